This is an optimization exercise on Yosys and OpenROAD, whose aim is small area, not a production implementation. RTL that was checked went through simulation tests only; none was proved equivalent to the original. The runs stand in the order in which they began. Some may have run side by side, so a run need not build on the results above it, and the first need not be the original design. Not every run is shown, and edits may drop behaviour that the tests do not exercise. Only the layout flow was run in run 1; the RTL was not checked for function there. No driver is modelled on the clock port, so clocking that relies on it looks cheaper here than on a real chip. No activity file was given, so power comes from the tool's default toggle rates.

<file path="design/flow/design.v">
module pwmcore (
    input  wire        clk,
    input  wire        rst,           
    input  wire        cmd_valid,
    input  wire [31:0] cmd_word,
    output reg         resp_valid,
    output reg  [31:0] resp_word,
    input  wire [7:0]  ev_in,
    output wire [3:0]  pin_h,
    output wire [3:0]  pin_l,
    output wire        irq_fault,
    output wire [3:0]  irq_match,
    output wire        irq_ovf
);
    localparam N = 4;
    reg [15:0] period;
    reg        direction;       
    reg        mode;            
    reg [9:0]  div;
    reg        enabled;
    reg [15:0] cnt;
    reg        phase;
    reg [9:0]  presc;
    reg [15:0] max_duty;
    reg [15:0] active  [0:N-1];
    reg [15:0] pending [0:N-1];
    reg [N-1:0] raw;
    reg [7:0]  dt_low  [0:N-1];
    reg [7:0]  dt_high [0:N-1];
    reg [7:0]  dt_cnt  [0:N-1];
    reg        fstate;          
    reg        forced;
    reg        restart;         
    reg        safe;            
    reg [7:0]  evmask;
    reg [N-1:0] match;
    reg        ovf;
    reg        faultif;
    reg        cfgerr;
    reg [7:0]  ev_prev;         
    wire [3:0]  op     = cmd_word[31:28];
    wire [3:0]  idx    = cmd_word[27:24];
    wire [15:0] value  = cmd_word[15:0];
    wire [15:0] c_period = cmd_word[15:0];
    wire [9:0]  c_div    = cmd_word[25:16];
    wire        c_mode   = cmd_word[26];
    wire        c_dir    = cmd_word[27];
    wire [7:0]  c_low    = cmd_word[15:8];
    wire [7:0]  c_high   = cmd_word[7:0];
    localparam OP_CFGCAR  = 4'h1, OP_CFGMAX = 4'h2, OP_CFGDT   = 4'h3,
               OP_CFGFLT  = 4'h4, OP_START  = 4'h5, OP_STOP    = 4'h6,
               OP_WRDUTY  = 4'h7, OP_RDDUTY = 4'h8, OP_FIRE    = 4'h9,
               OP_CLRFLT  = 4'hA, OP_STATUS = 4'hB, OP_RDFLAGS = 4'hC,
               OP_ACK     = 4'hD;
    reg illegal;
    always @(*) begin
        case (op)
            OP_CFGCAR:  illegal = 1'b0;
            OP_CFGMAX:  illegal = |cmd_word[27:16];
            OP_CFGDT:   illegal = (|cmd_word[23:16]) || (idx >= N);
            OP_CFGFLT:  illegal = |cmd_word[25:8];
            OP_START, OP_STOP, OP_CLRFLT, OP_STATUS, OP_RDFLAGS:
                        illegal = |cmd_word[27:0];
            OP_WRDUTY:  illegal = (|cmd_word[23:16]) || (idx >= N);
            OP_RDDUTY:  illegal = (|cmd_word[23:17]) || (|cmd_word[15:0]) || (idx >= N);
            OP_FIRE:    illegal = (|cmd_word[23:0]) || (idx >= 8);
            OP_ACK:     illegal = |cmd_word[27:10];
            default:    illegal = 1'b1;
        endcase
    end
    reg car_dt_bad;
    reg max_val_bad;
    integer k;
    always @(*) begin
        car_dt_bad  = 1'b0;
        max_val_bad = 1'b0;
        for (k = 0; k < N; k = k + 1) begin
            if ({8'd0, dt_low[k]} + {8'd0, dt_high[k]} >= {1'b0, c_period})
                car_dt_bad = 1'b1;
            if (active[k] > value || pending[k] > value)
                max_val_bad = 1'b1;
        end
    end
    reg cfg_error;
    always @(*) begin
        case (op)
            OP_CFGCAR: cfg_error = enabled || (c_period == 16'd0) || (c_div == 10'd0) ||
                                   (c_period <= max_duty) || car_dt_bad;
            OP_CFGMAX: cfg_error = enabled || (value >= period) || max_val_bad;
            OP_CFGDT:  cfg_error = enabled || ({8'd0, c_low} + {8'd0, c_high} >= {1'b0, period});
            OP_CFGFLT: cfg_error = enabled;
            OP_WRDUTY: cfg_error = (value > max_duty);
            OP_START:  cfg_error = cfgerr;
            default:   cfg_error = 1'b0;
        endcase
    end
    wire cmd_ok  = cmd_valid && !illegal && !cfg_error;
    wire cmd_cfe = cmd_valid && !illegal && cfg_error;
    wire do_cfgcar = cmd_ok && (op == OP_CFGCAR);
    wire do_cfgmax = cmd_ok && (op == OP_CFGMAX);
    wire do_cfgdt  = cmd_ok && (op == OP_CFGDT);
    wire do_cfgflt = cmd_ok && (op == OP_CFGFLT);
    wire do_start  = cmd_ok && (op == OP_START);
    wire do_stop   = cmd_ok && (op == OP_STOP);
    wire do_wrduty = cmd_ok && (op == OP_WRDUTY);
    wire do_fire   = cmd_ok && (op == OP_FIRE);
    wire do_clrflt = cmd_ok && (op == OP_CLRFLT);
    wire do_ack    = cmd_ok && (op == OP_ACK);
    wire [15:0] flags_word = {2'b00, fstate, enabled, forced, cfgerr, faultif, ovf,
                              4'b0000, match};
    reg [15:0] rd_data;
    always @(*) begin
        case (op)
            OP_RDDUTY:  rd_data = cmd_word[16] ? pending[idx[1:0]] : active[idx[1:0]];
            OP_STATUS:  rd_data = {15'd0, fstate};
            OP_RDFLAGS: rd_data = flags_word;
            default:    rd_data = 16'd0;
        endcase
    end
    wire        en1      = do_start ? 1'b1 : (do_stop ? 1'b0 : enabled);
    wire        fstate1  = do_fire && evmask[idx[2:0]] ? 1'b1 :
                           (do_clrflt ? 1'b0 : fstate);
    wire        fire_latch = do_fire && evmask[idx[2:0]] && !fstate;
    wire        forced1   = fire_latch ? 1'b1 : forced;
    wire        restart1 = do_cfgflt ? cmd_word[27] : restart;
    wire        safe1    = do_cfgflt ? cmd_word[26] : safe;
    wire [7:0]  evmask1  = do_cfgflt ? cmd_word[7:0] : evmask;
    wire [N-1:0] match1  = do_ack ? (match & ~cmd_word[N-1:0]) : match;
    wire        ovf1     = do_ack ? (ovf & ~cmd_word[8]) : ovf;
    wire        faultif1 = fire_latch ? 1'b1 :
                           (do_ack ? (faultif & ~cmd_word[9]) : faultif);
    wire [15:0] pending1 [0:N-1];
    genvar g;
    generate
        for (g = 0; g < N; g = g + 1) begin : g_pend
            assign pending1[g] = (do_wrduty && idx[1:0] == g) ? value : pending[g];
        end
    endgenerate
    wire tick = en1 && ({1'b0, presc} + 11'd1 >= {1'b0, div});
    reg [15:0] cnt2;
    reg        phase2;
    reg        boundary;
    always @(*) begin
        cnt2     = cnt;
        phase2   = phase;
        boundary = 1'b0;
        if (mode == 1'b0) begin
            if (direction == 1'b0) begin
                if (cnt == 16'd0) begin
                    cnt2 = period; boundary = 1'b1;
                end else begin
                    cnt2 = cnt - 16'd1;
                end
            end else begin
                if (cnt == period) begin
                    cnt2 = 16'd0; boundary = 1'b1;
                end else begin
                    cnt2 = cnt + 16'd1;
                end
            end
        end else begin
            if (direction == 1'b0) begin
                if (phase == 1'b0 && cnt > 16'd0) begin
                    cnt2 = cnt - 16'd1;
                end else begin
                    cnt2 = cnt + 16'd1;
                    if (cnt2 == period) begin
                        phase2 = 1'b0; boundary = 1'b1;
                    end else begin
                        phase2 = 1'b1;
                    end
                end
            end else begin
                if (phase == 1'b0 && cnt < period) begin
                    cnt2 = cnt + 16'd1;
                end else begin
                    cnt2 = cnt - 16'd1;
                    if (cnt2 == 16'd0) begin
                        phase2 = 1'b0; boundary = 1'b1;
                    end else begin
                        phase2 = 1'b1;
                    end
                end
            end
        end
    end
    wire tick_b = tick && boundary;
    wire fstate2 = (tick_b && fstate1 && restart1) ? 1'b0 : fstate1;
    wire forced2  = (tick_b && !fstate2) ? 1'b0 : forced1;
    wire [15:0] active2 [0:N-1];
    wire [N-1:0] r2;
    wire [N-1:0] match_hit;
    wire [7:0]  dt_cnt2 [0:N-1];
    generate
        for (g = 0; g < N; g = g + 1) begin : g_ch
            assign active2[g]   = tick_b ? pending1[g] : active[g];
            assign match_hit[g] = (cnt2 == active2[g]) && !phase2;
            assign r2[g]        = (cnt2 < active2[g]);
            assign dt_cnt2[g]   = (r2[g] != raw[g]) ? (r2[g] ? dt_high[g] : dt_low[g]) :
                                  (dt_cnt[g] != 8'd0 ? dt_cnt[g] - 8'd1 : 8'd0);
        end
    endgenerate
    wire [7:0] ev_rise = ev_in & ~ev_prev;
    wire       ev_latch = (|(ev_rise & evmask1)) && !fstate2;
    integer i;
    always @(posedge clk) begin
        if (rst) begin
            period    <= 16'hFFFF;
            direction <= 1'b0;
            mode      <= 1'b0;
            div       <= 10'd1;
            enabled   <= 1'b0;
            cnt       <= 16'hFFFF;
            phase     <= 1'b0;
            presc     <= 10'd0;
            max_duty  <= 16'd0;
            for (i = 0; i < N; i = i + 1) begin
                active[i]  <= 16'd0;
                pending[i] <= 16'd0;
                dt_low[i]  <= 8'd0;
                dt_high[i] <= 8'd0;
                dt_cnt[i]  <= 8'd0;
            end
            raw        <= {N{1'b0}};
            fstate     <= 1'b0;
            forced      <= 1'b0;
            restart    <= 1'b0;
            safe       <= 1'b0;
            evmask     <= 8'h00;
            match      <= {N{1'b0}};
            ovf        <= 1'b0;
            faultif    <= 1'b0;
            cfgerr     <= 1'b0;
            ev_prev    <= 8'h00;
            resp_valid <= 1'b0;
            resp_word  <= 32'd0;
        end else begin
            ev_prev    <= ev_in;
            resp_valid <= cmd_valid;
            if (cmd_valid) begin
                if (illegal)
                    resp_word <= 32'hA000_0000;
                else if (cfg_error)
                    resp_word <= 32'h9000_0000;
                else
                    resp_word <= {16'd0, rd_data};
            end
            if (cmd_cfe)
                cfgerr <= 1'b1;
            if (do_cfgcar) begin
                period    <= c_period;
                direction <= c_dir;
                mode      <= c_mode;
                div       <= c_div;
            end
            if (do_cfgmax)
                max_duty <= value;
            if (do_cfgdt) begin
                dt_low[idx[1:0]]  <= c_low;
                dt_high[idx[1:0]] <= c_high;
            end
            restart <= restart1;
            safe    <= safe1;
            evmask  <= evmask1;
            enabled <= en1;
            for (i = 0; i < N; i = i + 1)
                pending[i] <= pending1[i];
            if (do_cfgcar) begin
                cnt   <= c_dir ? 16'd0 : c_period;
                phase <= 1'b0;
                presc <= 10'd0;
                for (i = 0; i < N; i = i + 1) begin
                    raw[i]    <= ((c_dir ? 16'd0 : c_period) < active[i]);
                    dt_cnt[i] <= 8'd0;
                end
            end else if (en1) begin
                if (tick) begin
                    presc <= 10'd0;
                    cnt   <= cnt2;
                    phase <= phase2;
                    for (i = 0; i < N; i = i + 1) begin
                        active[i] <= active2[i];
                        raw[i]    <= r2[i];
                        dt_cnt[i] <= dt_cnt2[i];
                    end
                end else begin
                    presc <= presc + 10'd1;
                end
            end
            match <= tick ? (match1 | match_hit) : match1;
            ovf   <= tick_b ? 1'b1 : ovf1;
            if (ev_latch) begin
                fstate  <= 1'b1;
                forced   <= 1'b1;
                faultif <= 1'b1;
            end else begin
                fstate  <= fstate2;
                forced   <= forced2;
                faultif <= faultif1;
            end
        end
    end
    generate
        for (g = 0; g < N; g = g + 1) begin : g_pin
            wire dt_zero = (dt_cnt[g] == 8'd0);
            wire out_h   = enabled &&  raw[g] && dt_zero;
            wire out_l   = enabled && !raw[g] && dt_zero;
            assign pin_h[g] = forced ? safe : out_h;
            assign pin_l[g] = forced ? safe : out_l;
        end
    endgenerate
    assign irq_fault = faultif;
    assign irq_match = match;
    assign irq_ovf   = ovf;
endmodule
</file>
<file path="design/flow/run.sh">
#!/bin/bash
# synth_recipe.tcl (not shown) runs the flow's synth.tcl, then flattens the netlist and writes it again
# the make line also repeats each setting of config.mk as NAME=value (left out here)
make -C /OpenROAD-flow-scripts/flow DESIGN_CONFIG=/design/flow/config.mk WORK_HOME=/design/flow/orfs CLKGATE_MAP_FILE= SYNTH_SCRIPT=/design/flow/synth_recipe.tcl finish
</file>
<file path="design/flow/config.mk">
export PLATFORM = sky130hd
export DESIGN_NAME = pwmcore
export DESIGN_NICKNAME = pwmcore
export VERILOG_FILES = /design/flow/design.v
export SDC_FILE = /design/flow/constraint.sdc
export NUM_CORES = 4
export LEC_CHECK = 0
export CAP_MARGIN = 20
export CORE_MARGIN = 2
export CORE_UTILIZATION = 40
export PLACE_DENSITY = 0.6
export SLEW_MARGIN = 20
</file>
<file path="design/flow/constraint.sdc">
create_clock -name core_clock -period 12.0 [get_ports {clk}]
set_input_delay 2.4000 -clock core_clock [delete_from_list [all_inputs] [get_ports {clk}]]
set_output_delay 2.4000 -clock core_clock [all_outputs]
set_load 0.01 [all_outputs]
</file>
==> results of run 1 <==
-- flip-flops by register name (all words and copies together), names as in the netlist, 4 cells and up --
signal,count
match,4
div,10
period,16
raw,4
dt_low,32
resp_word,19
active,64
presc,10
pending,64
cnt,16
evmask,8
dt_cnt,32
max_duty,16
ev_prev,8
dt_high,32
-- worst max path at each step --
stage | to | depth (start not counted) | startpoint
global route | dt_cnt[1][6] | 29 | cmd_word[9]
floorplan | dt_cnt[1][4] | 31 | cmd_word[1]
detailed placement | dt_cnt[1][5] | 29 | cmd_word[9]
CTS | dt_cnt[1][6] | 29 | cmd_word[9]
global placement | dt_cnt[1][5] | 29 | cmd_word[9]
finish | dt_cnt[1][5] | 29 | cmd_word[9]
-- logic make-up (layout without fill, tap and decap cells) --
| logic type | Yosys count | count (layout) | share of synthesized area (%) |
|---|---|---|---|
| compound gates | 700 | 700 | 16.79 |
| xor+xnor | 93 | 93 | 2.982 |
| fa+ha+maj | 412 | 412 | 19.01 |
| buf+inv | 376 | 418 | 5.478 |
| flops | 347 | 347 | 27.78 |
| mux | 232 | 232 | 10.44 |
| other cells | 1 | 13 | 0.01373 |
| simple gates | 943 | 943 | 17.52 |
-- per-stage QoR --
| step | hold slack, ps | std cells | utilization [%] | cell area, um^2 |
|---|---|---|---|---|
| floorplan | 436.3 | 3116 | - | 27360 |
| global placement | 441.7 | 3956 | 43.07 | 29030 |
| detailed placement | 446.8 | 3956 | 43.07 | 29030 |
| CTS | 455.2 | 4031 | 45.11 | 30400 |
| global route | 480.4 | 4031 | 45.11 | 30400 |
| finish | 453.0 | 4031 | 45.11 | 30400 |
-- worst min-delay path: stages (launching register included) --
cell and delay, ps:
dfxtp_1 310, nand2_1 50, a21oi_1 50
-- area by class of cell --
class	instances	area (um^2)
Timing Repair Buffer	145	1265
Clock inverter	22	250.2
Multi-Input combinational cell	2393	18350
Fill cell	6529	36990
Tap cell	873	1092
Clock buffer	53	1121
Sequential cell	347	7587
Inverter	198	743.2
-- cells in the final DEF (no fill, tap or decap), drive strengths merged, types with 14 or more instances in the layout --
cell type / synthesis / final
o22ai: 26 / 26
or2: 16 / 16
nand2: 234 / 234
mux2: 83 / 83
nand4: 58 / 58
nor2b: 45 / 45
edfxtp: 64 / 64
nor4: 38 / 38
nor3: 58 / 58
clkbuf: 134 / 53
dfxtp: 283 / 283
clkdlybuf4s50: 0 / 72
a31oi: 20 / 20
o21a: 22 / 22
a21o: 99 / 99
ha: 407 / 407
or4: 18 / 18
buf: 44 / 73
a21oi: 187 / 187
a211oi: 26 / 26
mux2i: 115 / 115
o21ai: 131 / 131
xnor2: 57 / 57
and3: 14 / 14
o2111ai: 15 / 15
nand2b: 30 / 30
inv: 198 / 201
a221oi: 20 / 20
xor2: 36 / 36
and2: 111 / 111
mux4: 34 / 34
o211ai: 38 / 38
nand3: 42 / 42
nor2: 230 / 230
-- where the power goes --
group,switching (mW),total (mW),internal [mW]
Sequential,0.00716,1.20,1.19
Combinational,0.209,0.319,0.110
Clock,0.555,1.31,0.752
Total,0.771,2.83,2.05
-- metal layers --
layer,routed length [um],track usage (%)
met5,0,0
met2,42700,42.40
met3,8048,4.592
met4,3406,9.055
met1,43400,38.09
==> metrics.cfg, run 1 <==
[outcome]
outcome = timing/DRC/antenna clean

[route]
final_antenna_net_count = 0
vias = 23870
drt_iter0_drc = 2344
routed_wl_um = 97550
dr.pass1.iters = 6
post-route-drc-count = 0
vias_per_cell = 5.923
wl_per_cell_um = 24.20

[synth]
yosysMostFrequentCell = ha_1
synth_cell_types = 80
synth-edff-count = 64
synth_seq_cells = 347
yosysTopAreaCellShare_pct = 20.74
synth_warnings = 4
synth_commonest_cells = ha_1, dfxtp_1, nand2_1
netlist_area_um2 = 27320
synth_flop_cell = dfxtp_1
async_flop_share_pct = 0
yosys-top-cells-area = dfxtp_1, ha_1, edfxtp_1
synth-seq-area-share_pct = 27.78
yosys.area.top_type = dfxtp_1
avgSynthCellArea_um2 = 8.800
synth_cells = 3104

[final_layout]
drive_gt1_share_pct = 9.436
finalNetCount = 3581
antennaDiodeCount = 0
areaGrowthSynthToFinish_pct = 11.30

[floorplanning]
fp.dieH_um = 265.3
start_util_pct = 40.53
dieArea_um2 = 70400
dieWidth_um = 265.3
core_um2 = 67400
io_pins = 90
rows = 95

[cts]
cts_setup_buffers = 0
clk_latency_ps = 590
tritoncts = built
htreeDepth = 2
hold_buffers = 0
cts_buffers = 41
cts_sinks = 347
clk_pin_slew_worst_paths_ps = 60
clock-root-buffer = clkbuf_16
clockBufferDepth = 3
cts_resized = 0

[grt]
grt_start_max_net_pins = 89
grt_pass1_wl_um = 145000
antenna_found_initial = 4
grt_overflow = 0
grtUsageTotal_pct = 27.22
grt_pass1_vias = 22310

[placement]
dpl_worst_slack_ps = 1183
portBuffers = 76
dpl.hpwl_um = 71730
gp_congestion = 0.9296

[sta]
tightest_slew_ps = 1287
maxSlewHeadroom_pct = 14.02
fin_ws_ps = 1723
setup_viol = 0
period_share_pct = 85.65
fin_skew_ps = 25.66
rsz0062_at_grt = false
post-route-min-period_ps = 10280
drv_slew = 0
tns_ps = 0
clock.fmax_ghz = 0.09730
finalHoldViolations = 0

[worst_setup_path]
critPathKind = primary input to flop
slowest_delay_ps = 880
path_max_fanout = 50
r2r_cells = 21
cp-start-kind = primary input
r2r_start = cnt[0]
timing.rr.end = dt_cnt[1][5]
critPathCaptureType = flop
slowest_stage = or3b_4
r2r_setup_slack_ps = 4430
cp_data_required_time_ps = 12440
cp_num_buf_inv = 1
cp_top_family = compound AO/OA/AOI/OAI gates
arrival_ps = 10720

[pwr]
leakage_nw = 13.55
cellPowerDensity_nw_per_um2 = 92.96
peakVddDrop_mv = 0.08738
power_mw = 2.826

[job]
drv_cap = 0

[min_path]
hold_class = flop to flop
holdPathStages = 2
worstHoldStart = div[1]
min_delay_worst_endpoint = div[1]

==> inputs of run 2 (changes only) <==
==> design/flow/design.v (replaced) <==
module pwmcore (
    input  wire        clk,
    input  wire        rst,           
    input  wire        cmd_valid,
    input  wire [31:0] cmd_word,
    output reg         resp_valid,
    output wire [31:0] resp_word,
    input  wire [7:0]  ev_in,
    output wire [3:0]  pin_h,
    output wire [3:0]  pin_l,
    output wire        irq_fault,
    output wire [3:0]  irq_match,
    output wire        irq_ovf
);
    reg [15:0] period;
    reg        direction;       
    reg        mode;            
    reg [9:0]  div;
    reg        enabled;
    reg [15:0] cnt;
    reg        phase;
    reg [9:0]  q;               
    reg        eqp;             
    reg [15:0] max_duty;
    reg [15:0] active0, active1, active2, active3;
    reg [15:0] pending0, pending1, pending2, pending3;
    reg [3:0]  raw;
    reg [3:0]  e;               
    reg [7:0]  dt_low0, dt_low1, dt_low2, dt_low3;
    reg [7:0]  dt_high0, dt_high1, dt_high2, dt_high3;
    reg [7:0]  dt_cnt0, dt_cnt1, dt_cnt2, dt_cnt3;
    reg        fstate;          
    reg        forced;
    reg        restart;         
    reg        safe;
    reg [7:0]  evmask;
    reg [3:0]  match;
    reg        ovf;
    reg        faultif;
    reg        cfgerr;
    reg [7:0]  ev_prev;
    reg        r_ill, r_cfe;
    reg [15:0] r_data;
    wire [3:0]  op  = cmd_word[31:28];
    wire [3:0]  idx = cmd_word[27:24];
    wire [15:0] w   = cmd_word[15:0];
    wire op_car  = (op == 4'h1);
    wire op_max  = (op == 4'h2);
    wire op_dt   = (op == 4'h3);
    wire op_flt  = (op == 4'h4);
    wire op_start= (op == 4'h5);
    wire op_stop = (op == 4'h6);
    wire op_wr   = (op == 4'h7);
    wire op_rd   = (op == 4'h8);
    wire op_fire = (op == 4'h9);
    wire op_clr  = (op == 4'hA);
    wire op_stat = (op == 4'hB);
    wire op_flg  = (op == 4'hC);
    wire op_ack  = (op == 4'hD);
    wire z27_24 = ~|cmd_word[27:24];
    wire z23_17 = ~|cmd_word[23:17];
    wire z16    = ~cmd_word[16];
    wire z15_10 = ~|cmd_word[15:10];
    wire z9_8   = ~|cmd_word[9:8];
    wire z7_0   = ~|cmd_word[7:0];
    wire idx_hi = cmd_word[27] | cmd_word[26];
    wire z23_16 = z23_17 & z16;
    wire z27_0  = z27_24 & z23_16 & z15_10 & z9_8 & z7_0;
    wire illegal =
        op_max  ? ~(z27_24 & z23_16) :
        op_dt   ? ~z23_16 | idx_hi :
        op_flt  ? ~(z23_16 & z15_10 & z9_8) | cmd_word[25] | cmd_word[24] :
        op_wr   ? ~z23_16 | idx_hi :
        op_rd   ? ~(z23_17 & z15_10 & z9_8 & z7_0) | idx_hi :
        op_fire ? ~(z23_16 & z15_10 & z9_8 & z7_0) | cmd_word[27] :
        op_ack  ? ~(z27_24 & z23_16 & z15_10) :
        (op_start | op_stop | op_clr | op_stat | op_flg) ? ~z27_0 :
        ~op_car;
    wire w_gt_max = (w > max_duty);                  
    wire w_ge_per = (w >= period);                   
    wire [8:0] dtc = {1'b0, cmd_word[15:8]} + {1'b0, cmd_word[7:0]};
    wire dtc_bad = ({7'd0, dtc} >= period);          
    wire [8:0] s0 = {1'b0, dt_low0} + {1'b0, dt_high0};
    wire [8:0] s1 = {1'b0, dt_low1} + {1'b0, dt_high1};
    wire [8:0] s2 = {1'b0, dt_low2} + {1'b0, dt_high2};
    wire [8:0] s3 = {1'b0, dt_low3} + {1'b0, dt_high3};
    wire car_dt_bad = ({7'd0, s0} >= w) | ({7'd0, s1} >= w) |
                      ({7'd0, s2} >= w) | ({7'd0, s3} >= w);
    wire max_val_bad = (active0 > w) | (active1 > w) | (active2 > w) | (active3 > w) |
                       (pending0 > w) | (pending1 > w) | (pending2 > w) | (pending3 > w);
    wire w_zero = ~|w;
    wire cfg_error =
        op_car   ? enabled | w_zero | ~|cmd_word[25:16] | ~w_gt_max | car_dt_bad :
        op_max   ? enabled | w_ge_per | max_val_bad :
        op_dt    ? enabled | dtc_bad :
        op_flt   ? enabled :
        op_wr    ? w_gt_max :
        op_start ? cfgerr :
        1'b0;
    wire cmd_ok = cmd_valid & ~illegal & ~cfg_error;
    wire cmd_cfe = cmd_valid & ~illegal & cfg_error;
    wire do_car  = cmd_ok & op_car;
    wire do_max  = cmd_ok & op_max;
    wire do_dt   = cmd_ok & op_dt;
    wire do_flt  = cmd_ok & op_flt;
    wire do_start= cmd_ok & op_start;
    wire do_stop = cmd_ok & op_stop;
    wire do_wr   = cmd_ok & op_wr;
    wire do_fire = cmd_ok & op_fire;
    wire do_clr  = cmd_ok & op_clr;
    wire do_ack  = cmd_ok & op_ack;
    wire [3:0] sel = {idx[1:0] == 2'd3, idx[1:0] == 2'd2, idx[1:0] == 2'd1, idx[1:0] == 2'd0};
    reg [15:0] duty_rd;
    always @(*) begin
        case ({cmd_word[16], idx[1:0]})
            3'd0: duty_rd = active0;
            3'd1: duty_rd = active1;
            3'd2: duty_rd = active2;
            3'd3: duty_rd = active3;
            3'd4: duty_rd = pending0;
            3'd5: duty_rd = pending1;
            3'd6: duty_rd = pending2;
            default: duty_rd = pending3;
        endcase
    end
    wire [15:0] flags_word = {2'b00, fstate, enabled, forced, cfgerr, faultif, ovf,
                              4'b0000, match};
    wire [15:0] rd_data = ({16{op_rd}} & duty_rd) |
                          ({16{op_flg}} & flags_word) |
                          {15'd0, op_stat & fstate};
    wire en1 = do_start | (enabled & ~do_stop);
    wire fire_hit = do_fire & evmask[idx[2:0]];
    wire fstate1  = fire_hit | (fstate & ~do_clr);
    wire forced1  = (fire_hit & ~fstate) | forced;
    wire [7:0] evmask1 = do_flt ? cmd_word[7:0] : evmask;
    wire [3:0] match1 = do_ack ? (match & ~cmd_word[3:0]) : match;
    wire ovf1     = ovf & ~(do_ack & cmd_word[8]);
    wire faultif1 = (fire_hit & ~fstate) | (faultif & ~(do_ack & cmd_word[9]));
    wire [3:0] wr = {4{do_wr}} & sel;
    wire tick = en1 & (q == 10'd1);
    wire cz  = (cnt == 16'd0);
    wire c1  = (cnt == 16'd1);
    wire up_s = mode ? (direction ? (~phase & ~eqp) : (phase | cz)) : direction;
    wire [15:0] inc = cnt + {{15{~up_s}}, 1'b1};
    wire inc_eqp = (inc == period);
    wire bnd = mode ? (direction ? (~up_s & c1) : (up_s & inc_eqp))
                    : (direction ? eqp : cz);
    wire wrap = ~mode & bnd;
    wire [15:0] cnt_t = wrap ? (direction ? 16'd0 : period) : inc;
    wire phase_t = mode & ~bnd & (direction ? ~up_s : up_s);
    wire eqp_t = wrap ? ~direction : inc_eqp;
    wire tick_b = tick & bnd;
    wire fstate2 = fstate1 & ~(tick_b & restart);
    wire forced2 = forced1 & ~(tick_b & ~fstate2);
    wire [15:0] act [0:3];
    wire [15:0] pen [0:3];
    wire [7:0]  dlo [0:3];
    wire [7:0]  dhi [0:3];
    wire [7:0]  dtc_r [0:3];
    assign act[0] = active0;  assign act[1] = active1;  assign act[2] = active2;  assign act[3] = active3;
    assign pen[0] = pending0; assign pen[1] = pending1; assign pen[2] = pending2; assign pen[3] = pending3;
    assign dlo[0] = dt_low0;  assign dlo[1] = dt_low1;  assign dlo[2] = dt_low2;  assign dlo[3] = dt_low3;
    assign dhi[0] = dt_high0; assign dhi[1] = dt_high1; assign dhi[2] = dt_high2; assign dhi[3] = dt_high3;
    assign dtc_r[0] = dt_cnt0; assign dtc_r[1] = dt_cnt1; assign dtc_r[2] = dt_cnt2; assign dtc_r[3] = dt_cnt3;
    wire [3:0] e_t, r_t, hit;
    wire [7:0] dt_t [0:3];
    wire [3:0] e_c, r_c;
    genvar g;
    generate
        for (g = 0; g < 4; g = g + 1) begin : g_ch
            wire pz  = wr[g] ? w_zero : ~|pen[g];
            wire az  = ~|act[g];
            wire enb = (inc == act[g]);
            assign e_t[g] = bnd ? (direction & pz) : enb;
            assign r_t[g] = bnd ? (direction & ~pz) :
                            (up_s ? (raw[g] & ~enb) : (raw[g] | e[g]));
            assign hit[g] = e_t[g] & ~phase_t;
            wire dz = ~|dtc_r[g];
            assign dt_t[g] = (r_t[g] != raw[g]) ? (r_t[g] ? dhi[g] : dlo[g]) :
                             (dz ? 8'd0 : dtc_r[g] - 8'd1);
            assign e_c[g] = cmd_word[27] & az;
            assign r_c[g] = cmd_word[27] & ~az;
        end
    endgenerate
    wire ev_latch = (|(ev_in & ~ev_prev & evmask1)) & ~fstate2;
    always @(posedge clk) begin
        r_ill  <= illegal;
        r_cfe  <= ~illegal & cfg_error;
        r_data <= illegal ? 16'd0 : rd_data;
    end
    always @(posedge clk) begin
        if (rst) begin
            period    <= 16'hFFFF;
            direction <= 1'b0;
            mode      <= 1'b0;
            div       <= 10'd1;
            enabled   <= 1'b0;
            cnt       <= 16'hFFFF;
            phase     <= 1'b0;
            q         <= 10'd1;
            eqp       <= 1'b1;
            max_duty  <= 16'd0;
            active0 <= 16'd0; active1 <= 16'd0; active2 <= 16'd0; active3 <= 16'd0;
            pending0 <= 16'd0; pending1 <= 16'd0; pending2 <= 16'd0; pending3 <= 16'd0;
            dt_low0 <= 8'd0; dt_low1 <= 8'd0; dt_low2 <= 8'd0; dt_low3 <= 8'd0;
            dt_high0 <= 8'd0; dt_high1 <= 8'd0; dt_high2 <= 8'd0; dt_high3 <= 8'd0;
            dt_cnt0 <= 8'd0; dt_cnt1 <= 8'd0; dt_cnt2 <= 8'd0; dt_cnt3 <= 8'd0;
            raw       <= 4'd0;
            e         <= 4'd0;
            fstate    <= 1'b0;
            forced    <= 1'b0;
            restart   <= 1'b0;
            safe      <= 1'b0;
            evmask    <= 8'h00;
            match     <= 4'd0;
            ovf       <= 1'b0;
            faultif   <= 1'b0;
            cfgerr    <= 1'b0;
            ev_prev   <= 8'h00;
            resp_valid <= 1'b0;
        end else begin
            ev_prev    <= ev_in;
            resp_valid <= cmd_valid;
            if (cmd_cfe) cfgerr <= 1'b1;
            if (do_car) begin
                period    <= w;
                direction <= cmd_word[27];
                mode      <= cmd_word[26];
                div       <= cmd_word[25:16];
            end
            if (do_max) max_duty <= w;
            if (do_dt & sel[0]) begin dt_low0 <= cmd_word[15:8]; dt_high0 <= cmd_word[7:0]; end
            if (do_dt & sel[1]) begin dt_low1 <= cmd_word[15:8]; dt_high1 <= cmd_word[7:0]; end
            if (do_dt & sel[2]) begin dt_low2 <= cmd_word[15:8]; dt_high2 <= cmd_word[7:0]; end
            if (do_dt & sel[3]) begin dt_low3 <= cmd_word[15:8]; dt_high3 <= cmd_word[7:0]; end
            if (do_flt) begin
                restart <= cmd_word[27];
                safe    <= cmd_word[26];
                evmask  <= cmd_word[7:0];
            end
            enabled <= en1;
            if (wr[0]) pending0 <= w;
            if (wr[1]) pending1 <= w;
            if (wr[2]) pending2 <= w;
            if (wr[3]) pending3 <= w;
            if (do_car) begin
                cnt   <= cmd_word[27] ? 16'd0 : w;
                phase <= 1'b0;
                q     <= cmd_word[25:16];
                eqp   <= ~cmd_word[27];
                raw   <= r_c;
                e     <= e_c;
                dt_cnt0 <= 8'd0; dt_cnt1 <= 8'd0; dt_cnt2 <= 8'd0; dt_cnt3 <= 8'd0;
            end else if (tick) begin
                q     <= div;
                cnt   <= cnt_t;
                phase <= phase_t;
                eqp   <= eqp_t;
                raw   <= r_t;
                e     <= e_t;
                dt_cnt0 <= dt_t[0]; dt_cnt1 <= dt_t[1]; dt_cnt2 <= dt_t[2]; dt_cnt3 <= dt_t[3];
                if (bnd) begin
                    active0 <= wr[0] ? w : pending0;
                    active1 <= wr[1] ? w : pending1;
                    active2 <= wr[2] ? w : pending2;
                    active3 <= wr[3] ? w : pending3;
                end
            end else if (en1) begin
                q <= q - 10'd1;
            end
            match <= tick ? (match1 | hit) : match1;
            ovf   <= tick_b | ovf1;
            fstate  <= ev_latch | fstate2;
            forced  <= ev_latch | forced2;
            faultif <= ev_latch | faultif1;
        end
    end
    assign resp_word = {r_ill | r_cfe, 1'b0, r_ill, r_cfe, 12'd0, r_data};
    wire [3:0] dtz = {~|dt_cnt3, ~|dt_cnt2, ~|dt_cnt1, ~|dt_cnt0};
    assign pin_h = forced ? {4{safe}} : ({4{enabled}} &  raw & dtz);
    assign pin_l = forced ? {4{safe}} : ({4{enabled}} & ~raw & dtz);
    assign irq_fault = faultif;
    assign irq_match = match;
    assign irq_ovf   = ovf;
endmodule
--- a/design/flow/config.mk
+++ b/design/flow/config.mk
@@ -7,2 +7,3 @@
 export LEC_CHECK = 0
+export ABC_AREA = 1
 export CAP_MARGIN = 20
==> run 2 against run 1 <==
  * Now fails the layout checks on max-capacitance violations
  * Routed wire length decreased by 5.5%
  * Synthesized cell count rose by 18%
  * Hold slack better by 7.8 ps
  * Worst setup slack better by 2400 ps
  * Sequential cell count grew 4
  * Clock skew up 4.3 ps
  * Via count rose by 5.0%
  * Register-to-register slack improved by 680 ps
  * Sequential power about the same
  * Largest power group unchanged
==> metrics.cfg, run 2 <==
[outcome]
outcome = complete, but fails checks
so.violations = max-capacitance violations

[route]
final_antenna_net_count = 0
drt_iter0_drc = 2234
routed_wl_um = 92180
vias = 25070
dr.pass1.iters = 8
vias_per_cell = 5.472
wl_per_cell_um = 20.12
post-route-drc-count = 0

[floorplanning]
dieWidth_um = 253.7
core_um2 = 61710
fp.dieH_um = 253.7
start_util_pct = 40.42
dieArea_um2 = 64370
rows = 91
io_pins = 90

[grt]
grt_start_max_net_pins = 98
grt_overflow = 0
use_met2_pct = 46.04
grtUsageTotal_pct = 28.36
grt_busiest_layer = met2
met3_usage_pct = 4.671
grt_pass1_wl_um = 139400
antenna_found_initial = 1
grt_pass1_vias = 23010
grt_use_met1_pct = 37.55

[worst_setup_path]
arrival_ps = 8300
slowest_delay_ps = 740
critPathKind = primary input to flop
crit_top_cell = nand2_1
cp_data_required_time_ps = 12410
path_max_fanout = 41
cp-start-kind = primary input
r2r_setup_slack_ps = 5110
critPathCaptureType = flop
slowest_stage = nor2_4

[final_layout]
fill_cells = 6517
final_common_cell = nand2_1
multi_input_area_um2 = 15800
areaGrowthSynthToFinish_pct = 12.22
drive_gt1_share_pct = 5.475
finalNetCount = 4026
fin_area_um2 = 27990
final_cell_mix = nand2_1, nor2_1, a21oi_1
seq_area_um2 = 7027

[sta]
tns_ps = 0
period_share_pct = 65.71
post-route-min-period_ps = 7886
setup_viol = 0
clock.fmax_ghz = 0.1268
drv_slew = 0
maxSlewHeadroom_pct = 3.014
fin_skew_ps = 29.93
rsz0062_at_grt = false
finalHoldViolations = 0
tightest_slew_ps = 1418

[synth]
yosys.area.top_type = dfxtp_1
synth_cells = 3677
synth_commonest_cells = nand2_1, nor2_1, a21oi_1
synth-seq-area-share_pct = 28.17
yosys-top-cells-area = dfxtp_1, ha_1, nand2_1
synth_seq_cells = 351
synth-edff-count = 0
synth_warnings = 1
avgSynthCellArea_um2 = 6.783
synth_cell_types = 66
netlist_area_um2 = 24940
synth_flop_cell = dfxtp_1
yosysMostFrequentCell = nand2_1
async_flop_share_pct = 0
yosysTopAreaCellShare_pct = 28.17

[cts]
clk_latency_ps = 590
hold_buffers = 0
cts_resized = 0
clock-root-buffer = clkbuf_16
tritoncts = built
clk_pin_slew_worst_paths_ps = 50
cts_sinks = 351
cts_buffers = 44
clockBufferDepth = 3
cts_setup_buffers = 0
htreeDepth = 2

[pwr]
leakage_nw = 12.36
pwr-share-clk_pct = 49.2
power_mw = 2.888
peakVddDrop_mv = 0.09168
cellPowerDensity_nw_per_um2 = 103.2
pwr-share-seq_pct = 40.8
switchingPower_uw = 776.7
switching_share_pct = 26.90
comb_power_share_pct = 10.0
p_int_mw = 2.111

[placement]
postPlaceCellArea_um2 = 26440
portBuffers = 76
gp_congestion = 1.002
dpl.hpwl_um = 68020

[min_path]
hold_class = flop to flop

[job]
drv_cap = 1

[run 2: layer usage]
layer	vias to the layer above	routed length, um
met3	211	7414
met2	1013	41310
met5	-	0
li1	12340	-
met1	11510	39640
met4	0	3817
[run 2: metrics by stage]
stage                     util [%]  instances  setup WS [ps]  hold slack, ps
after floorplan                  -       3689           5506           421.5
after global placement       42.84       4498           3667           435.0
after detailed placement     42.85       4499           3579           440.7
after CTS                    45.35       4581           4154           456.6
after global routing         45.35       4581           3544           474.2
final                        45.36       4582           4114           460.7
[run 2: critical path, delay by kind of cell]
| family | cells | cell delay [ps] |
|---|---|---|
| fa+ha+maj | 2 | 750 |
| simple gates | 14 | 2140 |
| buf+inv | 5 | 1570 |
| compound gates | 8 | 1230 |
| xor+xnor | 1 | 160 |
[run 2: logic make-up after synthesis]
kind of cell / Yosys count / share of synthesized area (%)
AO/OA/AOI/OAI: 798 / 17.54
XOR/XNOR: 106 / 4.073
adder cells (fa/ha/maj): 275 / 13.98
buffers and inverters: 545 / 8.679
AND/OR/NAND/NOR: 1601 / 27.54
other: 1 / 0.01504
flip-flops: 351 / 28.17
[run 2: final cells by class]
type	instances	area share, %
multi-input cells	2793	56.46
flip-flops and latches	351	25.11
inverters	404	5.427
clock buffers	60	4.694
repair buffers	114	3.742
well taps	837	3.742
clock inverters	22	0.8225
diodes	1	0.008941
[run 2: worst paths after layout]
check              startpoint     endpoint  cells past startpoint
hold / removal    max_duty[6]  max_duty[6]                      2
setup / recovery  cmd_word[1]       forced                     30
setup reg to reg    direction       forced                     28
hold reg to reg   max_duty[6]  max_duty[6]                      2
[run 2: power groups by stage]
stage / combinational (mW) / clock, mW / sequential, mW
final: 0.290 / 1.42 / 1.18
after global routing: 0.318 / 1.49 / 1.18
after CTS: 0.285 / 1.44 / 1.18
after detailed placement: 0.284 / 0 / 1.20
after global placement: 0.283 / 0 / 1.20
after floorplan: 0.176 / 0 / 1.20
==> inputs of run 3 (changes only) <==
--- a/design/flow/design.v
+++ b/design/flow/design.v
@@ -43,2 +43,65 @@
     reg [15:0] r_data;
+    function cmp16(input [15:0] a, input [15:0] b, input ci);
+        integer i; reg c;
+        begin
+            c = ci;
+            for (i = 0; i < 16; i = i + 1)
+                c = (a[i] & ~b[i]) | (a[i] & c) | (~b[i] & c);
+            cmp16 = c;
+        end
+    endfunction
+    function cmp9(input [8:0] a, input [8:0] b, input ci);
+        integer i; reg c;
+        begin
+            c = ci;
+            for (i = 0; i < 9; i = i + 1)
+                c = (a[i] & ~b[i]) | (a[i] & c) | (~b[i] & c);
+            cmp9 = c;
+        end
+    endfunction
+    function [8:0] add8(input [7:0] a, input [7:0] b);
+        integer i; reg c; reg [8:0] s;
+        begin
+            c = 1'b0;
+            for (i = 0; i < 8; i = i + 1) begin
+                s[i] = a[i] ^ b[i] ^ c;
+                c = (a[i] & b[i]) | (a[i] & c) | (b[i] & c);
+            end
+            s[8] = c;
+            add8 = s;
+        end
+    endfunction
+    function [7:0] dec8(input [7:0] a);
+        integer i; reg b; reg [7:0] s;
+        begin
+            b = 1'b1;
+            for (i = 0; i < 8; i = i + 1) begin
+                s[i] = a[i] ^ b;
+                b = b & ~a[i];
+            end
+            dec8 = s;
+        end
+    endfunction
+    function [9:0] dec10(input [9:0] a);
+        integer i; reg b; reg [9:0] s;
+        begin
+            b = 1'b1;
+            for (i = 0; i < 10; i = i + 1) begin
+                s[i] = a[i] ^ b;
+                b = b & ~a[i];
+            end
+            dec10 = s;
+        end
+    endfunction
+    function [15:0] step16(input [15:0] a, input up);
+        integer i; reg c; reg [15:0] s;
+        begin
+            c = 1'b1;
+            for (i = 0; i < 16; i = i + 1) begin
+                s[i] = a[i] ^ c;
+                c = c & ~(a[i] ^ up);
+            end
+            step16 = s;
+        end
+    endfunction
     wire [3:0]  op  = cmd_word[31:28];
@@ -78,14 +141,16 @@
         ~op_car;
-    wire w_gt_max = (w > max_duty);                  
-    wire w_ge_per = (w >= period);                   
-    wire [8:0] dtc = {1'b0, cmd_word[15:8]} + {1'b0, cmd_word[7:0]};
-    wire dtc_bad = ({7'd0, dtc} >= period);          
-    wire [8:0] s0 = {1'b0, dt_low0} + {1'b0, dt_high0};
-    wire [8:0] s1 = {1'b0, dt_low1} + {1'b0, dt_high1};
-    wire [8:0] s2 = {1'b0, dt_low2} + {1'b0, dt_high2};
-    wire [8:0] s3 = {1'b0, dt_low3} + {1'b0, dt_high3};
-    wire car_dt_bad = ({7'd0, s0} >= w) | ({7'd0, s1} >= w) |
-                      ({7'd0, s2} >= w) | ({7'd0, s3} >= w);
-    wire max_val_bad = (active0 > w) | (active1 > w) | (active2 > w) | (active3 > w) |
-                       (pending0 > w) | (pending1 > w) | (pending2 > w) | (pending3 > w);
+    wire w_gt_max = cmp16(w, max_duty, 1'b0);                  
+    wire w_ge_per = cmp16(w, period, 1'b1);                   
+    wire [8:0] dtc = add8(cmd_word[15:8], cmd_word[7:0]);
+    wire dtc_bad = ~|period[15:9] & cmp9(dtc, period[8:0], 1'b1);          
+    wire [8:0] s0 = add8(dt_low0, dt_high0);
+    wire [8:0] s1 = add8(dt_low1, dt_high1);
+    wire [8:0] s2 = add8(dt_low2, dt_high2);
+    wire [8:0] s3 = add8(dt_low3, dt_high3);
+    wire car_dt_bad = ~|w[15:9] & (cmp9(s0, w[8:0], 1'b1) | cmp9(s1, w[8:0], 1'b1) |
+                                   cmp9(s2, w[8:0], 1'b1) | cmp9(s3, w[8:0], 1'b1));
+    wire max_val_bad = cmp16(active0, w, 1'b0) | cmp16(active1, w, 1'b0) |
+                       cmp16(active2, w, 1'b0) | cmp16(active3, w, 1'b0) |
+                       cmp16(pending0, w, 1'b0) | cmp16(pending1, w, 1'b0) |
+                       cmp16(pending2, w, 1'b0) | cmp16(pending3, w, 1'b0);
     wire w_zero = ~|w;
@@ -143,3 +208,3 @@
     wire up_s = mode ? (direction ? (~phase & ~eqp) : (phase | cz)) : direction;
-    wire [15:0] inc = cnt + {{15{~up_s}}, 1'b1};
+    wire [15:0] inc = step16(cnt, up_s);
     wire inc_eqp = (inc == period);
@@ -179,3 +244,3 @@
             assign dt_t[g] = (r_t[g] != raw[g]) ? (r_t[g] ? dhi[g] : dlo[g]) :
-                             (dz ? 8'd0 : dtc_r[g] - 8'd1);
+                             (dz ? 8'd0 : dec8(dtc_r[g]));
             assign e_c[g] = cmd_word[27] & az;
@@ -190,88 +255,60 @@
     end
+    wire nr = ~rst;
+    wire [15:0] wz = w & {16{nr}};
+    wire [15:0] pend0_n = wr[0] ? wz : (pending0 & {16{nr}});
+    wire [15:0] pend1_n = wr[1] ? wz : (pending1 & {16{nr}});
+    wire [15:0] pend2_n = wr[2] ? wz : (pending2 & {16{nr}});
+    wire [15:0] pend3_n = wr[3] ? wz : (pending3 & {16{nr}});
+    wire ld_cnt = do_car | tick | rst;      
+    wire clr_dt = do_car | rst;
+    wire [15:0] cnt_n = (do_car ? (cmd_word[27] ? 16'd0 : w) : cnt_t) | {16{rst}};
     always @(posedge clk) begin
-        if (rst) begin
-            period    <= 16'hFFFF;
-            direction <= 1'b0;
-            mode      <= 1'b0;
-            div       <= 10'd1;
-            enabled   <= 1'b0;
-            cnt       <= 16'hFFFF;
-            phase     <= 1'b0;
-            q         <= 10'd1;
-            eqp       <= 1'b1;
-            max_duty  <= 16'd0;
-            active0 <= 16'd0; active1 <= 16'd0; active2 <= 16'd0; active3 <= 16'd0;
-            pending0 <= 16'd0; pending1 <= 16'd0; pending2 <= 16'd0; pending3 <= 16'd0;
-            dt_low0 <= 8'd0; dt_low1 <= 8'd0; dt_low2 <= 8'd0; dt_low3 <= 8'd0;
-            dt_high0 <= 8'd0; dt_high1 <= 8'd0; dt_high2 <= 8'd0; dt_high3 <= 8'd0;
-            dt_cnt0 <= 8'd0; dt_cnt1 <= 8'd0; dt_cnt2 <= 8'd0; dt_cnt3 <= 8'd0;
-            raw       <= 4'd0;
-            e         <= 4'd0;
-            fstate    <= 1'b0;
-            forced    <= 1'b0;
-            restart   <= 1'b0;
-            safe      <= 1'b0;
-            evmask    <= 8'h00;
-            match     <= 4'd0;
-            ovf       <= 1'b0;
-            faultif   <= 1'b0;
-            cfgerr    <= 1'b0;
-            ev_prev   <= 8'h00;
-            resp_valid <= 1'b0;
-        end else begin
-            ev_prev    <= ev_in;
-            resp_valid <= cmd_valid;
-            if (cmd_cfe) cfgerr <= 1'b1;
-            if (do_car) begin
-                period    <= w;
-                direction <= cmd_word[27];
-                mode      <= cmd_word[26];
-                div       <= cmd_word[25:16];
-            end
-            if (do_max) max_duty <= w;
-            if (do_dt & sel[0]) begin dt_low0 <= cmd_word[15:8]; dt_high0 <= cmd_word[7:0]; end
-            if (do_dt & sel[1]) begin dt_low1 <= cmd_word[15:8]; dt_high1 <= cmd_word[7:0]; end
-            if (do_dt & sel[2]) begin dt_low2 <= cmd_word[15:8]; dt_high2 <= cmd_word[7:0]; end
-            if (do_dt & sel[3]) begin dt_low3 <= cmd_word[15:8]; dt_high3 <= cmd_word[7:0]; end
-            if (do_flt) begin
-                restart <= cmd_word[27];
-                safe    <= cmd_word[26];
-                evmask  <= cmd_word[7:0];
-            end
-            enabled <= en1;
-            if (wr[0]) pending0 <= w;
-            if (wr[1]) pending1 <= w;
-            if (wr[2]) pending2 <= w;
-            if (wr[3]) pending3 <= w;
-            if (do_car) begin
-                cnt   <= cmd_word[27] ? 16'd0 : w;
-                phase <= 1'b0;
-                q     <= cmd_word[25:16];
-                eqp   <= ~cmd_word[27];
-                raw   <= r_c;
-                e     <= e_c;
-                dt_cnt0 <= 8'd0; dt_cnt1 <= 8'd0; dt_cnt2 <= 8'd0; dt_cnt3 <= 8'd0;
-            end else if (tick) begin
-                q     <= div;
-                cnt   <= cnt_t;
-                phase <= phase_t;
-                eqp   <= eqp_t;
-                raw   <= r_t;
-                e     <= e_t;
-                dt_cnt0 <= dt_t[0]; dt_cnt1 <= dt_t[1]; dt_cnt2 <= dt_t[2]; dt_cnt3 <= dt_t[3];
-                if (bnd) begin
-                    active0 <= wr[0] ? w : pending0;
-                    active1 <= wr[1] ? w : pending1;
-                    active2 <= wr[2] ? w : pending2;
-                    active3 <= wr[3] ? w : pending3;
-                end
-            end else if (en1) begin
-                q <= q - 10'd1;
-            end
-            match <= tick ? (match1 | hit) : match1;
-            ovf   <= tick_b | ovf1;
-            fstate  <= ev_latch | fstate2;
-            forced  <= ev_latch | forced2;
-            faultif <= ev_latch | faultif1;
+        ev_prev    <= ev_in & {8{nr}};
+        resp_valid <= cmd_valid & nr;
+        cfgerr     <= (cfgerr | cmd_cfe) & nr;
+        enabled    <= en1 & nr;
+        if (do_car | rst) begin
+            period    <= w | {16{rst}};
+            direction <= cmd_word[27] & nr;
+            mode      <= cmd_word[26] & nr;
+            div       <= {cmd_word[25:17] & {9{nr}}, cmd_word[16] | rst};
+        end
+        if (do_max | rst) max_duty <= wz;
+        if ((do_dt & sel[0]) | rst) begin dt_low0 <= wz[15:8]; dt_high0 <= wz[7:0]; end
+        if ((do_dt & sel[1]) | rst) begin dt_low1 <= wz[15:8]; dt_high1 <= wz[7:0]; end
+        if ((do_dt & sel[2]) | rst) begin dt_low2 <= wz[15:8]; dt_high2 <= wz[7:0]; end
+        if ((do_dt & sel[3]) | rst) begin dt_low3 <= wz[15:8]; dt_high3 <= wz[7:0]; end
+        if (do_flt | rst) begin
+            restart <= cmd_word[27] & nr;
+            safe    <= cmd_word[26] & nr;
+            evmask  <= cmd_word[7:0] & {8{nr}};
+        end
+        pending0 <= pend0_n;
+        pending1 <= pend1_n;
+        pending2 <= pend2_n;
+        pending3 <= pend3_n;
+        if (tick_b | rst) begin
+            active0 <= pend0_n;
+            active1 <= pend1_n;
+            active2 <= pend2_n;
+            active3 <= pend3_n;
+        end
+        if (ld_cnt) begin
+            cnt   <= cnt_n;
+            phase <= ~do_car & phase_t & nr;
+            eqp   <= rst | (do_car ? ~cmd_word[27] : eqp_t);
+            raw   <= (do_car ? r_c : r_t) & {4{nr}};
+            e     <= (do_car ? e_c : e_t) & {4{nr}};
+            dt_cnt0 <= dt_t[0] & {8{~clr_dt}};
+            dt_cnt1 <= dt_t[1] & {8{~clr_dt}};
+            dt_cnt2 <= dt_t[2] & {8{~clr_dt}};
+            dt_cnt3 <= dt_t[3] & {8{~clr_dt}};
         end
+        if (do_car | en1 | rst)
+            q <= rst ? 10'd1 : (do_car ? cmd_word[25:16] : (tick ? div : dec10(q)));
+        match   <= (tick ? (match1 | hit) : match1) & {4{nr}};
+        ovf     <= (tick_b | ovf1) & nr;
+        fstate  <= (ev_latch | fstate2) & nr;
+        forced  <= (ev_latch | forced2) & nr;
+        faultif <= (ev_latch | faultif1) & nr;
     end
--- a/design/flow/config.mk
+++ b/design/flow/config.mk
@@ -8,6 +8,6 @@
 export ABC_AREA = 1
-export CAP_MARGIN = 20
+export CAP_MARGIN = 30
 export CORE_MARGIN = 2
-export CORE_UTILIZATION = 40
-export PLACE_DENSITY = 0.6
+export CORE_UTILIZATION = 50
+export PLACE_DENSITY = 0.65
 export SLEW_MARGIN = 20
==> run 3 against run 2 <==
  * Now clean on timing, DRC and antenna
  * Combinational power increased by 140%
  * Non-clock buffer count rose by 13
  * Critical endpoint is now active0[10]
  * Sequential share of layout area increased by 13 points
  * Global-route usage is 10 points higher
  * Largest cell class unchanged
  * Area after synthesis fell by 12%
  * Worst setup slack got worse by 1400 ps
  * Total power rose by 17%
  * Clock skew decreased by 4.2 ps
==> metrics.cfg, run 3 <==
[sta]
tns_ps = 0
maxSlewHeadroom_pct = 27.98
fin_skew_ps = 25.70
finalHoldViolations = 0
clock.fmax_ghz = 0.1074
post-route-min-period_ps = 9308
rsz0062_at_grt = false
tightest_slew_ps = 1070
drv_slew = 0
worst_hold_slack_ps = 496.8
period_share_pct = 77.57
setup_viol = 0

[worst_setup_path]
crit_top_cell = nand2_1
arrival_ps = 9500
r2r_cells = 24
cp_top_family = adder cells
critPathKind = primary input to flop
timing.rr.end = active0[10]
r2r_setup_slack_ps = 4760
cp.depth = 26
r2r_start = dt_low2[1]
slowest_delay_ps = 950
slowest_stage = clkdlybuf4s50_1
critPathCaptureType = flop
cp_data_required_time_ps = 12190
path_max_fanout = 64
cp-start-kind = primary input
cp_num_buf_inv = 5

[route]
wl_per_cell_um = 25.54
vias = 20800
routed_wl_um = 88200
highest_layer = met5
wl_met3_um = 13090
final_antenna_net_count = 0
dr.pass1.iters = 6
drt_iter0_drc = 3037
route.met2.wl_um = 35180
post-route-drc-count = 0
vias_per_cell = 6.023
drt-met1-wl_um = 36040

[min_path]
worstHoldStart = cfgerr
hold_class = flop to flop
holdPathStages = 2
min_delay_worst_endpoint = cfgerr

[synth]
synth_flop_cell = edfxtp_1
synth-edff-count = 250
yosys-top-cells-area = edfxtp_1, nand2_1, dfxtp_1
synth_commonest_cells = nand2_1, inv_1, edfxtp_1
async_flop_share_pct = 0
synth_cell_types = 57
netlist_area_um2 = 21920
synth_cells = 2760
synth-seq-area-share_pct = 43.48
synth_seq_cells = 351
synth_warnings = 1
yosysTopAreaCellShare_pct = 34.25
yosysMostFrequentCell = nand2_1
yosys.area.top_type = edfxtp_1
avgSynthCellArea_um2 = 7.941

[cts]
hold_buffers = 0
cts_buffers = 39
clock-root-buffer = clkbuf_16
clockBufferDepth = 3
cts_sinks = 351
htreeDepth = 2
clk_pin_slew_worst_paths_ps = 70
clk_latency_ps = 590
tritoncts = built
cts_resized = 0
cts_setup_buffers = 0

[floorplanning]
fp.dieH_um = 213.4
core_um2 = 43170
rows = 76
dieWidth_um = 213.4
start_util_pct = 50.77
dieArea_um2 = 45520
io_pins = 90

[final_layout]
finalNetCount = 2952
drive_gt1_share_pct = 6.557
fill_cells = 4032
areaGrowthSynthToFinish_pct = 12.66
multi_input_area_um2 = 9965
seq_area_um2 = 9529
final_common_cell = nand2_1
final_core_util_pct = 57.19
finalNonFillerCells = 3453
final_cell_mix = nand2_1, inv_1, edfxtp_1

[outcome]
outcome = timing/DRC/antenna clean

[pwr]
leakage_nw = 10.88
peakVddDrop_mv = 0.1345
cellPowerDensity_nw_per_um2 = 136.7
power_mw = 3.375

[placement]
place_inst = 3377
portBuffers = 76
dpl.hpwl_um = 67170
gp_congestion = 1.036

[grt]
grtUsageTotal_pct = 38.74
antenna_found_initial = 2
grt_pass1_vias = 19160
grt_overflow = 0
grt_start_max_net_pins = 71
grt_pass1_wl_um = 126000

[job]
drv_cap = 0

run 3: changes by cell type after synthesis, sizes merged, moves of 29 or more:
cell	before	now
a21oi	386	70
dfxtp	351	101
edfxtp	0	250
ha	269	38
nor2	408	187
nand2	827	652
o22ai	24	171
inv	394	524
o21ai	272	162
xor2	76	38
clkbuf	85	52
fa	6	35
run 3: final cells by class:
class / count / share of cell area, %
inverter: 529 / 8.082
multi-input combinational: 1788 / 40.36
timing repair buffer: 127 / 4.642
tap: 585 / 2.964
clock buffer: 50 / 4.282
clock inverter: 22 / 1.069
sequential: 351 / 38.59
antenna: 1 / 0.01013
run 3: worst reg2reg max path: stages (launching register included):
cell and delay (ps):
edfxtp_1 510, fa_1 230, inv_1 50, fa_1 370, fa_1 390, fa_1 400, fa_1 420, fa_1 420
fa_1 420, a41oi_1 350, a21oi_1 70, o21ai_0 190, nand2_1 90, nand4_1 190, nand2_1 70, nand3_1 140
nand2_1 150, nand2_1 220, o21ai_0 100, o21ai_0 160, nand2_1 570, nor2_1 370, inv_1 110, nand2_2 60
buf_4 670
run 3: logic make-up (layout without fill, tap and decap cells):
group	Yosys count	after routing	synth area share (%)
other cells	1	14	0.01711
flops	351	351	43.48
fa+ha+maj	73	73	5.367
xor+xnor	44	44	1.758
buf+inv	633	728	11.37
compound gates	508	508	14.34
simple gates	1150	1150	23.68
run 3: how the worst max path moves through the flow:
stage                       from           to  slack (ps)
floorplan           cmd_word[10]   active0[0]        3360
global placement     cmd_word[1]      cnt[11]        2450
detailed placement   cmd_word[1]  active2[14]        2340
CTS                  cmd_word[1]      cnt[13]        2900
global route         cmd_word[1]   active3[9]        2310
finish               cmd_word[1]  active0[10]        2690
run 3: stage by stage:
stage               setup WS, ps  cell area (um^2)
finish                      2692             24690
global route                2314             24690
floorplan                   3357             21960
CTS                         2901             24660
global placement            2455             23290
detailed placement          2345             23340
run 3: routing by layer:
metal	GRT usage [%]	vias up
li1	-	9400
met3	14.02	192
met4	16.07	2
met5	0	-
met2	53.39	1456
met1	54.80	9747
run 3: power breakdown:
group | switching (mW) | internal (mW) | total (mW) | leakage, nW
Combinational | 0.475 | 0.215 | 0.691 | 6.93
Clock | 0.527 | 0.720 | 1.25 | 0.651
Sequential | 0.0575 | 1.38 | 1.44 | 3.30
==> inputs of run 4 (changes only) <==
==> design/flow/flow/run.sh (new file) <==
#!/bin/bash
# Own layout flow: the standard flow, with one change: the ABC step of
# synthesis uses an area-oriented script (flow/area.abc) in place of ORFS's.
# Everything else (synthesis passes, registers, floorplan, PDN, placement,
# CTS, routing) is the standard flow as standard.sh runs it.
set -euo pipefail
W=$(pwd)
{
  echo "proc abc {args} {"
  echo "  set i [lsearch -exact \$args -script]"
  echo "  if {\$i >= 0} { lset args [expr {\$i + 1}] {$W/flow/area.abc} }"
  echo "  yosys abc {*}\$args"
  echo "}"
  cat synth_recipe.tcl
} > own_synth.tcl
grep -q "SYNTH_SCRIPT=[^ ]*synth_recipe.tcl" standard.sh
sed "s#SYNTH_SCRIPT=[^ ]*synth_recipe.tcl#SYNTH_SCRIPT=$W/own_synth.tcl#" standard.sh > own_standard.sh
bash own_standard.sh > own_flow.log 2>&1
==> design/flow/flow/area.abc (new file) <==
strash
dch -f
map -a
strash
dch -f
map -a
topo
stime -c
==> design/flow/standard.sh (new file) <==
#!/bin/bash
# synth_recipe.tcl (not shown) runs the flow's synth.tcl, then flattens the netlist and writes it again
# the make line also repeats each setting of config.mk as NAME=value (left out here)
make -C /OpenROAD-flow-scripts/flow DESIGN_CONFIG=/design/flow/config.mk WORK_HOME=/design/flow/orfs CLKGATE_MAP_FILE= SYNTH_SCRIPT=/design/flow/synth_recipe.tcl "${@:-finish}"
removed: design/flow/run.sh
==> run 4 against run 3 <==
  * Sequential share of layout area grew 3.8 points
  * Maximum frequency shrank 5.5%
  * Hold slack gained 49 ps
  * Final area shrank 9.0%
  * Sequential power is essentially flat
  * Clock power is essentially flat
  * Critical path depth grew 2
  * First-iteration DRC count shrank 8.9%
  * Combinational power shrank 19%
  * Clock-buffer cell count grew 5
  * Critical endpoint is now dt_cnt3[7]
  * Largest power group unchanged
  * Highest routed layer is now met4
==> metrics.cfg, run 4 <==
[route]
vias = 18030
post-route-drc-count = 0
drt_iter0_drc = 2766
wl_per_cell_um = 28.21
final_antenna_net_count = 0
dr.pass1.iters = 6
vias_per_cell = 6.587
routed_wl_um = 77210

[synth]
netlist_area_um2 = 19180
yosys-top-cells-area = edfxtp_1, dfxtp_1, clkinv_1
synth_flop_cell = edfxtp_1
synth-edff-count = 250
yosysTopAreaCellShare_pct = 39.14
synth_seq_cells = 351
avgSynthCellArea_um2 = 9.586
synth_cell_types = 39
synth-seq-area-share_pct = 49.68
synth_commonest_cells = clkinv_1, edfxtp_1, nor2_1
synth_cells = 2001
yosys.area.top_type = edfxtp_1
async_flop_share_pct = 0
yosysMostFrequentCell = clkinv_1
synth_warnings = 1

[worst_setup_path]
cp-start-kind = primary input
path_max_fanout = 13
critPathKind = primary input to flop
critPathCaptureType = flop
arrival_ps = 10230
cp_data_required_time_ps = 12380

[sta]
maxSlewHeadroom_pct = 32.31
clock.fmax_ghz = 0.1015
worst_hold_slack_ps = 546.2
setup_viol = 0
fin_skew_ps = 17.42
post-route-min-period_ps = 9849
tns_ps = 0
rsz0062_at_grt = false
period_share_pct = 82.07
tightest_slew_ps = 1006
finalHoldViolations = 0
drv_slew = 0

[floorplanning]
dieArea_um2 = 39950
core_um2 = 37760
start_util_pct = 50.81
fp.dieH_um = 199.9
dieWidth_um = 199.9
io_pins = 90
rows = 71

[final_layout]
finalNetCount = 2311
final_cell_mix = clkinv_1, edfxtp_1, nor2_1
final_common_cell = clkinv_1
fin_area_um2 = 22470
seq_area_um2 = 9529
areaGrowthSynthToFinish_pct = 17.12
finalNonFillerCells = 2737
fill_cells = 3273
multi_input_area_um2 = 8409
drive_gt1_share_pct = 7.685

[grt]
grt_pass1_wl_um = 111300
grtUsageTotal_pct = 38.96
antenna_found_initial = 0
grt_overflow = 0
grt_start_max_net_pins = 65
grt_pass1_vias = 16820

[cts]
cts_setup_buffers = 0
cts_buffers = 39
cts_resized = 0
cts_sinks = 351
clk_latency_ps = 570
tritoncts = built
clk_pin_slew_worst_paths_ps = 60
htreeDepth = 2
hold_buffers = 0
clockBufferDepth = 3
clock-root-buffer = clkbuf_16

[pwr]
power_mw = 3.243
leakage_nw = 7.775
peakVddDrop_mv = 0.1358
cellPowerDensity_nw_per_um2 = 144.3

[job]
drv_cap = 0

[placement]
postPlaceCellArea_um2 = 21120
dpl.hpwl_um = 57190
gp_congestion = 1.006
place_inst = 2663
portBuffers = 76

[min_path]
hold_class = flop to flop

[outcome]
outcome = timing/DRC/antenna clean

## run 4: power breakdown
part,internal [mW],leakage (nW),switching (mW)
clock network,0.745,0.657,0.507
registers,1.38,3.30,0.0560
logic,0.195,3.82,0.364
## run 4: path summary, 6_finish.rpt
path | from | end | slack (ps) | cells after the start
setup reg to reg | cnt[5] | dt_cnt2[4] | 2260 | 40
setup / recovery | cmd_word[0] | dt_cnt3[7] | 2150 | 28
hold / removal | pending2[11] | pending2[11] | 550 | 2
hold reg to reg | pending2[11] | pending2[11] | 550 | 2
## run 4: per-layer routing
layer / up-vias / global-route usage (%) / wire [um]
li1: 7825 / - / -
met1: 8598 / 54.45 / 30900
met2: 1367 / 56.44 / 32520
met3: 238 / 9.375 / 9590
met4: 0 / 20.05 / 4196
met5: - / 0 / 0
## run 4: logic make-up (layout without fill, tap and decap cells)
logic type      count (synthesis)  in the layout  synth area share [%]
buf+inv                       333            545                 6.810
fa+ha+maj                      73             73                 6.131
simple gates                  546            546                 12.48
flops                         351            351                 49.68
other cells                     1             14               0.01955
xor+xnor                       92             92                 4.201
compound gates                605            605                 20.68
## run 4: cell type report
| type | instances | area share (%) |
|---|---|---|
| Clock buffer | 55 | 5.213 |
| Timing Repair Buffer | 156 | 6.098 |
| Clock inverter | 16 | 0.6739 |
| Antenna cell | 1 | 0.01114 |
| Multi-Input combinational cell | 1329 | 37.43 |
| Tap cell | 511 | 2.846 |
| Inverter | 318 | 5.313 |
| Sequential cell | 351 | 42.41 |
## run 4: metrics by stage
stage,util [%],setup slack [ps]
after floorplan,-,2263
after global placement,55.93,1999
after detailed placement,55.95,1833
after CTS,59.45,2410
after global routing,59.50,1426
final,59.51,2151
## run 4: worst max-delay path, cell delays in order
cell	delay [ps]
clkdlybuf4s50_1	900
ha_1	270
fa_1	170
clkinv_1	70
fa_1	400
fa_1	400
fa_1	410
fa_1	400
fa_1	400
fa_1	520
a22oi_1	80
a21oi_1	150
nor4_1	80
o22ai_1	170
a21oi_1	80
o21ai_0	360
nand2_1	220
clkinv_1	230
nand3_1	460
o21ai_0	680
nor2_1	90
nand2_1	130
nand2_1	150
clkinv_1	150
nor2_1	70
nor2_1	430
a21oi_1	120
a211oi_1	210
==> inputs of run 5 (changes only) <==
--- a/design/flow/config.mk
+++ b/design/flow/config.mk
@@ -11,2 +11,4 @@
 export CORE_UTILIZATION = 50
+export CTS_BUF_LIST = sky130_fd_sc_hd__clkbuf_4
+export CTS_CLUSTER_SIZE = 20
 export PLACE_DENSITY = 0.65
==> run 5 against run 4 <==
  * Critical path type is now flop to flop
  * Via count grew 1.4%
  * Critical endpoint is now active1[15]
  * Combinational power about the same
  * Still clean
  * Routed wire length rose by 0.60%
==> metrics.cfg, run 5 <==
[pwr]
pwr-share-seq_pct = 46.4
p_int_mw = 2.139
peakVddDrop_mv = 0.1166
leakage_nw = 7.852
cellPowerDensity_nw_per_um2 = 138.1
comb_power_share_pct = 18.1
switchingPower_uw = 950.5
switching_share_pct = 30.76
pwr-share-clk_pct = 35.6

[grt]
grt_overflow = 0
grt_pass1_wl_um = 112400
grt_start_max_net_pins = 65
grt_pass1_vias = 17180
antenna_found_initial = 4
grtUsageTotal_pct = 39.33

[synth]
yosys-top-cells-area = edfxtp_1, dfxtp_1, clkinv_1
synth_warnings = 1
synth-edff-count = 250
yosysTopAreaCellShare_pct = 39.14
synth_seq_cells = 351
synth_flop_cell = edfxtp_1
avgSynthCellArea_um2 = 9.586
yosysMostFrequentCell = clkinv_1
synth-seq-area-share_pct = 49.68
synth_cells = 2001
async_flop_share_pct = 0
yosys.area.top_type = edfxtp_1
synth_commonest_cells = clkinv_1, edfxtp_1, nor2_1
synth_cell_types = 39
netlist_area_um2 = 19180

[cts]
clockBufferDepth = 3
htreeDepth = 3
clk_latency_ps = 860
cts_sinks = 351
clock-root-buffer = clkbuf_4
cts_setup_buffers = 0
cts_resized = 0
hold_buffers = 0
cts_buffers = 91
tritoncts = built
clk_pin_slew_worst_paths_ps = 80

[final_layout]
drive_gt1_share_pct = 11.44
finalNonFillerCells = 2839
final_common_cell = clkinv_1
areaGrowthSynthToFinish_pct = 16.65
final_core_util_pct = 59.26
final_cell_mix = clkinv_1, edfxtp_1, nor2_1
finalNetCount = 2363

[sta]
tns_ps = 0
period_share_pct = 81.63
drv_slew = 0
clock.fmax_ghz = 0.1021
fin_skew_ps = 63.29
fin_ws_ps = 2205
setup_viol = 0
post-route-min-period_ps = 9795
maxSlewHeadroom_pct = 30.82
worst_hold_slack_ps = 542.1
finalHoldViolations = 0
rsz0062_at_grt = false
tightest_slew_ps = 1030

[min_path]
hold_class = flop to flop

[route]
dr.pass1.iters = 8
post-route-drc-count = 0
wl_per_cell_um = 27.36
routed_wl_um = 77670
drt_iter0_drc = 2692
vias_per_cell = 6.440
vias = 18280
final_antenna_net_count = 0

[worst_setup_path]
crit_top_cell = nor2_1
slowest_delay_ps = 750
arrival_ps = 10240
cp_num_buf_inv = 8
cp-start-kind = flop
critPathKind = flop to flop
path_max_fanout = 64
critPathCaptureType = flop
slowest_stage = buf_4
cp_data_required_time_ps = 12440
cp_top_family = simple AND/OR/NAND/NOR gates

[floorplanning]
fp.dieH_um = 199.9
dieArea_um2 = 39950
io_pins = 90
dieWidth_um = 199.9
start_util_pct = 50.81
rows = 71
core_um2 = 37760

[placement]
dpl.hpwl_um = 57190
gp_congestion = 1.006
dpl_worst_slack_ps = 1833
place_inst = 2663
portBuffers = 76

[outcome]
outcome = timing/DRC/antenna clean

[job]
drv_cap = 0

==> run 5: per-stage QoR <==
stage	power (mW)	instance area, um^2
6_report	3.090	22380
5_1_grt	3.213	22380
4_1_cts	3.085	22350
3_5_place_dp	1.995	21120
3_3_place_gp	1.983	21120
2_1_floorplan	1.770	19230
==> run 5: power groups by stage <==
stage                     combinational (mW)  sequential, mW  clock [mW]
after floorplan                        0.334            1.44           0
after global placement                 0.529            1.45           0
after detailed placement               0.540            1.46           0
after CTS                              0.543            1.43        1.11
after global routing                   0.603            1.44        1.17
final                                  0.559            1.43        1.10
==> run 5: path summary, 6_finish.rpt <==
path	start	depth (start not counted)	to	slack, ps
min reg2reg	pending1[14]	2	pending1[14]	540
max	cnt[5]	36	active1[15]	2200
max reg2reg	cnt[5]	36	active1[15]	2200
min	pending1[14]	2	pending1[14]	540
==> run 5: cell type report <==
| type | count | area, um^2 |
|---|---|---|
| clock inverters | 28 | 147.6 |
| flip-flops and latches | 351 | 9529 |
| multi-input cells | 1329 | 8409 |
| inverters | 318 | 1194 |
| repair buffers | 156 | 1370 |
| well taps | 511 | 639.4 |
| diodes | 2 | 5.005 |
| clock buffers | 144 | 1081 |
| fillers | 3359 | 15380 |
==> run 5: logic make-up (layout without fill, tap and decap cells) <==
kind of cell / Yosys count / in the layout / share of synthesized area, %
flops: 351 / 351 / 49.68
other cells: 1 / 15 / 0.01955
compound gates: 605 / 605 / 20.68
xor+xnor: 92 / 92 / 4.201
simple gates: 546 / 546 / 12.48
fa+ha+maj: 73 / 73 / 6.131
buf+inv: 333 / 646 / 6.810
==> run 5: worst register-to-register path: cells and delay by family, from the launching register on <==
| family | cells | cell delay (ps) |
|---|---|---|
| simple gates | 16 | 3260 |
| buf+inv | 8 | 2690 |
| compound gates | 10 | 2040 |
| xor+xnor | 2 | 900 |
| flops | 1 | 440 |
==> run 5: layer usage <==
layer | part of all wire, % | global-route usage (%) | wire, um
met5 | 0 | 0.2469 | 0
met4 | 5.3 | 20.63 | 4095
met3 | 13 | 11.19 | 10010
met2 | 42 | 56.79 | 32740
met1 | 40 | 53.81 | 30830
==> inputs of run 6 (changes only) <==
==> design/flow/flow/run.sh (replaced) <==
#!/bin/bash
# Own layout flow: the standard flow (standard.sh) with these changes:
#  - the ABC step of synthesis uses an area-oriented script (flow/area.abc);
#  - extra ORFS make variables from flow/make_args.txt (one per line):
#    the port buffers' cell and the clock tree options.
# Synthesis passes, registers, floorplan, PDN, placement and routing are
# otherwise the standard flow's. Each tool's log is in orfs/logs/; make's
# own output is in own_flow.log.
set -euo pipefail
W=$(pwd)
{
  echo "proc abc {args} {"
  echo "  set i [lsearch -exact \$args -script]"
  echo "  if {\$i >= 0} { lset args [expr {\$i + 1}] {$W/flow/area.abc} }"
  echo "  yosys abc {*}\$args"
  echo "}"
  cat synth_recipe.tcl
} > own_synth.tcl
grep -q "SYNTH_SCRIPT=[^ ]*synth_recipe.tcl" standard.sh
sed "s#SYNTH_SCRIPT=[^ ]*synth_recipe.tcl#SYNTH_SCRIPT=$W/own_synth.tcl#" standard.sh > own_standard.sh
extra=()
if [[ -f flow/make_args.txt ]]; then
  while IFS= read -r line; do
    [[ -n "$line" ]] && extra+=("$line")
  done < flow/make_args.txt
fi
# standard.sh passes its own arguments to make as the targets; put the
# extra variables first, then the target.
bash own_standard.sh "${extra[@]}" finish > own_flow.log 2>&1
==> design/flow/flow/make_args.txt (new file) <==
BUFFER_PORTS_ARGS=-buffer_cell sky130_fd_sc_hd__buf_1
CTS_ARGS=-sink_clustering_enable -repair_clock_nets -dont_use_dummy_load
--- a/design/flow/config.mk
+++ b/design/flow/config.mk
@@ -11,4 +11,2 @@
 export CORE_UTILIZATION = 50
-export CTS_BUF_LIST = sky130_fd_sc_hd__clkbuf_4
-export CTS_CLUSTER_SIZE = 20
 export PLACE_DENSITY = 0.65
==> run 6 against run 5 <==
  * Critical endpoint is now dt_cnt2[5]
  * First-iteration DRC count rose by 0.11%
  * Maximum frequency rose by 3.7%
  * Hold slack got worse by 12 ps
  * Worst setup slack improved by 350 ps
  * Non-clock buffer count rose by 3
  * Largest cell class unchanged
  * Clock skew fell by 42 ps
  * Via count fell by 3.1%
  * Combinational power fell by 3%
  * Still clean
  * Register-to-register slack improved by 1300 ps
==> metrics.cfg, run 6 <==
[job]
drv_cap = 0

[cts]
cts_resized = 0
clockBufferDepth = 3
tritoncts = built
cts_sinks = 351
clk_latency_ps = 570
cts_setup_buffers = 0
clk_pin_slew_worst_paths_ps = 50
hold_buffers = 0
cts_buffers = 40
htreeDepth = 2
clock-root-buffer = clkbuf_16

[pwr]
cellPowerDensity_nw_per_um2 = 139.4
leakage_nw = 7.434
peakVddDrop_mv = 0.1305

[synth]
yosysTopAreaCellShare_pct = 39.14
synth_xor_area_share_pct = 4.201
synth-compound-area-share_pct = 20.68
synth-seq-area-share_pct = 49.68
synth-edff-count = 250
async_flop_share_pct = 0
synth_cells = 2001
synth_comb_area_leader = compound AO/OA/AOI/OAI gates
synth_cell_types = 39
synth-simple-area-share_pct = 12.48
yosysMostFrequentCell = clkinv_1
synth_seq_cells = 351
synthMuxAreaShare_pct = 0
synth_flop_cell = edfxtp_1
netlist_area_um2 = 19180
yosys.area.top_type = edfxtp_1
synth_warnings = 1
yosys-top-cells-area = edfxtp_1, dfxtp_1, clkinv_1
avgSynthCellArea_um2 = 9.586
synth_commonest_cells = clkinv_1, edfxtp_1, nor2_1
synthAdderAreaFrac_pct = 6.131

[worst_setup_path]
cp-start-kind = primary input
slowest_stage = buf_1
path_max_fanout = 9
arrival_ps = 9770
critPathCaptureType = flop
crit_top_cell = fa_1
critPathKind = primary input to flop
cp_data_required_time_ps = 12320
slowest_delay_ps = 500

[sta]
post-route-min-period_ps = 9448
finalHoldViolations = 0
rsz0062_at_grt = false
fin_ws_ps = 2552
tightest_slew_ps = 1079
fin_skew_ps = 21.04
drv_slew = 0
clock.fmax_ghz = 0.1058
setup_viol = 0
tns_ps = 0
maxSlewHeadroom_pct = 27.42
period_share_pct = 78.74

[route]
post-route-drc-count = 0
final_antenna_net_count = 0
drt_iter0_drc = 2695
vias_per_cell = 6.542
vias = 17720
dr.pass1.iters = 9
routed_wl_um = 75700
wl_per_cell_um = 27.94

[final_layout]
drive_gt1_share_pct = 7.010
finalNetCount = 2315
fin_area_um2 = 21690
final_common_cell = clkinv_1
finalNonFillerCells = 2709
areaGrowthSynthToFinish_pct = 13.10
final_cell_mix = clkinv_1, edfxtp_1, nor2_1

[floorplanning]
rows = 71
fp.dieH_um = 199.9
io_pins = 90
core_um2 = 37760
dieWidth_um = 199.9
dieArea_um2 = 39950
start_util_pct = 50.81

[placement]
gp_congestion = 1.014
place_inst = 2667
dpl_worst_slack_ps = 2119
postPlaceCellArea_um2 = 20680
portBuffers = 76
dpl.hpwl_um = 57230

[grt]
grt_overflow = 0
grt_start_max_net_pins = 47
antenna_found_initial = 0
grtUsageTotal_pct = 38.46
grt_pass1_wl_um = 110600
grt_pass1_vias = 16720

[outcome]
outcome = timing/DRC/antenna clean

[min_path]
hold_class = flop to flop

## run 6: cell counts after synthesis
No cell type changed its count.
## run 6: logic make-up after synthesis
| group | after synthesis |
|---|---|
| AO/OA/AOI/OAI | 605 |
| AND/OR/NAND/NOR | 546 |
| flip-flops | 351 |
| buffers and inverters | 333 |
| XOR/XNOR | 92 |
| adder cells (fa/ha/maj) | 73 |
| other | 1 |
## run 6: path summary, 6_finish.rpt
path,end,startpoint,depth (start not counted),slack (ps)
hold reg to reg,pending1[0],pending1[0],2,530
hold / removal,pending1[0],pending1[0],2,530
setup / recovery,dt_cnt2[5],cmd_word[0],29,2550
setup reg to reg,dt_cnt0[3],cnt[5],40,3520
## run 6: area by class of cell
class	count	area, um^2
Antenna cell	1	2.502
Clock buffer	40	1001
Fill cell	3428	16060
Inverter	318	1194
Multi-Input combinational cell	1329	8407
Sequential cell	351	9529
Tap cell	511	639.4
Timing Repair Buffer	159	922.1
## run 6: per-layer routing
metal / vias up / part of all wire [%] / track usage (%)
met2: 1176 / 42 / 55.72
met1: 8579 / 41 / 55.28
met3: 187 / 12 / 8.787
li1: 7781 / - / -
met5: - / 0 / 0
met4: 0 / 4.8 / 16.65
## run 6: power breakdown
group | switching [mW] | internal [mW] | leakage, nW | total [mW]
Combinational | 0.358 | 0.184 | 3.64 | 0.542
Sequential | 0.0546 | 1.38 | 3.30 | 1.43
Clock | 0.467 | 0.584 | 0.493 | 1.05
## run 6: worst max-delay path, delay by kind of cell
| family | cells | cell delay [ps] |
|---|---|---|
| adder cells (fa/ha/maj) | 8 | 2890 |
| AO/OA/AOI/OAI | 8 | 1250 |
| AND/OR/NAND/NOR | 8 | 1980 |
| buffers and inverters | 5 | 1210 |
## run 6: stage by stage
stage                     total power [mW]  hold WS [ps]  util (%)
after floorplan                      1.770         464.2         -
after global placement               1.969         511.6     54.68
after detailed placement             1.978         517.4     54.78
after CTS                            3.015         527.2     57.44
after global routing                 3.125         554.2     57.45
final                                3.025         530.0     57.46
==> inputs of run 7 (changes only) <==
==> design/flow/flow/make_args.txt (replaced) <==
BUFFER_PORTS_ARGS=-buffer_cell sky130_fd_sc_hd__buf_1
CTS_ARGS=-sink_clustering_enable -repair_clock_nets -dont_use_dummy_load -sink_clustering_size 30 -sink_clustering_max_diameter 80 -buf_list sky130_fd_sc_hd__clkbuf_16
==> run 7 against run 6 <==
  * Total power decreased by 11%
  * Combinational power about the same
  * Cell count decreased by 0.66%
  * Synthesized cell count unchanged
  * First-iteration DRC count decreased by 0.63%
  * Largest cell class unchanged
  * Highest routed layer is now met5
  * Critical endpoint is now dt_cnt2[7]
==> metrics.cfg, run 7 <==
[cts]
clk_latency_ps = 590
cts_setup_buffers = 0
cts_resized = 0
clock-root-buffer = clkbuf_16
cts_sinks = 351
htreeDepth = 1
clk_pin_slew_worst_paths_ps = 70
tritoncts = built
clockBufferDepth = 3
cts_buffers = 22
hold_buffers = 0

[worst_setup_path]
cp-startpoint = cmd_word[0]
crit_top_cell = fa_1
arrival_ps = 9800
r2r_start = cnt[5]
r2r_cells = 40
cp_data_required_time_ps = 12310
critPathCaptureType = flop
path_max_fanout = 9
cp_num_buf_inv = 5
timing.rr.end = dt_cnt0[3]
slowest_stage = buf_1
cp-start-kind = primary input
cp_top_family = adder cells
slowest_delay_ps = 510
critPathKind = primary input to flop
r2r_setup_slack_ps = 3490

[grt]
antenna_found_initial = 2
grt_overflow = 0
grt_pass1_wl_um = 109700
grtUsageTotal_pct = 37.94
grt_pass1_vias = 16570
grt_start_max_net_pins = 47

[route]
drt_iter0_drc = 2678
dr.pass1.iters = 6
vias_per_cell = 6.526
routed_wl_um = 74910
vias = 17560
wl_per_cell_um = 27.84
post-route-drc-count = 0
final_antenna_net_count = 0

[synth]
synth_warnings = 1
synth-seq-area-share_pct = 49.68
avgSynthCellArea_um2 = 9.586
synth_seq_cells = 351
synth_flop_cell = edfxtp_1
synth_cell_types = 39
yosys.area.top_type = edfxtp_1
yosysMostFrequentCell = clkinv_1
synth_cells = 2001
yosysTopAreaCellShare_pct = 39.14
async_flop_share_pct = 0
yosys-top-cells-area = edfxtp_1, dfxtp_1, clkinv_1
synth_commonest_cells = clkinv_1, edfxtp_1, nor2_1
synth-edff-count = 250
netlist_area_um2 = 19180

[job]
drv_cap = 0

[sta]
tns_ps = 0
rsz0062_at_grt = false
finalHoldViolations = 0
tightest_slew_ps = 1111
maxSlewHeadroom_pct = 25.23
period_share_pct = 79.05
drv_slew = 0
fin_skew_ps = 89.27
setup_viol = 0
clock.fmax_ghz = 0.1054
post-route-min-period_ps = 9486

[final_layout]
final_cell_mix = clkinv_1, edfxtp_1, nor2_1
fill_cells = 3481
final_common_cell = clkinv_1
finalNetCount = 2297
final_core_util_pct = 56.27
areaGrowthSynthToFinish_pct = 10.75
drive_gt1_share_pct = 6.241

[floorplanning]
dieArea_um2 = 39950
core_um2 = 37760
start_util_pct = 50.81
fp.dieH_um = 199.9
io_pins = 90
dieWidth_um = 199.9
rows = 71

[placement]
dpl.hpwl_um = 57230
gp_congestion = 1.014
portBuffers = 76

[min_path]
worstHoldStart = pending1[0]
min_delay_worst_endpoint = pending1[0]
holdPathStages = 2
hold_class = flop to flop

[pwr]
power_mw = 2.695
peakVddDrop_mv = 0.1227
leakage_nw = 7.213
cellPowerDensity_nw_per_um2 = 126.8

[outcome]
outcome = timing/DRC/antenna clean

==> run 7: worst max path at each step <==
stage,endpoint,slack [ps],depth (start not counted)
global placement,dt_cnt0[0],2280,29
CTS,dt_cnt2[7],2700,30
global route,dt_cnt2[7],1970,30
floorplan,phase,2260,20
detailed placement,dt_cnt2[3],2120,29
finish,dt_cnt2[7],2510,30
==> run 7: layout make-up <==
cell class | instances | area, um^2 | area share [%]
diodes | 1 | 2.502 | 0.01178
flip-flops and latches | 351 | 9529 | 44.86
multi-input cells | 1329 | 8407 | 39.57
repair buffers | 159 | 922.1 | 4.341
clock buffers | 22 | 550.5 | 2.591
well taps | 511 | 639.4 | 3.010
inverters | 318 | 1194 | 5.619
==> run 7: metrics by stage <==
stage | std cells | area [um^2] | setup slack (ps) | hold slack, ps
finish | 2691 | 21240 | 2514 | 527.0
global route | 2690 | 21240 | 1969 | 561.4
CTS | 2689 | 21230 | 2699 | 527.3
detailed placement | 2667 | 20680 | 2119 | 517.4
global placement | 2664 | 20650 | 2285 | 511.6
floorplan | 2013 | 19230 | 2263 | 464.2
==> run 7: worst register-to-register path: cells and delay by family (launching register included) <==
| family | cells | cell delay [ps] |
|---|---|---|
| AOI/OAI and AO/OA | 11 | 1890 |
| DFF | 1 | 450 |
| and+or+nand+nor | 20 | 3810 |
| xor gates and xnor gates | 2 | 330 |
| buffers and inverters | 7 | 1820 |
==> run 7: cell families (layout without fill, tap and decap cells) <==
kind of cell,Yosys count,count (layout),share of synthesized area [%]
other cells,1,14,0.01955
fa+ha+maj,73,73,6.131
buf+inv,333,499,6.810
simple gates,546,546,12.48
compound gates,605,605,20.68
flops,351,351,49.68
xor+xnor,92,92,4.201
==> run 7: routing by layer <==
layer / part of all wire (%) / global-route usage, % / vias up
met5: 0.043 / 0 / -
met4: 4.6 / 15.45 / 4
met3: 12 / 7.493 / 185
met2: 42 / 55.59 / 1103
met1: 42 / 55.17 / 8514
li1: - / - / 7755
==> run 7: power breakdown <==
part | internal, mW | switching, mW
Combinational | 0.184 | 0.357
Clock | 0.326 | 0.399
Sequential | 1.37 | 0.0544
==> inputs of run 8 (changes only) <==
==> design/flow/flow/make_args.txt (replaced) <==
BUFFER_PORTS_ARGS=-buffer_cell sky130_fd_sc_hd__buf_1
CTS_ARGS=-sink_clustering_enable -repair_clock_nets -dont_use_dummy_load -sink_clustering_size 16 -sink_clustering_max_diameter 60 -buf_list sky130_fd_sc_hd__clkbuf_8
==> run 8 against run 7 <==
  * Total power decreased by 2.4%
  * Clock-buffer cell count increased by 13
  * First-iteration DRC count fell by 0.90%
  * Largest cell class unchanged
  * Critical path depth is 1 lower
  * Still clean on timing, DRC and antenna
  * Area after synthesis unchanged
==> metrics.cfg, run 8 <==
[sta]
tightest_slew_ps = 1133
maxSlewHeadroom_pct = 23.80
tns_ps = 0
fin_ws_ps = 2586
fin_skew_ps = 83.34
clock.fmax_ghz = 0.1062
finalHoldViolations = 0
rsz0062_at_grt = false
setup_viol = 0
period_share_pct = 78.45
post-route-min-period_ps = 9414
drv_slew = 0

[final_layout]
areaGrowthSynthToFinish_pct = 10.42
finalNetCount = 2310
final_core_util_pct = 56.10
fill_cells = 3483
multi_input_area_um2 = 8407
final_cell_mix = clkinv_1, edfxtp_1, nor2_1
drive_gt1_share_pct = 6.797
final_common_cell = clkinv_1
seq_area_um2 = 9529

[floorplanning]
dieArea_um2 = 39950
fp.dieH_um = 199.9
io_pins = 90
core_um2 = 37760
dieWidth_um = 199.9
rows = 71
start_util_pct = 50.81

[placement]
portBuffers = 76
dpl_worst_slack_ps = 2119
dpl.hpwl_um = 57230
gp_congestion = 1.014

[cts]
cts_buffers = 35
tritoncts = built
cts_sinks = 351
clockBufferDepth = 3
clk_pin_slew_worst_paths_ps = 60
clk_latency_ps = 640
cts_resized = 0
hold_buffers = 0
htreeDepth = 2
clock-root-buffer = clkbuf_8
cts_setup_buffers = 0

[outcome]
outcome = timing/DRC/antenna clean

[synth]
yosysTopAreaCellShare_pct = 39.14
yosys-top-cells-area = edfxtp_1, dfxtp_1, clkinv_1
synth_seq_cells = 351
yosys.area.top_type = edfxtp_1
synth-edff-count = 250
synth_commonest_cells = clkinv_1, edfxtp_1, nor2_1
synth_cells = 2001
yosysMostFrequentCell = clkinv_1
async_flop_share_pct = 0
synth_warnings = 1
avgSynthCellArea_um2 = 9.586
synth_cell_types = 39
synth-seq-area-share_pct = 49.68
synth_flop_cell = edfxtp_1
netlist_area_um2 = 19180

[route]
vias = 17750
final_antenna_net_count = 0
drt_iter0_drc = 2654
wl_per_cell_um = 27.77
dr.pass1.iters = 5
routed_wl_um = 75160
post-route-drc-count = 0
vias_per_cell = 6.559

[grt]
grt_pass1_vias = 16740
antenna_found_initial = 2
grt_start_max_net_pins = 47
grtUsageTotal_pct = 38.32
grt_overflow = 0
grt_pass1_wl_um = 110000

[worst_setup_path]
critPathCaptureType = flop
slowest_stage = buf_1
critPathKind = primary input to flop
cp-start-kind = primary input
r2r_cells = 40
path_max_fanout = 9
cp.depth = 29
cp_num_buf_inv = 5
arrival_ps = 9780
cp_top_family = adder cells
slowest_delay_ps = 520
crit_top_cell = fa_1
cp_data_required_time_ps = 12360

[pwr]
peakVddDrop_mv = 0.09864
leakage_nw = 7.193
cellPowerDensity_nw_per_um2 = 124.2

[min_path]
hold_class = flop to flop
holdPathStages = 2

[job]
drv_cap = 0

run 8: cell count changes in the layout (fill, tap and decap cells not counted), sizes merged:
cell    delta
clkbuf    +13
diode      +2
run 8: worst paths after layout:
check | from | endpoint | slack (ps)
worst min-delay path | pending1[0] | pending1[0] | 530
worst max register to register | cnt[5] | dt_cnt0[3] | 3480
worst max-delay path | cmd_word[0] | dt_cnt2[5] | 2590
worst min register to register | pending1[0] | pending1[0] | 530
run 8: kinds of logic (layout without fill, tap and decap cells):
family | after synthesis | after routing | share of synthesized area (%)
buffers and inverters | 333 | 512 | 6.810
flip-flops | 351 | 351 | 49.68
XOR/XNOR | 92 | 92 | 4.201
AO/OA/AOI/OAI | 605 | 605 | 20.68
AND/OR/NAND/NOR | 546 | 546 | 12.48
adder cells (fa/ha/maj) | 73 | 73 | 6.131
other | 1 | 16 | 0.01955
run 8: worst min-delay path: stages, from the launching register on:
cell and delay, ps:
dfxtp_1 310, clkinv_1 70, o22ai_1 90
run 8: through the flow:
stage	cells	total power, mW	cell area (um^2)	hold WS [ps]
floorplan	2013	1.770	19230	464.2
global placement	2664	1.969	20650	511.6
detailed placement	2667	1.978	20680	517.4
CTS	2702	2.626	21170	528.8
global route	2703	2.740	21170	561.1
finish	2706	2.631	21180	534.8
run 8: final cells by class:
class / instances / share of cell area [%]
multi-input cells: 1329 / 39.69
flip-flops and latches: 351 / 44.99
inverters: 318 / 5.636
well taps: 511 / 3.019
repair buffers: 159 / 4.354
clock buffers: 35 / 2.274
diodes: 3 / 0.03544
run 8: where the power goes:
group	internal (mW)	switching [mW]
registers	1.37	0.0543
clock network	0.261	0.401
logic	0.183	0.357
run 8: routing by layer:
| metal | global-route usage, % | up-vias | part of all wire (%) |
|---|---|---|---|
| met3 | 8.619 | 210 | 12 |
| met4 | 18.13 | 2 | 4.9 |
| met2 | 54.99 | 1199 | 42 |
| met1 | 55.02 | 8565 | 41 |
| met5 | 0 | - | 0.024 |
| li1 | - | 7774 | - |
==> inputs of run 9 (changes only) <==
--- a/design/flow/config.mk
+++ b/design/flow/config.mk
@@ -11,2 +11,3 @@
 export CORE_UTILIZATION = 50
+export GPL_TIMING_DRIVEN = 0
 export PLACE_DENSITY = 0.65
==> run 9 against run 8 <==
  * Still clean
  * Combinational power down 2%
  * Utilization down 0.15 points
  * Critical path depth down 8
  * Sequential share of layout area up 0.12 points
  * Clock power down 7.7%
  * Sequential cell count unchanged
  * Clock skew up 11 ps
  * Total power down 2.3%
  * Register-to-register slack worse by 700 ps
  * Clock-buffer cell count down 5
  * Via count down 2.0%
  * Critical endpoint is now raw[0]
  * Largest power group unchanged
==> metrics.cfg, run 9 <==
[cts]
cts_sinks = 351
cts_buffers = 30
tritoncts = built
htreeDepth = 1
cts_setup_buffers = 0
clk_pin_slew_worst_paths_ps = 110
clock-root-buffer = clkbuf_8
clk_latency_ps = 680
clockBufferDepth = 3

[synth]
synth_flop_cell = edfxtp_1
avgSynthCellArea_um2 = 9.586
synth_warnings = 1
yosysMostFrequentCell = clkinv_1
async_flop_share_pct = 0
synth_seq_cells = 351
synth-compound-area-share_pct = 20.68
synthAdderAreaFrac_pct = 6.131
yosysTopAreaCellShare_pct = 39.14
synthMuxAreaShare_pct = 0
synth-edff-count = 250
yosys-top-cells-area = edfxtp_1, dfxtp_1, clkinv_1
synth_commonest_cells = clkinv_1, edfxtp_1, nor2_1
synth-seq-area-share_pct = 49.68
synth_xor_area_share_pct = 4.201
synth_cell_types = 39
yosys.area.top_type = edfxtp_1
synth_cells = 2001
synth-simple-area-share_pct = 12.48
netlist_area_um2 = 19180
synth_comb_area_leader = compound AO/OA/AOI/OAI gates

[pwr]
cellPowerDensity_nw_per_um2 = 121.7
power_mw = 2.570
peakVddDrop_mv = 0.08292
leakage_nw = 7.073

[sta]
rsz0062_at_grt = false
finalHoldViolations = 0
setup_viol = 0
post-route-min-period_ps = 11530
clock.fmax_ghz = 0.08671
maxSlewHeadroom_pct = 27.81
drv_slew = 0
fin_ws_ps = 467.2
tns_ps = 0
tightest_slew_ps = 1079
period_share_pct = 96.11
fin_skew_ps = 94.43

[worst_setup_path]
path_max_fanout = 66
critPathKind = primary input to flop
critPathCaptureType = flop
slowest_delay_ps = 770
cp_data_required_time_ps = 12400
crit_top_cell = fa_1
r2r_start = cnt[5]
r2r_cells = 39
cp-start-kind = primary input
path_cells = buf_1 > clkinv_1 > fa_1 > fa_1 > fa_1 > fa_1 > fa_1 > fa_1 > a22oi_1 > a21oi_1 > nor4_1 > o22ai_1 > a21oi_1 > o21ai_0 > nand2_1 > clkinv_1 > nand2_1 > clkinvlp_4 > nor2_4 > clkinv_4 > a221oi_1
slowest_stage = clkinv_1
r2r_setup_slack_ps = 2780
timing.rr.end = dt_cnt2[5]
arrival_ps = 11930

[grt]
grt_pass1_vias = 16070
antenna_found_initial = 4
grtUsageTotal_pct = 35.33
grt_overflow = 0
grt_start_max_net_pins = 67
grt_pass1_wl_um = 103000

[route]
wl_per_cell_um = 26.48
post-route-drc-count = 0
vias_per_cell = 6.527
vias = 17400
drt_iter0_drc = 2401
final_antenna_net_count = 0
routed_wl_um = 70610
dr.pass1.iters = 6

[floorplanning]
dieArea_um2 = 39950
dieWidth_um = 199.9
start_util_pct = 50.81
io_pins = 90
core_um2 = 37760
fp.dieH_um = 199.9
rows = 71

[min_path]
holdPathStages = 2
hold_class = flop to flop
worstHoldStart = pending1[0]
min_delay_worst_endpoint = pending1[0]

[job]
drv_cap = 0

[final_layout]
drive_gt1_share_pct = 6.224
finalNetCount = 2271
final_cell_mix = clkinv_1, edfxtp_1, nor2_1
areaGrowthSynthToFinish_pct = 10.13
final_common_cell = clkinv_1

[placement]
dpl_worst_slack_ps = -1012
gp_congestion = 1.023
portBuffers = 76
dpl.hpwl_um = 52200

[outcome]
outcome = timing/DRC/antenna clean

run 9: cell counts after synthesis:
No cell type changed its count.
run 9: metal layers:
metal | wire (um) | part of all wire (%) | up-vias | GRT usage, %
met5 | 0 | 0 | - | 0
met4 | 3300 | 4.7 | 0 | 14.21
met3 | 8741 | 12 | 183 | 6.754
met2 | 29830 | 42 | 1197 | 52.28
met1 | 28730 | 41 | 8329 | 51.20
li1 | - | - | 7691 | -
run 9: timing repair:
action / CTS / global route
endpoints found under the hold margin: 0 / 0
gates resized for setup: 1 / 1
hold buffers: 0 / 0
endpoints found under the setup margin: 61 / 1
cloned: 0 / 0
run 9: area by class of cell:
type | count | area, um^2
Sequential cell | 351 | 9529
Multi-Input combinational cell | 1329 | 8496
Antenna cell | 2 | 5.005
Timing Repair Buffer | 110 | 721.9
Inverter | 318 | 1209
Clock buffer | 30 | 412.9
Buffer | 15 | 112.6
Fill cell | 3440 | 16630
Tap cell | 511 | 639.4
run 9: logic make-up after synthesis:
family	Yosys count
AO/OA/AOI/OAI	605
AND/OR/NAND/NOR	546
other	1
flip-flops	351
XOR/XNOR	92
adder cells (fa/ha/maj)	73
buffers and inverters	333
run 9: worst max path at each step:
stage,startpoint,to
2_1_floorplan,cmd_word[2],phase
3_3_place_gp,cmd_word[2],raw[0]
3_5_place_dp,cmd_word[2],raw[0]
4_1_cts,cmd_word[2],raw[0]
5_1_grt,cmd_word[10],raw[0]
6_report,cmd_word[10],raw[0]
run 9: where the power goes:
group	switching, mW	internal (mW)
logic	0.350	0.181
registers	0.0529	1.37
clock network	0.390	0.222
run 9: critical path: cells and delay by family:
family                     cells  cell delay [ps]
buffers and inverters          5             2830
and+or+nand+nor                4             2450
adders and majority gates      6             2750
AOI/OAI and AO/OA              6             1390
run 9: metrics by stage:
step	utilization, %	hold WS, ps	area, um^2	std cells
2_1_floorplan	-	464.2	19230	2013
3_3_place_gp	53.38	503.4	20150	2600
3_5_place_dp	54.67	510.5	20640	2629
4_1_cts	55.77	529.0	21060	2659
5_1_grt	55.95	543.7	21130	2666
6_report	55.95	546.3	21130	2666
==> inputs of run 10 (changes only) <==
--- a/design/flow/config.mk
+++ b/design/flow/config.mk
@@ -10,5 +10,4 @@
 export CORE_MARGIN = 2
-export CORE_UTILIZATION = 50
-export GPL_TIMING_DRIVEN = 0
-export PLACE_DENSITY = 0.65
+export CORE_UTILIZATION = 65
+export PLACE_DENSITY = 0.75
 export SLEW_MARGIN = 20
==> run 10 against run 9 <==
  * Register-to-register slack got worse by 390 ps
  * Total power rose by 0.47%
  * First-iteration DRC count rose by 39%
  * Clock-buffer cell count did not move
  * Routed wire length rose by 2.1%
  * Area after synthesis did not move
  * Global-route usage rose by 11 points
  * Still clean on timing, DRC and antenna
==> metrics.cfg, run 10 <==
[outcome]
outcome = timing/DRC/antenna clean

[worst_setup_path]
slowest_delay_ps = 750
arrival_ps = 9830
critPathCaptureType = flop
crit_top_cell = nor2_1
cp_num_buf_inv = 7
cp-start-kind = flop
cp_data_required_time_ps = 12220
path_max_fanout = 48
critPathKind = flop to flop
slowest_stage = xor2_1
cp_top_family = simple AND/OR/NAND/NOR gates

[route]
vias = 18520
routed_wl_um = 72080
vias_per_cell = 7.207
drt_iter0_drc = 3337
wl_per_cell_um = 28.05
post-route-drc-count = 0
dr.pass1.iters = 8
final_antenna_net_count = 0

[synth]
synth_cell_types = 39
synth-seq-area-share_pct = 49.68
async_flop_share_pct = 0
yosys.area.top_type = edfxtp_1
synth_flop_cell = edfxtp_1
yosys-top-cells-area = edfxtp_1, dfxtp_1, clkinv_1
avgSynthCellArea_um2 = 9.586
yosysMostFrequentCell = clkinv_1
synth-edff-count = 250
netlist_area_um2 = 19180
synth_commonest_cells = clkinv_1, edfxtp_1, nor2_1
synth_cells = 2001
yosysTopAreaCellShare_pct = 39.14
synth_warnings = 1
synth_seq_cells = 351

[final_layout]
final_common_cell = clkinv_1
final_core_util_pct = 72.49
drive_gt1_share_pct = 6.322
areaGrowthSynthToFinish_pct = 9.060
fin_area_um2 = 20920
final_cell_mix = clkinv_1, edfxtp_1, nor2_1
finalNetCount = 2301

[sta]
post-route-min-period_ps = 9607
maxSlewHeadroom_pct = 33.80
tns_ps = 0
finalHoldViolations = 0
clock.fmax_ghz = 0.1041
tightest_slew_ps = 989.7
drv_slew = 0
fin_skew_ps = 50.92
rsz0062_at_grt = false
setup_viol = 0
period_share_pct = 80.06
worst_hold_slack_ps = 536.9

[pwr]
switching_share_pct = 31.12
pwr-share-seq_pct = 55.4
pwr-share-clk_pct = 23.5
power_mw = 2.582
leakage_nw = 7.136
comb_power_share_pct = 21.1
cellPowerDensity_nw_per_um2 = 123.4
p_int_mw = 1.779
peakVddDrop_mv = 0.1241
switchingPower_uw = 803.5

[floorplanning]
dieArea_um2 = 30900
io_pins = 90
rows = 62
dieWidth_um = 175.8
core_um2 = 28860
start_util_pct = 66.47
fp.dieH_um = 175.8

[placement]
postPlaceCellArea_um2 = 20440
portBuffers = 76
gp_congestion = 1.100
dpl.hpwl_um = 53270

[cts]
hold_buffers = 0
cts_resized = 0
clock-root-buffer = clkbuf_8
cts_buffers = 30
cts_sinks = 351
clk_pin_slew_worst_paths_ps = 90
tritoncts = built
clk_latency_ps = 640
htreeDepth = 1
cts_setup_buffers = 0
clockBufferDepth = 3

[job]
drv_cap = 0

[grt]
grt_overflow = 0
grtUsageTotal_pct = 46.24
antenna_found_initial = 6
grt_pass1_wl_um = 105900
grt_pass1_vias = 17400
grt_start_max_net_pins = 49

[min_path]
hold_class = flop to flop

## run 10: cell counts after synthesis
No cell type changed its count.
## run 10: worst reg2reg max path, delay by kind of cell, from the launching register on
family	cells	cell delay (ps)
AO/OA/AOI/OAI	9	1640
AND/OR/NAND/NOR	17	3900
XOR/XNOR	2	950
buffers and inverters	7	2220
flip-flops	1	440
## run 10: metrics by stage
step | worst slack, ps | std cells
after floorplan | 2263 | 2013
after global placement | 2290 | 2525
after detailed placement | 2141 | 2529
after CTS | 2761 | 2559
after global routing | 1967 | 2567
final | 2393 | 2570
## run 10: worst paths after layout
| kind | to | slack, ps | start | depth (start not counted) |
|---|---|---|---|---|
| setup / recovery | active2[1] | 2390 | cnt[12] | 35 |
| hold / removal | pending2[11] | 540 | pending2[11] | 2 |
| setup reg to reg | active2[1] | 2390 | cnt[12] | 35 |
| hold reg to reg | pending2[11] | 540 | pending2[11] | 2 |
## run 10: cell type report
cell class	instances	area, um^2
diodes	3	7.507
clock buffers	30	412.9
fillers	2187	7938
inverters	318	1194
multi-input cells	1329	8408
flip-flops and latches	351	9529
well taps	384	480.5
repair buffers	155	888.4
## run 10: logic make-up after synthesis
group	synth area share [%]
other	0.01955
flip-flops	49.68
XOR/XNOR	4.201
buffers and inverters	6.810
AND/OR/NAND/NOR	12.48
adder cells (fa/ha/maj)	6.131
AO/OA/AOI/OAI	20.68
## run 10: power by group through the flow
stage	clock network, mW	registers (mW)	logic, mW
5_1_grt	0.639	1.43	0.581
6_report	0.608	1.43	0.544
3_5_place_dp	0	1.45	0.517
2_1_floorplan	0	1.44	0.334
3_3_place_gp	0	1.45	0.495
4_1_cts	0.603	1.43	0.521
## run 10: per-layer routing
layer / GRT usage (%) / vias up / wire length, um
met2: 69.01 / 1761 / 30360
met3: 12.66 / 409 / 11340
li1: - / 7745 / -
met4: 27.62 / 6 / 5746
met1: 60.71 / 8602 / 24590
met5: 0 / - / 37
==> inputs of run 11 (changes only) <==
==> design/flow/flow/make_args.txt (replaced) <==
BUFFER_PORTS_ARGS=-buffer_cell sky130_fd_sc_hd__buf_1
CTS_ARGS=-sink_clustering_enable -repair_clock_nets -dont_use_dummy_load -sink_clustering_size 20 -sink_clustering_max_diameter 50 -buf_list sky130_fd_sc_hd__clkbuf_8
--- a/design/flow/config.mk
+++ b/design/flow/config.mk
@@ -10,4 +10,4 @@
 export CORE_MARGIN = 2
-export CORE_UTILIZATION = 65
-export PLACE_DENSITY = 0.75
+export CORE_UTILIZATION = 50
+export PLACE_DENSITY = 0.65
 export SLEW_MARGIN = 20
==> run 11 against run 10 <==
  * Worst setup slack better by 180 ps
  * Critical endpoint is now dt_cnt2[5]
  * Critical path type is now primary input to flop
  * Maximum frequency up 2.0%
  * Sequential power about the same
  * Final area up 1.5%
  * Hold slack worse by 6.7 ps
  * Via count down 4.1%
  * Sequential cell count unchanged
  * Clock-buffer cell count up 10
  * Clock power up 17%
  * Clock skew up 37 ps
  * Non-clock buffer count up 4
  * Still clean
  * Utilization down 16 points
==> metrics.cfg, run 11 <==
[cts]
cts_resized = 0
cts_setup_buffers = 0
clk_pin_slew_worst_paths_ps = 60
htreeDepth = 2
tritoncts = built
hold_buffers = 0
cts_sinks = 351
clk_latency_ps = 660
clockBufferDepth = 3
cts_buffers = 40
clock-root-buffer = clkbuf_8

[sta]
period_share_pct = 78.52
rsz0062_at_grt = false
drv_slew = 0
tns_ps = 0
post-route-min-period_ps = 9423
tightest_slew_ps = 1056
fin_ws_ps = 2577
clock.fmax_ghz = 0.1061
maxSlewHeadroom_pct = 28.92
fin_skew_ps = 87.70
setup_viol = 0
finalHoldViolations = 0

[route]
vias = 17770
wl_per_cell_um = 27.77
dr.pass1.iters = 5
vias_per_cell = 6.560
post-route-drc-count = 0
routed_wl_um = 75220
drt_iter0_drc = 2383
final_antenna_net_count = 0

[final_layout]
drive_gt1_share_pct = 7.010
final_common_cell = clkinv_1
areaGrowthSynthToFinish_pct = 10.75
final_core_util_pct = 56.27
finalNonFillerCells = 2709
finalNetCount = 2315
final_cell_mix = clkinv_1, edfxtp_1, nor2_1

[worst_setup_path]
slowest_stage = buf_1
crit_top_cell = fa_1
arrival_ps = 9810
cp-start-kind = primary input
cp-startpoint = cmd_word[0]
path_max_fanout = 9
critPathKind = primary input to flop
slowest_delay_ps = 520
r2r_start = cnt[5]
critPathCaptureType = flop
cp_data_required_time_ps = 12390

[synth]
synth_cells = 2001
netlist_area_um2 = 19180
yosysTopAreaCellShare_pct = 39.14
yosys-top-cells-area = edfxtp_1, dfxtp_1, clkinv_1
yosysMostFrequentCell = clkinv_1
synth_flop_cell = edfxtp_1
async_flop_share_pct = 0
yosys.area.top_type = edfxtp_1
synth-seq-area-share_pct = 49.68
synth_commonest_cells = clkinv_1, edfxtp_1, nor2_1
synth_warnings = 1
synth_cell_types = 39
avgSynthCellArea_um2 = 9.586
synth_seq_cells = 351
synth-edff-count = 250

[grt]
grt_pass1_vias = 16780
antenna_found_initial = 3
grtUsageTotal_pct = 38.35
grt_overflow = 0
grt_start_max_net_pins = 47
grt_pass1_wl_um = 110200

[floorplanning]
dieArea_um2 = 39950
io_pins = 90
rows = 71
start_util_pct = 50.81
dieWidth_um = 199.9
fp.dieH_um = 199.9
core_um2 = 37760

[min_path]
worstHoldStart = pending1[0]
hold_class = flop to flop

[placement]
portBuffers = 76
dpl.hpwl_um = 57230
place_inst = 2667
gp_congestion = 1.014
dpl_worst_slack_ps = 2119

[pwr]
power_mw = 2.679
leakage_nw = 7.229
peakVddDrop_mv = 0.1023
cellPowerDensity_nw_per_um2 = 126.1

[job]
drv_cap = 0

[outcome]
outcome = timing/DRC/antenna clean

-- run 11: power by group --
part | internal [mW] | switching [mW] | leakage (nW)
clock | 0.296 | 0.413 | 0.288
sequential | 1.38 | 0.0545 | 3.30
combinational | 0.183 | 0.357 | 3.64
total | 1.85 | 0.824 | 7.23
-- run 11: kinds of logic (layout without fill, tap and decap cells) --
family | Yosys count | after routing | synth area share [%]
xor+xnor | 92 | 92 | 4.201
fa+ha+maj | 73 | 73 | 6.131
compound gates | 605 | 605 | 20.68
other cells | 1 | 14 | 0.01955
simple gates | 546 | 546 | 12.48
buf+inv | 333 | 517 | 6.810
flops | 351 | 351 | 49.68
-- run 11: path summary, 6_finish.rpt --
kind	to	slack, ps	cells after the start
setup / recovery	dt_cnt2[5]	2580	29
hold / removal	pending1[0]	530	2
setup reg to reg	dt_cnt0[3]	3510	40
hold reg to reg	pending1[0]	530	2
-- run 11: layout make-up --
class	instances	area (um^2)
Fill cell	3488	16510
Sequential cell	351	9529
Multi-Input combinational cell	1329	8407
Inverter	318	1194
Timing Repair Buffer	159	922.1
Tap cell	511	639.4
Clock buffer	40	550.5
Antenna cell	1	2.502
-- run 11: worst max-delay path: cells and delay by family --
kind	cells	cell delay, ps
compound gates	8	1270
fa+ha+maj	8	2910
buf+inv	5	1230
simple gates	8	1970
-- run 11: per-stage QoR --
step                hold slack, ps  cell area, um^2
global route                 556.1            21240
finish                       530.2            21240
floorplan                    464.2            19230
detailed placement           517.4            20680
CTS                          528.8            21230
global placement             511.6            20650
-- run 11: per-layer routing --
metal / vias up / share of wire (%) / track usage, %
li1: 7787 / - / -
met1: 8562 / 41 / 54.64
met2: 1188 / 41 / 54.89
met3: 229 / 13 / 9.106
met4: 4 / 5.1 / 18.71
met5: - / 0.047 / 0
==> inputs of run 12 (changes only) <==
==> design/flow/flow/make_args.txt (replaced) <==
BUFFER_PORTS_ARGS=-buffer_cell sky130_fd_sc_hd__buf_1
CTS_ARGS=-sink_clustering_enable -repair_clock_nets -dont_use_dummy_load -sink_clustering_size 16 -sink_clustering_max_diameter 60 -buf_list sky130_fd_sc_hd__clkbuf_8
GPL_KEEP_OVERFLOW=0
==> run 12 against run 11 <==
  * Still clean on timing, DRC and antenna
  * Area after synthesis did not move
  * Combinational power decreased by 1%
  * Utilization fell by 0.60 points
  * Cell count is 2.1% lower
  * Non-clock buffer count fell by 50
  * Clock-buffer cell count decreased by 9
  * Maximum frequency fell by 18%
  * Critical path type unchanged
  * Largest cell class unchanged
==> metrics.cfg, run 12 <==
[synth]
synth_warnings = 1
yosysMostFrequentCell = clkinv_1
yosys.area.top_type = edfxtp_1
synth_cells = 2001
synth_seq_cells = 351
netlist_area_um2 = 19180
synth_flop_cell = edfxtp_1
synth-edff-count = 250
synth-seq-area-share_pct = 49.68
synth_commonest_cells = clkinv_1, edfxtp_1, nor2_1
avgSynthCellArea_um2 = 9.586
yosys-top-cells-area = edfxtp_1, dfxtp_1, clkinv_1
yosysTopAreaCellShare_pct = 39.14
async_flop_share_pct = 0
synth_cell_types = 39

[sta]
drv_slew = 0
tightest_slew_ps = 1080
period_share_pct = 95.67
tns_ps = 0
worst_hold_slack_ps = 543.6
fin_skew_ps = 79.23
rsz0062_at_grt = false
clock.fmax_ghz = 0.08710
setup_viol = 0
finalHoldViolations = 0
post-route-min-period_ps = 11480
maxSlewHeadroom_pct = 27.76

[route]
wl_met3_um = 8505
routed_wl_um = 72530
dr.pass1.iters = 6
drt-met1-wl_um = 29620
highest_layer = met4
post-route-drc-count = 0
final_antenna_net_count = 0
route.met2.wl_um = 30620
wl_per_cell_um = 27.36
drt_iter0_drc = 2348
vias = 17490
vias_per_cell = 6.596

[worst_setup_path]
path_max_fanout = 66
cp-start-kind = primary input
cp_data_required_time_ps = 12490
critPathKind = primary input to flop
arrival_ps = 11970
critPathCaptureType = flop

[pwr]
switching_share_pct = 30.97
cellPowerDensity_nw_per_um2 = 122.8
comb_power_share_pct = 20.7
leakage_nw = 6.990
pwr-share-seq_pct = 55.4
pwr-share-clk_pct = 23.9
peakVddDrop_mv = 0.09201
switchingPower_uw = 799.3
p_int_mw = 1.782

[floorplanning]
dieWidth_um = 199.9
dieArea_um2 = 39950
rows = 71
start_util_pct = 50.81
core_um2 = 37760
fp.dieH_um = 199.9
io_pins = 90

[cts]
cts_resized = 0
clock-root-buffer = clkbuf_8
hold_buffers = 0
cts_sinks = 351
tritoncts = built
htreeDepth = 1
cts_buffers = 31
cts_setup_buffers = 0
clk_pin_slew_worst_paths_ps = 110
clockBufferDepth = 3
clk_latency_ps = 690

[grt]
grtUsageTotal_pct = 36.58
grt_overflow = 0
grt_start_max_net_pins = 67
grt_pass1_wl_um = 105800
antenna_found_initial = 2
grt_pass1_vias = 16380

[final_layout]
drive_gt1_share_pct = 5.753
finalNetCount = 2256
final_cell_mix = clkinv_1, edfxtp_1, nor2_1
final_common_cell = clkinv_1
final_core_util_pct = 55.67
areaGrowthSynthToFinish_pct = 9.569

[placement]
gp_congestion = 1.037
dpl.hpwl_um = 54250
portBuffers = 76

[job]
drv_cap = 0

[outcome]
outcome = timing/DRC/antenna clean

[min_path]
hold_class = flop to flop

[run 12: cell counts after synthesis]
No cell type changed its count.
[run 12: cell type report]
cell class / count / area [um^2]
multi-input combinational: 1329 / 8513
antenna: 2 / 5.005
inverter: 318 / 1200
tap: 511 / 639.4
clock buffer: 31 / 426.7
fill: 3502 / 16740
timing repair buffer: 109 / 704.4
sequential: 351 / 9529
[run 12: through the flow]
stage	instances	area (um^2)	setup WS, ps	power (mW)
CTS	2642	20930	899.4	2.571
finish	2651	21020	519.3	2.581
global route	2649	21010	135.9	2.685
floorplan	2013	19230	2263	1.770
detailed placement	2611	20500	238.0	1.969
global placement	2585	20040	-2348	1.949
[run 12: kinds of logic after synthesis]
family,count (synthesis),share of synthesized area [%]
buffers and inverters,333,6.810
DFF,351,49.68
AOI/OAI and AO/OA,605,20.68
adders and majority gates,73,6.131
other,1,0.01955
xor gates and xnor gates,92,4.201
and+or+nand+nor,546,12.48
[run 12: metal layers]
| metal | track usage (%) | vias to the layer above |
|---|---|---|
| met5 | 0 | - |
| met4 | 16.63 | 0 |
| met3 | 7.241 | 222 |
| met2 | 54.19 | 1155 |
| met1 | 52.05 | 8437 |
| li1 | - | 7672 |
[run 12: power by group through the flow]
stage	clock, mW	sequential (mW)	combinational (mW)
final	0.617	1.43	0.534
after global routing	0.665	1.44	0.583
after CTS	0.626	1.43	0.518
after detailed placement	0	1.45	0.515
after global placement	0	1.46	0.493
after floorplan	0	1.44	0.334
[run 12: final timing paths]
kind	from	end	slack (ps)	cells past startpoint
hold reg to reg	pending0[5]	pending0[5]	540	2
setup / recovery	cmd_word[2]	raw[0]	520	22
hold / removal	pending0[5]	pending0[5]	540	2
setup reg to reg	cnt[8]	dt_cnt0[3]	2740	40
[run 12: critical path, stage by stage]
cell,delay [ps]
buf_1,680
clkinv_1,1030
fa_1,750
fa_1,390
fa_1,400
fa_1,400
fa_1,390
fa_1,460
a22oi_1,200
a21oi_1,90
nor4_1,290
o22ai_1,140
a21oi_1,180
o21ai_0,170
nand2_1,240
clkinv_1,290
nand2_1,760
clkinv_1,800
nor2_2,680
buf_8,250
clkinv_4,470
a221oi_1,450
==> inputs of run 13 (changes only) <==
--- a/design/flow/design.v
+++ b/design/flow/design.v
@@ -73,6 +73,6 @@
     endfunction
-    function [7:0] dec8(input [7:0] a);
+    function [7:0] dec8(input [7:0] a, input bi);
         integer i; reg b; reg [7:0] s;
         begin
-            b = 1'b1;
+            b = bi;
             for (i = 0; i < 8; i = i + 1) begin
@@ -84,6 +84,6 @@
     endfunction
-    function [9:0] dec10(input [9:0] a);
+    function [9:0] dec10(input [9:0] a, input bi);
         integer i; reg b; reg [9:0] s;
         begin
-            b = 1'b1;
+            b = bi;
             for (i = 0; i < 10; i = i + 1) begin
@@ -95,6 +95,6 @@
     endfunction
-    function [15:0] step16(input [15:0] a, input up);
+    function [15:0] step16(input [15:0] a, input up, input ci);
         integer i; reg c; reg [15:0] s;
         begin
-            c = 1'b1;
+            c = ci;
             for (i = 0; i < 16; i = i + 1) begin
@@ -195,3 +195,4 @@
                           {15'd0, op_stat & fstate};
-    wire en1 = do_start | (enabled & ~do_stop);
+    wire en1 = (cmd_valid & op_start & ~illegal & ~cfgerr) |
+               (enabled & ~(cmd_valid & op_stop & ~illegal));
     wire fire_hit = do_fire & evmask[idx[2:0]];
@@ -205,2 +206,3 @@
     wire tick = en1 & (q == 10'd1);
+    wire clr_dt = do_car | rst;
     wire cz  = (cnt == 16'd0);
@@ -208,3 +210,3 @@
     wire up_s = mode ? (direction ? (~phase & ~eqp) : (phase | cz)) : direction;
-    wire [15:0] inc = step16(cnt, up_s);
+    wire [15:0] inc = step16(cnt, up_s, tick);    
     wire inc_eqp = (inc == period);
@@ -213,3 +215,3 @@
     wire wrap = ~mode & bnd;
-    wire [15:0] cnt_t = wrap ? (direction ? 16'd0 : period) : inc;
+    wire [15:0] cnt_t = (tick & wrap) ? (direction ? 16'd0 : period) : inc;
     wire phase_t = mode & ~bnd & (direction ? ~up_s : up_s);
@@ -243,4 +245,5 @@
             wire dz = ~|dtc_r[g];
-            assign dt_t[g] = (r_t[g] != raw[g]) ? (r_t[g] ? dhi[g] : dlo[g]) :
-                             (dz ? 8'd0 : dec8(dtc_r[g]));
+            wire ld = tick & (r_t[g] ^ raw[g]);
+            wire [7:0] hl = raw[g] ? dlo[g] : dhi[g];
+            assign dt_t[g] = clr_dt ? 8'd0 : (ld ? hl : dec8(dtc_r[g], tick & ~dz));
             assign e_c[g] = cmd_word[27] & az;
@@ -261,5 +264,4 @@
     wire [15:0] pend3_n = wr[3] ? wz : (pending3 & {16{nr}});
-    wire ld_cnt = do_car | tick | rst;      
-    wire clr_dt = do_car | rst;
     wire [15:0] cnt_n = (do_car ? (cmd_word[27] ? 16'd0 : w) : cnt_t) | {16{rst}};
+    wire ld_st = do_car | tick | rst;       
     always @(posedge clk) begin
@@ -295,4 +297,9 @@
         end
-        if (ld_cnt) begin
-            cnt   <= cnt_n;
+        cnt <= cnt_n;
+        dt_cnt0 <= dt_t[0];
+        dt_cnt1 <= dt_t[1];
+        dt_cnt2 <= dt_t[2];
+        dt_cnt3 <= dt_t[3];
+        q <= rst ? 10'd1 : (do_car ? cmd_word[25:16] : (tick ? div : dec10(q, en1)));
+        if (ld_st) begin
             phase <= ~do_car & phase_t & nr;
@@ -301,9 +308,3 @@
             e     <= (do_car ? e_c : e_t) & {4{nr}};
-            dt_cnt0 <= dt_t[0] & {8{~clr_dt}};
-            dt_cnt1 <= dt_t[1] & {8{~clr_dt}};
-            dt_cnt2 <= dt_t[2] & {8{~clr_dt}};
-            dt_cnt3 <= dt_t[3] & {8{~clr_dt}};
         end
-        if (do_car | en1 | rst)
-            q <= rst ? 10'd1 : (do_car ? cmd_word[25:16] : (tick ? div : dec10(q)));
         match   <= (tick ? (match1 | hit) : match1) & {4{nr}};
==> design/flow/flow/make_args.txt (replaced) <==
BUFFER_PORTS_ARGS=-buffer_cell sky130_fd_sc_hd__buf_1
CTS_ARGS=-sink_clustering_enable -repair_clock_nets -dont_use_dummy_load -sink_clustering_size 16 -sink_clustering_max_diameter 60 -buf_list sky130_fd_sc_hd__clkbuf_8
==> run 13 against run 12 <==
  * Synthesized cell count grew 5.5%
  * Hold slack lost 22 ps
  * Area after synthesis shrank 1.4%
  * Clock-buffer cell count grew 3
  * Clock skew shrank 26 ps
  * Utilization shrank 0.39 points
  * Sequential cell count is the same
  * Worst setup slack gained 420 ps
  * Critical path depth grew 16
  * Sequential share of layout area shrank 2.2 points
  * Largest power group unchanged
==> metrics.cfg, run 13 <==
[outcome]
outcome = timing/DRC/antenna clean

[route]
dr.pass1.iters = 6
vias_per_cell = 6.502
final_antenna_net_count = 0
drt_iter0_drc = 2219
routed_wl_um = 75770
vias = 18150
post-route-drc-count = 0
wl_per_cell_um = 27.14

[synth]
async_flop_share_pct = 0
synth_cells = 2112
netlist_area_um2 = 18920
yosys-top-cells-area = edfxtp_1, dfxtp_1, clkinv_1
synth_commonest_cells = clkinv_1, nor2_1, edfxtp_1
yosysTopAreaCellShare_pct = 30.48
synth_warnings = 1
synth_cell_types = 43
yosys.area.top_type = edfxtp_1
synth_flop_cell = edfxtp_1
synth-seq-area-share_pct = 47.31
synth_seq_cells = 351
avgSynthCellArea_um2 = 8.956
yosysMostFrequentCell = clkinv_1
synth-edff-count = 192

[pwr]
switching_share_pct = 29.90
switchingPower_uw = 729.0
pwr-share-seq_pct = 56.4
p_int_mw = 1.709
pwr-share-clk_pct = 26.6
peakVddDrop_mv = 0.1098
leakage_nw = 7.043
comb_power_share_pct = 17.0
cellPowerDensity_nw_per_um2 = 117.6

[cts]
hold_buffers = 0
cts_resized = 0
clock-root-buffer = clkbuf_8
cts_sinks = 351
htreeDepth = 2
clk_latency_ps = 620
cts_setup_buffers = 0
cts_buffers = 34
clockBufferDepth = 3
tritoncts = built
clk_pin_slew_worst_paths_ps = 100

[worst_setup_path]
slowest_delay_ps = 760
slowest_stage = nor4_1
path_max_fanout = 13
critPathKind = primary input to flop
cp_data_required_time_ps = 12520
cp_top_family = simple AND/OR/NAND/NOR gates
cp_num_buf_inv = 6
critPathCaptureType = flop
cp-start-kind = primary input
arrival_ps = 11590

[floorplanning]
rows = 71
fp.dieH_um = 198.5
dieArea_um2 = 39400
io_pins = 90
core_um2 = 37490
dieWidth_um = 198.5
start_util_pct = 50.46

[sta]
clock.fmax_ghz = 0.09041
finalHoldViolations = 0
fin_skew_ps = 53.58
post-route-min-period_ps = 11060
drv_slew = 0
tightest_slew_ps = 1138
setup_viol = 0
tns_ps = 0
rsz0062_at_grt = false
maxSlewHeadroom_pct = 22.19
period_share_pct = 92.17
fin_ws_ps = 939.4

[final_layout]
final_common_cell = clkinv_1
seq_area_um2 = 8949
fill_cells = 3532
finalNetCount = 2402
drive_gt1_share_pct = 5.044
areaGrowthSynthToFinish_pct = 9.565
multi_input_area_um2 = 8627
final_cell_mix = clkinv_1, nor2_1, edfxtp_1

[grt]
grt_start_max_net_pins = 65
grt_pass1_vias = 16740
antenna_found_initial = 1
grt_overflow = 0
grtUsageTotal_pct = 38.68
grt_pass1_wl_um = 109600

[placement]
dpl_worst_slack_ps = 659.6
portBuffers = 76
dpl.hpwl_um = 56490
gp_congestion = 1.010

[job]
drv_cap = 0

[min_path]
hold_class = flop to flop

## run 13: worst reg2reg max path: cells and delay by family, from the launching register on
kind	cells	cell delay, ps
AOI/OAI and AO/OA	11	2390
xor gates and xnor gates	1	500
DFF	1	350
buffers and inverters	10	2290
and+or+nand+nor	13	3290
## run 13: power by group through the flow
| stage | combinational, mW | clock [mW] | sequential [mW] |
|---|---|---|---|
| after floorplan | 0.248 | 0 | 1.38 |
| after global placement | 0.398 | 0 | 1.40 |
| after detailed placement | 0.401 | 0 | 1.40 |
| after CTS | 0.404 | 0.660 | 1.37 |
| after global routing | 0.450 | 0.694 | 1.38 |
| final | 0.415 | 0.648 | 1.37 |
## run 13: layout make-up
cell class	count	share of cell area [%]
Antenna cell	1	0.01207
Clock buffer	34	2.258
Inverter	343	6.212
Multi-Input combinational cell	1415	41.63
Sequential cell	351	43.18
Tap cell	511	3.085
Timing Repair Buffer	137	3.628
## run 13: logic make-up (layout without fill, tap and decap cells)
family          count (synthesis)  count (layout)  synth area share, %
flops                         351             351                47.31
other cells                     1              14              0.01982
simple gates                  539             539                12.37
fa+ha+maj                      78              78                6.535
compound gates                732             732                23.91
buf+inv                       358             514                7.402
xor+xnor                       53              53                2.454
## run 13: per-stage QoR
stage	area (um^2)	util, %	total power, mW	hold WS [ps]	instances
after floorplan	18960	-	1.630	442.5	2124
after global placement	20220	53.95	1.797	489.9	2754
after detailed placement	20250	54.01	1.801	497.5	2756
after CTS	20710	55.26	2.436	516.2	2790
after global routing	20720	55.28	2.524	544.2	2791
final	20720	55.28	2.438	521.6	2792
## run 13: routing by layer
layer / share of wire, % / routed length [um] / global-route usage, %
met2: 42 / 31740 / 57.09
met3: 12 / 8941 / 8.308
met1: 41 / 31310 / 54.45
met5: 0.017 / 13 / 0
met4: 5.0 / 3761 / 17.91
## run 13: worst paths after layout
path | from | end | slack, ps | depth (start not counted)
worst min-delay path | match[3] | match[3] | 520 | 2
worst max register to register | cnt[10] | dt_cnt1[3] | 3100 | 35
worst max-delay path | cmd_word[17] | dt_cnt1[3] | 940 | 38
worst min register to register | match[3] | match[3] | 520 | 2
==> inputs of run 14 (changes only) <==
--- a/design/flow/config.mk
+++ b/design/flow/config.mk
@@ -10,4 +10,4 @@
 export CORE_MARGIN = 2
-export CORE_UTILIZATION = 50
-export PLACE_DENSITY = 0.65
+export CORE_UTILIZATION = 60
+export PLACE_DENSITY = 0.7
 export SLEW_MARGIN = 20
==> run 14 against run 13 <==
  * Worst setup slack improved by 350 ps
  * Highest routed layer unchanged
  * Synthesized cell count unchanged
  * Via count increased by 1.2%
  * Register-to-register slack improved by 330 ps
  * Sequential power about the same
  * Area after synthesis unchanged
  * Non-clock buffer count increased by 6
  * Cell count decreased by 3.8%
==> metrics.cfg, run 14 <==
[outcome]
outcome = timing/DRC/antenna clean

[synth]
synth_commonest_cells = clkinv_1, nor2_1, edfxtp_1
yosys-top-cells-area = edfxtp_1, dfxtp_1, clkinv_1
synth_seq_cells = 351
synth_flop_cell = edfxtp_1
async_flop_share_pct = 0
yosysMostFrequentCell = clkinv_1
synth_warnings = 1
avgSynthCellArea_um2 = 8.956
synth-seq-area-share_pct = 47.31
synth_cell_types = 43
yosysTopAreaCellShare_pct = 30.48
synth-edff-count = 192
yosys.area.top_type = edfxtp_1
netlist_area_um2 = 18920
synth_cells = 2112

[grt]
grt_overflow = 0
antenna_found_initial = 1
grt_pass1_vias = 17230
grtUsageTotal_pct = 43.92
grt_start_max_net_pins = 77
met3_usage_pct = 13.32
grt_busiest_layer = met2
grt_use_met1_pct = 61.89
use_met2_pct = 62.64
grt_pass1_wl_um = 107400

[cts]
cts_setup_buffers = 0
clk_latency_ps = 670
clock-root-buffer = clkbuf_8
cts_resized = 0
htreeDepth = 1
tritoncts = built
clk_pin_slew_worst_paths_ps = 90
cts_buffers = 30
clockBufferDepth = 3
cts_sinks = 351
hold_buffers = 0

[worst_setup_path]
arrival_ps = 11290
critPathKind = primary input to flop
slowest_stage = nor4_1
path_max_fanout = 13
cp-start-kind = primary input
critPathCaptureType = flop
r2r_cells = 34
slowest_delay_ps = 700
cp_data_required_time_ps = 12590

[route]
routed_wl_um = 73190
vias = 18370
drt_iter0_drc = 2721
dr.pass1.iters = 6
post-route-drc-count = 0
wl_per_cell_um = 27.25
vias_per_cell = 6.840
final_antenna_net_count = 0

[sta]
post-route-min-period_ps = 10710
finalHoldViolations = 0
period_share_pct = 89.23
fin_skew_ps = 113.9
setup_viol = 0
drv_slew = 0
tightest_slew_ps = 1091
rsz0062_at_grt = false
maxSlewHeadroom_pct = 26.98
clock.fmax_ghz = 0.09339
tns_ps = 0
fin_ws_ps = 1292

[floorplanning]
dieArea_um2 = 32960
start_util_pct = 60.41
dieWidth_um = 181.6
core_um2 = 31310
io_pins = 90
rows = 65
fp.dieH_um = 181.6

[pwr]
cellPowerDensity_nw_per_um2 = 115.9
peakVddDrop_mv = 0.1650
power_mw = 2.384
leakage_nw = 7.045

[final_layout]
final_common_cell = clkinv_1
finalNetCount = 2404
fill_cells = 2660
drive_gt1_share_pct = 5.039
final_core_util_pct = 65.73
final_cell_mix = clkinv_1, nor2_1, edfxtp_1
areaGrowthSynthToFinish_pct = 8.797

[job]
drv_cap = 0

[min_path]
holdPathStages = 2
hold_class = flop to flop

[placement]
dpl_worst_slack_ps = 960.8
portBuffers = 76
dpl.hpwl_um = 55060
gp_congestion = 1.063

[run 14: power breakdown]
part,total (mW),switching [mW],internal (mW)
Sequential,1.38,0.0530,1.32
Clock,0.592,0.371,0.221
Combinational,0.416,0.283,0.133
Total,2.38,0.707,1.68
[run 14: logic make-up after synthesis]
group / share of synthesized area (%)
buffers and inverters: 7.402
and+or+nand+nor: 12.37
DFF: 47.31
other: 0.01982
AOI/OAI and AO/OA: 23.91
xor gates and xnor gates: 2.454
adders and majority gates: 6.535
[run 14: path summary, 6_finish.rpt]
check               startpoint          to  slack, ps
hold reg to reg         cfgerr      cfgerr        510
hold / removal          cfgerr      cfgerr        510
setup reg to reg       cnt[14]  dt_cnt1[5]       3430
setup / recovery  cmd_word[17]  dt_cnt1[5]       1290
[run 14: through the flow]
step                      std cells  hold WS (ps)  area (um^2)
after floorplan                2124         442.5        18960
after global placement         2649         491.0        20110
after detailed placement       2652         496.0        20140
after CTS                      2682         506.5        20550
after global routing           2684         536.3        20570
final                          2686         507.4        20580
[run 14: critical path, delay by kind of cell]
family                 cells  cell delay [ps]
AND/OR/NAND/NOR           18             4890
XOR/XNOR                   1              560
AO/OA/AOI/OAI             10             1930
buffers and inverters      8             1480
[run 14: routing by layer]
metal | share of wire (%) | vias to the layer above
li1 | - | 8016
met1 | 39 | 8606
met2 | 41 | 1483
met3 | 15 | 266
met4 | 5.3 | 2
met5 | 0.016 | -
[run 14: cell type report]
type	count	area [um^2]	share of cell area (%)
multi-input cells	1415	8623	41.90
clock buffers	30	412.9	2.006
flip-flops and latches	351	8949	43.48
diodes	2	5.005	0.02432
inverters	343	1289	6.262
repair buffers	143	798.3	3.879
well taps	402	503.0	2.444
==> inputs of run 15 (changes only) <==
==> design/flow/flow/area.abc (replaced) <==
strash
&get -n
&deepsyn -T 60
&put
dch -f
map -a
strash
dch -f
map -a
topo
stime -c
==> run 15 against run 14 <==
  * Sequential power hardly changed
  * Maximum frequency shrank 3.4%
  * Via count decreased by 3.6%
  * Utilization shrank 0.32 points
  * Final area decreased by 3.3%
  * Still clean
  * Clock skew is 56 ps lower
  * Highest routed layer unchanged
  * Cell count down 5.4%
  * Largest power group unchanged
==> metrics.cfg, run 15 <==
[sta]
drv_slew = 0
maxSlewHeadroom_pct = 29.81
period_share_pct = 92.39
fin_ws_ps = 913.0
tightest_slew_ps = 1038
fin_skew_ps = 58.34
setup_viol = 0
finalHoldViolations = 0
post-route-min-period_ps = 11090
clock.fmax_ghz = 0.09020

[floorplanning]
start_util_pct = 60.61
io_pins = 90
fp.dieH_um = 179.3
rows = 64
dieArea_um2 = 32160
dieWidth_um = 179.3
core_um2 = 30430

[outcome]
outcome = timing/DRC/antenna clean

[route]
post-route-drc-count = 0
drt_iter0_drc = 3068
highest_layer = met5
drt-met1-wl_um = 27500
vias_per_cell = 6.969
final_antenna_net_count = 0
dr.pass1.iters = 9
route.met2.wl_um = 27410
vias = 17710
wl_per_cell_um = 27.40
routed_wl_um = 69620
wl_met3_um = 11170

[final_layout]
multi_input_area_um2 = 8102
finalNonFillerCells = 2541
antennaDiodeCount = 0
final_cell_mix = clkinv_1, nand2_1, edfxtp_1
fill_cells = 2563
fin_area_um2 = 19900
seq_area_um2 = 8949
final_common_cell = clkinv_1
finalNetCount = 2267
areaGrowthSynthToFinish_pct = 7.917
drive_gt1_share_pct = 4.615

[worst_setup_path]
slowest_delay_ps = 440
critPathKind = primary input to flop
cp_data_required_time_ps = 12560
path_max_fanout = 13
r2r_setup_slack_ps = 3120
crit_top_cell = clkinv_1
timing.rr.end = dt_cnt2[6]
critPathCaptureType = flop
r2r_cells = 24
slowest_stage = xor2_1
cp-start-kind = primary input
arrival_ps = 11640
r2r_start = dt_low2[0]

[placement]
place_inst = 2509
dpl_worst_slack_ps = 200.0
postPlaceCellArea_um2 = 19480
portBuffers = 76
dpl.hpwl_um = 52730
gp_congestion = 1.087

[grt]
grt_overflow = 0
grt_pass1_vias = 16220
grt_pass1_wl_um = 101500
grt_start_max_net_pins = 65
grtUsageTotal_pct = 43.29
antenna_found_initial = 4

[min_path]
hold_class = flop to flop
min_delay_worst_endpoint = q[3]
worstHoldStart = div[3]
holdPathStages = 2

[synth]
yosysTopAreaCellShare_pct = 31.26
synth-edff-count = 192
synth_flop_cell = edfxtp_1
async_flop_share_pct = 0
synth_cell_types = 41
netlist_area_um2 = 18440
yosys.area.top_type = edfxtp_1
yosys-top-cells-area = edfxtp_1, dfxtp_1, clkinv_1
yosysMostFrequentCell = clkinv_1
synth-seq-area-share_pct = 48.52
synth_commonest_cells = clkinv_1, nand2_1, edfxtp_1
synth_cells = 1999
avgSynthCellArea_um2 = 9.226
synth_warnings = 1
synth_seq_cells = 351

[cts]
htreeDepth = 1
clk_latency_ps = 650
clk_pin_slew_worst_paths_ps = 90
cts_buffers = 30
tritoncts = built
clockBufferDepth = 3
clock-root-buffer = clkbuf_8
cts_sinks = 351

[pwr]
peakVddDrop_mv = 0.1144
leakage_nw = 6.668
cellPowerDensity_nw_per_um2 = 116.2

[job]
drv_cap = 0

==> run 15: area by class of cell <==
type / count / area share (%)
inverter: 357 / 6.733
sequential: 351 / 44.96
multi-input combinational: 1288 / 40.71
clock buffer: 30 / 2.075
tap: 396 / 2.489
timing repair buffer: 119 / 3.036
==> run 15: cell families after synthesis <==
group	count (synthesis)	share of synthesized area, %
compound gates	659	23.51
xor+xnor	36	1.710
fa+ha+maj	77	6.649
buf+inv	372	7.877
flops	351	48.52
other cells	1	0.02033
simple gates	503	11.71
==> run 15: worst max path at each step <==
stage | startpoint | end | slack [ps] | depth (start not counted)
after floorplan | cmd_word[10] | active0[0] | 2280 | 35
after global placement | cmd_word[13] | dt_cnt0[7] | 640 | 41
after detailed placement | cmd_word[12] | dt_cnt1[7] | 200 | 44
after CTS | cmd_word[12] | dt_cnt1[7] | 780 | 40
after global routing | cmd_word[12] | dt_cnt0[1] | -20 | 41
final | cmd_word[12] | dt_cnt1[7] | 910 | 42
==> run 15: per-stage QoR <==
step | util [%] | setup TNS [ps] | hold WS, ps | power [mW]
after floorplan | - | 0 | 447.9 | 1.568
after global placement | 63.96 | 0 | 462.7 | 1.704
after detailed placement | 64.00 | 0 | 487.2 | 1.708
after CTS | 65.36 | 0 | 505.1 | 2.288
after global routing | 65.41 | -22.87 | 534.4 | 2.380
final | 65.41 | 0 | 505.3 | 2.313
==> run 15: where the power goes <==
| group | internal [mW] | switching (mW) |
|---|---|---|
| Combinational | 0.108 | 0.238 |
| Sequential | 1.31 | 0.0410 |
| Clock | 0.222 | 0.389 |
| Total | 1.64 | 0.668 |
==> run 15: layer usage <==
metal,track usage [%],up-vias
met3,14.95,253
met2,59.02,1457
met1,62.83,8334
met5,0,-
met4,17.27,6
li1,-,7658
==> run 15: what timing repair did <==
action	in CTS	in global routing
resized for setup	0	3
hold buffers	0	0
endpoints found under the setup margin	0	15
setup buffers	0	0
==> run 15: critical path, delay by kind of cell <==
kind | cells | cell delay (ps)
xor+xnor | 1 | 440
simple gates | 13 | 2810
compound gates | 18 | 4040
buf+inv | 10 | 1950
==> inputs of run 16 (changes only) <==
--- a/design/flow/config.mk
+++ b/design/flow/config.mk
@@ -8,3 +8,3 @@
 export ABC_AREA = 1
-export CAP_MARGIN = 30
+export CAP_MARGIN = 20
 export CORE_MARGIN = 2
==> run 16 against run 15 <==
  * Still clean on timing, DRC and antenna
  * Area after synthesis is the same
  * Non-clock buffer count shrank 3
  * Combinational power is essentially flat
  * Largest power group unchanged
  * Highest routed layer is now met4
==> metrics.cfg, run 16 <==
[floorplanning]
io_pins = 90
fp.dieH_um = 179.3
dieArea_um2 = 32160
start_util_pct = 60.61
rows = 64
core_um2 = 30430
dieWidth_um = 179.3

[synth]
synth_cells = 1999
synth_cell_types = 41
synth_warnings = 1
async_flop_share_pct = 0
synth_flop_cell = edfxtp_1
synth_commonest_cells = clkinv_1, nand2_1, edfxtp_1
yosysMostFrequentCell = clkinv_1
avgSynthCellArea_um2 = 9.226
yosysTopAreaCellShare_pct = 31.26
synth-seq-area-share_pct = 48.52
synth-edff-count = 192
yosys-top-cells-area = edfxtp_1, dfxtp_1, clkinv_1
netlist_area_um2 = 18440
yosys.area.top_type = edfxtp_1
synth_seq_cells = 351

[worst_setup_path]
critPathCaptureType = flop
slowest_stage = o31ai_2
arrival_ps = 11560
r2r_start = dt_low2[0]
slowest_delay_ps = 600
crit_top_cell = clkinv_1
cp-startpoint = cmd_word[12]
cp_data_required_time_ps = 12480
critPathKind = primary input to flop
cp-start-kind = primary input
path_max_fanout = 13

[grt]
grt_start_max_net_pins = 65
grtUsageTotal_pct = 43.51
grt_pass1_wl_um = 101700
antenna_found_initial = 2
grt_pass1_vias = 16390
grt_overflow = 0

[route]
post-route-drc-count = 0
vias_per_cell = 7.028
vias = 17860
wl_per_cell_um = 27.56
drt_iter0_drc = 3095
routed_wl_um = 70060
dr.pass1.iters = 9
final_antenna_net_count = 0
wl_met3_um = 11690
route.met2.wl_um = 27140
drt-met1-wl_um = 27180
highest_layer = met4

[final_layout]
fill_cells = 2554
drive_gt1_share_pct = 4.753
final_common_cell = clkinv_1
finalNetCount = 2268
areaGrowthSynthToFinish_pct = 8.148
final_core_util_pct = 65.55
finalNonFillerCells = 2542
antennaDiodeCount = 0
final_cell_mix = clkinv_1, nand2_1, edfxtp_1
fin_area_um2 = 19950

[placement]
dpl_worst_slack_ps = 78.47
gp_congestion = 1.087
dpl.hpwl_um = 52570
postPlaceCellArea_um2 = 19460
portBuffers = 76
place_inst = 2507

[cts]
clk_latency_ps = 580
clk_pin_slew_worst_paths_ps = 100
htreeDepth = 2
cts_sinks = 351
hold_buffers = 0
tritoncts = built
clockBufferDepth = 3
clock-root-buffer = clkbuf_8
cts_buffers = 34

[sta]
fin_ws_ps = 917.6
setup_viol = 0
clock.fmax_ghz = 0.09023
tightest_slew_ps = 1146
drv_slew = 0
maxSlewHeadroom_pct = 23.30
worst_hold_slack_ps = 497.3
rsz0062_at_grt = false
fin_skew_ps = 64.33
post-route-min-period_ps = 11080
finalHoldViolations = 0
period_share_pct = 92.35
tns_ps = 0

[pwr]
leakage_nw = 6.681
power_mw = 2.355
cellPowerDensity_nw_per_um2 = 118.1
peakVddDrop_mv = 0.1247

[job]
drv_cap = 0

[min_path]
hold_class = flop to flop
worstHoldStart = div[3]

[outcome]
outcome = timing/DRC/antenna clean

-- run 16: layer usage --
metal / up-vias / track usage [%]
met3: 274 / 14.53
met4: 0 / 20.70
met1: 8372 / 63.48
met5: - / 0
li1: 7665 / -
met2: 1553 / 57.71
-- run 16: logic make-up after synthesis --
family / count (synthesis) / synth area share [%]
xor gates and xnor gates: 36 / 1.710
adders and majority gates: 77 / 6.649
AOI/OAI and AO/OA: 659 / 23.51
buffers and inverters: 372 / 7.877
and+or+nand+nor: 503 / 11.71
other: 1 / 0.02033
DFF: 351 / 48.52
-- run 16: what timing repair did --
action,4_1_cts,5_1_grt
gates resized for setup,0,4
setup buffers,0,0
setup endpoints to repair,0,16
-- run 16: critical path: cells and delay by family --
| family | cells | cell delay, ps |
|---|---|---|
| xor+xnor | 1 | 420 |
| buf+inv | 8 | 1480 |
| compound gates | 18 | 4280 |
| simple gates | 13 | 2970 |
-- run 16: final cells by class --
class	count	area, um^2	area share [%]
inverters	357	1340	6.719
multi-input cells	1288	8109	40.66
well taps	396	495.5	2.484
clock buffers	34	467.9	2.346
flip-flops and latches	351	8949	44.87
repair buffers	116	584.3	2.930
-- run 16: path summary, 6_finish.rpt --
check | endpoint | slack (ps) | depth (start not counted)
max | dt_cnt1[7] | 920 | 40
min | q[3] | 500 | 2
max reg2reg | dt_cnt2[5] | 3080 | 24
min reg2reg | q[3] | 500 | 2
-- run 16: power by group --
group | switching [mW] | internal, mW
Sequential | 0.0409 | 1.31
Combinational | 0.239 | 0.108
Clock | 0.398 | 0.254
Total | 0.678 | 1.68
==> inputs of run 17 (changes only) <==
==> design/flow/flow/make_args.txt (replaced) <==
BUFFER_PORTS_ARGS=-buffer_cell sky130_fd_sc_hd__buf_1
CTS_ARGS=-sink_clustering_enable -repair_clock_nets -dont_use_dummy_load -sink_clustering_size 16 -sink_clustering_max_diameter 60 -buf_list sky130_fd_sc_hd__clkbuf_8
GPL_KEEP_OVERFLOW=0
--- a/design/flow/config.mk
+++ b/design/flow/config.mk
@@ -8,3 +8,3 @@
 export ABC_AREA = 1
-export CAP_MARGIN = 20
+export CAP_MARGIN = 30
 export CORE_MARGIN = 2
==> run 17 against run 16 <==
  * Still clean on timing, DRC and antenna
  * Clock skew up 51 ps
  * Non-clock buffer count shrank 25
  * Die area is the same
  * Total power decreased by 1.7%
  * Global-route usage is 0.39 points lower
  * First-iteration DRC count down 1.8%
  * Sequential cell count did not move
  * Sequential power about the same
  * Clock-buffer cell count shrank 4
  * Critical path depth is 1 lower
  * Largest cell class unchanged
==> metrics.cfg, run 17 <==
[outcome]
outcome = timing/DRC/antenna clean

[synth]
yosys.area.top_type = edfxtp_1
yosysMostFrequentCell = clkinv_1
yosysTopAreaCellShare_pct = 31.26
yosys-top-cells-area = edfxtp_1, dfxtp_1, clkinv_1
netlist_area_um2 = 18440
synth_flop_cell = edfxtp_1
avgSynthCellArea_um2 = 9.226
synth_warnings = 1
synth_cells = 1999
synth_commonest_cells = clkinv_1, nand2_1, edfxtp_1
synth_cell_types = 41
synth_seq_cells = 351
async_flop_share_pct = 0
synth-edff-count = 192
synth-seq-area-share_pct = 48.52

[cts]
hold_buffers = 0
clock-root-buffer = clkbuf_8
htreeDepth = 1
cts_sinks = 351
cts_setup_buffers = 0
clk_latency_ps = 680
tritoncts = built
clk_pin_slew_worst_paths_ps = 100
clockBufferDepth = 3
cts_buffers = 30

[min_path]
hold_class = flop to flop
holdPathStages = 2

[floorplanning]
rows = 64
io_pins = 90
dieWidth_um = 179.3
fp.dieH_um = 179.3
dieArea_um2 = 32160
start_util_pct = 60.61
core_um2 = 30430

[final_layout]
antennaDiodeCount = 0
final_cell_mix = clkinv_1, nand2_1, edfxtp_1
drive_gt1_share_pct = 4.251
final_core_util_pct = 65.32
finalNetCount = 2239
fin_area_um2 = 19880
areaGrowthSynthToFinish_pct = 7.768
final_common_cell = clkinv_1

[sta]
clock.fmax_ghz = 0.08857
period_share_pct = 94.08
finalHoldViolations = 0
tightest_slew_ps = 1145
worst_hold_slack_ps = 461.7
drv_slew = 0
maxSlewHeadroom_pct = 23.46
post-route-min-period_ps = 11290
fin_skew_ps = 115.3
rsz0062_at_grt = false
setup_viol = 0

[worst_setup_path]
critPathCaptureType = flop
slowest_stage = clkinv_1
slowest_delay_ps = 910
cp_data_required_time_ps = 12600
critPathKind = primary input to flop
path_max_fanout = 19
arrival_ps = 11890
cp-start-kind = primary input
r2r_setup_slack_ps = 3300
crit_top_cell = clkinv_1
r2r_cells = 23

[pwr]
leakage_nw = 6.604
power_mw = 2.315
cellPowerDensity_nw_per_um2 = 116.5
peakVddDrop_mv = 0.1178

[placement]
dpl.hpwl_um = 52400
postPlaceCellArea_um2 = 19370
portBuffers = 76
gp_congestion = 1.050

[job]
drv_cap = 0

[route]
post-route-drc-count = 0
wl_per_cell_um = 27.91
routed_wl_um = 70130
dr.pass1.iters = 7
final_antenna_net_count = 0
vias = 17610
vias_per_cell = 7.009
drt_iter0_drc = 3038

[grt]
antenna_found_initial = 2
grt_pass1_vias = 15900
grt_pass1_wl_um = 100900
grtUsageTotal_pct = 43.12
grt_start_max_net_pins = 46
grt_overflow = 0

[run 17: cell counts after synthesis]
Identical to the previous run, type by type.
[run 17: power breakdown]
| group | internal [mW] | switching (mW) |
|---|---|---|
| logic | 0.108 | 0.240 |
| clock network | 0.221 | 0.390 |
| registers | 1.31 | 0.0407 |
[run 17: repair_timing]
item,4_1_cts,5_1_grt
gates cloned,0,0
endpoints found under the setup margin,16,75
resized for setup,1,10
[run 17: cell families (layout without fill, tap and decap cells)]
group | count (synthesis) | count (layout) | synth area share (%)
DFF | 351 | 351 | 48.52
other | 1 | 13 | 0.02033
buffers and inverters | 372 | 478 | 7.877
AOI/OAI and AO/OA | 659 | 659 | 23.51
xor gates and xnor gates | 36 | 36 | 1.710
adders and majority gates | 77 | 77 | 6.649
and+or+nand+nor | 503 | 503 | 11.71
[run 17: worst max-delay path, delay by kind of cell]
| family | cells | cell delay (ps) |
|---|---|---|
| AO/OA/AOI/OAI | 18 | 3930 |
| AND/OR/NAND/NOR | 11 | 2440 |
| XOR/XNOR | 1 | 470 |
| buffers and inverters | 9 | 2590 |
[run 17: worst paths after layout]
check	start	end
hold / removal	div[8]	q[8]
setup reg to reg	dt_high2[0]	dt_cnt2[6]
hold reg to reg	div[8]	q[8]
setup / recovery	cmd_word[8]	dt_cnt0[7]
[run 17: final cells by class]
cell class,count,area (um^2)
fill,2499,10550
sequential,351,8949
multi-input combinational,1288,8147
inverter,357,1353
timing repair buffer,91,519.2
tap,396,495.5
clock buffer,30,412.9
[run 17: metal layers]
| metal | up-vias | global-route usage [%] | share of wire [%] |
|---|---|---|---|
| met4 | 2 | 15.46 | 4.7 |
| met5 | - | 1.543 | 0.098 |
| met3 | 242 | 14.44 | 17 |
| met2 | 1525 | 58.29 | 39 |
| met1 | 8247 | 63.85 | 39 |
| li1 | 7598 | - | - |
[run 17: stage by stage]
step	TNS [ps]	cells	worst slack [ps]
after floorplan	0	2011	2283
after global placement	-122830	2468	-1683
after detailed placement	-17420	2479	-923.8
after CTS	0	2509	149.7
after global routing	0	2513	64.44
final	0	2513	709.9
==> inputs of run 18 (changes only) <==
--- a/design/flow/design.v
+++ b/design/flow/design.v
@@ -30,3 +30,3 @@
     reg [7:0]  dt_high0, dt_high1, dt_high2, dt_high3;
-    reg [7:0]  dt_cnt0, dt_cnt1, dt_cnt2, dt_cnt3;
+    reg [7:0]  dt_cnt0_n, dt_cnt1_n, dt_cnt2_n, dt_cnt3_n;    
     reg        fstate;          
@@ -230,3 +230,3 @@
     assign dhi[0] = dt_high0; assign dhi[1] = dt_high1; assign dhi[2] = dt_high2; assign dhi[3] = dt_high3;
-    assign dtc_r[0] = dt_cnt0; assign dtc_r[1] = dt_cnt1; assign dtc_r[2] = dt_cnt2; assign dtc_r[3] = dt_cnt3;
+    assign dtc_r[0] = ~dt_cnt0_n; assign dtc_r[1] = ~dt_cnt1_n; assign dtc_r[2] = ~dt_cnt2_n; assign dtc_r[3] = ~dt_cnt3_n;
     wire [3:0] e_t, r_t, hit;
@@ -298,6 +298,6 @@
         cnt <= cnt_n;
-        dt_cnt0 <= dt_t[0];
-        dt_cnt1 <= dt_t[1];
-        dt_cnt2 <= dt_t[2];
-        dt_cnt3 <= dt_t[3];
+        dt_cnt0_n <= ~dt_t[0];
+        dt_cnt1_n <= ~dt_t[1];
+        dt_cnt2_n <= ~dt_t[2];
+        dt_cnt3_n <= ~dt_t[3];
         q <= rst ? 10'd1 : (do_car ? cmd_word[25:16] : (tick ? div : dec10(q, en1)));
@@ -316,3 +316,3 @@
     assign resp_word = {r_ill | r_cfe, 1'b0, r_ill, r_cfe, 12'd0, r_data};
-    wire [3:0] dtz = {~|dt_cnt3, ~|dt_cnt2, ~|dt_cnt1, ~|dt_cnt0};
+    wire [3:0] dtz = {&dt_cnt3_n, &dt_cnt2_n, &dt_cnt1_n, &dt_cnt0_n};
     assign pin_h = forced ? {4{safe}} : ({4{enabled}} &  raw & dtz);
==> design/flow/flow/make_args.txt (replaced) <==
BUFFER_PORTS_ARGS=-buffer_cell sky130_fd_sc_hd__buf_1
CTS_ARGS=-sink_clustering_enable -repair_clock_nets -dont_use_dummy_load -sink_clustering_size 16 -sink_clustering_max_diameter 60 -buf_list sky130_fd_sc_hd__clkbuf_8
==> run 18 against run 17 <==
  * Die area fell by 0.70%
  * Critical endpoint is now dt_cnt3_n[4]
  * Clock-buffer cell count did not move
  * Combinational power rose by 7.8%
  * Utilization rose by 1.2 points
  * Sequential share of layout area barely moved
  * Maximum frequency rose by 3.5%
  * Routed wire length rose by 2.3%
  * Critical path depth did not move
==> metrics.cfg, run 18 <==
[outcome]
outcome = timing/DRC/antenna clean

[min_path]
hold_class = flop to flop

[sta]
fin_skew_ps = 86.78
tightest_slew_ps = 986.9
period_share_pct = 90.86
tns_ps = 0
rsz0062_at_grt = false
post-route-min-period_ps = 10900
finalHoldViolations = 0
fin_ws_ps = 1097
setup_viol = 0
drv_slew = 0
clock.fmax_ghz = 0.09172
maxSlewHeadroom_pct = 34.05

[cts]
cts_setup_buffers = 0
hold_buffers = 0
clk_latency_ps = 670
cts_sinks = 351
tritoncts = built
cts_resized = 0
htreeDepth = 1
cts_buffers = 30
clk_pin_slew_worst_paths_ps = 80
clockBufferDepth = 3
clock-root-buffer = clkbuf_8

[synth]
synth-simple-area-share_pct = 12.16
synth_xor_area_share_pct = 2.248
yosysMostFrequentCell = clkinv_1
synthAdderAreaFrac_pct = 6.697
synth_comb_area_leader = compound AO/OA/AOI/OAI gates
synth_cell_types = 44
netlist_area_um2 = 18310
synth_warnings = 1
synth_commonest_cells = clkinv_1, nor2_1, o22ai_1
yosys-top-cells-area = edfxtp_1, dfxtp_1, o22ai_1
synth-edff-count = 192
yosys.area.top_type = edfxtp_1
synth_seq_cells = 351
async_flop_share_pct = 0
synthMuxAreaShare_pct = 0
synth-seq-area-share_pct = 48.87
synth_cells = 1952
avgSynthCellArea_um2 = 9.380
yosysTopAreaCellShare_pct = 31.49
synth_flop_cell = edfxtp_1
synth-compound-area-share_pct = 22.78

[final_layout]
finalNonFillerCells = 2502
final_common_cell = clkinv_1
areaGrowthSynthToFinish_pct = 8.603
final_core_util_pct = 66.56
fill_cells = 2527
finalNetCount = 2232
drive_gt1_share_pct = 5.308
final_cell_mix = clkinv_1, nor2_1, o22ai_1

[floorplanning]
dieWidth_um = 178.7
core_um2 = 29870
fp.dieH_um = 178.7
start_util_pct = 61.29
dieArea_um2 = 31930
io_pins = 90
rows = 63

[worst_setup_path]
cp_data_required_time_ps = 12540
critPathCaptureType = flop
critPathKind = primary input to flop
cp-start-kind = primary input
crit_top_cell = clkinv_1
arrival_ps = 11440
path_max_fanout = 10
timing.rr.end = dt_cnt1_n[1]
slowest_stage = nor4_1
r2r_cells = 26
cp-startpoint = cmd_word[10]
endpoint = dt_cnt3_n[4]
r2r_setup_slack_ps = 3820
r2r_start = dt_low2[0]
slowest_delay_ps = 790

[route]
final_antenna_net_count = 0
vias_per_cell = 7.217
routed_wl_um = 71770
dr.pass1.iters = 7
drt_iter0_drc = 3811
post-route-drc-count = 0
vias = 18060
wl_per_cell_um = 28.69

[grt]
grt_start_max_net_pins = 65
antenna_found_initial = 2
grt_pass1_wl_um = 104600
grtUsageTotal_pct = 44.83
grt_pass1_vias = 16390
grt_overflow = 0

[placement]
portBuffers = 76
gp_congestion = 1.078
dpl.hpwl_um = 54080
place_inst = 2468
dpl_worst_slack_ps = 928.5

[pwr]
leakage_nw = 6.780
cellPowerDensity_nw_per_um2 = 118.3
peakVddDrop_mv = 0.1300

[job]
drv_cap = 0

run 18: routing by layer:
layer	global-route usage [%]	wire length, um
met1	64.63	27220
met2	62.95	28600
met3	13.49	12000
met4	18.09	3939
met5	0.6410	10
run 18: per-stage QoR:
step / instance area, um^2 / hold slack (ps) / power (mW)
finish: 19890 / 483.7 / 2.353
global route: 19880 / 494.2 / 2.414
CTS: 19870 / 481.8 / 2.327
detailed placement: 19450 / 468.3 / 1.748
global placement: 19430 / 467.1 / 1.738
floorplan: 18360 / 446.3 / 1.592
run 18: power by group:
group,total (mW),switching (mW),internal [mW]
combinational,0.375,0.254,0.120
sequential,1.37,0.0496,1.32
clock,0.610,0.388,0.221
run 18: final cells by class:
type	instances	area, um^2	share of cell area [%]
clock buffers	30	412.9	2.076
repair buffers	131	729.5	3.668
inverters	322	1209	6.078
multi-input cells	1276	8093	40.70
well taps	390	488.0	2.454
diodes	2	5.005	0.02517
flip-flops and latches	351	8949	45.00
run 18: logic make-up (layout without fill, tap and decap cells):
kind of cell               count (synthesis)  count (layout)
AOI/OAI and AO/OA                        634             634
xor gates and xnor gates                  47              47
adders and majority gates                 77              77
buffers and inverters                    337             483
DFF                                      351             351
other                                      1              15
and+or+nand+nor                          505             505
run 18: critical path: cells and delay by family:
kind                   cells  cell delay [ps]
and+or+nand+nor           21             4820
AOI/OAI and AO/OA          9             2330
buffers and inverters      9             1850
run 18: worst min-delay path by stage:
stage	startpoint	end	cells past startpoint
finish	dt_high1[0]	dt_cnt1_n[0]	1
global route	dt_low3[3]	dt_cnt3_n[3]	1
CTS	dt_high1[0]	dt_cnt1_n[0]	1
detailed placement	dt_high1[0]	dt_cnt1_n[0]	1
global placement	dt_high2[0]	dt_cnt2_n[0]	1
floorplan	dt_low0[0]	dt_cnt0_n[0]	1
==> inputs of run 19 (changes only) <==
==> design/flow/flow/make_args.txt (replaced) <==
BUFFER_PORTS_ARGS=-buffer_cell sky130_fd_sc_hd__buf_1
CTS_ARGS=-sink_clustering_enable -repair_clock_nets -dont_use_dummy_load -sink_clustering_size 16 -sink_clustering_max_diameter 60 -buf_list {sky130_fd_sc_hd__clkbuf_4 sky130_fd_sc_hd__clkbuf_8}
==> run 19 against run 18 <==
  * Critical path type unchanged
  * Maximum frequency unchanged
  * Utilization unchanged
  * Still clean
  * Global-route usage unchanged
==> metrics.cfg, run 19 <==
[outcome]
outcome = timing/DRC/antenna clean

[sta]
setup_viol = 0
tightest_slew_ps = 986.9
clock.fmax_ghz = 0.09172
fin_skew_ps = 86.78
period_share_pct = 90.86
rsz0062_at_grt = false
tns_ps = 0
drv_slew = 0
maxSlewHeadroom_pct = 34.05
post-route-min-period_ps = 10900
finalHoldViolations = 0

[final_layout]
final_cell_mix = clkinv_1, nor2_1, o22ai_1
areaGrowthSynthToFinish_pct = 8.603
final_common_cell = clkinv_1
finalNetCount = 2232
drive_gt1_share_pct = 5.308
multi_input_area_um2 = 8093
seq_area_um2 = 8949
final_core_util_pct = 66.56
fill_cells = 2527

[worst_setup_path]
cp_top_family = simple AND/OR/NAND/NOR gates
critPathCaptureType = flop
slowest_stage = nor4_1
crit_top_cell = clkinv_1
cp_data_required_time_ps = 12540
slowest_delay_ps = 790
cp-start-kind = primary input
arrival_ps = 11440
path_max_fanout = 10
critPathKind = primary input to flop
cp_num_buf_inv = 9

[synth]
synth_commonest_cells = clkinv_1, nor2_1, o22ai_1
netlist_area_um2 = 18310
yosys.area.top_type = edfxtp_1
synth_cell_types = 44
avgSynthCellArea_um2 = 9.380
yosysTopAreaCellShare_pct = 31.49
synth-edff-count = 192
synth_warnings = 1
async_flop_share_pct = 0
synth_flop_cell = edfxtp_1
synth-seq-area-share_pct = 48.87
yosys-top-cells-area = edfxtp_1, dfxtp_1, o22ai_1
yosysMostFrequentCell = clkinv_1
synth_cells = 1952
synth_seq_cells = 351

[floorplanning]
rows = 63
io_pins = 90
dieWidth_um = 178.7
dieArea_um2 = 31930
fp.dieH_um = 178.7
core_um2 = 29870
start_util_pct = 61.29

[pwr]
switching_share_pct = 29.43
pwr-share-clk_pct = 25.9
switchingPower_uw = 692.5
pwr-share-seq_pct = 58.2
power_mw = 2.353
p_int_mw = 1.660
peakVddDrop_mv = 0.1300
cellPowerDensity_nw_per_um2 = 118.3
leakage_nw = 6.780
comb_power_share_pct = 15.9

[min_path]
hold_class = flop to flop

[cts]
clock-root-buffer = clkbuf_8
cts_setup_buffers = 0
hold_buffers = 0
cts_sinks = 351
tritoncts = built
htreeDepth = 1
clk_pin_slew_worst_paths_ps = 80
cts_resized = 0
clk_latency_ps = 670
cts_buffers = 30
clockBufferDepth = 3

[grt]
grt_start_max_net_pins = 65
antenna_found_initial = 2
grtUsageTotal_pct = 44.83
grt_pass1_wl_um = 104600
grt_overflow = 0
grt_pass1_vias = 16390

[route]
highest_layer = met5
dr.pass1.iters = 7
final_antenna_net_count = 0
vias = 18060
wl_met3_um = 12000
wl_per_cell_um = 28.69
post-route-drc-count = 0
vias_per_cell = 7.217
route.met2.wl_um = 28600
drt-met1-wl_um = 27220
drt_iter0_drc = 3811
routed_wl_um = 71770

[placement]
portBuffers = 76
dpl.hpwl_um = 54080
gp_congestion = 1.078

[job]
drv_cap = 0

run 19: per-stage QoR:
step	setup slack (ps)	cells	hold slack, ps	instance area, um^2
finish	1097	2502	483.7	19890
global route	515.6	2500	494.2	19880
CTS	1560	2498	481.8	19870
detailed placement	928.5	2468	468.3	19450
global placement	1257	2467	467.1	19430
floorplan	2104	1964	446.3	18360
run 19: worst reg2reg max path, cell delays in order (launching register included):
cell and delay, ps:
edfxtp_1 370, ha_1 160, fa_1 170, clkinv_1 70
fa_1 390, fa_1 410, fa_1 400, fa_1 400
fa_1 390, fa_1 520, o22ai_1 70, a31o_2 240
a221o_2 320, o31ai_1 360, a32o_1 320, nand2_1 250
nor4_1 290, clkinv_1 200, nor2_1 180, clkinv_1 250
o41ai_1 250, o21ai_0 450, a32o_1 400, or2_2 310
a31oi_1 550, nor2_1 120, a221oi_1 280
run 19: layer usage:
layer / vias up / global-route usage, %
met3: 305 / 13.49
met2: 1764 / 62.95
li1: 7557 / -
met1: 8428 / 64.63
met4: 2 / 18.09
met5: - / 0.6410
run 19: area by class of cell:
| cell class | count | share of cell area (%) |
|---|---|---|
| diodes | 2 | 0.02517 |
| clock buffers | 30 | 2.076 |
| inverters | 322 | 6.078 |
| multi-input cells | 1276 | 40.70 |
| flip-flops and latches | 351 | 45.00 |
| well taps | 390 | 2.454 |
| repair buffers | 131 | 3.668 |
run 19: worst paths after layout:
path | slack, ps | endpoint | start | depth (start not counted)
worst min-delay path | 480 | dt_cnt1_n[0] | dt_high1[0] | 1
worst max register to register | 3820 | dt_cnt1_n[1] | dt_low2[0] | 26
worst max-delay path | 1100 | dt_cnt3_n[4] | cmd_word[10] | 39
worst min register to register | 480 | dt_cnt1_n[0] | dt_high1[0] | 1
run 19: power by group through the flow:
stage          Combinational (mW)  Sequential [mW]  Clock (mW)
2_1_floorplan               0.220             1.37           0
3_3_place_gp                0.347             1.39           0
4_1_cts                     0.358             1.36       0.605
5_1_grt                     0.399             1.37       0.643
3_5_place_dp                0.356             1.39           0
6_report                    0.375             1.37       0.610
run 19: kinds of logic (layout without fill, tap and decap cells):
kind of cell    Yosys count  count (layout)  share of synthesized area [%]
fa+ha+maj                77              77                          6.697
xor+xnor                 47              47                          2.248
other cells               1              15                        0.02048
simple gates            505             505                          12.16
buf+inv                 337             483                          7.216
compound gates          634             634                          22.78
flops                   351             351                          48.87
==> inputs of run 20 (changes only) <==
--- a/design/flow/flow/run.sh
+++ b/design/flow/flow/run.sh
@@ -4,3 +4,5 @@
 #  - extra ORFS make variables from flow/make_args.txt (one per line):
-#    the port buffers' cell and the clock tree options.
+#    the port buffers' cell and the clock tree options;
+#  - flow/post_cts.tcl, if present, runs after clock tree synthesis
+#    (area recovery by downsizing cells with setup slack to spare).
 # Synthesis passes, registers, floorplan, PDN, placement and routing are
@@ -26,2 +28,5 @@
 fi
+if [[ -f flow/post_cts.tcl ]]; then
+  extra+=("POST_CTS_TCL=$W/flow/post_cts.tcl")
+fi
 # standard.sh passes its own arguments to make as the targets; put the
==> design/flow/flow/make_args.txt (replaced) <==
BUFFER_PORTS_ARGS=-buffer_cell sky130_fd_sc_hd__buf_1
CTS_ARGS=-sink_clustering_enable -repair_clock_nets -dont_use_dummy_load -sink_clustering_size 16 -sink_clustering_max_diameter 60 -buf_list sky130_fd_sc_hd__clkbuf_8
==> design/flow/flow/post_cts.tcl (new file) <==
# Area recovery after clock tree synthesis: downsize cells on paths with
# setup slack to spare (OpenROAD's power recovery), then legalize again.
estimate_parasitics -placement
repair_timing -recover_power 100 -setup_margin 0.3
detailed_placement
check_placement -verbose
estimate_parasitics -placement
==> run 20 against run 19 <==
  * Clock skew down 11 ps
  * Sequential share of layout area is essentially flat
  * Sequential power hardly changed
  * Via count is 0.33% lower
  * Critical path depth is the same
  * Critical endpoint unchanged
  * Sequential cell count did not move
  * Highest routed layer unchanged
  * Register-to-register slack got worse by 60 ps
  * Clock power barely moved
==> metrics.cfg, run 20 <==
[worst_setup_path]
crit_top_cell = clkinv_1
critPathCaptureType = flop
cp-startpoint = cmd_word[10]
critPathKind = primary input to flop
r2r_cells = 26
cp_data_required_time_ps = 12530
slowest_stage = nor4_1
path_max_fanout = 10
cp-start-kind = primary input
r2r_start = dt_high2[0]
slowest_delay_ps = 780
arrival_ps = 11440

[sta]
clock.fmax_ghz = 0.09169
tns_ps = 0
drv_slew = 0
post-route-min-period_ps = 10910
worst_hold_slack_ps = 481.5
fin_skew_ps = 75.38
rsz0062_at_grt = false
fin_ws_ps = 1094
tightest_slew_ps = 1009
period_share_pct = 90.89
maxSlewHeadroom_pct = 31.88
finalHoldViolations = 0
setup_viol = 0

[synth]
synth-seq-area-share_pct = 48.87
synth_xor_area_share_pct = 2.248
synth-simple-area-share_pct = 12.16
avgSynthCellArea_um2 = 9.380
async_flop_share_pct = 0
synth_seq_cells = 351
yosys-top-cells-area = edfxtp_1, dfxtp_1, o22ai_1
yosysMostFrequentCell = clkinv_1
synth_comb_area_leader = compound AO/OA/AOI/OAI gates
yosysTopAreaCellShare_pct = 31.49
synthMuxAreaShare_pct = 0
yosys.area.top_type = edfxtp_1
synthAdderAreaFrac_pct = 6.697
synth-compound-area-share_pct = 22.78
synth-edff-count = 192
synth_flop_cell = edfxtp_1
synth_cell_types = 44
netlist_area_um2 = 18310
synth_warnings = 1
synth_cells = 1952
synth_commonest_cells = clkinv_1, nor2_1, o22ai_1

[final_layout]
seq_area_um2 = 8949
fill_cells = 2530
finalNetCount = 2235
final_core_util_pct = 66.50
final_cell_mix = clkinv_1, nor2_1, o22ai_1
fin_area_um2 = 19870
finalNonFillerCells = 2506
final_common_cell = clkinv_1
areaGrowthSynthToFinish_pct = 8.508
multi_input_area_um2 = 8092
drive_gt1_share_pct = 4.827

[floorplanning]
dieArea_um2 = 31930
core_um2 = 29870
dieWidth_um = 178.7
io_pins = 90
rows = 63
fp.dieH_um = 178.7
start_util_pct = 61.29

[placement]
gp_congestion = 1.078
dpl.hpwl_um = 54080
portBuffers = 76
place_inst = 2468
dpl_worst_slack_ps = 928.5
postPlaceCellArea_um2 = 19450

[pwr]
peakVddDrop_mv = 0.1297
leakage_nw = 6.752
cellPowerDensity_nw_per_um2 = 118.4
power_mw = 2.352

[route]
post-route-drc-count = 0
dr.pass1.iters = 10
routed_wl_um = 71860
vias = 18000
vias_per_cell = 7.182
wl_per_cell_um = 28.68
drt_iter0_drc = 3780
final_antenna_net_count = 0

[min_path]
worstHoldStart = dt_high1[3]
holdPathStages = 1
hold_class = flop to flop

[cts]
tritoncts = built
cts_sinks = 351
clk_latency_ps = 660
clk_pin_slew_worst_paths_ps = 100

[job]
drv_cap = 0

[outcome]
outcome = timing/DRC/antenna clean

[grt]
grt_pass1_wl_um = 104700
grt_start_max_net_pins = 65
grt_overflow = 0
grtUsageTotal_pct = 44.81
grt_pass1_vias = 16380
antenna_found_initial = 2

## run 20: cell counts after synthesis
No cell type changed its count.
## run 20: metal layers
layer	up-vias	routed length [um]	track usage [%]
li1	7588	-	-
met1	8454	27270	64.77
met2	1681	28960	62.95
met3	272	12010	13.25
met4	2	3599	17.99
met5	-	26	0.6410
## run 20: worst max-delay path: cells and delay by family
kind                   cells  cell delay (ps)
and+or+nand+nor           21             4850
buffers and inverters      9             1840
AOI/OAI and AO/OA          9             2310
## run 20: cell type report
class,count,share of cell area [%]
flip-flops and latches,351,45.04
multi-input cells,1276,40.73
inverters,322,6.084
repair buffers,134,3.577
well taps,390,2.456
clock buffers,30,2.078
diodes,3,0.03779
## run 20: cell families (layout without fill, tap and decap cells)
group,Yosys count,after routing
flops,351,351
simple gates,505,505
xor+xnor,47,47
compound gates,634,634
other cells,1,16
fa+ha+maj,77,77
buf+inv,337,486
## run 20: where the power goes
part	switching, mW	internal [mW]
clock	0.389	0.221
combinational	0.254	0.119
sequential	0.0496	1.32
## run 20: final timing paths
kind                                     end  slack (ps)
worst max-delay path            dt_cnt3_n[4]        1090
worst min-delay path            dt_cnt1_n[3]         480
worst max register to register  dt_cnt1_n[1]        3760
worst min register to register  dt_cnt1_n[3]         480

static timing again, ports no longer ideal:
No port has a modelled driver above. Below, the same layouts with a new extraction and two added sets of constraints. Step 1, drivers: a clkbuf_16 drives clk and a buf_2 each remaining input, both assumed. Step 2 times the ports against the registers' clock, not the clock port: input delays grow and output delays shrink by t, the midpoint of the rising clock arrivals with the driver on. a / b / c = ideal / step 1 / step 2; a / b = the first two.
| run | t (ns) | setup slack, ns | clock arrival spread, ns | worst register clock-pin slew, ns | worst slew at a driven data input, ns |
|---|---|---|---|---|---|
| run 1 | 0.639 | 1.723 / 1.755 / 1.116 | 0.026 / 0.026 | 0.07 / 0.07 | 0.05 |
| run 2 | 0.641 | 4.114 / 4.149 / 3.508 | 0.030 / 0.030 | 0.06 / 0.06 | 0.06 |
| run 3 | 0.633 | 2.692 / 2.681 / 2.049 | 0.026 / 0.025 | 0.07 / 0.07 | 0.07 |
| run 4 | 0.617 | 2.151 / 2.179 / 1.562 | 0.018 / 0.018 | 0.07 / 0.07 | 0.04 |
| run 5 | 0.883 | 2.205 / 2.205 / 1.521 | 0.063 / 0.064 | 0.08 / 0.08 | 0.04 |
| run 6 | 0.619 | 2.552 / 2.577 / 1.959 | 0.021 / 0.021 | 0.06 / 0.06 | 0.06 |
| run 7 | 0.607 | 2.514 / 2.536 / 1.930 | 0.089 / 0.089 | 0.11 / 0.11 | 0.07 |
| run 8 | 0.658 | 2.586 / 2.606 / 1.948 | 0.083 / 0.084 | 0.10 / 0.10 | 0.06 |
| run 9 | 0.683 | 0.467 / 0.486 / -0.197 | 0.095 / 0.094 | 0.11 / 0.11 | 0.09 |
| run 10 | 0.661 | 2.393 / 2.393 / 1.884 | 0.051 / 0.051 | 0.11 / 0.11 | 0.07 |
| run 11 | 0.671 | 2.577 / 2.593 / 1.922 | 0.088 / 0.088 | 0.10 / 0.10 | 0.06 |
| run 12 | 0.702 | 0.519 / 0.539 / -0.162 | 0.079 / 0.079 | 0.11 / 0.11 | 0.08 |
| run 13 | 0.648 | 0.939 / 0.967 / 0.319 | 0.054 / 0.054 | 0.10 / 0.10 | 0.05 |
| run 14 | 0.660 | 1.292 / 1.320 / 0.659 | 0.117 / 0.117 | 0.10 / 0.10 | 0.06 |
| run 15 | 0.673 | 0.913 / 0.938 / 0.265 | 0.059 / 0.058 | 0.11 / 0.11 | 0.07 |
| run 16 | 0.603 | 0.918 / 0.944 / 0.341 | 0.064 / 0.064 | 0.10 / 0.10 | 0.06 |
| run 17 | 0.672 | 0.710 / 0.729 / 0.057 | 0.115 / 0.115 | 0.11 / 0.11 | 0.06 |
| run 18 | 0.672 | 1.097 / 1.118 / 0.446 | 0.087 / 0.086 | 0.11 / 0.11 | 0.06 |
| run 19 | 0.672 | 1.097 / 1.118 / 0.446 | 0.087 / 0.086 | 0.11 / 0.11 | 0.06 |
| run 20 | 0.671 | 1.094 / 1.113 / 0.442 | 0.076 / 0.076 | 0.11 / 0.11 | 0.05 |
With both steps, setup timing fails in run 9 and run 12, where it was met with ideal ports. For run 5, which loses most, drivers alone change the setup slack by 0.000 ns; drivers and shift together by -0.684 ns.
